This is an optimization exercise on Yosys and OpenROAD, whose aim is small area, a short achievable clock period and few clock cycles, not a production implementation.
RTL that was checked went through simulation tests only; none was proved equivalent to the original.
Order is by start time. A run may have started before the one above it ended, and the first run may already hold edits.
Some runs may be left out. An edit can pass the tests and still lose a function that they never use.
No functional check of the RTL was part of runs 2 to 6.

<file path="flow/design.v">
`timescale 1ns/1ps
module mav_parser (
    input  wire        clk,
    input  wire        rst,           
    input  wire        in_we,
    input  wire [6:0]  in_waddr,
    input  wire [31:0] in_wdata,
    input  wire        cat_we,
    input  wire [2:0]  cat_waddr,
    input  wire [49:0] cat_wdata,
    input  wire        cmd_valid,
    input  wire        cmd_stream,    
    input  wire [15:0] cmd_n,
    output wire        busy,
    output reg         done,
    output reg  [7:0]  err,
    output reg  [15:0] res_start,
    output reg  [15:0] res_end,
    output reg  [15:0] consumed,
    output reg  [15:0] examined,
    output reg         frm_valid,
    output reg         frm_ver,
    output reg         frm_hassig,
    output reg  [7:0]  frm_len,
    output reg  [7:0]  frm_seq,
    output reg  [7:0]  frm_sysid,
    output reg  [7:0]  frm_compid,
    output reg  [7:0]  frm_incompat,
    output reg  [7:0]  frm_compat,
    output reg  [23:0] frm_msgid,
    output reg  [15:0] frm_cksum,
    input  wire [8:0]  rd_addr,
    output wire [7:0]  rd_data
);
    localparam IN_CAP = 320;
    localparam NCAT   = 8;
    localparam E_NONE      = 8'd0;
    localparam E_NOMARKER  = 8'd6;
    localparam E_SHORT     = 8'd7;
    localparam E_NOTFOUND  = 8'd9;
    localparam E_EXCLUDED  = 8'd10;
    localparam E_BADLEN    = 8'd11;
    localparam E_BADCRC    = 8'd13;
    localparam E_SIGLEN    = 8'd14;
    localparam E_NEEDMORE  = 8'd16;
    localparam E_ILLEGAL   = 8'd17;
    function [15:0] crc_acc;
        input [7:0]  b;
        input [15:0] crc;
        reg   [7:0]  ch;
        begin
            ch = b ^ crc[7:0];
            ch = ch ^ {ch[3:0], 4'b0};
            crc_acc = {8'h00, crc[15:8]} ^ {ch, 8'h00} ^ {5'b0, ch, 3'b0} ^ {12'h000, ch[7:4]};
        end
    endfunction
    reg [7:0] mem [0:IN_CAP-1];
    integer k;
    always @(posedge clk) begin
        if (in_we) begin
            for (k = 0; k < 4; k = k + 1)
                if ({in_waddr, 2'b00} + k[8:0] < IN_CAP)
                    mem[{in_waddr, 2'b00} + k[8:0]] <= in_wdata[8*k +: 8];
        end
    end
    reg        cat_used [0:NCAT-1];
    reg        cat_incl [0:NCAT-1];
    reg [23:0] cat_id   [0:NCAT-1];
    reg [7:0]  cat_crcx [0:NCAT-1];
    reg [7:0]  cat_base [0:NCAT-1];
    reg [7:0]  cat_max  [0:NCAT-1];
    integer c;
    always @(posedge clk) begin
        if (rst) begin
            for (c = 0; c < NCAT; c = c + 1) begin
                cat_used[c] <= 1'b0;
                cat_incl[c] <= 1'b0;
                cat_id[c]   <= 24'd0;
                cat_crcx[c] <= 8'd0;
                cat_base[c] <= 8'd0;
                cat_max[c]  <= 8'd0;
            end
        end else if (cat_we) begin
            cat_used[cat_waddr] <= cat_wdata[49];
            cat_incl[cat_waddr] <= cat_wdata[48];
            cat_id[cat_waddr]   <= cat_wdata[47:24];
            cat_crcx[cat_waddr] <= cat_wdata[23:16];
            cat_base[cat_waddr] <= cat_wdata[15:8];
            cat_max[cat_waddr]  <= cat_wdata[7:0];
        end
    end
    localparam S_IDLE = 2'd0;
    localparam S_SCAN = 2'd1;
    localparam S_CAND = 2'd2;
    localparam S_CHK  = 2'd3;
    reg [1:0]  state;
    reg        stream;
    reg [15:0] n;
    reg [15:0] pos;        
    reg [15:0] cand;       
    reg [8:0]  off;        
    reg [7:0]  last;       
    reg        c_v2;
    reg [7:0]  c_len, c_seq, c_sys, c_comp, c_incompat, c_compat;
    reg [23:0] c_id;
    reg [15:0] c_crc;
    reg [15:0] c_ck;
    reg [2:0]  c_ent;
    assign busy = (state != S_IDLE);
    wire [15:0] hdr_len = c_v2 ? 16'd10 : 16'd6;
    wire [15:0] avail   = n - cand;                        
    wire [15:0] rd_idx  = (state == S_SCAN) ? pos : cand + {7'd0, off};
    wire [7:0]  byte_in = (rd_idx < IN_CAP) ? mem[rd_idx[8:0]] : 8'h00;
    reg        lk_hit;
    reg [2:0]  lk_ent;
    integer    e;
    always @(*) begin
        lk_hit = 1'b0;
        lk_ent = 3'd0;
        for (e = NCAT - 1; e >= 0; e = e - 1)
            if (cat_used[e] && cat_id[e] == c_id) begin
                lk_hit = 1'b1;
                lk_ent = e[2:0];
            end
    end
    wire [7:0]  lk_limit  = c_v2 ? cat_max[lk_ent] : cat_base[lk_ent];
    wire [15:0] pay_end   = hdr_len + {8'd0, c_len};         
    wire [15:0] frame_end = cand + pay_end + 16'd2;
    wire        signed_v2 = c_v2 & c_incompat[0];
    task fail_cand;
        input [7:0] r;
        begin
            last  <= r;
            pos   <= cand + 16'd1;
            state <= S_SCAN;
        end
    endtask
    task finish;
        input [7:0] r;
        begin
            err   <= r;
            done  <= 1'b1;
            state <= S_IDLE;
        end
    endtask
    always @(posedge clk) begin
        if (rst) begin
            state        <= S_IDLE;
            done         <= 1'b0;
            err          <= 8'd0;
            res_start    <= 16'd0;
            res_end      <= 16'd0;
            consumed     <= 16'd0;
            examined     <= 16'd0;
            frm_valid    <= 1'b0;
            frm_ver      <= 1'b0;
            frm_hassig   <= 1'b0;
            frm_len      <= 8'd0;
            frm_seq      <= 8'd0;
            frm_sysid    <= 8'd0;
            frm_compid   <= 8'd0;
            frm_incompat <= 8'd0;
            frm_compat   <= 8'd0;
            frm_msgid    <= 24'd0;
            frm_cksum    <= 16'd0;
            stream       <= 1'b0;
            n            <= 16'd0;
            pos          <= 16'd0;
            cand         <= 16'd0;
            off          <= 9'd0;
            last         <= 8'd0;
            c_v2         <= 1'b0;
            c_len        <= 8'd0;
            c_seq        <= 8'd0;
            c_sys        <= 8'd0;
            c_comp       <= 8'd0;
            c_incompat   <= 8'd0;
            c_compat     <= 8'd0;
            c_id         <= 24'd0;
            c_crc        <= 16'hFFFF;
            c_ck         <= 16'd0;
            c_ent        <= 3'd0;
        end else begin
            done <= 1'b0;
            case (state)
            S_IDLE: begin
                if (cmd_valid) begin
                    if (cmd_n > IN_CAP) begin
                        err  <= E_ILLEGAL;
                        done <= 1'b1;
                    end else begin
                        stream       <= cmd_stream;
                        n            <= cmd_n;
                        pos          <= 16'd0;
                        last         <= 8'd0;
                        frm_valid    <= 1'b0;
                        frm_ver      <= 1'b0;
                        frm_hassig   <= 1'b0;
                        frm_len      <= 8'd0;
                        frm_seq      <= 8'd0;
                        frm_sysid    <= 8'd0;
                        frm_compid   <= 8'd0;
                        frm_incompat <= 8'd0;
                        frm_compat   <= 8'd0;
                        frm_msgid    <= 24'd0;
                        frm_cksum    <= 16'd0;
                        state        <= S_SCAN;
                    end
                end
            end
            S_SCAN: begin
                if (pos >= n) begin
                    if (stream) begin
                        consumed <= n;
                        examined <= n;
                    end
                    finish((last != 8'd0) ? last : E_NOMARKER);
                end else if (byte_in == 8'hFE || byte_in == 8'hFD) begin
                    cand       <= pos;
                    c_v2       <= (byte_in == 8'hFD);
                    c_incompat <= 8'd0;
                    c_compat   <= 8'd0;
                    c_crc      <= 16'hFFFF;
                    off        <= 9'd1;
                    if (n - pos < ((byte_in == 8'hFD) ? 16'd12 : 16'd8)) begin
                        if (stream) begin
                            consumed <= pos;
                            examined <= n;
                            finish(E_NEEDMORE);
                        end else begin
                            last <= E_SHORT;
                            pos  <= pos + 16'd1;
                        end
                    end else begin
                        state <= S_CAND;
                    end
                end else begin
                    pos <= pos + 16'd1;
                end
            end
            S_CAND: begin
                if (off == 9'd1) begin
                    c_len <= byte_in;
                    c_crc <= crc_acc(byte_in, c_crc);
                    off   <= off + 9'd1;
                    if (avail < hdr_len + {8'd0, byte_in} + 16'd2) begin
                        if (stream) begin
                            consumed <= cand;
                            examined <= n;
                            finish(E_NEEDMORE);
                        end else begin
                            fail_cand(E_SHORT);
                        end
                    end
                end else if ({7'd0, off} < hdr_len) begin
                    c_crc <= crc_acc(byte_in, c_crc);
                    off   <= off + 9'd1;
                    if (c_v2) begin
                        case (off)
                        9'd2: c_incompat   <= byte_in;
                        9'd3: c_compat     <= byte_in;
                        9'd4: c_seq        <= byte_in;
                        9'd5: c_sys        <= byte_in;
                        9'd6: c_comp       <= byte_in;
                        9'd7: c_id[7:0]    <= byte_in;
                        9'd8: c_id[15:8]   <= byte_in;
                        default: c_id[23:16] <= byte_in;
                        endcase
                    end else begin
                        case (off)
                        9'd2: c_seq  <= byte_in;
                        9'd3: c_sys  <= byte_in;
                        9'd4: c_comp <= byte_in;
                        default: c_id <= {16'd0, byte_in};
                        endcase
                    end
                end else begin
                    if ({7'd0, off} == hdr_len) begin
                        c_ent <= lk_ent;
                    end
                    if ({7'd0, off} == hdr_len && !lk_hit) begin
                        fail_cand(E_NOTFOUND);
                    end else if ({7'd0, off} == hdr_len && !cat_incl[lk_ent]) begin
                        fail_cand(E_EXCLUDED);
                    end else if ({7'd0, off} == hdr_len && c_len > lk_limit) begin
                        fail_cand(E_BADLEN);
                    end else if ({7'd0, off} < pay_end) begin
                        c_crc <= crc_acc(byte_in, c_crc);
                        off   <= off + 9'd1;
                    end else if ({7'd0, off} == pay_end) begin
                        c_ck[7:0] <= byte_in;
                        off       <= off + 9'd1;
                    end else begin
                        c_ck[15:8] <= byte_in;
                        state      <= S_CHK;
                    end
                end
            end
            S_CHK: begin
                if (crc_acc(cat_crcx[c_ent], c_crc) != c_ck) begin
                    fail_cand(E_BADCRC);
                end else if (signed_v2 && (n - frame_end < 16'd13)) begin
                    if (stream) begin
                        consumed <= cand;
                        examined <= n;
                        finish(E_NEEDMORE);
                    end else begin
                        fail_cand(E_SIGLEN);
                    end
                end else begin
                    frm_valid    <= 1'b1;
                    frm_ver      <= c_v2;
                    frm_hassig   <= signed_v2;
                    frm_len      <= c_len;
                    frm_seq      <= c_seq;
                    frm_sysid    <= c_sys;
                    frm_compid   <= c_comp;
                    frm_incompat <= c_incompat;
                    frm_compat   <= c_compat;
                    frm_msgid    <= c_id;
                    frm_cksum    <= c_ck;
                    res_start    <= cand;
                    res_end      <= signed_v2 ? frame_end + 16'd13 : frame_end;
                    if (stream) begin
                        consumed <= signed_v2 ? frame_end + 16'd13 : frame_end;
                        examined <= signed_v2 ? frame_end + 16'd13 : frame_end;
                    end
                    finish(E_NONE);
                end
            end
            endcase
        end
    end
    wire [15:0] rd_base  = res_start + (frm_ver ? 16'd10 : 16'd6);
    wire        rd_pay   = (rd_addr < 9'd255) && frm_valid && (rd_addr[7:0] < frm_len);
    wire        rd_sig   = (rd_addr >= 9'd256) && (rd_addr < 9'd269) && frm_valid && frm_hassig;
    wire [15:0] rd_idx2  = rd_pay ? rd_base + {7'd0, rd_addr}
                                  : rd_base + {8'd0, frm_len} + 16'd2 + {7'd0, rd_addr} - 16'd256;
    wire [7:0]  rd_byte  = (rd_idx2 < IN_CAP) ? mem[rd_idx2[8:0]] : 8'h00;
    assign rd_data = (rd_pay || rd_sig) ? rd_byte : 8'h00;
endmodule
</file>
<file path="flow/config.mk">
export PLATFORM = sky130hd
export DESIGN_NAME = mav_parser
export DESIGN_NICKNAME = mav_parser
export VERILOG_FILES = /design/flow/design.v
export SDC_FILE = /design/flow/constraint.sdc
export NUM_CORES = 4
export LEC_CHECK = 0
export CAP_MARGIN = 20
export CELL_PAD_IN_SITES_DETAIL_PLACEMENT = 2
export CELL_PAD_IN_SITES_GLOBAL_PLACEMENT = 2
export CORE_MARGIN = 2
export CORE_UTILIZATION = 22
export PLACE_DENSITY = 0.35
export SLEW_MARGIN = 20
</file>
<file path="flow/constraint.sdc">
create_clock -name core_clock -period 14.0 [get_ports {clk}]
set_input_delay 2.8000 -clock core_clock [delete_from_list [all_inputs] [get_ports {clk}]]
set_output_delay 2.8000 -clock core_clock [all_outputs]
set_load 0.01 [all_outputs]
</file>
<file path="flow/run.sh">
#!/bin/bash
# synth_recipe.tcl (not shown) runs the flow's synth.tcl, then flattens the netlist and writes it again
# the make line also repeats each setting of config.mk as NAME=value (left out here)
make -C /OpenROAD-flow-scripts/flow DESIGN_CONFIG=/design/flow/config.mk WORK_HOME=/design/flow/orfs CLKGATE_MAP_FILE= SYNTH_SCRIPT=/design/flow/synth_recipe.tcl finish
</file>
==> results_tabular.tex, run 1 <==
\begin{tabular}{lr}
\hline
Metric & Value \\
\hline
\multicolumn{2}{l}{\textbf{Detailed routing}} \\
\quad Post-route antenna net violation count & 0 \\
\quad Drt pass-1 iters & 5 \\
\quad Number of design-rule violations left by the first detailed-router iteration & between 15000 and 20000 \\
\quad Routed length per placed instance & 45.99 um \\
\quad Post-route DRC violation count & 0 \\
\quad DRT Wirelength & between 1000 and 1500 mm \\
\quad Vias & 151500 \\
\quad Ratio of routed vias to standard cells & between 5 and 6 \\
\multicolumn{2}{l}{\textbf{STA}} \\
\quad Max Clock Freq & around 75 MHz \\
\quad Setup repair after global routing missed its margin & false \\
\quad Worst max-slew margin expressed relative to the limit & 0.1249 \\
\quad Slew Limit Fails & 0 \\
\quad Least-Margin Pin Slew & around 1300 ps \\
\quad Post-route minimum period & about 13000 ps \\
\quad Final worst clock skew & roughly 77 ps \\
\quad Portion of the clock cycle consumed by the worst path in the final layout & 0.9494 \\
\quad Hold violation total from the final report & 0 \\
\quad Count of final setup violators & 0 \\
\multicolumn{2}{l}{\textbf{Die}} \\
\quad Area of the die & approximately 800000 um\^{}2 \\
\quad Die Wd & approximately 900 um \\
\quad Starting utilization of the core area & 0.2207 \\
\quad Core ar. & around 800000 um\^{}2 \\
\quad Die Span Y & around 900 um \\
\quad \# IOs & 296 \\
\quad Number of rows created at floorplan & roughly 330 \\
\multicolumn{2}{l}{\textbf{Final layout}} \\
\quad Area grow syn2layout & 20.65\% \\
\quad Area of combinational cells with multiple inputs & $\sim$75000 um\^{}2 \\
\quad Final Net Count & roughly 16000 \\
\quad Storage cell area & 95760 um\^{}2 \\
\quad Share of post-route cells with drive strength above 1 & 0.1623 \\
\quad Fillcell total & around 85000 \\
\quad Final cell area excluding filler cells & $\sim$210000 um\^{}2 \\
\multicolumn{2}{l}{\textbf{Placed design}} \\
\quad HPWL after detailed placement & about 830 mm \\
\quad Placer Congestion & between 0.8 and 0.9 \\
\quad Standard cell area after detailed placement & roughly 200000 um\^{}2 \\
\quad Number of input and output port buffers inserted & around 300 \\
\multicolumn{2}{l}{\textbf{Status}} \\
\quad Result of the run & no timing/DRC/antenna violations \\
\multicolumn{2}{l}{\textbf{CTS}} \\
\quad H-tree levels & 5 \\
\quad Deepest clock path buffer count & 4 \\
\quad \# resized after CTS & 0 \\
\quad Post-CTS Setup Repair Bufs & 0 \\
\quad Clock net sink count & about 3300 \\
\quad Latest clock arrival within the worst-skew pair & $\sim$1100 ps \\
\quad Clock tree from TritonCTS & done \\
\quad Number of hold buffers added after CTS & 0 \\
\quad Number of clock buffers inserted by TritonCTS & 455 \\
\quad Root Driver & sky130\_fd\_sc\_hd\_\_clkbuf\_16 \\
\quad Clock transition time at the flip-flop clock pins of the worst setup and hold paths & about 60 ps \\
\multicolumn{2}{l}{\textbf{Logic synthesis}} \\
\quad Most used standard cells in the synthesized netlist & sky130\_fd\_sc\_hd\_\_edfxtp\_1, sky130\_fd\_sc\_hd\_\_nand2\_1, sky130\_fd\_sc\_hd\_\_o21ai\_0 \\
\quad \#FFs+latches synth & around 3300 \\
\quad YS warnings & 1 \\
\quad Count of mapped cells out of synthesis & roughly 15000 \\
\quad Post-synthesis sequential area ratio & 0.5475 \\
\quad Commonest register cell after synthesis & sky130\_fd\_sc\_hd\_\_edfxtp\_1 \\
\quad Most numerous cell in the Yosys netlist & sky130\_fd\_sc\_hd\_\_edfxtp\_1 \\
\quad Cell type with the largest total area after synthesis & sky130\_fd\_sc\_hd\_\_edfxtp\_1 \\
\quad Mean cell area of the mapped netlist & 11.37 um\^{}2 \\
\quad Post-Synthesis Cell Area & between 150000 and 200000 um\^{}2 \\
\quad Number of different library cells in the post-synthesis netlist & between 100 and 150 \\
\quad Proportion of netlist area held by the largest area contributor & 0.5082 \\
\quad Fraction of registers with async set or reset after synthesis & 0 \\
\quad Top cells by area in the synthesized netlist & sky130\_fd\_sc\_hd\_\_edfxtp\_1, sky130\_fd\_sc\_hd\_\_mux4\_2, sky130\_fd\_sc\_hd\_\_dfxtp\_1, sky130\_fd\_sc\_hd\_\_o21ai\_0, sky130\_fd\_sc\_hd\_\_mux2i\_1 \\
\quad Number of enable flip-flop cells after synthesis & around 3000 \\
\multicolumn{2}{l}{\textbf{Hold path}} \\
\quad Class of the most critical hold timing path & flop to flop \\
\quad Origin of the worst min-delay path & res\_end[11] \\
\multicolumn{2}{l}{\textbf{Worst setup path}} \\
\quad Nature of the critical path startpoint & primary input \\
\quad Endpoint of the most critical register-to-register path & pos[2] \\
\quad Maximum single-stage delay on the critical path & approximately 800 ps \\
\quad End point of the critical path & rd\_data[5] \\
\quad Critical path, cell by cell & clkdlybuf4s50\_1 > fa\_1 > inv\_1 > ha\_1 > or2\_2 > fa\_1 > a21o\_1 > a21oi\_1 > xnor2\_1 > mux2\_8 > buf\_4 > nand2\_1 > a311oi\_1 > a221oi\_1 > o21ai\_0 > a32oi\_1 > buf\_4 > a311oi\_2 > buf\_4 > buf\_12 \\
\quad Kind of critical path & primary input to output pin \\
\quad CP Buf/Inv Count & 6 \\
\quad Endpoint type of the worst setup path & output pin \\
\quad Critical-path maximum fanout & 26 \\
\quad Slack of the worst reg-to-reg path & between 1500 and 2000 ps \\
\quad Largest delay share family, worst path & compound AO/OA/AOI/OAI gates \\
\quad Critical path launch point & rd\_addr[0] \\
\quad Worst flop-to-flop path startpoint & state[1] \\
\quad Most frequent CP cell & sky130\_fd\_sc\_hd\_\_buf\_4 \\
\quad Worst endpoint required time & around 11000 ps \\
\quad Reg2Reg Depth & 38 \\
\quad Endpoint arrival time on the critical path & 10490 ps \\
\quad CP Depth & 20 \\
\quad Worst-path cell with the longest stage delay & sky130\_fd\_sc\_hd\_\_o21ai\_0 \\
\multicolumn{2}{l}{\textbf{Global routing}} \\
\quad Number of antenna violations at the first check in global routing & between 200 and 250 \\
\quad First-pass GRT wire length & 1604 mm \\
\quad Largest net degree at the start of global routing & 94 \\
\quad Via count of the first global-routing pass & between 150k and 200k \\
\quad Remaining global-route overflow & 0 \\
\quad Overall track demand over capacity in global routing & 0.2966 \\
\multicolumn{2}{l}{\textbf{Flow run}} \\
\quad Count of maximum capacitance violations & 0 \\
\hline
\end{tabular}
worst min-delay path by stage:
stage,to,depth (start not counted)
final,res_end[11],2
after global routing,res_end[10],2
after CTS,res_end[11],2
after detailed placement,res_end[11],2
after global placement,c_incompat[2],2
after floorplan,c_compat[0],2
cell usage in the layout (no fill, tap or decap), drive strengths merged, types with 85 or more instances in the layout:
cell / instances
xnor2: 222
a211oi: 194
clkinv: 198
o22ai: 263
nor2: 1247
buf: 986
inv: 195
nand2: 1425
o211ai: 436
dfxtp: 343
clkbuf: 564
nor2b: 96
mux2i: 545
o21a: 96
diode: 85
clkdlybuf4s50: 254
edfxtp: 2960
nand3: 474
and2: 489
mux4: 516
a31oi: 115
a22oi: 197
nor3: 260
nor4: 104
a311oi: 142
xor2: 149
ha: 155
nand4: 92
o21ai: 1377
and3: 192
a21oi: 718
final cells by class:
type	count	share of cell area
diodes	85	0.001008
well taps	10530	0.06243
multi-input cells	10600	0.3534
flip-flops and latches	3303	0.4538
clock inverters	274	0.01328
clock buffers	564	0.05781
inverters	189	0.003534
repair buffers	1240	0.05466
routing by layer:
| layer | vias to the layer above | part of all wire | global-route usage | wire length, um |
|---|---|---|---|---|
| met4 | 44 | 0.047 | 0.1160 | 57570 |
| met1 | 83480 | 0.44 | 0.4035 | 540700 |
| met3 | 1653 | 0.057 | 0.03926 | 70110 |
| met5 | - | 0.00025 | 0 | 313 |
| met2 | 6210 | 0.46 | 0.4784 | 562700 |
| li1 | 60140 | - | - | - |
stage by stage:
stage / worst slack, ps / hold WS [ps] / instances / utilization / setup TNS [ps]
after floorplan: 3936 / 434.4 / 15380 / - / 0
after global placement: -10.52 / 443.2 / 25840 / 0.2466 / -10.52
after detailed placement: 786.7 / 455.3 / 25850 / 0.2470 / 0
after CTS: 758.4 / 463.5 / 26690 / 0.2659 / 0
after global routing: 710.3 / 470.3 / 26710 / 0.2660 / 0
final: 707.8 / 454.9 / 26780 / 0.2662 / 0
kinds of logic (layout without fill, tap and decap cells):
kind of cell	count (synthesis)	after routing	share of synthesized area
fa+ha+maj	172	172	0.01298
simple gates	4600	4600	0.1227
mux	1113	1113	0.1011
xor+xnor	371	371	0.01862
compound gates	4339	4339	0.1607
other cells	0	85	0
flops	3303	3303	0.5475
buf+inv	1485	2267	0.03649
registers in the layout, indices dropped and copies added, names as in the netlist, 9 cells and up, named ones only:
register and count:
off 9, frm_cksum 16, res_start 16, n 16
res_end 16, examined 16, cand 16, cat_base 64
mem 2560, consumed 16, pos 16, c_ck 16
cat_crcx 64, c_id 24, cat_max 64, frm_msgid 24
cat_id 192, c_crc 16
tightest hold or removal path, cell delays in order, from the launching register on:
cell	delay, ps
sky130_fd_sc_hd__dfxtp_1	310
sky130_fd_sc_hd__nand2_1	50
sky130_fd_sc_hd__a21oi_1	50
Testbench counts, summed over its fixed seeds: cycles 265,067.
Power of run 1 is not shown: the default activity estimate is doubtful for this run.
==> inputs of run 2 (changes only) <==
==> flow/design.v (replaced) <==
`timescale 1ns/1ps
module mav_parser (
    input  wire        clk,
    input  wire        rst,           
    input  wire        in_we,
    input  wire [6:0]  in_waddr,
    input  wire [31:0] in_wdata,
    input  wire        cat_we,
    input  wire [2:0]  cat_waddr,
    input  wire [49:0] cat_wdata,
    input  wire        cmd_valid,
    input  wire        cmd_stream,    
    input  wire [15:0] cmd_n,
    output wire        busy,
    output reg         done,
    output reg  [7:0]  err,
    output wire [15:0] res_start,
    output wire [15:0] res_end,
    output wire [15:0] consumed,
    output wire [15:0] examined,
    output reg         frm_valid,
    output reg         frm_ver,
    output reg         frm_hassig,
    output reg  [7:0]  frm_len,
    output reg  [7:0]  frm_seq,
    output reg  [7:0]  frm_sysid,
    output reg  [7:0]  frm_compid,
    output reg  [7:0]  frm_incompat,
    output reg  [7:0]  frm_compat,
    output reg  [23:0] frm_msgid,
    output reg  [15:0] frm_cksum,
    input  wire [8:0]  rd_addr,
    output wire [7:0]  rd_data
);
    localparam IN_CAP = 320;
    localparam NCAT   = 8;
    localparam E_NONE      = 8'd0;
    localparam E_NOMARKER  = 8'd6;
    localparam E_SHORT     = 8'd7;
    localparam E_NOTFOUND  = 8'd9;
    localparam E_EXCLUDED  = 8'd10;
    localparam E_BADLEN    = 8'd11;
    localparam E_BADCRC    = 8'd13;
    localparam E_SIGLEN    = 8'd14;
    localparam E_NEEDMORE  = 8'd16;
    localparam E_ILLEGAL   = 8'd17;
    function [15:0] crc_acc;
        input [7:0]  b;
        input [15:0] crc;
        reg   [7:0]  ch;
        begin
            ch = b ^ crc[7:0];
            ch = ch ^ {ch[3:0], 4'b0};
            crc_acc = {8'h00, crc[15:8]} ^ {ch, 8'h00} ^ {5'b0, ch, 3'b0} ^ {12'h000, ch[7:4]};
        end
    endfunction
    function [15:0] crc8;
        input [15:0] s;
        input [63:0] d;
        begin
            crc8[0] = s[0] ^ s[1] ^ s[6] ^ s[8] ^ s[9] ^ s[12] ^ s[13] ^ s[15] ^ d[0] ^ d[1] ^ d[6] ^ d[8] ^ d[9] ^ d[12] ^ d[13] ^ d[15] ^ d[16] ^ d[22] ^ d[29] ^ d[31] ^ d[32] ^ d[36] ^ d[37] ^ d[38] ^ d[42] ^ d[44] ^ d[45] ^ d[52] ^ d[53] ^ d[56] ^ d[60];
            crc8[1] = s[0] ^ s[1] ^ s[2] ^ s[7] ^ s[9] ^ s[10] ^ s[13] ^ s[14] ^ d[0] ^ d[1] ^ d[2] ^ d[7] ^ d[9] ^ d[10] ^ d[13] ^ d[14] ^ d[16] ^ d[17] ^ d[23] ^ d[30] ^ d[32] ^ d[33] ^ d[37] ^ d[38] ^ d[39] ^ d[43] ^ d[45] ^ d[46] ^ d[53] ^ d[54] ^ d[57] ^ d[61];
            crc8[2] = s[0] ^ s[1] ^ s[2] ^ s[3] ^ s[8] ^ s[10] ^ s[11] ^ s[14] ^ s[15] ^ d[0] ^ d[1] ^ d[2] ^ d[3] ^ d[8] ^ d[10] ^ d[11] ^ d[14] ^ d[15] ^ d[17] ^ d[18] ^ d[24] ^ d[31] ^ d[33] ^ d[34] ^ d[38] ^ d[39] ^ d[40] ^ d[44] ^ d[46] ^ d[47] ^ d[54] ^ d[55] ^ d[58] ^ d[62];
            crc8[3] = s[0] ^ s[1] ^ s[2] ^ s[3] ^ s[4] ^ s[9] ^ s[11] ^ s[12] ^ s[15] ^ d[0] ^ d[1] ^ d[2] ^ d[3] ^ d[4] ^ d[9] ^ d[11] ^ d[12] ^ d[15] ^ d[16] ^ d[18] ^ d[19] ^ d[25] ^ d[32] ^ d[34] ^ d[35] ^ d[39] ^ d[40] ^ d[41] ^ d[45] ^ d[47] ^ d[48] ^ d[55] ^ d[56] ^ d[59] ^ d[63];
            crc8[4] = s[0] ^ s[2] ^ s[3] ^ s[4] ^ s[5] ^ s[6] ^ s[8] ^ s[9] ^ s[10] ^ s[15] ^ d[0] ^ d[2] ^ d[3] ^ d[4] ^ d[5] ^ d[6] ^ d[8] ^ d[9] ^ d[10] ^ d[15] ^ d[17] ^ d[19] ^ d[20] ^ d[22] ^ d[26] ^ d[29] ^ d[31] ^ d[32] ^ d[33] ^ d[35] ^ d[37] ^ d[38] ^ d[40] ^ d[41] ^ d[44] ^ d[45] ^ d[46] ^ d[48] ^ d[49] ^ d[52] ^ d[53] ^ d[57];
            crc8[5] = s[0] ^ s[1] ^ s[3] ^ s[4] ^ s[5] ^ s[6] ^ s[7] ^ s[9] ^ s[10] ^ s[11] ^ d[0] ^ d[1] ^ d[3] ^ d[4] ^ d[5] ^ d[6] ^ d[7] ^ d[9] ^ d[10] ^ d[11] ^ d[16] ^ d[18] ^ d[20] ^ d[21] ^ d[23] ^ d[27] ^ d[30] ^ d[32] ^ d[33] ^ d[34] ^ d[36] ^ d[38] ^ d[39] ^ d[41] ^ d[42] ^ d[45] ^ d[46] ^ d[47] ^ d[49] ^ d[50] ^ d[53] ^ d[54] ^ d[58];
            crc8[6] = s[1] ^ s[2] ^ s[4] ^ s[5] ^ s[6] ^ s[7] ^ s[8] ^ s[10] ^ s[11] ^ s[12] ^ d[1] ^ d[2] ^ d[4] ^ d[5] ^ d[6] ^ d[7] ^ d[8] ^ d[10] ^ d[11] ^ d[12] ^ d[17] ^ d[19] ^ d[21] ^ d[22] ^ d[24] ^ d[28] ^ d[31] ^ d[33] ^ d[34] ^ d[35] ^ d[37] ^ d[39] ^ d[40] ^ d[42] ^ d[43] ^ d[46] ^ d[47] ^ d[48] ^ d[50] ^ d[51] ^ d[54] ^ d[55] ^ d[59];
            crc8[7] = s[0] ^ s[2] ^ s[3] ^ s[5] ^ s[6] ^ s[7] ^ s[8] ^ s[9] ^ s[11] ^ s[12] ^ s[13] ^ d[0] ^ d[2] ^ d[3] ^ d[5] ^ d[6] ^ d[7] ^ d[8] ^ d[9] ^ d[11] ^ d[12] ^ d[13] ^ d[18] ^ d[20] ^ d[22] ^ d[23] ^ d[25] ^ d[29] ^ d[32] ^ d[34] ^ d[35] ^ d[36] ^ d[38] ^ d[40] ^ d[41] ^ d[43] ^ d[44] ^ d[47] ^ d[48] ^ d[49] ^ d[51] ^ d[52] ^ d[55] ^ d[56] ^ d[60];
            crc8[8] = s[0] ^ s[1] ^ s[3] ^ s[4] ^ s[6] ^ s[7] ^ s[8] ^ s[9] ^ s[10] ^ s[12] ^ s[13] ^ s[14] ^ d[0] ^ d[1] ^ d[3] ^ d[4] ^ d[6] ^ d[7] ^ d[8] ^ d[9] ^ d[10] ^ d[12] ^ d[13] ^ d[14] ^ d[19] ^ d[21] ^ d[23] ^ d[24] ^ d[26] ^ d[30] ^ d[33] ^ d[35] ^ d[36] ^ d[37] ^ d[39] ^ d[41] ^ d[42] ^ d[44] ^ d[45] ^ d[48] ^ d[49] ^ d[50] ^ d[52] ^ d[53] ^ d[56] ^ d[57] ^ d[61];
            crc8[9] = s[1] ^ s[2] ^ s[4] ^ s[5] ^ s[7] ^ s[8] ^ s[9] ^ s[10] ^ s[11] ^ s[13] ^ s[14] ^ s[15] ^ d[1] ^ d[2] ^ d[4] ^ d[5] ^ d[7] ^ d[8] ^ d[9] ^ d[10] ^ d[11] ^ d[13] ^ d[14] ^ d[15] ^ d[20] ^ d[22] ^ d[24] ^ d[25] ^ d[27] ^ d[31] ^ d[34] ^ d[36] ^ d[37] ^ d[38] ^ d[40] ^ d[42] ^ d[43] ^ d[45] ^ d[46] ^ d[49] ^ d[50] ^ d[51] ^ d[53] ^ d[54] ^ d[57] ^ d[58] ^ d[62];
            crc8[10] = s[2] ^ s[3] ^ s[5] ^ s[6] ^ s[8] ^ s[9] ^ s[10] ^ s[11] ^ s[12] ^ s[14] ^ s[15] ^ d[2] ^ d[3] ^ d[5] ^ d[6] ^ d[8] ^ d[9] ^ d[10] ^ d[11] ^ d[12] ^ d[14] ^ d[15] ^ d[16] ^ d[21] ^ d[23] ^ d[25] ^ d[26] ^ d[28] ^ d[32] ^ d[35] ^ d[37] ^ d[38] ^ d[39] ^ d[41] ^ d[43] ^ d[44] ^ d[46] ^ d[47] ^ d[50] ^ d[51] ^ d[52] ^ d[54] ^ d[55] ^ d[58] ^ d[59] ^ d[63];
            crc8[11] = s[1] ^ s[3] ^ s[4] ^ s[7] ^ s[8] ^ s[10] ^ s[11] ^ d[1] ^ d[3] ^ d[4] ^ d[7] ^ d[8] ^ d[10] ^ d[11] ^ d[17] ^ d[24] ^ d[26] ^ d[27] ^ d[31] ^ d[32] ^ d[33] ^ d[37] ^ d[39] ^ d[40] ^ d[47] ^ d[48] ^ d[51] ^ d[55] ^ d[59];
            crc8[12] = s[2] ^ s[4] ^ s[5] ^ s[8] ^ s[9] ^ s[11] ^ s[12] ^ d[2] ^ d[4] ^ d[5] ^ d[8] ^ d[9] ^ d[11] ^ d[12] ^ d[18] ^ d[25] ^ d[27] ^ d[28] ^ d[32] ^ d[33] ^ d[34] ^ d[38] ^ d[40] ^ d[41] ^ d[48] ^ d[49] ^ d[52] ^ d[56] ^ d[60];
            crc8[13] = s[3] ^ s[5] ^ s[6] ^ s[9] ^ s[10] ^ s[12] ^ s[13] ^ d[3] ^ d[5] ^ d[6] ^ d[9] ^ d[10] ^ d[12] ^ d[13] ^ d[19] ^ d[26] ^ d[28] ^ d[29] ^ d[33] ^ d[34] ^ d[35] ^ d[39] ^ d[41] ^ d[42] ^ d[49] ^ d[50] ^ d[53] ^ d[57] ^ d[61];
            crc8[14] = s[4] ^ s[6] ^ s[7] ^ s[10] ^ s[11] ^ s[13] ^ s[14] ^ d[4] ^ d[6] ^ d[7] ^ d[10] ^ d[11] ^ d[13] ^ d[14] ^ d[20] ^ d[27] ^ d[29] ^ d[30] ^ d[34] ^ d[35] ^ d[36] ^ d[40] ^ d[42] ^ d[43] ^ d[50] ^ d[51] ^ d[54] ^ d[58] ^ d[62];
            crc8[15] = s[0] ^ s[5] ^ s[7] ^ s[8] ^ s[11] ^ s[12] ^ s[14] ^ s[15] ^ d[0] ^ d[5] ^ d[7] ^ d[8] ^ d[11] ^ d[12] ^ d[14] ^ d[15] ^ d[21] ^ d[28] ^ d[30] ^ d[31] ^ d[35] ^ d[36] ^ d[37] ^ d[41] ^ d[43] ^ d[44] ^ d[51] ^ d[52] ^ d[55] ^ d[59] ^ d[63];
        end
    endfunction
    function [15:0] ainv1;
        input [15:0] s;
        begin
            ainv1[0] = s[8] ^ s[13];
            ainv1[1] = s[9] ^ s[14];
            ainv1[2] = s[10] ^ s[15];
            ainv1[3] = s[11];
            ainv1[4] = s[8] ^ s[12] ^ s[13];
            ainv1[5] = s[9] ^ s[13] ^ s[14];
            ainv1[6] = s[10] ^ s[14] ^ s[15];
            ainv1[7] = s[11] ^ s[15];
            ainv1[8] = s[0] ^ s[12];
            ainv1[9] = s[1] ^ s[13];
            ainv1[10] = s[2] ^ s[14];
            ainv1[11] = s[3] ^ s[8] ^ s[13] ^ s[15];
            ainv1[12] = s[4] ^ s[9] ^ s[14];
            ainv1[13] = s[5] ^ s[10] ^ s[15];
            ainv1[14] = s[6] ^ s[11];
            ainv1[15] = s[7] ^ s[12];
        end
    endfunction
    function [15:0] ainv2;
        input [15:0] s;
        begin
            ainv2[0] = s[0] ^ s[5] ^ s[10] ^ s[12] ^ s[15];
            ainv2[1] = s[1] ^ s[6] ^ s[11] ^ s[13];
            ainv2[2] = s[2] ^ s[7] ^ s[12] ^ s[14];
            ainv2[3] = s[3] ^ s[8] ^ s[13] ^ s[15];
            ainv2[4] = s[0] ^ s[4] ^ s[5] ^ s[9] ^ s[10] ^ s[12] ^ s[14] ^ s[15];
            ainv2[5] = s[1] ^ s[5] ^ s[6] ^ s[10] ^ s[11] ^ s[13] ^ s[15];
            ainv2[6] = s[2] ^ s[6] ^ s[7] ^ s[11] ^ s[12] ^ s[14];
            ainv2[7] = s[3] ^ s[7] ^ s[8] ^ s[12] ^ s[13] ^ s[15];
            ainv2[8] = s[4] ^ s[8] ^ s[9] ^ s[13] ^ s[14];
            ainv2[9] = s[5] ^ s[9] ^ s[10] ^ s[14] ^ s[15];
            ainv2[10] = s[6] ^ s[10] ^ s[11] ^ s[15];
            ainv2[11] = s[0] ^ s[5] ^ s[7] ^ s[10] ^ s[11] ^ s[15];
            ainv2[12] = s[1] ^ s[6] ^ s[8] ^ s[11] ^ s[12];
            ainv2[13] = s[2] ^ s[7] ^ s[9] ^ s[12] ^ s[13];
            ainv2[14] = s[3] ^ s[8] ^ s[10] ^ s[13] ^ s[14];
            ainv2[15] = s[4] ^ s[9] ^ s[11] ^ s[14] ^ s[15];
        end
    endfunction
    function [15:0] ainv4;
        input [15:0] s;
        begin
            ainv4[0] = s[0] ^ s[4] ^ s[6] ^ s[8] ^ s[9] ^ s[10] ^ s[13] ^ s[14];
            ainv4[1] = s[0] ^ s[1] ^ s[5] ^ s[7] ^ s[9] ^ s[10] ^ s[11] ^ s[14] ^ s[15];
            ainv4[2] = s[1] ^ s[2] ^ s[6] ^ s[8] ^ s[10] ^ s[11] ^ s[12] ^ s[15];
            ainv4[3] = s[2] ^ s[3] ^ s[7] ^ s[9] ^ s[11] ^ s[12] ^ s[13];
            ainv4[4] = s[3] ^ s[6] ^ s[9] ^ s[12];
            ainv4[5] = s[0] ^ s[4] ^ s[7] ^ s[10] ^ s[13];
            ainv4[6] = s[0] ^ s[1] ^ s[5] ^ s[8] ^ s[11] ^ s[14];
            ainv4[7] = s[1] ^ s[2] ^ s[6] ^ s[9] ^ s[12] ^ s[15];
            ainv4[8] = s[0] ^ s[2] ^ s[3] ^ s[7] ^ s[10] ^ s[13];
            ainv4[9] = s[1] ^ s[3] ^ s[4] ^ s[8] ^ s[11] ^ s[14];
            ainv4[10] = s[0] ^ s[2] ^ s[4] ^ s[5] ^ s[9] ^ s[12] ^ s[15];
            ainv4[11] = s[1] ^ s[3] ^ s[4] ^ s[5] ^ s[8] ^ s[9] ^ s[14];
            ainv4[12] = s[0] ^ s[2] ^ s[4] ^ s[5] ^ s[6] ^ s[9] ^ s[10] ^ s[15];
            ainv4[13] = s[1] ^ s[3] ^ s[5] ^ s[6] ^ s[7] ^ s[10] ^ s[11];
            ainv4[14] = s[2] ^ s[4] ^ s[6] ^ s[7] ^ s[8] ^ s[11] ^ s[12];
            ainv4[15] = s[3] ^ s[5] ^ s[7] ^ s[8] ^ s[9] ^ s[12] ^ s[13];
        end
    endfunction
    localparam [15:0] CRC_INIT0 = 16'h3078;
    reg [8*IN_CAP-1:0] mv;
    genvar gw;
    generate
        for (gw = 0; gw < IN_CAP / 4; gw = gw + 1) begin : g_word
            always @(posedge clk)
                if (in_we && in_waddr == gw)
                    mv[32*gw +: 32] <= in_wdata;
        end
    endgenerate
    wire [511:0] bankv [0:7];
    genvar gb, gr;
    generate
        for (gb = 0; gb < 8; gb = gb + 1) begin : g_bank
            for (gr = 0; gr < 64; gr = gr + 1) begin : g_row
                if (gr < IN_CAP / 8)
                    assign bankv[gb][8*gr +: 8] = mv[8*(8*gr+gb) +: 8];
                else
                    assign bankv[gb][8*gr +: 8] = 8'h00;
            end
        end
    endgenerate
    reg        cat_used [0:NCAT-1];
    reg        cat_incl [0:NCAT-1];
    reg [23:0] cat_id   [0:NCAT-1];
    reg [7:0]  cat_crcx [0:NCAT-1];
    reg [7:0]  cat_base [0:NCAT-1];
    reg [7:0]  cat_max  [0:NCAT-1];
    integer c;
    always @(posedge clk) begin
        if (rst) begin
            for (c = 0; c < NCAT; c = c + 1)
                cat_used[c] <= 1'b0;
        end else if (cat_we) begin
            cat_used[cat_waddr] <= cat_wdata[49];
        end
    end
    always @(posedge clk) begin
        if (cat_we) begin
            cat_incl[cat_waddr] <= cat_wdata[48];
            cat_id[cat_waddr]   <= cat_wdata[47:24];
            cat_crcx[cat_waddr] <= cat_wdata[23:16];
            cat_base[cat_waddr] <= cat_wdata[15:8];
            cat_max[cat_waddr]  <= cat_wdata[7:0];
        end
    end
    localparam S_IDLE = 2'd0;
    localparam S_SCAN = 2'd1;    
    localparam S_BODY = 2'd2;    
    localparam S_FIN  = 2'd3;    
    reg [1:0]  state;
    reg        stream;
    reg [8:0]  n;
    reg [8:0]  pa;         
    reg [8:0]  cand;       
    reg [8:0]  rem;        
    reg        idok;       
    reg [15:0] crc;
    reg [8:0]  r_start, r_end, r_cons, r_exam;
    assign busy      = (state != S_IDLE);
    assign res_start = {7'd0, r_start};
    assign res_end   = {7'd0, r_end};
    assign consumed  = {7'd0, r_cons};
    assign examined  = {7'd0, r_exam};
    wire [8:0]  rd_base  = r_start + (frm_ver ? 9'd10 : 9'd6);
    wire        rd_pay   = !rd_addr[8] && frm_valid && (rd_addr[7:0] < frm_len);
    wire        rd_sig   = rd_addr[8] && (rd_addr[7:0] < 8'd13) && frm_valid && frm_hassig;
    wire [8:0]  rd_idx   = rd_addr[8] ? (r_end - 9'd13 + {5'd0, rd_addr[3:0]})
                                      : (rd_base + {1'b0, rd_addr[7:0]});
    wire [8:0]  p   = busy ? pa : rd_idx;
    wire [5:0]  p_q = p[8:3];
    wire [2:0]  p_s = p[2:0];
    wire [5:0]  p_q1 = p_q + 6'd1;
    wire [63:0] bank_out;
    genvar gk;
    generate
        for (gk = 0; gk < 8; gk = gk + 1) begin : g_rd
            wire [5:0] row = (gk >= p_s) ? p_q : p_q1;
            assign bank_out[8*gk +: 8] = bankv[gk][8*row +: 8];
        end
    endgenerate
    wire [127:0] bank_out2 = {bank_out, bank_out};
    wire [63:0]  win_rd    = bank_out2[8*p_s +: 64];    
    assign rd_data = (rd_pay || rd_sig) ? win_rd[7:0] : 8'h00;
    wire        acc    = (state == S_IDLE);
    wire [63:0] W      = acc ? mv[63:0] : win_rd;
    wire [8:0]  P      = acc ? 9'd0 : pa;
    wire [8:0]  N      = acc ? cmd_n[8:0] : n;
    wire        STR    = acc ? cmd_stream : stream;
    wire [7:0]  lastr  = acc ? 8'd0 : err;
    function [7:0] wb;
        input [63:0] w;
        input integer j;
        begin
            wb = w[8*j +: 8];
        end
    endfunction
    reg  [7:0] mk;
    integer j;
    always @(*) begin
        for (j = 0; j < 8; j = j + 1)
            mk[j] = (W[8*j+2 +: 6] == 6'h3F) && (W[8*j] ^ W[8*j+1])
                    && ({1'b0, P} + j < {1'b0, N});
    end
    reg [2:0] mk_first;
    always @(*) begin
        mk_first = 3'd0;
        for (j = 7; j >= 1; j = j - 1)
            if (mk[j]) mk_first = j[2:0];
    end
    wire        h_v2    = W[0];                       
    wire [7:0]  h_len   = W[15:8];
    wire [9:0]  h_avail = {1'b0, N} - {1'b0, P};
    wire [8:0]  h_tot   = (h_v2 ? 9'd10 : 9'd6) + {1'b0, h_len};    
    wire        h_short = (h_avail < (h_v2 ? 10'd12 : 10'd8)) || (h_avail < {1'b0, h_tot} + 10'd2);
    reg  [63:0] h_data;
    always @(*) begin
        for (j = 0; j < 8; j = j + 1)
            h_data[8*j +: 8] = (j != 0 && j < h_tot) ? W[8*j +: 8] : 8'h00;
    end
    wire [15:0] h_crc = crc8(CRC_INIT0, h_data);
    reg  [63:0] b_data;
    always @(*) begin
        for (j = 0; j < 8; j = j + 1)
            b_data[8*j +: 8] = (j < rem) ? W[8*j +: 8] : 8'h00;
    end
    wire [15:0] b_crc = crc8(crc, b_data);
    reg        lk_hit;
    reg [2:0]  lk_ent;
    integer    e;
    always @(*) begin
        lk_hit = 1'b0;
        lk_ent = 3'd0;
        for (e = NCAT - 1; e >= 0; e = e - 1)
            if (cat_used[e] && cat_id[e] == frm_msgid) begin
                lk_hit = 1'b1;
                lk_ent = e[2:0];
            end
    end
    wire [7:0] lk_limit = frm_ver ? cat_max[lk_ent] : cat_base[lk_ent];
    wire       lk_fail  = !lk_hit || !cat_incl[lk_ent] || (frm_len > lk_limit);
    wire [7:0] lk_reason = !lk_hit ? E_NOTFOUND : !cat_incl[lk_ent] ? E_EXCLUDED : E_BADLEN;
    wire [8:0]  f_tot = (frm_ver ? 9'd10 : 9'd6) + {1'b0, frm_len};
    wire [2:0]  f_q   = 3'd0 - f_tot[2:0];
    wire [15:0] f_s1  = f_q[0] ? ainv1(crc)  : crc;
    wire [15:0] f_s2  = f_q[1] ? ainv2(f_s1) : f_s1;
    wire [15:0] f_s4  = f_q[2] ? ainv4(f_s2) : f_s2;
    wire [15:0] f_exp = crc_acc(cat_crcx[lk_ent], f_s4);
    wire [15:0] f_ck  = W[15:0];
    wire        f_crcbad = (f_exp != f_ck);
    wire        f_signed = frm_ver && frm_incompat[0];
    wire [8:0]  f_end0   = pa + 9'd2;
    wire        f_sigshort = f_signed && ({1'b0, n} < {1'b0, f_end0} + 10'd13);
    task clear_frame;
        begin
            frm_valid    <= 1'b0;
            frm_ver      <= 1'b0;
            frm_hassig   <= 1'b0;
            frm_len      <= 8'd0;
            frm_seq      <= 8'd0;
            frm_sysid    <= 8'd0;
            frm_compid   <= 8'd0;
            frm_incompat <= 8'd0;
            frm_compat   <= 8'd0;
            frm_msgid    <= 24'd0;
            frm_cksum    <= 16'd0;
        end
    endtask
    task fail_cand;
        input [7:0] r;
        begin
            err   <= r;
            pa    <= cand + 9'd1;
            state <= S_SCAN;
        end
    endtask
    always @(posedge clk) begin
        if (rst) begin
            state        <= S_IDLE;
            done         <= 1'b0;
            err          <= 8'd0;
            r_start      <= 9'd0;
            r_end        <= 9'd0;
            r_cons       <= 9'd0;
            r_exam       <= 9'd0;
            clear_frame;
        end else begin
            done <= 1'b0;
            if (acc && cmd_valid && cmd_n > IN_CAP) begin
                err  <= E_ILLEGAL;
                done <= 1'b1;
            end else if ((acc && cmd_valid) || state == S_SCAN) begin
                if (acc) begin
                    stream <= cmd_stream;
                    n      <= cmd_n[8:0];
                end
                if (mk[0]) begin
                    cand <= P;
                    if (h_short) begin
                        if (STR) begin
                            r_cons <= P;
                            r_exam <= N;
                            err    <= E_NEEDMORE;
                            done   <= 1'b1;
                            state  <= S_IDLE;
                            clear_frame;
                        end else begin
                            err   <= E_SHORT;
                            pa    <= P + 9'd1;
                            state <= S_SCAN;
                        end
                    end else begin
                        err     <= lastr;
                        frm_ver <= h_v2;
                        frm_len <= h_len;
                        crc     <= h_crc;
                        idok    <= !h_v2;
                        if (h_v2) begin
                            frm_incompat    <= wb(W, 2);
                            frm_compat      <= wb(W, 3);
                            frm_seq         <= wb(W, 4);
                            frm_sysid       <= wb(W, 5);
                            frm_compid      <= wb(W, 6);
                            frm_msgid[7:0]  <= wb(W, 7);
                        end else begin
                            frm_incompat    <= 8'd0;
                            frm_compat      <= 8'd0;
                            frm_seq         <= wb(W, 2);
                            frm_sysid       <= wb(W, 3);
                            frm_compid      <= wb(W, 4);
                            frm_msgid       <= {16'd0, wb(W, 5)};
                        end
                        if (h_tot <= 9'd8) begin
                            pa    <= P + h_tot;
                            state <= S_FIN;
                        end else begin
                            pa    <= P + 9'd8;
                            rem   <= h_tot - 9'd8;
                            state <= S_BODY;
                        end
                    end
                end else if (mk[7:1] != 7'd0) begin
                    err   <= lastr;
                    pa    <= P + {6'd0, mk_first};
                    state <= S_SCAN;
                end else if ({1'b0, P} + 10'd8 >= {1'b0, N}) begin
                    if (STR) begin
                        r_cons <= N;
                        r_exam <= N;
                    end
                    err   <= (lastr != 8'd0) ? lastr : E_NOMARKER;
                    done  <= 1'b1;
                    state <= S_IDLE;
                    clear_frame;
                end else begin
                    err   <= lastr;
                    pa    <= P + 9'd8;
                    state <= S_SCAN;
                end
            end else if (state == S_BODY) begin
                if (idok && lk_fail) begin
                    fail_cand(lk_reason);
                end else begin
                    if (!idok) begin
                        frm_msgid[15:8]  <= wb(W, 0);
                        frm_msgid[23:16] <= wb(W, 1);
                        idok <= 1'b1;
                    end
                    crc <= b_crc;
                    if (rem <= 9'd8) begin
                        pa    <= pa + rem;
                        state <= S_FIN;
                    end else begin
                        pa    <= pa + 9'd8;
                        rem   <= rem - 9'd8;
                    end
                end
            end else if (state == S_FIN) begin
                if (lk_fail) begin
                    fail_cand(lk_reason);
                end else if (f_crcbad) begin
                    fail_cand(E_BADCRC);
                end else if (f_sigshort) begin
                    if (stream) begin
                        r_cons <= cand;
                        r_exam <= n;
                        err    <= E_NEEDMORE;
                        done   <= 1'b1;
                        state  <= S_IDLE;
                        clear_frame;
                    end else begin
                        fail_cand(E_SIGLEN);
                    end
                end else begin
                    frm_valid  <= 1'b1;
                    frm_hassig <= f_signed;
                    frm_cksum  <= f_ck;
                    r_start    <= cand;
                    r_end      <= f_signed ? f_end0 + 9'd13 : f_end0;
                    if (stream) begin
                        r_cons <= f_signed ? f_end0 + 9'd13 : f_end0;
                        r_exam <= f_signed ? f_end0 + 9'd13 : f_end0;
                    end
                    err   <= E_NONE;
                    done  <= 1'b1;
                    state <= S_IDLE;
                end
            end
        end
    end
endmodule
==> run 2 against run 1 <==
Effect of this change: flip-flop and latch count down 151; register-to-register slack gained 530 ps; critical path type unchanged; via count decreased by 29%; critical path depth rose by 10; first-iteration DRC count fell by 52%; worst hold slack better by 2.3 ps; count of clock-buffer cells in the layout is 65 lower; final cell count decreased by 17%; synthesized area fell by 14%; worst setup slack got worse by 520 ps.
==> results_tabular.tex, run 2 <==
\begin{tabular}{lr}
\hline
Metric & Value \\
\hline
\multicolumn{2}{l}{\textbf{Final layout}} \\
\quad Final Net Count & roughly 13000 \\
\quad Final cell area excluding filler cells & around 190000 um\^{}2 \\
\quad Number of flip-flops in the largest register & about 2600 \\
\quad Area grow syn2layout & 27.63\% \\
\quad Share of post-route cells with drive strength above 1 & 0.2466 \\
\quad Most common cell after layout, fill and taps aside & sky130\_fd\_sc\_hd\_\_edfxtp\_1 \\
\quad Commonest cells after routing, fill and taps aside & sky130\_fd\_sc\_hd\_\_edfxtp\_1, sky130\_fd\_sc\_hd\_\_buf\_4, sky130\_fd\_sc\_hd\_\_nand2\_1 \\
\quad Fillcell total & 71590 \\
\quad Storage cell area & roughly 93000 um\^{}2 \\
\quad Area of combinational cells with multiple inputs & between 50000 and 60000 um\^{}2 \\
\multicolumn{2}{l}{\textbf{STA}} \\
\quad Count of final setup violators & 0 \\
\quad Least-Margin Pin Slew & about 1300 ps \\
\quad Portion of the clock cycle consumed by the worst path in the final layout & 0.9866 \\
\quad Final worst clock skew & 92.07 ps \\
\quad Hold violation total from the final report & 0 \\
\quad Max Clock Freq & slightly above 70 MHz \\
\quad Post-route minimum period & 13810 ps \\
\quad Setup repair after global routing missed its margin & false \\
\quad Slew Limit Fails & 0 \\
\quad Worst max-slew margin expressed relative to the limit & 0.1465 \\
\multicolumn{2}{l}{\textbf{CTS}} \\
\quad Latest clock arrival within the worst-skew pair & between 1000 and 1500 ps \\
\quad H-tree levels & 5 \\
\quad Number of clock buffers inserted by TritonCTS & 400 \\
\quad Clock transition time at the flip-flop clock pins of the worst setup and hold paths & around 60 ps \\
\quad Clock net sink count & about 3200 \\
\quad Number of hold buffers added after CTS & 0 \\
\quad Root Driver & sky130\_fd\_sc\_hd\_\_clkbuf\_16 \\
\quad Clock tree from TritonCTS & done \\
\quad Deepest clock path buffer count & 4 \\
\multicolumn{2}{l}{\textbf{Placed design}} \\
\quad HPWL after detailed placement & slightly above 600 mm \\
\quad Number of input and output port buffers inserted & 267 \\
\quad Placer Congestion & approximately 0.86 \\
\quad Standard cell area after detailed placement & 178700 um\^{}2 \\
\multicolumn{2}{l}{\textbf{Logic synthesis}} \\
\quad Commonest register cell after synthesis & sky130\_fd\_sc\_hd\_\_edfxtp\_1 \\
\quad Main combinational cell family by area after synthesis & multiplexers \\
\quad \#FFs+latches synth & roughly 3200 \\
\quad Most numerous cell in the Yosys netlist & sky130\_fd\_sc\_hd\_\_edfxtp\_1 \\
\quad YS warnings & 1 \\
\quad Post-synthesis sequential area ratio & 0.6213 \\
\quad Number of enable flip-flop cells after synthesis & $\sim$3000 \\
\quad Cell type with the largest total area after synthesis & sky130\_fd\_sc\_hd\_\_edfxtp\_1 \\
\quad Portion of netlist area occupied by mux cells & 0.09766 \\
\quad Post-Synthesis Cell Area & $\sim$150000 um\^{}2 \\
\quad Top cells by area in the synthesized netlist & sky130\_fd\_sc\_hd\_\_edfxtp\_1, sky130\_fd\_sc\_hd\_\_mux4\_2, sky130\_fd\_sc\_hd\_\_xnor2\_1, sky130\_fd\_sc\_hd\_\_mux2i\_1, sky130\_fd\_sc\_hd\_\_nand2\_1 \\
\quad Fraction of the mapped netlist area in simple logic gates & 0.09282 \\
\quad Mean cell area of the mapped netlist & between 10 and 15 um\^{}2 \\
\quad Adder and majority cell fraction of the synthesized area & 0.01589 \\
\quad Fraction of registers with async set or reset after synthesis & 0 \\
\quad Count of mapped cells out of synthesis & 10960 \\
\quad Proportion of netlist area held by the largest area contributor & 0.6029 \\
\quad Number of different library cells in the post-synthesis netlist & between 100 and 150 \\
\quad Most used standard cells in the synthesized netlist & sky130\_fd\_sc\_hd\_\_edfxtp\_1, sky130\_fd\_sc\_hd\_\_nand2\_1, sky130\_fd\_sc\_hd\_\_xnor2\_1 \\
\quad Fraction of the mapped netlist area in compound gates & 0.08146 \\
\quad Fraction of synthesized cell area in xor and xnor cells & 0.06553 \\
\multicolumn{2}{l}{\textbf{Detailed routing}} \\
\quad Ratio of routed vias to standard cells & 4.852 \\
\quad Routed wl met2 & approximately 410 mm \\
\quad Detailed-routing wirelength on met1 & about 390 mm \\
\quad Post-route DRC violation count & 0 \\
\quad Total length of routed met3 wires & about 27 mm \\
\quad Number of design-rule violations left by the first detailed-router iteration & 7873 \\
\quad Routed length per placed instance & roughly 38 um \\
\quad Post-route antenna net violation count & 0 \\
\quad Top metal layer carrying routed signals & met5 \\
\quad Vias & around 110k \\
\quad DRT Wirelength & approximately 850 mm \\
\quad Drt pass-1 iters & 5 \\
\multicolumn{2}{l}{\textbf{Global routing}} \\
\quad Number of antenna violations at the first check in global routing & 87 \\
\quad Via count of the first global-routing pass & 116400 \\
\quad First-pass GRT wire length & 1128 mm \\
\quad Largest net degree at the start of global routing & 81 \\
\quad Overall track demand over capacity in global routing & 0.2399 \\
\quad Remaining global-route overflow & 0 \\
\multicolumn{2}{l}{\textbf{Worst setup path}} \\
\quad Maximum single-stage delay on the critical path & $\sim$630 ps \\
\quad Worst flop-to-flop path startpoint & frm\_ver \\
\quad End point of the critical path & rd\_data[2] \\
\quad Slack of the worst reg-to-reg path & about 2200 ps \\
\quad Endpoint of the most critical register-to-register path & crc[9] \\
\quad Endpoint arrival time on the critical path & about 11000 ps \\
\quad Endpoint type of the worst setup path & output pin \\
\quad Nature of the critical path startpoint & primary input \\
\quad Kind of critical path & primary input to output pin \\
\quad Worst endpoint required time & between 10000 and 15000 ps \\
\quad Critical path launch point & rd\_addr[2] \\
\quad Critical-path maximum fanout & 8 \\
\quad Most frequent CP cell & sky130\_fd\_sc\_hd\_\_buf\_4 \\
\quad Worst-path cell with the longest stage delay & sky130\_fd\_sc\_hd\_\_clkdlybuf4s50\_1 \\
\quad Reg2Reg Depth & 41 \\
\multicolumn{2}{l}{\textbf{Flow run}} \\
\quad Count of maximum capacitance violations & 0 \\
\multicolumn{2}{l}{\textbf{Die}} \\
\quad Die Wd & 830.0 um \\
\quad Starting utilization of the core area & 0.2206 \\
\quad Number of rows created at floorplan & between 300 and 400 \\
\quad Core ar. & 680500 um\^{}2 \\
\quad Die Span Y & just over 800 um \\
\quad Area of the die & $\sim$690000 um\^{}2 \\
\quad \# IOs & a little under 300 \\
\multicolumn{2}{l}{\textbf{Hold path}} \\
\quad Class of the most critical hold timing path & flop to flop \\
\quad Origin of the worst min-delay path & frm\_cksum[9] \\
\multicolumn{2}{l}{\textbf{Status}} \\
\quad Result of the run & no timing/DRC/antenna violations \\
\hline
\end{tabular}
## run 2: cell types whose count changed after synthesis, moves of 194 or more
cell and change:
sky130_fd_sc_hd__and2_1 -394, sky130_fd_sc_hd__o21ai_0 -1082, sky130_fd_sc_hd__a21oi_1 -311, sky130_fd_sc_hd__dfxtp_1 -205, sky130_fd_sc_hd__clkbuf_1 -370, sky130_fd_sc_hd__buf_2 -250, sky130_fd_sc_hd__o211ai_1 -347, sky130_fd_sc_hd__nand2_1 -194
sky130_fd_sc_hd__nor2_1 -659, sky130_fd_sc_hd__xnor2_1 +509
## run 2: worst min-delay path by stage
| stage | to | slack, ps | cells past startpoint |
|---|---|---|---|
| 2_1_floorplan | frm_valid | 480 | 2 |
| 5_1_grt | frm_cksum[3] | 490 | 2 |
| 3_5_place_dp | frm_cksum[3] | 460 | 2 |
| 3_3_place_gp | frm_msgid[11] | 460 | 2 |
| 6_report | frm_cksum[9] | 460 | 2 |
| 4_1_cts | frm_msgid[11] | 470 | 2 |
## run 2: cell type report
cell class | count | share of cell area
clock buffers | 499 | 0.05466
flip-flops and latches | 3152 | 0.4869
repair buffers | 2149 | 0.09938
multi-input cells | 7038 | 0.2855
inverters | 126 | 0.002547
diodes | 22 | 0.0002874
well taps | 8997 | 0.05876
clock inverters | 228 | 0.01199
## run 2: timing repair
action | in CTS | in global routing
setup endpoints to repair | 1 | 16
setup buffers | 2 | 0
gates resized for setup | 1 | 9
pin swaps | 1 | 0
## run 2: worst max-delay path: cells and delay by family
| family | cells | cell delay [ps] |
|---|---|---|
| buf+inv | 15 | 3620 |
| compound gates | 6 | 1390 |
| simple gates | 4 | 1230 |
| fa+ha+maj | 2 | 900 |
| mux | 2 | 720 |
| xor+xnor | 1 | 260 |
## run 2: layer usage
layer / up-vias / track usage
li1: 45770 / -
met1: 59130 / 0.3271
met2: 2155 / 0.4142
met3: 702 / 0.02203
met4: 10 / 0.05140
met5: - / 0
## run 2: metrics by stage
step                  util  setup TNS, ps  cells  hold slack [ps]  setup WS (ps)
floorplan                -              0  10990            478.8          338.8
global placement    0.2624        -165950  21460            457.2          -1154
detailed placement  0.2626         -52130  21460            456.1         -614.1
CTS                 0.2814              0  22190            469.4          24.39
global route        0.2815              0  22190            493.4          18.21
finish              0.2815              0  22210            457.3          187.5
## run 2: cells by family (layout without fill, tap and decap cells)
logic type,Yosys count,after routing
flops,3152,3152
fa+ha+maj,186,186
mux,1013,1013
simple gates,2997,2997
xor+xnor,1047,1047
other cells,2,51
buf+inv,799,3002
compound gates,1766,1766
Power of run 2 is not shown: the default activity estimate is doubtful for this run.
==> inputs of run 3 (changes only) <==
--- a/flow/design.v
+++ b/flow/design.v
@@ -21,12 +21,12 @@
     output reg         frm_valid,
-    output reg         frm_ver,
-    output reg         frm_hassig,
-    output reg  [7:0]  frm_len,
-    output reg  [7:0]  frm_seq,
-    output reg  [7:0]  frm_sysid,
-    output reg  [7:0]  frm_compid,
-    output reg  [7:0]  frm_incompat,
-    output reg  [7:0]  frm_compat,
-    output reg  [23:0] frm_msgid,
-    output reg  [15:0] frm_cksum,
+    output wire        frm_ver,
+    output wire        frm_hassig,
+    output wire [7:0]  frm_len,
+    output wire [7:0]  frm_seq,
+    output wire [7:0]  frm_sysid,
+    output wire [7:0]  frm_compid,
+    output wire [7:0]  frm_incompat,
+    output wire [7:0]  frm_compat,
+    output wire [23:0] frm_msgid,
+    output wire [15:0] frm_cksum,
     input  wire [8:0]  rd_addr,
@@ -200,16 +200,27 @@
     reg [8:0]  r_start, r_end, r_cons, r_exam;
-    assign busy      = (state != S_IDLE);
-    assign res_start = {7'd0, r_start};
-    assign res_end   = {7'd0, r_end};
-    assign consumed  = {7'd0, r_cons};
-    assign examined  = {7'd0, r_exam};
-    wire [8:0]  rd_base  = r_start + (frm_ver ? 9'd10 : 9'd6);
-    wire        rd_pay   = !rd_addr[8] && frm_valid && (rd_addr[7:0] < frm_len);
-    wire        rd_sig   = rd_addr[8] && (rd_addr[7:0] < 8'd13) && frm_valid && frm_hassig;
-    wire [8:0]  rd_idx   = rd_addr[8] ? (r_end - 9'd13 + {5'd0, rd_addr[3:0]})
-                                      : (rd_base + {1'b0, rd_addr[7:0]});
-    wire [8:0]  p   = busy ? pa : rd_idx;
-    wire [5:0]  p_q = p[8:3];
-    wire [2:0]  p_s = p[2:0];
-    wire [5:0]  p_q1 = p_q + 6'd1;
+    reg        f_ver, f_sig;
+    reg [7:0]  f_len, f_seq, f_sys, f_comp, f_inc, f_cmp;
+    reg [23:0] f_id;
+    reg [15:0] f_ck;
+    assign busy         = (state != S_IDLE);
+    assign res_start    = {7'd0, r_start};
+    assign res_end      = {7'd0, r_end};
+    assign consumed     = {7'd0, r_cons};
+    assign examined     = {7'd0, r_exam};
+    assign frm_ver      = frm_valid & f_ver;
+    assign frm_hassig   = frm_valid & f_sig;
+    assign frm_len      = {8{frm_valid}} & f_len;
+    assign frm_seq      = {8{frm_valid}} & f_seq;
+    assign frm_sysid    = {8{frm_valid}} & f_sys;
+    assign frm_compid   = {8{frm_valid}} & f_comp;
+    assign frm_incompat = {8{frm_valid}} & f_inc;
+    assign frm_compat   = {8{frm_valid}} & f_cmp;
+    assign frm_msgid    = {24{frm_valid}} & f_id;
+    assign frm_cksum    = {16{frm_valid}} & f_ck;
+    wire [8:0]  pb       = r_start + (f_ver ? 9'd10 : 9'd6);
+    wire [8:0]  sb       = r_end - 9'd13;
+    wire        rd_pay   = !rd_addr[8] && frm_valid && (rd_addr[7:0] < f_len);
+    wire        rd_sig   = rd_addr[8] && (rd_addr[7:0] < 8'd13) && frm_valid && f_sig;
+    wire [4:0]  rd_aq    = rd_addr[8] ? {4'd0, rd_addr[3]} : rd_addr[7:3];
+    wire [2:0]  rd_sel   = (rd_addr[8] ? sb[2:0] : pb[2:0]) + rd_addr[2:0];
     wire [63:0] bank_out;
@@ -218,3 +229,7 @@
         for (gk = 0; gk < 8; gk = gk + 1) begin : g_rd
-            wire [5:0] row = (gk >= p_s) ? p_q : p_q1;
+            wire [5:0] kw  = (gk >= pa[2:0]) ? pa[8:3] : pa[8:3] + 6'd1;
+            wire [5:0] kp  = (gk >= pb[2:0]) ? pb[8:3] : pb[8:3] + 6'd1;
+            wire [5:0] ks  = (gk >= sb[2:0]) ? sb[8:3] : sb[8:3] + 6'd1;
+            wire [5:0] kr  = (rd_addr[8] ? ks : kp) + {1'b0, rd_aq};
+            wire [5:0] row = busy ? kw : kr;
             assign bank_out[8*gk +: 8] = bankv[gk][8*row +: 8];
@@ -223,5 +238,8 @@
     wire [127:0] bank_out2 = {bank_out, bank_out};
-    wire [63:0]  win_rd    = bank_out2[8*p_s +: 64];    
-    assign rd_data = (rd_pay || rd_sig) ? win_rd[7:0] : 8'h00;
+    wire [63:0]  win_rd    = bank_out2[8*pa[2:0] +: 64];    
+    wire [7:0]   rd_byte   = bank_out[8*rd_sel +: 8];
+    assign rd_data = (rd_pay || rd_sig) ? rd_byte : 8'h00;
     wire        acc    = (state == S_IDLE);
+    wire        legal  = (cmd_n <= IN_CAP);
+    wire        first  = (acc && cmd_valid && legal) || (state == S_SCAN);
     wire [63:0] W      = acc ? mv[63:0] : win_rd;
@@ -238,2 +256,3 @@
     endfunction
+    wire [9:0] h_avail = {1'b0, N} - {1'b0, P};
     reg  [7:0] mk;
@@ -242,4 +261,3 @@
         for (j = 0; j < 8; j = j + 1)
-            mk[j] = (W[8*j+2 +: 6] == 6'h3F) && (W[8*j] ^ W[8*j+1])
-                    && ({1'b0, P} + j < {1'b0, N});
+            mk[j] = (W[8*j+2 +: 6] == 6'h3F) && (W[8*j] ^ W[8*j+1]) && (h_avail > j);
     end
@@ -253,5 +271,5 @@
     wire [7:0]  h_len   = W[15:8];
-    wire [9:0]  h_avail = {1'b0, N} - {1'b0, P};
     wire [8:0]  h_tot   = (h_v2 ? 9'd10 : 9'd6) + {1'b0, h_len};    
-    wire        h_short = (h_avail < (h_v2 ? 10'd12 : 10'd8)) || (h_avail < {1'b0, h_tot} + 10'd2);
+    wire [9:0]  h_room  = h_avail - (h_v2 ? 10'd12 : 10'd8);
+    wire        h_short = h_room[9] || ({2'b0, h_len} > h_room);
     reg  [63:0] h_data;
@@ -261,3 +279,2 @@
     end
-    wire [15:0] h_crc = crc8(CRC_INIT0, h_data);
     reg  [63:0] b_data;
@@ -267,3 +284,3 @@
     end
-    wire [15:0] b_crc = crc8(crc, b_data);
+    wire [15:0] c_next = crc8(first ? CRC_INIT0 : crc, first ? h_data : b_data);
     reg        lk_hit;
@@ -275,3 +292,3 @@
         for (e = NCAT - 1; e >= 0; e = e - 1)
-            if (cat_used[e] && cat_id[e] == frm_msgid) begin
+            if (cat_used[e] && cat_id[e] == f_id) begin
                 lk_hit = 1'b1;
@@ -280,6 +297,11 @@
     end
-    wire [7:0] lk_limit = frm_ver ? cat_max[lk_ent] : cat_base[lk_ent];
-    wire       lk_fail  = !lk_hit || !cat_incl[lk_ent] || (frm_len > lk_limit);
-    wire [7:0] lk_reason = !lk_hit ? E_NOTFOUND : !cat_incl[lk_ent] ? E_EXCLUDED : E_BADLEN;
-    wire [8:0]  f_tot = (frm_ver ? 9'd10 : 9'd6) + {1'b0, frm_len};
+    wire [7:0] lk_limit = f_ver ? cat_max[lk_ent] : cat_base[lk_ent];
+    reg        lkv, lkr_fail;
+    reg [7:0]  lkr_reason, lkr_crcx;
+    always @(posedge clk) begin
+        lkr_fail   <= !lk_hit || !cat_incl[lk_ent] || (f_len > lk_limit);
+        lkr_reason <= !lk_hit ? E_NOTFOUND : !cat_incl[lk_ent] ? E_EXCLUDED : E_BADLEN;
+        lkr_crcx   <= cat_crcx[lk_ent];
+    end
+    wire [8:0]  f_tot = (f_ver ? 9'd10 : 9'd6) + {1'b0, f_len};
     wire [2:0]  f_q   = 3'd0 - f_tot[2:0];
@@ -288,23 +310,44 @@
     wire [15:0] f_s4  = f_q[2] ? ainv4(f_s2) : f_s2;
-    wire [15:0] f_exp = crc_acc(cat_crcx[lk_ent], f_s4);
-    wire [15:0] f_ck  = W[15:0];
-    wire        f_crcbad = (f_exp != f_ck);
-    wire        f_signed = frm_ver && frm_incompat[0];
-    wire [8:0]  f_end0   = pa + 9'd2;
+    wire [15:0] f_exp = crc_acc(lkr_crcx, f_s4);
+    wire        f_crcbad   = (f_exp != W[15:0]);
+    wire        f_signed   = f_ver && f_inc[0];
+    wire [8:0]  f_end0     = pa + 9'd2;
     wire        f_sigshort = f_signed && ({1'b0, n} < {1'b0, f_end0} + 10'd13);
-    task clear_frame;
-        begin
-            frm_valid    <= 1'b0;
-            frm_ver      <= 1'b0;
-            frm_hassig   <= 1'b0;
-            frm_len      <= 8'd0;
-            frm_seq      <= 8'd0;
-            frm_sysid    <= 8'd0;
-            frm_compid   <= 8'd0;
-            frm_incompat <= 8'd0;
-            frm_compat   <= 8'd0;
-            frm_msgid    <= 24'd0;
-            frm_cksum    <= 16'd0;
+    wire [8:0]  f_end      = f_signed ? f_end0 + 9'd13 : f_end0;
+    always @(posedge clk) begin
+        if (first) begin
+            crc  <= c_next;
+            idok <= !h_v2;
+            lkv  <= 1'b0;
+            f_ver <= h_v2;
+            f_len <= h_len;
+            if (h_v2) begin
+                f_inc      <= wb(W, 2);
+                f_cmp      <= wb(W, 3);
+                f_seq      <= wb(W, 4);
+                f_sys      <= wb(W, 5);
+                f_comp     <= wb(W, 6);
+                f_id[7:0]  <= wb(W, 7);
+            end else begin
+                f_inc      <= 8'd0;
+                f_cmp      <= 8'd0;
+                f_seq      <= wb(W, 2);
+                f_sys      <= wb(W, 3);
+                f_comp     <= wb(W, 4);
+                f_id[7:0]  <= wb(W, 5);
+            end
         end
-    endtask
+        if (first || (state == S_BODY && !idok))
+            f_id[23:8] <= first ? 16'd0 : W[15:0];
+        if (state == S_BODY) begin
+            crc  <= c_next;
+            idok <= 1'b1;
+            lkv  <= idok;
+        end
+        if (state == S_FIN) begin
+            lkv   <= idok;
+            f_ck  <= W[15:0];
+            f_sig <= f_signed;
+        end
+    end
     task fail_cand;
@@ -319,19 +362,20 @@
         if (rst) begin
-            state        <= S_IDLE;
-            done         <= 1'b0;
-            err          <= 8'd0;
-            r_start      <= 9'd0;
-            r_end        <= 9'd0;
-            r_cons       <= 9'd0;
-            r_exam       <= 9'd0;
-            clear_frame;
+            state     <= S_IDLE;
+            done      <= 1'b0;
+            err       <= 8'd0;
+            r_start   <= 9'd0;
+            r_end     <= 9'd0;
+            r_cons    <= 9'd0;
+            r_exam    <= 9'd0;
+            frm_valid <= 1'b0;
         end else begin
             done <= 1'b0;
-            if (acc && cmd_valid && cmd_n > IN_CAP) begin
+            if (acc && cmd_valid && !legal) begin
                 err  <= E_ILLEGAL;
                 done <= 1'b1;
-            end else if ((acc && cmd_valid) || state == S_SCAN) begin
+            end else if (first) begin
                 if (acc) begin
-                    stream <= cmd_stream;
-                    n      <= cmd_n[8:0];
+                    stream    <= cmd_stream;
+                    n         <= cmd_n[8:0];
+                    frm_valid <= 1'b0;
                 end
@@ -346,3 +390,2 @@
                             state  <= S_IDLE;
-                            clear_frame;
                         end else begin
@@ -353,22 +396,3 @@
                     end else begin
-                        err     <= lastr;
-                        frm_ver <= h_v2;
-                        frm_len <= h_len;
-                        crc     <= h_crc;
-                        idok    <= !h_v2;
-                        if (h_v2) begin
-                            frm_incompat    <= wb(W, 2);
-                            frm_compat      <= wb(W, 3);
-                            frm_seq         <= wb(W, 4);
-                            frm_sysid       <= wb(W, 5);
-                            frm_compid      <= wb(W, 6);
-                            frm_msgid[7:0]  <= wb(W, 7);
-                        end else begin
-                            frm_incompat    <= 8'd0;
-                            frm_compat      <= 8'd0;
-                            frm_seq         <= wb(W, 2);
-                            frm_sysid       <= wb(W, 3);
-                            frm_compid      <= wb(W, 4);
-                            frm_msgid       <= {16'd0, wb(W, 5)};
-                        end
+                        err <= lastr;
                         if (h_tot <= 9'd8) begin
@@ -386,3 +410,3 @@
                     state <= S_SCAN;
-                end else if ({1'b0, P} + 10'd8 >= {1'b0, N}) begin
+                end else if (h_avail <= 10'd8) begin
                     if (STR) begin
@@ -394,3 +418,2 @@
                     state <= S_IDLE;
-                    clear_frame;
                 end else begin
@@ -401,22 +424,15 @@
             end else if (state == S_BODY) begin
-                if (idok && lk_fail) begin
-                    fail_cand(lk_reason);
+                if (lkv && lkr_fail) begin
+                    fail_cand(lkr_reason);
+                end else if (rem <= 9'd8) begin
+                    pa    <= pa + rem;
+                    state <= S_FIN;
                 end else begin
-                    if (!idok) begin
-                        frm_msgid[15:8]  <= wb(W, 0);
-                        frm_msgid[23:16] <= wb(W, 1);
-                        idok <= 1'b1;
-                    end
-                    crc <= b_crc;
-                    if (rem <= 9'd8) begin
-                        pa    <= pa + rem;
-                        state <= S_FIN;
-                    end else begin
-                        pa    <= pa + 9'd8;
-                        rem   <= rem - 9'd8;
-                    end
+                    pa    <= pa + 9'd8;
+                    rem   <= rem - 9'd8;
                 end
             end else if (state == S_FIN) begin
-                if (lk_fail) begin
-                    fail_cand(lk_reason);
+                if (!lkv) begin
+                end else if (lkr_fail) begin
+                    fail_cand(lkr_reason);
                 end else if (f_crcbad) begin
@@ -430,3 +446,2 @@
                         state  <= S_IDLE;
-                        clear_frame;
                     end else begin
@@ -435,10 +450,8 @@
                 end else begin
-                    frm_valid  <= 1'b1;
-                    frm_hassig <= f_signed;
-                    frm_cksum  <= f_ck;
-                    r_start    <= cand;
-                    r_end      <= f_signed ? f_end0 + 9'd13 : f_end0;
+                    frm_valid <= 1'b1;
+                    r_start   <= cand;
+                    r_end     <= f_end;
                     if (stream) begin
-                        r_cons <= f_signed ? f_end0 + 9'd13 : f_end0;
-                        r_exam <= f_signed ? f_end0 + 9'd13 : f_end0;
+                        r_cons <= f_end;
+                        r_exam <= f_end;
                     end
--- a/flow/config.mk
+++ b/flow/config.mk
@@ -11,4 +11,5 @@
 export CORE_MARGIN = 2
-export CORE_UTILIZATION = 22
-export PLACE_DENSITY = 0.35
+export CORE_UTILIZATION = 55
+export PLACE_DENSITY = 0.65
+export SETUP_SLACK_MARGIN = 5
 export SLEW_MARGIN = 20
==> run 3 against run 2 <==
Effect of this change: synthesized cell count rose by 0.37%; the run now fails in detailed placement (3_5_place_dp); synthesized area fell by 2.0%.
==> results_tabular.tex, run 3 <==
\begin{tabular}{lr}
\hline
Metric & Value \\
\hline
\multicolumn{2}{l}{\textbf{Die}} \\
\quad Starting utilization of the core area & 0.5540 \\
\quad Number of rows created at floorplan & between 150 and 200 \\
\quad Die Wd & between 500 and 600 um \\
\quad Die Span Y & 521.2 um \\
\quad \# IOs & roughly 300 \\
\multicolumn{2}{l}{\textbf{Placed design}} \\
\quad Number of input and output port buffers inserted & roughly 270 \\
\quad Placer Congestion & $\sim$0.99 \\
\quad HPWL after detailed placement & $\sim$520 mm \\
\multicolumn{2}{l}{\textbf{Logic synthesis}} \\
\quad \#FFs+latches synth & around 3200 \\
\quad Proportion of netlist area held by the largest area contributor & 0.6335 \\
\quad Fraction of registers with async set or reset after synthesis & 0 \\
\quad Most numerous cell in the Yosys netlist & sky130\_fd\_sc\_hd\_\_edfxtp\_1 \\
\quad Fraction of synthesized cell area in xor and xnor cells & 0.05517 \\
\quad Commonest register cell after synthesis & sky130\_fd\_sc\_hd\_\_edfxtp\_1 \\
\quad Adder and majority cell fraction of the synthesized area & 0.01439 \\
\quad YS warnings & 1 \\
\quad Number of enable flip-flop cells after synthesis & between 3000 and 4000 \\
\quad Fraction of the mapped netlist area in simple logic gates & 0.1090 \\
\quad Number of different library cells in the post-synthesis netlist & around 130 \\
\quad Count of mapped cells out of synthesis & 11000 \\
\quad Cell type with the largest total area after synthesis & sky130\_fd\_sc\_hd\_\_edfxtp\_1 \\
\quad Post-Synthesis Cell Area & 147100 um\^{}2 \\
\quad Fraction of the mapped netlist area in compound gates & 0.08696 \\
\quad Post-synthesis sequential area ratio & 0.6417 \\
\quad Top cells by area in the synthesized netlist & sky130\_fd\_sc\_hd\_\_edfxtp\_1, sky130\_fd\_sc\_hd\_\_nand2\_1, sky130\_fd\_sc\_hd\_\_mux4\_2, sky130\_fd\_sc\_hd\_\_xnor2\_1, sky130\_fd\_sc\_hd\_\_mux2i\_1 \\
\quad Mean cell area of the mapped netlist & $\sim$13 um\^{}2 \\
\quad Portion of netlist area occupied by mux cells & 0.06534 \\
\quad Main combinational cell family by area after synthesis & simple AND/OR/NAND/NOR gates \\
\quad Most used standard cells in the synthesized netlist & sky130\_fd\_sc\_hd\_\_edfxtp\_1, sky130\_fd\_sc\_hd\_\_nand2\_1, sky130\_fd\_sc\_hd\_\_nand3\_1 \\
\multicolumn{2}{l}{\textbf{Status}} \\
\quad Result of the run & stopped before the end \\
\quad Last stage reached & detailed placement (3\_5\_place\_dp) \\
\quad First error message & [ERROR DPL-0033] detailed placement checks failed during check placement. \\
\hline
\end{tabular}
run 3: changes by cell type after synthesis, moves of 53 or more:
cell and change:
sky130_fd_sc_hd__a211oi_1 +115, sky130_fd_sc_hd__a311oi_1 +78, sky130_fd_sc_hd__and2_1 +103, sky130_fd_sc_hd__dfxtp_1 -78, sky130_fd_sc_hd__edfxtp_1 +90, sky130_fd_sc_hd__mux2i_1 -198
sky130_fd_sc_hd__mux4_2 -132, sky130_fd_sc_hd__nand2_1 +371, sky130_fd_sc_hd__nand2b_1 -54, sky130_fd_sc_hd__nand3_1 +189, sky130_fd_sc_hd__nor2_1 -90, sky130_fd_sc_hd__o21ai_0 -53
sky130_fd_sc_hd__xnor2_1 -271, sky130_fd_sc_hd__xor2_1 +68
run 3: logic make-up after synthesis:
| kind of cell | after synthesis |
|---|---|
| simple gates | 3499 |
| buf+inv | 862 |
| other cells | 1 |
| fa+ha+maj | 161 |
| compound gates | 1799 |
| mux | 674 |
| xor+xnor | 843 |
| flops | 3164 |
run 3: worst max path at each step:
| stage | start | slack [ps] | cells after the start | to |
|---|---|---|---|---|
| global placement | f_ver | 550 | 36 | crc[4] |
| floorplan | rd_addr[8] | 3930 | 35 | crc[9] |
run 3: metrics by stage:
step	hold WS [ps]	instances	area (um^2)	worst slack (ps)
after floorplan	470.7	11030	148200	3926
after global placement	451.6	14550	155700	549.0
==> inputs of run 4 (changes only) <==
--- a/flow/config.mk
+++ b/flow/config.mk
@@ -8,7 +8,7 @@
 export CAP_MARGIN = 20
-export CELL_PAD_IN_SITES_DETAIL_PLACEMENT = 2
-export CELL_PAD_IN_SITES_GLOBAL_PLACEMENT = 2
+export CELL_PAD_IN_SITES_DETAIL_PLACEMENT = 1
+export CELL_PAD_IN_SITES_GLOBAL_PLACEMENT = 1
 export CORE_MARGIN = 2
-export CORE_UTILIZATION = 55
-export PLACE_DENSITY = 0.65
+export CORE_UTILIZATION = 45
+export PLACE_DENSITY = 0.55
 export SETUP_SLACK_MARGIN = 5
==> run 4 against run 3 <==
Effect of this change: now clean on timing, DRC and antenna; synthesized area did not move; synthesized cell count unchanged.
==> results_tabular.tex, run 4 <==
\begin{tabular}{lr}
\hline
Metric & Value \\
\hline
\multicolumn{2}{l}{\textbf{Logic synthesis}} \\
\quad Most numerous cell in the Yosys netlist & sky130\_fd\_sc\_hd\_\_edfxtp\_1 \\
\quad YS warnings & 1 \\
\quad Top cells by area in the synthesized netlist & sky130\_fd\_sc\_hd\_\_edfxtp\_1, sky130\_fd\_sc\_hd\_\_nand2\_1, sky130\_fd\_sc\_hd\_\_mux4\_2, sky130\_fd\_sc\_hd\_\_xnor2\_1, sky130\_fd\_sc\_hd\_\_mux2i\_1 \\
\quad Cell type with the largest total area after synthesis & sky130\_fd\_sc\_hd\_\_edfxtp\_1 \\
\quad Post-Synthesis Cell Area & 147100 um\^{}2 \\
\quad Fraction of registers with async set or reset after synthesis & 0 \\
\quad Number of enable flip-flop cells after synthesis & $\sim$3100 \\
\quad Proportion of netlist area held by the largest area contributor & 0.6335 \\
\quad Mean cell area of the mapped netlist & 13.37 um\^{}2 \\
\quad Count of mapped cells out of synthesis & between 10000 and 15000 \\
\quad Commonest register cell after synthesis & sky130\_fd\_sc\_hd\_\_edfxtp\_1 \\
\quad Number of different library cells in the post-synthesis netlist & around 130 \\
\quad Post-synthesis sequential area ratio & 0.6417 \\
\quad Most used standard cells in the synthesized netlist & sky130\_fd\_sc\_hd\_\_edfxtp\_1, sky130\_fd\_sc\_hd\_\_nand2\_1, sky130\_fd\_sc\_hd\_\_nand3\_1 \\
\quad \#FFs+latches synth & between 3000 and 4000 \\
\multicolumn{2}{l}{\textbf{Worst setup path}} \\
\quad Reg2Reg Depth & 32 \\
\quad Worst flop-to-flop path startpoint & pa[1] \\
\quad Endpoint arrival time on the critical path & 7450 ps \\
\quad Worst endpoint required time & between 10000 and 15000 ps \\
\quad Endpoint of the most critical register-to-register path & crc[10] \\
\quad Slack of the worst reg-to-reg path & around 4100 ps \\
\quad Critical-path maximum fanout & 14 \\
\quad Nature of the critical path startpoint & primary input \\
\quad Endpoint type of the worst setup path & output pin \\
\quad Kind of critical path & primary input to output pin \\
\multicolumn{2}{l}{\textbf{Detailed routing}} \\
\quad Routed length per placed instance & between 30 and 40 um \\
\quad Post-route DRC violation count & 0 \\
\quad Number of design-rule violations left by the first detailed-router iteration & 13320 \\
\quad Drt pass-1 iters & 6 \\
\quad DRT Wirelength & just over 600 mm \\
\quad Post-route antenna net violation count & 0 \\
\quad Ratio of routed vias to standard cells & between 6 and 7 \\
\quad Vias & approximately 110k \\
\multicolumn{2}{l}{\textbf{Status}} \\
\quad Result of the run & no timing/DRC/antenna violations \\
\multicolumn{2}{l}{\textbf{Global routing}} \\
\quad Overall track demand over capacity in global routing & 0.3592 \\
\quad Remaining global-route overflow & 0 \\
\quad Number of antenna violations at the first check in global routing & 36 \\
\quad First-pass GRT wire length & 840.0 mm \\
\quad Largest net degree at the start of global routing & just over 100 \\
\quad Via count of the first global-routing pass & roughly 110k \\
\multicolumn{2}{l}{\textbf{Die}} \\
\quad Number of rows created at floorplan & 209 \\
\quad Core ar. & around 320000 um\^{}2 \\
\quad Starting utilization of the core area & 0.4530 \\
\quad \# IOs & between 200 and 300 \\
\quad Area of the die & around 330000 um\^{}2 \\
\quad Die Wd & approximately 580 um \\
\quad Die Span Y & $\sim$580 um \\
\multicolumn{2}{l}{\textbf{CTS}} \\
\quad Number of clock buffers inserted by TritonCTS & approximately 350 \\
\quad Clock tree from TritonCTS & done \\
\quad Clock net sink count & 3164 \\
\quad H-tree levels & 5 \\
\quad Root Driver & sky130\_fd\_sc\_hd\_\_clkbuf\_16 \\
\quad Deepest clock path buffer count & 4 \\
\quad Clock transition time at the flip-flop clock pins of the worst setup and hold paths & 60 ps \\
\quad Latest clock arrival within the worst-skew pair & 970 ps \\
\multicolumn{2}{l}{\textbf{Hold path}} \\
\quad Min-Delay Endpoint & r\_exam[6] \\
\quad Origin of the worst min-delay path & r\_exam[6] \\
\quad Class of the most critical hold timing path & flop to flop \\
\quad Worst Hold Depth & 2 \\
\multicolumn{2}{l}{\textbf{Final layout}} \\
\quad Final Net Count & approximately 12000 \\
\quad Share of post-route cells with drive strength above 1 & 0.2201 \\
\quad Number of flip-flops in the largest register & between 2000 and 3000 \\
\quad Commonest cells after routing, fill and taps aside & sky130\_fd\_sc\_hd\_\_edfxtp\_1, sky130\_fd\_sc\_hd\_\_nand2\_1, sky130\_fd\_sc\_hd\_\_buf\_4 \\
\quad Most common cell after layout, fill and taps aside & sky130\_fd\_sc\_hd\_\_edfxtp\_1 \\
\quad Final standard cell utilization of the core & 0.5487 \\
\quad Area grow syn2layout & 21.13\% \\
\quad Final cell area excluding filler cells & around 180000 um\^{}2 \\
\multicolumn{2}{l}{\textbf{STA}} \\
\quad Worst max-slew margin expressed relative to the limit & 0.1333 \\
\quad Post-route minimum period & 10250 ps \\
\quad Hold violation total from the final report & 0 \\
\quad Least-Margin Pin Slew & $\sim$1300 ps \\
\quad Slew Limit Fails & 0 \\
\quad Final worst clock skew & between 90 and 100 ps \\
\quad Count of final setup violators & 0 \\
\quad Portion of the clock cycle consumed by the worst path in the final layout & 0.7320 \\
\quad Max Clock Freq & just under 100 MHz \\
\quad Setup total negative slack & 0 ps \\
\quad Setup repair after global routing missed its margin & true \\
\multicolumn{2}{l}{\textbf{Placed design}} \\
\quad Standard cell area after detailed placement & around 160000 um\^{}2 \\
\quad HPWL after detailed placement & $\sim$380 mm \\
\quad Placer Congestion & $\sim$0.99 \\
\quad Number of input and output port buffers inserted & around 270 \\
\multicolumn{2}{l}{\textbf{Flow run}} \\
\quad Count of maximum capacitance violations & 0 \\
\hline
\end{tabular}
-- run 4: cell type report --
type                       instances  area [um^2]
tap                             4325         5411
clock inverter                   191         1876
inverter                         143        575.6
timing repair buffer            1251        12250
sequential                      3164        94420
fill                           31570       146600
clock buffer                     429         9084
antenna                           20        50.05
multi-input combinational       7028        54550
-- run 4: cells by family after synthesis --
family,Yosys count,synth area share
AND/OR/NAND/NOR,3499,0.1090
flip-flops,3164,0.6417
AO/OA/AOI/OAI,1799,0.08696
buffers and inverters,862,0.02740
XOR/XNOR,843,0.05517
multiplexers,674,0.06534
adder cells (fa/ha/maj),161,0.01439
other,1,0.00002549
-- run 4: timing repair --
item / in CTS / in global routing
gates resized for setup: 705 / 331
hold buffers: 0 / 0
endpoints found under the hold margin: 0 / 0
pin swaps: 167 / 206
cloned: 46 / 13
setup buffers: 252 / 139
setup endpoints to repair: 129 / 99
-- run 4: worst max path at each step --
stage	start	endpoint	slack, ps	depth (start not counted)
floorplan	rd_addr[8]	crc[9]	3930	35
global placement	rd_addr[3]	crc[6]	590	27
detailed placement	rd_addr[3]	crc[6]	970	27
CTS	rd_addr[8]	rd_data[4]	3760	18
global route	rd_addr[8]	rd_data[5]	3800	22
finish	rd_addr[8]	rd_data[1]	3750	19
-- run 4: worst max-delay path, stage by stage --
cell	delay [ps]
sky130_fd_sc_hd__buf_16	140
sky130_fd_sc_hd__bufbuf_16	310
sky130_fd_sc_hd__nor2_1	60
sky130_fd_sc_hd__a21oi_2	220
sky130_fd_sc_hd__ha_4	260
sky130_fd_sc_hd__a21o_1	240
sky130_fd_sc_hd__or2_4	310
sky130_fd_sc_hd__a221oi_4	290
sky130_fd_sc_hd__buf_12	160
sky130_fd_sc_hd__buf_6	150
sky130_fd_sc_hd__buf_16	180
sky130_fd_sc_hd__a211oi_1	70
sky130_fd_sc_hd__a311oi_1	290
sky130_fd_sc_hd__nor3_1	100
sky130_fd_sc_hd__o41a_4	570
sky130_fd_sc_hd__mux4_2	580
sky130_fd_sc_hd__a211oi_4	360
sky130_fd_sc_hd__buf_6	180
sky130_fd_sc_hd__buf_6	100
-- run 4: metal layers --
layer	wire length, um	track usage	vias to the layer above
met2	274900	0.5554	5500
met3	58030	0.06635	1143
li1	-	-	43680
met4	27040	0.1324	10
met1	252900	0.5069	55860
met5	57	0	-
-- run 4: per-stage QoR --
step                setup WS [ps]  hold WS, ps  instances
finish                       3752        470.2      16550
global placement            593.4        452.7      15460
floorplan                    3926        470.7      11030
global route                 3804        490.8      16540
CTS                          3760        473.1      16380
detailed placement          966.6        464.6      15460
Power of run 4 is not shown: the default activity estimate is doubtful for this run.
==> inputs of run 5 (changes only) <==
--- a/flow/config.mk
+++ b/flow/config.mk
@@ -11,5 +11,6 @@
 export CORE_MARGIN = 2
-export CORE_UTILIZATION = 45
-export PLACE_DENSITY = 0.55
-export SETUP_SLACK_MARGIN = 5
+export CORE_UTILIZATION = 40
+export CTS_CLUSTER_DIAMETER = 60
+export CTS_CLUSTER_SIZE = 30
+export PLACE_DENSITY = 0.5
 export SLEW_MARGIN = 20
==> run 5 against run 4 <==
Effect of this change: still clean on timing, DRC and antenna; design area is 5.7% lower; wire length shrank 2.9%; worst hold slack worse by 8.3 ps; critical path type is now flop to output pin; critical endpoint is now rd_data[0].
==> results_tabular.tex, run 5 <==
\begin{tabular}{lr}
\hline
Metric & Value \\
\hline
\multicolumn{2}{l}{\textbf{Final layout}} \\
\quad Area grow syn2layout & 14.27\% \\
\quad Most common cell after layout, fill and taps aside & sky130\_fd\_sc\_hd\_\_edfxtp\_1 \\
\quad Final Net Count & 11650 \\
\quad Commonest cells after routing, fill and taps aside & sky130\_fd\_sc\_hd\_\_edfxtp\_1, sky130\_fd\_sc\_hd\_\_nand2\_1, sky130\_fd\_sc\_hd\_\_nand3\_1 \\
\quad Share of post-route cells with drive strength above 1 & 0.1402 \\
\quad Number of flip-flops in the largest register & around 2600 \\
\multicolumn{2}{l}{\textbf{Detailed routing}} \\
\quad Routed length per placed instance & approximately 36 um \\
\quad Vias & around 100k \\
\quad Ratio of routed vias to standard cells & 6.103 \\
\quad Drt pass-1 iters & 6 \\
\quad Number of design-rule violations left by the first detailed-router iteration & $\sim$11000 \\
\quad Post-route antenna net violation count & 0 \\
\quad Post-route DRC violation count & 0 \\
\quad DRT Wirelength & about 600 mm \\
\multicolumn{2}{l}{\textbf{Flow run}} \\
\quad Count of maximum capacitance violations & 0 \\
\multicolumn{2}{l}{\textbf{CTS}} \\
\quad Clock tree from TritonCTS & done \\
\quad Latest clock arrival within the worst-skew pair & roughly 970 ps \\
\quad \# resized after CTS & 0 \\
\quad Number of clock buffers inserted by TritonCTS & 296 \\
\quad H-tree levels & 5 \\
\quad Clock transition time at the flip-flop clock pins of the worst setup and hold paths & $\sim$60 ps \\
\quad Number of hold buffers added after CTS & 0 \\
\quad Deepest clock path buffer count & 4 \\
\quad Post-CTS Setup Repair Bufs & 0 \\
\quad Root Driver & sky130\_fd\_sc\_hd\_\_clkbuf\_16 \\
\quad Clock net sink count & around 3200 \\
\multicolumn{2}{l}{\textbf{STA}} \\
\quad Post-route minimum period & approximately 13000 ps \\
\quad Slew Limit Fails & 0 \\
\quad Worst max-slew margin expressed relative to the limit & 0.1944 \\
\quad Setup total negative slack & 0 ps \\
\quad Count of final setup violators & 0 \\
\quad Final worst clock skew & $\sim$96 ps \\
\quad Hold violation total from the final report & 0 \\
\quad Portion of the clock cycle consumed by the worst path in the final layout & 0.9459 \\
\quad Setup repair after global routing missed its margin & false \\
\quad Max Clock Freq & 75.52 MHz \\
\quad Least-Margin Pin Slew & 1175 ps \\
\multicolumn{2}{l}{\textbf{Logic synthesis}} \\
\quad Cell type with the largest total area after synthesis & sky130\_fd\_sc\_hd\_\_edfxtp\_1 \\
\quad \#FFs+latches synth & roughly 3200 \\
\quad Post-Synthesis Cell Area & $\sim$150000 um\^{}2 \\
\quad Proportion of netlist area held by the largest area contributor & 0.6335 \\
\quad Number of enable flip-flop cells after synthesis & 3104 \\
\quad Number of different library cells in the post-synthesis netlist & about 130 \\
\quad Most used standard cells in the synthesized netlist & sky130\_fd\_sc\_hd\_\_edfxtp\_1, sky130\_fd\_sc\_hd\_\_nand2\_1, sky130\_fd\_sc\_hd\_\_nand3\_1 \\
\quad Top cells by area in the synthesized netlist & sky130\_fd\_sc\_hd\_\_edfxtp\_1, sky130\_fd\_sc\_hd\_\_nand2\_1, sky130\_fd\_sc\_hd\_\_mux4\_2, sky130\_fd\_sc\_hd\_\_xnor2\_1, sky130\_fd\_sc\_hd\_\_mux2i\_1 \\
\quad Fraction of registers with async set or reset after synthesis & 0 \\
\quad Commonest register cell after synthesis & sky130\_fd\_sc\_hd\_\_edfxtp\_1 \\
\quad Count of mapped cells out of synthesis & 11000 \\
\quad Most numerous cell in the Yosys netlist & sky130\_fd\_sc\_hd\_\_edfxtp\_1 \\
\quad YS warnings & 1 \\
\quad Mean cell area of the mapped netlist & 13.37 um\^{}2 \\
\quad Post-synthesis sequential area ratio & 0.6417 \\
\multicolumn{2}{l}{\textbf{Global routing}} \\
\quad Overall track demand over capacity in global routing & 0.3137 \\
\quad Remaining global-route overflow & 0 \\
\quad Largest net degree at the start of global routing & 93 \\
\quad Number of antenna violations at the first check in global routing & 32 \\
\quad Via count of the first global-routing pass & roughly 100k \\
\quad First-pass GRT wire length & roughly 820 mm \\
\multicolumn{2}{l}{\textbf{Placed design}} \\
\quad Placer Congestion & 0.9538 \\
\quad Number of input and output port buffers inserted & approximately 270 \\
\quad HPWL after detailed placement & 391.5 mm \\
\multicolumn{2}{l}{\textbf{Hold path}} \\
\quad Worst Hold Depth & 2 \\
\quad Class of the most critical hold timing path & flop to flop \\
\multicolumn{2}{l}{\textbf{Die}} \\
\quad Die Wd & $\sim$610 um \\
\quad Starting utilization of the core area & 0.4022 \\
\quad Number of rows created at floorplan & $\sim$220 \\
\quad Die Span Y & 610.5 um \\
\quad Area of the die & between 300000 and 400000 um\^{}2 \\
\quad Core ar. & 365800 um\^{}2 \\
\quad \# IOs & slightly below 300 \\
\multicolumn{2}{l}{\textbf{Worst setup path}} \\
\quad Critical-path maximum fanout & 13 \\
\quad Endpoint arrival time on the critical path & 10440 ps \\
\quad Kind of critical path & flop to output pin \\
\quad Reg2Reg Depth & 36 \\
\quad Endpoint type of the worst setup path & output pin \\
\quad Worst endpoint required time & 11200 ps \\
\quad Nature of the critical path startpoint & flop \\
\multicolumn{2}{l}{\textbf{Status}} \\
\quad Result of the run & no timing/DRC/antenna violations \\
\hline
\end{tabular}
-- run 5: cell counts after synthesis --
Identical to the previous run, type by type.
-- run 5: area by class of cell --
cell class	instances	area, um^2
clock inverter	229	3042
sequential	3164	94420
multi-input combinational	7004	49920
clock buffer	315	7647
antenna	12	30.03
tap	4816	6026
inverter	143	548.0
timing repair buffer	761	6494
fill	36520	197700
-- run 5: path summary, 6_finish.rpt --
| path | start | endpoint | slack (ps) |
|---|---|---|---|
| worst min register to register | r_exam[8] | r_exam[8] | 460 |
| worst max-delay path | r_start[2] | rd_data[0] | 760 |
| worst max register to register | r_start[2] | crc[4] | 1340 |
| worst min-delay path | r_exam[8] | r_exam[8] | 460 |
-- run 5: per-stage QoR --
step	hold slack, ps	utilization	area [um^2]	worst slack [ps]	instances
finish	461.9	0.4596	168100	758.1	16440
global route	485.4	0.4595	168100	535.1	16440
CTS	466.3	0.4593	168000	950.0	16430
detailed placement	457.9	0.4301	157300	594.1	15890
global placement	452.6	0.4300	157300	614.0	15880
floorplan	470.7	-	147200	2344	11030
-- run 5: worst max-delay path, cell delays in order, from the launching register on --
cell	delay [ps]
sky130_fd_sc_hd__dfxtp_1	650
sky130_fd_sc_hd__ha_1	410
sky130_fd_sc_hd__a211oi_2	410
sky130_fd_sc_hd__nor2_1	140
sky130_fd_sc_hd__xnor2_1	150
sky130_fd_sc_hd__buf_4	200
sky130_fd_sc_hd__inv_1	250
sky130_fd_sc_hd__ha_1	520
sky130_fd_sc_hd__or3b_2	630
sky130_fd_sc_hd__nor2_1	160
sky130_fd_sc_hd__xor2_1	80
sky130_fd_sc_hd__o21ai_0	340
sky130_fd_sc_hd__ha_1	330
sky130_fd_sc_hd__and3_1	160
sky130_fd_sc_hd__nor3_1	540
sky130_fd_sc_hd__or2_2	540
sky130_fd_sc_hd__nand2_1	410
sky130_fd_sc_hd__a21oi_2	820
sky130_fd_sc_hd__mux2i_1	510
sky130_fd_sc_hd__mux4_2	550
sky130_fd_sc_hd__nor2b_1	140
sky130_fd_sc_hd__a211oi_1	760
sky130_fd_sc_hd__buf_4	260
sky130_fd_sc_hd__clkdlybuf4s50_1	560
-- run 5: cell families after synthesis --
family,share of synthesized area
buf+inv,0.02740
mux,0.06534
flops,0.6417
simple gates,0.1090
xor+xnor,0.05517
other cells,0.00002549
fa+ha+maj,0.01439
compound gates,0.08696
-- run 5: metal layers --
| metal | vias to the layer above | share of wire | GRT usage |
|---|---|---|---|
| met1 | 53490 | 0.44 | 0.4493 |
| met5 | - | 0 | 0 |
| met3 | 781 | 0.063 | 0.04060 |
| li1 | 42460 | - | - |
| met4 | 0 | 0.037 | 0.09852 |
| met2 | 3620 | 0.46 | 0.4962 |
Power of run 5 is not shown: the default activity estimate is doubtful for this run.
==> inputs of run 6 (changes only) <==
==> flow/design.v (replaced) <==
`timescale 1ns/1ps
module mav_parser (
    input  wire        clk,
    input  wire        rst,           
    input  wire        in_we,
    input  wire [6:0]  in_waddr,
    input  wire [31:0] in_wdata,
    input  wire        cat_we,
    input  wire [2:0]  cat_waddr,
    input  wire [49:0] cat_wdata,
    input  wire        cmd_valid,
    input  wire        cmd_stream,    
    input  wire [15:0] cmd_n,
    output wire        busy,
    output reg         done,
    output reg  [7:0]  err,
    output wire [15:0] res_start,
    output wire [15:0] res_end,
    output wire [15:0] consumed,
    output wire [15:0] examined,
    output reg         frm_valid,
    output wire        frm_ver,
    output wire        frm_hassig,
    output wire [7:0]  frm_len,
    output wire [7:0]  frm_seq,
    output wire [7:0]  frm_sysid,
    output wire [7:0]  frm_compid,
    output wire [7:0]  frm_incompat,
    output wire [7:0]  frm_compat,
    output wire [23:0] frm_msgid,
    output wire [15:0] frm_cksum,
    input  wire [8:0]  rd_addr,
    output wire [7:0]  rd_data
);
    localparam IN_CAP = 320;
    localparam NCAT   = 8;
    localparam E_NONE      = 8'd0;
    localparam E_NOMARKER  = 8'd6;
    localparam E_SHORT     = 8'd7;
    localparam E_NOTFOUND  = 8'd9;
    localparam E_EXCLUDED  = 8'd10;
    localparam E_BADLEN    = 8'd11;
    localparam E_BADCRC    = 8'd13;
    localparam E_SIGLEN    = 8'd14;
    localparam E_NEEDMORE  = 8'd16;
    localparam E_ILLEGAL   = 8'd17;
    reg [8*IN_CAP-1:0] mv;
    genvar gw;
    generate
        for (gw = 0; gw < IN_CAP / 4; gw = gw + 1) begin : g_word
            always @(posedge clk)
                if (in_we && in_waddr == gw)
                    mv[32*gw +: 32] <= in_wdata;
        end
    endgenerate
    reg        cat_used [0:NCAT-1];
    reg        cat_incl [0:NCAT-1];
    reg [23:0] cat_id   [0:NCAT-1];
    reg [7:0]  cat_crcx [0:NCAT-1];
    reg [7:0]  cat_base [0:NCAT-1];
    reg [7:0]  cat_max  [0:NCAT-1];
    integer c;
    always @(posedge clk) begin
        if (rst) begin
            for (c = 0; c < NCAT; c = c + 1)
                cat_used[c] <= 1'b0;
        end else if (cat_we) begin
            cat_used[cat_waddr] <= cat_wdata[49];
        end
    end
    always @(posedge clk) begin
        if (cat_we) begin
            cat_incl[cat_waddr] <= cat_wdata[48];
            cat_id[cat_waddr]   <= cat_wdata[47:24];
            cat_crcx[cat_waddr] <= cat_wdata[23:16];
            cat_base[cat_waddr] <= cat_wdata[15:8];
            cat_max[cat_waddr]  <= cat_wdata[7:0];
        end
    end
    localparam S_IDLE = 2'd0;
    localparam S_SCAN = 2'd1;    
    localparam S_BODY = 2'd2;    
    localparam S_FIN  = 2'd3;    
    reg [1:0]  state;
    reg        stream;
    reg [8:0]  n;
    reg [8:0]  pa;         
    reg [8:0]  cand;       
    reg [8:0]  rem;        
    reg        idok;       
    reg [15:0] crc;
    reg [8:0]  r_start, r_end, r_cons, r_exam;
    reg        f_ver, f_sig;
    reg [7:0]  f_len, f_seq, f_sys, f_comp, f_inc, f_cmp;
    reg [23:0] f_id;
    reg [15:0] f_ck;
    assign busy         = (state != S_IDLE);
    assign res_start    = {7'd0, r_start};
    assign res_end      = {7'd0, r_end};
    assign consumed     = {7'd0, r_cons};
    assign examined     = {7'd0, r_exam};
    assign frm_ver      = frm_valid & f_ver;
    assign frm_hassig   = frm_valid & f_sig;
    assign frm_len      = {8{frm_valid}} & f_len;
    assign frm_seq      = {8{frm_valid}} & f_seq;
    assign frm_sysid    = {8{frm_valid}} & f_sys;
    assign frm_compid   = {8{frm_valid}} & f_comp;
    assign frm_incompat = {8{frm_valid}} & f_inc;
    assign frm_compat   = {8{frm_valid}} & f_cmp;
    assign frm_msgid    = {24{frm_valid}} & f_id;
    assign frm_cksum    = {16{frm_valid}} & f_ck;
    reg  [8:0]  pb, sb;    
    wire [63:0] win_rd;    
    mp_read u_read (
        .mv(mv), .pa(pa), .busy(busy), .pb(pb), .sb(sb),
        .frm_valid(frm_valid), .f_len(f_len), .f_sig(f_sig),
        .rd_addr(rd_addr), .win_rd(win_rd), .rd_data(rd_data)
    );
    wire        acc    = (state == S_IDLE);
    wire        legal  = (cmd_n <= IN_CAP);
    wire        first  = (acc && cmd_valid && legal) || (state == S_SCAN);
    wire [63:0] W      = acc ? mv[63:0] : win_rd;
    wire [8:0]  P      = acc ? 9'd0 : pa;
    wire [8:0]  N      = acc ? cmd_n[8:0] : n;
    wire        STR    = acc ? cmd_stream : stream;
    wire [7:0]  lastr  = acc ? 8'd0 : err;
    function [7:0] wb;
        input [63:0] w;
        input integer j;
        begin
            wb = w[8*j +: 8];
        end
    endfunction
    wire [9:0] h_avail = {1'b0, N} - {1'b0, P};
    reg  [7:0] mk;
    integer j;
    always @(*) begin
        for (j = 0; j < 8; j = j + 1)
            mk[j] = (W[8*j+2 +: 6] == 6'h3F) && (W[8*j] ^ W[8*j+1]) && ((|h_avail[9:3]) || h_avail[2:0] > j);
    end
    reg [2:0] mk_first;
    always @(*) begin
        mk_first = 3'd0;
        for (j = 7; j >= 1; j = j - 1)
            if (mk[j]) mk_first = j[2:0];
    end
    wire        h_v2    = W[0];                       
    wire [7:0]  h_len   = W[15:8];
    wire [8:0]  h_tot   = (h_v2 ? 9'd10 : 9'd6) + {1'b0, h_len};    
    wire [9:0]  h_room  = h_avail - (h_v2 ? 10'd12 : 10'd8);
    wire        h_short = h_room[9] || ({2'b0, h_len} > h_room);
    wire [7:0]  h_mask  = {h_v2 || (|h_len[7:1]), h_v2 || (|h_len), 6'b111110};
    wire [7:0]  b_mask;
    genvar gm;
    generate
        for (gm = 0; gm < 8; gm = gm + 1) begin : g_mask
            assign b_mask[gm] = (|rem[8:3]) || rem[2:0] > gm;
        end
    endgenerate
    wire [7:0]  c_mask  = first ? h_mask : b_mask;
    reg  [63:0] c_data;
    always @(*) begin
        for (j = 0; j < 8; j = j + 1)
            c_data[8*j +: 8] = W[8*j +: 8] & {8{c_mask[j]}};
    end
    wire [15:0] c_next, f_exp;
    reg        lk_hit;
    reg [2:0]  lk_ent;
    integer    e;
    always @(*) begin
        lk_hit = 1'b0;
        lk_ent = 3'd0;
        for (e = NCAT - 1; e >= 0; e = e - 1)
            if (cat_used[e] && cat_id[e] == f_id) begin
                lk_hit = 1'b1;
                lk_ent = e[2:0];
            end
    end
    wire [7:0] lk_limit = f_ver ? cat_max[lk_ent] : cat_base[lk_ent];
    reg        lkv, lkr_fail;
    reg [7:0]  lkr_reason, lkr_crcx;
    always @(posedge clk) begin
        lkr_fail   <= !lk_hit || !cat_incl[lk_ent] || (f_len > lk_limit);
        lkr_reason <= !lk_hit ? E_NOTFOUND : !cat_incl[lk_ent] ? E_EXCLUDED : E_BADLEN;
        lkr_crcx   <= cat_crcx[lk_ent];
    end
    wire [8:0]  f_tot = (f_ver ? 9'd10 : 9'd6) + {1'b0, f_len};
    wire [2:0]  f_q   = 3'd0 - f_tot[2:0];
    mp_crc u_crc (
        .first(first), .crc(crc), .d(c_data), .c_next(c_next),
        .q(f_q), .x(lkr_crcx), .f_exp(f_exp)
    );
    wire        f_crcbad   = (f_exp != W[15:0]);
    wire        f_signed   = f_ver && f_inc[0];
    wire [8:0]  f_end0     = pa + 9'd2;
    wire        f_sigshort = f_signed && ({1'b0, n} < {1'b0, f_end0} + 10'd13);
    wire [8:0]  f_end      = f_signed ? f_end0 + 9'd13 : f_end0;
    always @(posedge clk) begin
        if (first) begin
            crc  <= c_next;
            idok <= !h_v2;
            lkv  <= 1'b0;
            f_ver <= h_v2;
            f_len <= h_len;
            if (h_v2) begin
                f_inc      <= wb(W, 2);
                f_cmp      <= wb(W, 3);
                f_seq      <= wb(W, 4);
                f_sys      <= wb(W, 5);
                f_comp     <= wb(W, 6);
                f_id[7:0]  <= wb(W, 7);
            end else begin
                f_inc      <= 8'd0;
                f_cmp      <= 8'd0;
                f_seq      <= wb(W, 2);
                f_sys      <= wb(W, 3);
                f_comp     <= wb(W, 4);
                f_id[7:0]  <= wb(W, 5);
            end
        end
        if (first || (state == S_BODY && !idok))
            f_id[23:8] <= first ? 16'd0 : W[15:0];
        if (state == S_BODY) begin
            crc  <= c_next;
            idok <= 1'b1;
            lkv  <= idok;
        end
        if (state == S_FIN) begin
            lkv   <= idok;
            f_ck  <= W[15:0];
            f_sig <= f_signed;
        end
    end
    task fail_cand;
        input [7:0] r;
        begin
            err   <= r;
            pa    <= cand + 9'd1;
            state <= S_SCAN;
        end
    endtask
    always @(posedge clk) begin
        if (rst) begin
            state     <= S_IDLE;
            done      <= 1'b0;
            err       <= 8'd0;
            r_start   <= 9'd0;
            r_end     <= 9'd0;
            r_cons    <= 9'd0;
            r_exam    <= 9'd0;
            frm_valid <= 1'b0;
        end else begin
            done <= 1'b0;
            if (acc && cmd_valid && !legal) begin
                err  <= E_ILLEGAL;
                done <= 1'b1;
            end else if (first) begin
                if (acc) begin
                    stream    <= cmd_stream;
                    n         <= cmd_n[8:0];
                    frm_valid <= 1'b0;
                end
                if (mk[0]) begin
                    cand <= P;
                    if (h_short) begin
                        if (STR) begin
                            r_cons <= P;
                            r_exam <= N;
                            err    <= E_NEEDMORE;
                            done   <= 1'b1;
                            state  <= S_IDLE;
                        end else begin
                            err   <= E_SHORT;
                            pa    <= P + 9'd1;
                            state <= S_SCAN;
                        end
                    end else begin
                        err <= lastr;
                        if (h_tot <= 9'd8) begin
                            pa    <= P + h_tot;
                            state <= S_FIN;
                        end else begin
                            pa    <= P + 9'd8;
                            rem   <= h_tot - 9'd8;
                            state <= S_BODY;
                        end
                    end
                end else if (mk[7:1] != 7'd0) begin
                    err   <= lastr;
                    pa    <= P + {6'd0, mk_first};
                    state <= S_SCAN;
                end else if (h_avail <= 10'd8) begin
                    if (STR) begin
                        r_cons <= N;
                        r_exam <= N;
                    end
                    err   <= (lastr != 8'd0) ? lastr : E_NOMARKER;
                    done  <= 1'b1;
                    state <= S_IDLE;
                end else begin
                    err   <= lastr;
                    pa    <= P + 9'd8;
                    state <= S_SCAN;
                end
            end else if (state == S_BODY) begin
                if (lkv && lkr_fail) begin
                    fail_cand(lkr_reason);
                end else if (rem <= 9'd8) begin
                    pa    <= pa + rem;
                    state <= S_FIN;
                end else begin
                    pa    <= pa + 9'd8;
                    rem   <= rem - 9'd8;
                end
            end else if (state == S_FIN) begin
                if (!lkv) begin
                end else if (lkr_fail) begin
                    fail_cand(lkr_reason);
                end else if (f_crcbad) begin
                    fail_cand(E_BADCRC);
                end else if (f_sigshort) begin
                    if (stream) begin
                        r_cons <= cand;
                        r_exam <= n;
                        err    <= E_NEEDMORE;
                        done   <= 1'b1;
                        state  <= S_IDLE;
                    end else begin
                        fail_cand(E_SIGLEN);
                    end
                end else begin
                    frm_valid <= 1'b1;
                    r_start   <= cand;
                    r_end     <= f_end;
                    pb        <= cand + (f_ver ? 9'd10 : 9'd6);
                    sb        <= f_end - 9'd13;
                    if (stream) begin
                        r_cons <= f_end;
                        r_exam <= f_end;
                    end
                    err   <= E_NONE;
                    done  <= 1'b1;
                    state <= S_IDLE;
                end
            end
        end
    end
endmodule
module mp_read (
    input  wire [2559:0] mv,
    input  wire [8:0]    pa,
    input  wire          busy,
    input  wire [8:0]    pb,
    input  wire [8:0]    sb,
    input  wire          frm_valid,
    input  wire [7:0]    f_len,
    input  wire          f_sig,
    input  wire [8:0]    rd_addr,
    output wire [63:0]   win_rd,
    output wire [7:0]    rd_data
);
    localparam IN_CAP = 320;
    function [5:0] add6;
        input [5:0] x;
        input [5:0] y;
        reg   [5:0] g, t, cy;
        integer i, k;
        begin
            g = x & y;
            t = x ^ y;
            for (i = 0; i < 6; i = i + 1) begin
                cy[i] = 1'b0;
                for (k = 0; k < i; k = k + 1)
                    cy[i] = cy[i] | (g[k] & ((t >> (k + 1)) & ((6'd1 << (i - k - 1)) - 6'd1)) == ((6'd1 << (i - k - 1)) - 6'd1));
            end
            add6 = t ^ cy;
        end
    endfunction
    wire [511:0] bankv [0:7];
    genvar gb, gr;
    generate
        for (gb = 0; gb < 8; gb = gb + 1) begin : g_bank
            for (gr = 0; gr < 64; gr = gr + 1) begin : g_row
                if (gr < IN_CAP / 8)
                    assign bankv[gb][8*gr +: 8] = mv[8*(8*gr+gb) +: 8];
                else
                    assign bankv[gb][8*gr +: 8] = 8'h00;
            end
        end
    endgenerate
    wire        rd_pay   = !rd_addr[8] && frm_valid && (rd_addr[7:0] < f_len);
    wire        rd_sig   = rd_addr[8] && (rd_addr[7:0] < 8'd13) && frm_valid && f_sig;
    wire [5:0]  pb_q1    = pb[8:3] + 6'd1;
    wire [5:0]  sb_q1    = sb[8:3] + 6'd1;
    wire [5:0]  sb_q2    = sb[8:3] + 6'd2;
    wire [5:0]  rp0      = add6(pb[8:3], {1'b0, rd_addr[7:3]});
    wire [5:0]  rp1      = add6(pb_q1,   {1'b0, rd_addr[7:3]});
    wire [5:0]  rs0      = rd_addr[3] ? sb_q1 : sb[8:3];
    wire [5:0]  rs1      = rd_addr[3] ? sb_q2 : sb_q1;
    wire [2:0]  rd_sel   = rd_addr[8] ? sb[2:0] + rd_addr[2:0] : pb[2:0] + rd_addr[2:0];
    wire [5:0]  pa_r1    = pa[8:3] + 6'd1;
    wire [63:0] bank_out;
    genvar gk;
    generate
        for (gk = 0; gk < 8; gk = gk + 1) begin : g_rd
            wire [5:0] kw  = (gk >= pa[2:0]) ? pa[8:3] : pa_r1;
            wire [5:0] kp  = (gk >= pb[2:0]) ? rp0 : rp1;
            wire [5:0] ks  = (gk >= sb[2:0]) ? rs0 : rs1;
            wire [5:0] row = busy ? kw : rd_addr[8] ? ks : kp;
            assign bank_out[8*gk +: 8] = bankv[gk][8*row +: 8];
        end
    endgenerate
    wire [127:0] bank_out2 = {bank_out, bank_out};
    assign win_rd = bank_out2[8*pa[2:0] +: 64];    
    wire [7:0]   rd_byte   = bank_out[8*rd_sel +: 8];
    assign rd_data = (rd_pay || rd_sig) ? rd_byte : 8'h00;
endmodule
module mp_crc (
    input  wire        first,
    input  wire [15:0] crc,
    input  wire [63:0] d,
    output wire [15:0] c_next,
    input  wire [2:0]  q,
    input  wire [7:0]  x,
    output wire [15:0] f_exp
);
    function [15:0] crc_acc;
        input [7:0]  b;
        input [15:0] crc;
        reg   [7:0]  ch;
        begin
            ch = b ^ crc[7:0];
            ch = ch ^ {ch[3:0], 4'b0};
            crc_acc = {8'h00, crc[15:8]} ^ {ch, 8'h00} ^ {5'b0, ch, 3'b0} ^ {12'h000, ch[7:4]};
        end
    endfunction
    function [15:0] crc8;
        input [15:0] s;
        input [63:0] d;
        begin
            crc8[0] = s[0] ^ s[1] ^ s[6] ^ s[8] ^ s[9] ^ s[12] ^ s[13] ^ s[15] ^ d[0] ^ d[1] ^ d[6] ^ d[8] ^ d[9] ^ d[12] ^ d[13] ^ d[15] ^ d[16] ^ d[22] ^ d[29] ^ d[31] ^ d[32] ^ d[36] ^ d[37] ^ d[38] ^ d[42] ^ d[44] ^ d[45] ^ d[52] ^ d[53] ^ d[56] ^ d[60];
            crc8[1] = s[0] ^ s[1] ^ s[2] ^ s[7] ^ s[9] ^ s[10] ^ s[13] ^ s[14] ^ d[0] ^ d[1] ^ d[2] ^ d[7] ^ d[9] ^ d[10] ^ d[13] ^ d[14] ^ d[16] ^ d[17] ^ d[23] ^ d[30] ^ d[32] ^ d[33] ^ d[37] ^ d[38] ^ d[39] ^ d[43] ^ d[45] ^ d[46] ^ d[53] ^ d[54] ^ d[57] ^ d[61];
            crc8[2] = s[0] ^ s[1] ^ s[2] ^ s[3] ^ s[8] ^ s[10] ^ s[11] ^ s[14] ^ s[15] ^ d[0] ^ d[1] ^ d[2] ^ d[3] ^ d[8] ^ d[10] ^ d[11] ^ d[14] ^ d[15] ^ d[17] ^ d[18] ^ d[24] ^ d[31] ^ d[33] ^ d[34] ^ d[38] ^ d[39] ^ d[40] ^ d[44] ^ d[46] ^ d[47] ^ d[54] ^ d[55] ^ d[58] ^ d[62];
            crc8[3] = s[0] ^ s[1] ^ s[2] ^ s[3] ^ s[4] ^ s[9] ^ s[11] ^ s[12] ^ s[15] ^ d[0] ^ d[1] ^ d[2] ^ d[3] ^ d[4] ^ d[9] ^ d[11] ^ d[12] ^ d[15] ^ d[16] ^ d[18] ^ d[19] ^ d[25] ^ d[32] ^ d[34] ^ d[35] ^ d[39] ^ d[40] ^ d[41] ^ d[45] ^ d[47] ^ d[48] ^ d[55] ^ d[56] ^ d[59] ^ d[63];
            crc8[4] = s[0] ^ s[2] ^ s[3] ^ s[4] ^ s[5] ^ s[6] ^ s[8] ^ s[9] ^ s[10] ^ s[15] ^ d[0] ^ d[2] ^ d[3] ^ d[4] ^ d[5] ^ d[6] ^ d[8] ^ d[9] ^ d[10] ^ d[15] ^ d[17] ^ d[19] ^ d[20] ^ d[22] ^ d[26] ^ d[29] ^ d[31] ^ d[32] ^ d[33] ^ d[35] ^ d[37] ^ d[38] ^ d[40] ^ d[41] ^ d[44] ^ d[45] ^ d[46] ^ d[48] ^ d[49] ^ d[52] ^ d[53] ^ d[57];
            crc8[5] = s[0] ^ s[1] ^ s[3] ^ s[4] ^ s[5] ^ s[6] ^ s[7] ^ s[9] ^ s[10] ^ s[11] ^ d[0] ^ d[1] ^ d[3] ^ d[4] ^ d[5] ^ d[6] ^ d[7] ^ d[9] ^ d[10] ^ d[11] ^ d[16] ^ d[18] ^ d[20] ^ d[21] ^ d[23] ^ d[27] ^ d[30] ^ d[32] ^ d[33] ^ d[34] ^ d[36] ^ d[38] ^ d[39] ^ d[41] ^ d[42] ^ d[45] ^ d[46] ^ d[47] ^ d[49] ^ d[50] ^ d[53] ^ d[54] ^ d[58];
            crc8[6] = s[1] ^ s[2] ^ s[4] ^ s[5] ^ s[6] ^ s[7] ^ s[8] ^ s[10] ^ s[11] ^ s[12] ^ d[1] ^ d[2] ^ d[4] ^ d[5] ^ d[6] ^ d[7] ^ d[8] ^ d[10] ^ d[11] ^ d[12] ^ d[17] ^ d[19] ^ d[21] ^ d[22] ^ d[24] ^ d[28] ^ d[31] ^ d[33] ^ d[34] ^ d[35] ^ d[37] ^ d[39] ^ d[40] ^ d[42] ^ d[43] ^ d[46] ^ d[47] ^ d[48] ^ d[50] ^ d[51] ^ d[54] ^ d[55] ^ d[59];
            crc8[7] = s[0] ^ s[2] ^ s[3] ^ s[5] ^ s[6] ^ s[7] ^ s[8] ^ s[9] ^ s[11] ^ s[12] ^ s[13] ^ d[0] ^ d[2] ^ d[3] ^ d[5] ^ d[6] ^ d[7] ^ d[8] ^ d[9] ^ d[11] ^ d[12] ^ d[13] ^ d[18] ^ d[20] ^ d[22] ^ d[23] ^ d[25] ^ d[29] ^ d[32] ^ d[34] ^ d[35] ^ d[36] ^ d[38] ^ d[40] ^ d[41] ^ d[43] ^ d[44] ^ d[47] ^ d[48] ^ d[49] ^ d[51] ^ d[52] ^ d[55] ^ d[56] ^ d[60];
            crc8[8] = s[0] ^ s[1] ^ s[3] ^ s[4] ^ s[6] ^ s[7] ^ s[8] ^ s[9] ^ s[10] ^ s[12] ^ s[13] ^ s[14] ^ d[0] ^ d[1] ^ d[3] ^ d[4] ^ d[6] ^ d[7] ^ d[8] ^ d[9] ^ d[10] ^ d[12] ^ d[13] ^ d[14] ^ d[19] ^ d[21] ^ d[23] ^ d[24] ^ d[26] ^ d[30] ^ d[33] ^ d[35] ^ d[36] ^ d[37] ^ d[39] ^ d[41] ^ d[42] ^ d[44] ^ d[45] ^ d[48] ^ d[49] ^ d[50] ^ d[52] ^ d[53] ^ d[56] ^ d[57] ^ d[61];
            crc8[9] = s[1] ^ s[2] ^ s[4] ^ s[5] ^ s[7] ^ s[8] ^ s[9] ^ s[10] ^ s[11] ^ s[13] ^ s[14] ^ s[15] ^ d[1] ^ d[2] ^ d[4] ^ d[5] ^ d[7] ^ d[8] ^ d[9] ^ d[10] ^ d[11] ^ d[13] ^ d[14] ^ d[15] ^ d[20] ^ d[22] ^ d[24] ^ d[25] ^ d[27] ^ d[31] ^ d[34] ^ d[36] ^ d[37] ^ d[38] ^ d[40] ^ d[42] ^ d[43] ^ d[45] ^ d[46] ^ d[49] ^ d[50] ^ d[51] ^ d[53] ^ d[54] ^ d[57] ^ d[58] ^ d[62];
            crc8[10] = s[2] ^ s[3] ^ s[5] ^ s[6] ^ s[8] ^ s[9] ^ s[10] ^ s[11] ^ s[12] ^ s[14] ^ s[15] ^ d[2] ^ d[3] ^ d[5] ^ d[6] ^ d[8] ^ d[9] ^ d[10] ^ d[11] ^ d[12] ^ d[14] ^ d[15] ^ d[16] ^ d[21] ^ d[23] ^ d[25] ^ d[26] ^ d[28] ^ d[32] ^ d[35] ^ d[37] ^ d[38] ^ d[39] ^ d[41] ^ d[43] ^ d[44] ^ d[46] ^ d[47] ^ d[50] ^ d[51] ^ d[52] ^ d[54] ^ d[55] ^ d[58] ^ d[59] ^ d[63];
            crc8[11] = s[1] ^ s[3] ^ s[4] ^ s[7] ^ s[8] ^ s[10] ^ s[11] ^ d[1] ^ d[3] ^ d[4] ^ d[7] ^ d[8] ^ d[10] ^ d[11] ^ d[17] ^ d[24] ^ d[26] ^ d[27] ^ d[31] ^ d[32] ^ d[33] ^ d[37] ^ d[39] ^ d[40] ^ d[47] ^ d[48] ^ d[51] ^ d[55] ^ d[59];
            crc8[12] = s[2] ^ s[4] ^ s[5] ^ s[8] ^ s[9] ^ s[11] ^ s[12] ^ d[2] ^ d[4] ^ d[5] ^ d[8] ^ d[9] ^ d[11] ^ d[12] ^ d[18] ^ d[25] ^ d[27] ^ d[28] ^ d[32] ^ d[33] ^ d[34] ^ d[38] ^ d[40] ^ d[41] ^ d[48] ^ d[49] ^ d[52] ^ d[56] ^ d[60];
            crc8[13] = s[3] ^ s[5] ^ s[6] ^ s[9] ^ s[10] ^ s[12] ^ s[13] ^ d[3] ^ d[5] ^ d[6] ^ d[9] ^ d[10] ^ d[12] ^ d[13] ^ d[19] ^ d[26] ^ d[28] ^ d[29] ^ d[33] ^ d[34] ^ d[35] ^ d[39] ^ d[41] ^ d[42] ^ d[49] ^ d[50] ^ d[53] ^ d[57] ^ d[61];
            crc8[14] = s[4] ^ s[6] ^ s[7] ^ s[10] ^ s[11] ^ s[13] ^ s[14] ^ d[4] ^ d[6] ^ d[7] ^ d[10] ^ d[11] ^ d[13] ^ d[14] ^ d[20] ^ d[27] ^ d[29] ^ d[30] ^ d[34] ^ d[35] ^ d[36] ^ d[40] ^ d[42] ^ d[43] ^ d[50] ^ d[51] ^ d[54] ^ d[58] ^ d[62];
            crc8[15] = s[0] ^ s[5] ^ s[7] ^ s[8] ^ s[11] ^ s[12] ^ s[14] ^ s[15] ^ d[0] ^ d[5] ^ d[7] ^ d[8] ^ d[11] ^ d[12] ^ d[14] ^ d[15] ^ d[21] ^ d[28] ^ d[30] ^ d[31] ^ d[35] ^ d[36] ^ d[37] ^ d[41] ^ d[43] ^ d[44] ^ d[51] ^ d[52] ^ d[55] ^ d[59] ^ d[63];
        end
    endfunction
    function [15:0] ainv1;
        input [15:0] s;
        begin
            ainv1[0] = s[8] ^ s[13];
            ainv1[1] = s[9] ^ s[14];
            ainv1[2] = s[10] ^ s[15];
            ainv1[3] = s[11];
            ainv1[4] = s[8] ^ s[12] ^ s[13];
            ainv1[5] = s[9] ^ s[13] ^ s[14];
            ainv1[6] = s[10] ^ s[14] ^ s[15];
            ainv1[7] = s[11] ^ s[15];
            ainv1[8] = s[0] ^ s[12];
            ainv1[9] = s[1] ^ s[13];
            ainv1[10] = s[2] ^ s[14];
            ainv1[11] = s[3] ^ s[8] ^ s[13] ^ s[15];
            ainv1[12] = s[4] ^ s[9] ^ s[14];
            ainv1[13] = s[5] ^ s[10] ^ s[15];
            ainv1[14] = s[6] ^ s[11];
            ainv1[15] = s[7] ^ s[12];
        end
    endfunction
    function [15:0] ainv2;
        input [15:0] s;
        begin
            ainv2[0] = s[0] ^ s[5] ^ s[10] ^ s[12] ^ s[15];
            ainv2[1] = s[1] ^ s[6] ^ s[11] ^ s[13];
            ainv2[2] = s[2] ^ s[7] ^ s[12] ^ s[14];
            ainv2[3] = s[3] ^ s[8] ^ s[13] ^ s[15];
            ainv2[4] = s[0] ^ s[4] ^ s[5] ^ s[9] ^ s[10] ^ s[12] ^ s[14] ^ s[15];
            ainv2[5] = s[1] ^ s[5] ^ s[6] ^ s[10] ^ s[11] ^ s[13] ^ s[15];
            ainv2[6] = s[2] ^ s[6] ^ s[7] ^ s[11] ^ s[12] ^ s[14];
            ainv2[7] = s[3] ^ s[7] ^ s[8] ^ s[12] ^ s[13] ^ s[15];
            ainv2[8] = s[4] ^ s[8] ^ s[9] ^ s[13] ^ s[14];
            ainv2[9] = s[5] ^ s[9] ^ s[10] ^ s[14] ^ s[15];
            ainv2[10] = s[6] ^ s[10] ^ s[11] ^ s[15];
            ainv2[11] = s[0] ^ s[5] ^ s[7] ^ s[10] ^ s[11] ^ s[15];
            ainv2[12] = s[1] ^ s[6] ^ s[8] ^ s[11] ^ s[12];
            ainv2[13] = s[2] ^ s[7] ^ s[9] ^ s[12] ^ s[13];
            ainv2[14] = s[3] ^ s[8] ^ s[10] ^ s[13] ^ s[14];
            ainv2[15] = s[4] ^ s[9] ^ s[11] ^ s[14] ^ s[15];
        end
    endfunction
    function [15:0] ainv4;
        input [15:0] s;
        begin
            ainv4[0] = s[0] ^ s[4] ^ s[6] ^ s[8] ^ s[9] ^ s[10] ^ s[13] ^ s[14];
            ainv4[1] = s[0] ^ s[1] ^ s[5] ^ s[7] ^ s[9] ^ s[10] ^ s[11] ^ s[14] ^ s[15];
            ainv4[2] = s[1] ^ s[2] ^ s[6] ^ s[8] ^ s[10] ^ s[11] ^ s[12] ^ s[15];
            ainv4[3] = s[2] ^ s[3] ^ s[7] ^ s[9] ^ s[11] ^ s[12] ^ s[13];
            ainv4[4] = s[3] ^ s[6] ^ s[9] ^ s[12];
            ainv4[5] = s[0] ^ s[4] ^ s[7] ^ s[10] ^ s[13];
            ainv4[6] = s[0] ^ s[1] ^ s[5] ^ s[8] ^ s[11] ^ s[14];
            ainv4[7] = s[1] ^ s[2] ^ s[6] ^ s[9] ^ s[12] ^ s[15];
            ainv4[8] = s[0] ^ s[2] ^ s[3] ^ s[7] ^ s[10] ^ s[13];
            ainv4[9] = s[1] ^ s[3] ^ s[4] ^ s[8] ^ s[11] ^ s[14];
            ainv4[10] = s[0] ^ s[2] ^ s[4] ^ s[5] ^ s[9] ^ s[12] ^ s[15];
            ainv4[11] = s[1] ^ s[3] ^ s[4] ^ s[5] ^ s[8] ^ s[9] ^ s[14];
            ainv4[12] = s[0] ^ s[2] ^ s[4] ^ s[5] ^ s[6] ^ s[9] ^ s[10] ^ s[15];
            ainv4[13] = s[1] ^ s[3] ^ s[5] ^ s[6] ^ s[7] ^ s[10] ^ s[11];
            ainv4[14] = s[2] ^ s[4] ^ s[6] ^ s[7] ^ s[8] ^ s[11] ^ s[12];
            ainv4[15] = s[3] ^ s[5] ^ s[7] ^ s[8] ^ s[9] ^ s[12] ^ s[13];
        end
    endfunction
    localparam [15:0] CRC_INIT0 = 16'h3078;
    assign c_next = crc8(first ? CRC_INIT0 : crc, d);
    wire [15:0] s1 = q[0] ? ainv1(crc) : crc;
    wire [15:0] s2 = q[1] ? ainv2(s1)  : s1;
    wire [15:0] s4 = q[2] ? ainv4(s2)  : s2;
    assign f_exp = crc_acc(x, s4);
endmodule
--- a/flow/config.mk
+++ b/flow/config.mk
@@ -11,6 +11,7 @@
 export CORE_MARGIN = 2
-export CORE_UTILIZATION = 40
-export CTS_CLUSTER_DIAMETER = 60
-export CTS_CLUSTER_SIZE = 30
-export PLACE_DENSITY = 0.5
+export CORE_UTILIZATION = 45
+export PLACE_DENSITY = 0.55
+export SETUP_SLACK_MARGIN = 5
 export SLEW_MARGIN = 20
+export SYNTH_HIERARCHICAL = 1
+export SYNTH_MINIMUM_KEEP_SIZE = 0
==> run 6 against run 5 <==
Effect of this change: critical path type is now primary input to output pin; final cell count is 0.41% higher; synthesized area is 1.2% higher; via count is 5.9% higher; non-clock buffer count is 292 higher; die area decreased by 10%; worst setup slack better by 3000 ps; flip-flop and latch count up 18; wire length up 2.2%; highest routed layer is now met5.
==> results_tabular.tex, run 6 <==
\begin{tabular}{lr}
\hline
Metric & Value \\
\hline
\multicolumn{2}{l}{\textbf{Logic synthesis}} \\
\quad Fraction of registers with async set or reset after synthesis & 0 \\
\quad YS warnings & 9 \\
\quad Mean cell area of the mapped netlist & around 13 um\^{}2 \\
\quad Most numerous cell in the Yosys netlist & sky130\_fd\_sc\_hd\_\_edfxtp\_1 \\
\quad Post-synthesis sequential area ratio & 0.6379 \\
\quad Post-Synthesis Cell Area & around 150000 um\^{}2 \\
\quad Cell type with the largest total area after synthesis & sky130\_fd\_sc\_hd\_\_edfxtp\_1 \\
\quad Most used standard cells in the synthesized netlist & sky130\_fd\_sc\_hd\_\_edfxtp\_1, sky130\_fd\_sc\_hd\_\_nand2\_1, sky130\_fd\_sc\_hd\_\_mux2i\_1 \\
\quad Count of mapped cells out of synthesis & around 11000 \\
\quad Top cells by area in the synthesized netlist & sky130\_fd\_sc\_hd\_\_edfxtp\_1, sky130\_fd\_sc\_hd\_\_mux2i\_1, sky130\_fd\_sc\_hd\_\_nand2\_1, sky130\_fd\_sc\_hd\_\_xnor2\_1, sky130\_fd\_sc\_hd\_\_mux4\_2 \\
\quad Number of enable flip-flop cells after synthesis & roughly 3100 \\
\quad \#FFs+latches synth & between 3000 and 4000 \\
\quad Commonest register cell after synthesis & sky130\_fd\_sc\_hd\_\_edfxtp\_1 \\
\quad Proportion of netlist area held by the largest area contributor & 0.6299 \\
\quad Number of different library cells in the post-synthesis netlist & about 140 \\
\multicolumn{2}{l}{\textbf{Die}} \\
\quad Starting utilization of the core area & 0.4514 \\
\quad Die Wd & approximately 580 um \\
\quad Core ar. & around 330000 um\^{}2 \\
\quad Area of the die & between 300000 and 400000 um\^{}2 \\
\quad \# IOs & $\sim$300 \\
\quad Die Span Y & 579.1 um \\
\quad Number of rows created at floorplan & approximately 210 \\
\multicolumn{2}{l}{\textbf{Global routing}} \\
\quad Overall track demand over capacity in global routing & 0.3555 \\
\quad First-pass GRT wire length & $\sim$840 mm \\
\quad Number of antenna violations at the first check in global routing & 32 \\
\quad Via count of the first global-routing pass & roughly 110k \\
\quad Largest net degree at the start of global routing & between 100 and 150 \\
\quad Remaining global-route overflow & 0 \\
\multicolumn{2}{l}{\textbf{Worst setup path}} \\
\quad Endpoint arrival time on the critical path & $\sim$7400 ps \\
\quad Endpoint type of the worst setup path & output pin \\
\quad CP Buf/Inv Count & 8 \\
\quad Largest delay share family, worst path & buffers and inverters \\
\quad Critical-path maximum fanout & 32 \\
\quad Maximum single-stage delay on the critical path & 720 ps \\
\quad Kind of critical path & primary input to output pin \\
\quad Worst-path cell with the longest stage delay & sky130\_fd\_sc\_hd\_\_fa\_2 \\
\quad Nature of the critical path startpoint & primary input \\
\quad Worst endpoint required time & between 10000 and 15000 ps \\
\quad Critical path, cell by cell & buf\_16 > ha\_4 > inv\_2 > fa\_2 > buf\_6 > a21oi\_1 > a21oi\_2 > o22ai\_4 > nor2\_4 > buf\_12 > buf\_16 > buf\_4 > nand3\_1 > a311o\_1 > a31oi\_2 > buf\_4 > o32ai\_1 > nor2\_1 > nand4\_1 > buf\_2 \\
\multicolumn{2}{l}{\textbf{STA}} \\
\quad Setup total negative slack & 0 ps \\
\quad Max Clock Freq & 97.93 MHz \\
\quad Count of final setup violators & 0 \\
\quad Worst max-slew margin expressed relative to the limit & 0.1762 \\
\quad Least-Margin Pin Slew & about 1200 ps \\
\quad Post-route minimum period & 10210 ps \\
\quad Setup repair after global routing missed its margin & true \\
\quad Slew Limit Fails & 0 \\
\quad Portion of the clock cycle consumed by the worst path in the final layout & 0.7294 \\
\quad Hold violation total from the final report & 0 \\
\quad Setup slack after layout & $\sim$3800 ps \\
\quad Final worst clock skew & $\sim$72 ps \\
\multicolumn{2}{l}{\textbf{Placed design}} \\
\quad Post-place setup slack & roughly 1400 ps \\
\quad Placer Congestion & around 1 \\
\quad Number of input and output port buffers inserted & around 270 \\
\quad HPWL after detailed placement & slightly below 400 mm \\
\multicolumn{2}{l}{\textbf{Final layout}} \\
\quad Number of flip-flops in the largest register & between 2000 and 3000 \\
\quad Fillcell total & around 32000 \\
\quad Commonest cells after routing, fill and taps aside & sky130\_fd\_sc\_hd\_\_edfxtp\_1, sky130\_fd\_sc\_hd\_\_nand2\_1, sky130\_fd\_sc\_hd\_\_mux2i\_1 \\
\quad Most common cell after layout, fill and taps aside & sky130\_fd\_sc\_hd\_\_edfxtp\_1 \\
\quad Final Net Count & 12060 \\
\quad Area grow syn2layout & 19.17\% \\
\quad Share of post-route cells with drive strength above 1 & 0.1972 \\
\multicolumn{2}{l}{\textbf{CTS}} \\
\quad Clock net sink count & 3182 \\
\quad Number of clock buffers inserted by TritonCTS & 353 \\
\quad Clock tree from TritonCTS & done \\
\quad Latest clock arrival within the worst-skew pair & 990 ps \\
\quad Root Driver & sky130\_fd\_sc\_hd\_\_clkbuf\_16 \\
\quad H-tree levels & 5 \\
\quad Number of hold buffers added after CTS & 0 \\
\quad Clock transition time at the flip-flop clock pins of the worst setup and hold paths & roughly 50 ps \\
\quad Deepest clock path buffer count & 4 \\
\multicolumn{2}{l}{\textbf{Flow run}} \\
\quad Count of maximum capacitance violations & 0 \\
\multicolumn{2}{l}{\textbf{Detailed routing}} \\
\quad Vias & approximately 110k \\
\quad Post-route DRC violation count & 0 \\
\quad Ratio of routed vias to standard cells & around 6.4 \\
\quad Number of design-rule violations left by the first detailed-router iteration & about 12000 \\
\quad Drt pass-1 iters & 6 \\
\quad Routed length per placed instance & 36.86 um \\
\quad Post-route antenna net violation count & 0 \\
\quad DRT Wirelength & around 610 mm \\
\multicolumn{2}{l}{\textbf{Hold path}} \\
\quad Class of the most critical hold timing path & flop to flop \\
\multicolumn{2}{l}{\textbf{Status}} \\
\quad Result of the run & no timing/DRC/antenna violations \\
\hline
\end{tabular}
[run 6: cell count changes after synthesis, moves of 50 or more]
cell and change:
sky130_fd_sc_hd__mux2_2 +51, sky130_fd_sc_hd__nand3_1 -91, sky130_fd_sc_hd__buf_2 +50, sky130_fd_sc_hd__mux4_2 -82
sky130_fd_sc_hd__o22ai_1 +67, sky130_fd_sc_hd__a22oi_1 +63, sky130_fd_sc_hd__mux2i_1 +386, sky130_fd_sc_hd__a211oi_1 -89
sky130_fd_sc_hd__o211ai_1 +61, sky130_fd_sc_hd__nand2_1 -233, sky130_fd_sc_hd__ha_1 -54
[run 6: metal layers]
metal,vias up,track usage,part of all wire
li1,44030,-,-
met1,55910,0.4919,0.41
met2,5243,0.5566,0.46
met3,1122,0.06367,0.086
met4,8,0.1409,0.046
met5,-,0,0.000094
[run 6: metrics by stage]
| step | cells | instance area (um^2) | hold WS (ps) | util |
|---|---|---|---|---|
| after floorplan | 11130 | 149300 | 452.0 | - |
| after global placement | 15470 | 158100 | 476.5 | 0.4795 |
| after detailed placement | 15480 | 158200 | 483.0 | 0.4797 |
| after CTS | 16410 | 175400 | 492.2 | 0.5318 |
| after global routing | 16500 | 177300 | 504.8 | 0.5378 |
| final | 16510 | 177400 | 489.0 | 0.5379 |
[run 6: kinds of logic after synthesis]
kind of cell	synth area share
mux	0.08236
fa+ha+maj	0.009482
buf+inv	0.02730
flops	0.6379
compound gates	0.09044
other cells	0.00002519
xor+xnor	0.05089
simple gates	0.1016
[run 6: timing repair]
item                                    in CTS  in global routing
resized for setup                          679                228
endpoints found under the setup margin     169                129
setup buffers                              249                 73
pin swaps                                  157                107
gates cloned                                42                  8
[run 6: cell type report]
class	instances	area, um^2	share of cell area
Sequential cell	3182	94950	0.5353
Clock buffer	437	9303	0.05245
Inverter	133	531.8	0.002998
Clock inverter	203	1757	0.009904
Timing Repair inverter	1	5.005	0.00002822
Antenna cell	20	50.05	0.0002822
Timing Repair Buffer	1053	10240	0.05774
Tap cell	4366	5463	0.03080
Multi-Input combinational cell	7116	55070	0.3105
[run 6: final timing paths]
kind	startpoint	to	slack, ps	depth (start not counted)
worst max-delay path	rd_addr[3]	rd_data[2]	3790	20
worst min-delay path	r_cons[2]	r_cons[2]	490	2
worst max register to register	state[1]	pa[8]	4450	34
worst min register to register	r_cons[2]	r_cons[2]	490	2
[run 6: Yosys stat by module, one instance, submodules excluded]
module      area, um^2  cells inside  times used  flops+latches
mp_crc            5221           605           1              0
mp_read          33290          4927           1              0
mav_parser      110300          5569           1           3182
[run 6: worst register-to-register path, delay by kind of cell (launching register included)]
| family | cells | cell delay (ps) |
|---|---|---|
| multiplexers | 1 | 130 |
| XOR/XNOR | 1 | 130 |
| adder cells (fa/ha/maj) | 2 | 580 |
| AND/OR/NAND/NOR | 8 | 2100 |
| AO/OA/AOI/OAI | 13 | 3410 |
| buffers and inverters | 9 | 2260 |
| flip-flops | 1 | 650 |
Power of run 6 is not shown: the default activity estimate is doubtful for this run.
==> inputs of run 7 (changes only) <==
--- a/flow/design.v
+++ b/flow/design.v
@@ -140,8 +140,2 @@
     end
-    reg [2:0] mk_first;
-    always @(*) begin
-        mk_first = 3'd0;
-        for (j = 7; j >= 1; j = j - 1)
-            if (mk[j]) mk_first = j[2:0];
-    end
     wire        h_v2    = W[0];                       
@@ -149,4 +143,32 @@
     wire [8:0]  h_tot   = (h_v2 ? 9'd10 : 9'd6) + {1'b0, h_len};    
-    wire [9:0]  h_room  = h_avail - (h_v2 ? 10'd12 : 10'd8);
-    wire        h_short = h_room[9] || ({2'b0, h_len} > h_room);
+    wire [9:0]  h_room1 = h_avail - 10'd8;     
+    wire [9:0]  h_room2 = h_avail - 10'd12;    
+    wire        h_short1 = h_room1[9] || ({2'b0, h_len} > h_room1);
+    wire        h_short2 = h_room2[9] || ({2'b0, h_len} > h_room2);
+    wire        h_short = h_v2 ? h_short2 : h_short1;
+    wire        h_le8   = !h_v2 && h_len[7:2] == 6'd0 && !(h_len[1] && h_len[0]);    
+    reg  [8:0]  pp [1:8];
+    reg  [8:1]  psel;
+    reg  [8:0]  pa_first;
+    integer     kk;
+    always @(*) begin
+        for (kk = 1; kk <= 8; kk = kk + 1)
+            pp[kk] = P + kk;
+        psel = 8'd0;
+        psel[8] = (mk[7:1] == 7'd0);
+        for (kk = 1; kk <= 7; kk = kk + 1)
+            psel[kk] = mk[kk] && ((mk[7:1] & ((7'd1 << (kk - 1)) - 7'd1)) == 7'd0);
+        if (mk[0]) begin
+            psel = 8'd0;
+            psel[1] = h_short;
+            psel[6] = !h_short && h_le8 && h_len[1:0] == 2'd0;
+            psel[7] = !h_short && h_le8 && h_len[1:0] == 2'd1;
+            psel[8] = !h_short && (!h_le8 || h_len[1:0] == 2'd2);
+        end
+        pa_first = 9'd0;
+        for (kk = 1; kk <= 8; kk = kk + 1)
+            pa_first = pa_first | (pp[kk] & {9{psel[kk]}});
+    end
+    wire        rem_le8 = rem[8:4] == 5'd0 && (!rem[3] || rem[2:0] == 3'd0);
+    wire [8:0]  pa_body = pa + (rem_le8 ? rem : 9'd8);
     wire [7:0]  h_mask  = {h_v2 || (|h_len[7:1]), h_v2 || (|h_len), 6'b111110};
@@ -199,2 +221,4 @@
         if (first) begin
+            cand <= P;
+            rem  <= h_tot - 9'd8;
             crc  <= c_next;
@@ -223,2 +247,3 @@
         if (state == S_BODY) begin
+            rem  <= rem - 9'd8;
             crc  <= c_next;
@@ -228,2 +253,4 @@
         if (state == S_FIN) begin
+            pb    <= cand + (f_ver ? 9'd10 : 9'd6);
+            sb    <= f_end - 9'd13;
             lkv   <= idok;
@@ -262,4 +289,4 @@
                 end
+                pa <= pa_first;
                 if (mk[0]) begin
-                    cand <= P;
                     if (h_short) begin
@@ -273,3 +300,2 @@
                             err   <= E_SHORT;
-                            pa    <= P + 9'd1;
                             state <= S_SCAN;
@@ -278,10 +304,6 @@
                         err <= lastr;
-                        if (h_tot <= 9'd8) begin
-                            pa    <= P + h_tot;
+                        if (h_le8)
                             state <= S_FIN;
-                        end else begin
-                            pa    <= P + 9'd8;
-                            rem   <= h_tot - 9'd8;
+                        else
                             state <= S_BODY;
-                        end
                     end
@@ -289,3 +311,2 @@
                     err   <= lastr;
-                    pa    <= P + {6'd0, mk_first};
                     state <= S_SCAN;
@@ -301,3 +322,2 @@
                     err   <= lastr;
-                    pa    <= P + 9'd8;
                     state <= S_SCAN;
@@ -307,8 +327,6 @@
                     fail_cand(lkr_reason);
-                end else if (rem <= 9'd8) begin
-                    pa    <= pa + rem;
-                    state <= S_FIN;
                 end else begin
-                    pa    <= pa + 9'd8;
-                    rem   <= rem - 9'd8;
+                    pa <= pa_body;
+                    if (rem_le8)
+                        state <= S_FIN;
                 end
@@ -334,4 +352,2 @@
                     r_end     <= f_end;
-                    pb        <= cand + (f_ver ? 9'd10 : 9'd6);
-                    sb        <= f_end - 9'd13;
                     if (stream) begin
@@ -409,3 +425,8 @@
             wire [5:0] row = busy ? kw : rd_addr[8] ? ks : kp;
-            assign bank_out[8*gk +: 8] = bankv[gk][8*row +: 8];
+            wire [39:0] sel;
+            genvar gs;
+            for (gs = 0; gs < IN_CAP / 8; gs = gs + 1) begin : g_sel
+                assign sel[gs] = (row == gs);
+            end
+            mp_andor u_ao (.d(bankv[gk][319:0]), .sel(sel), .o(bank_out[8*gk +: 8]));
         end
@@ -528 +549,13 @@
 endmodule
+module mp_andor (
+    input  wire [319:0] d,
+    input  wire [39:0]  sel,
+    output reg  [7:0]   o
+);
+    integer r;
+    always @(*) begin
+        o = 8'h00;
+        for (r = 0; r < 40; r = r + 1)
+            o = o | (d[8*r +: 8] & {8{sel[r]}});
+    end
+endmodule
==> run 7 against run 6 <==
Effect of this change: first-iteration DRC count rose by 17%; clock skew fell by 23 ps; sequential share of layout area rose by 2.2 points; utilization rose by 0.94 points; final cell count fell by 10%; design area fell by 4.0%; critical endpoint is now rd_data[1]; largest cell class unchanged.
==> results_tabular.tex, run 7 <==
\begin{tabular}{lr}
\hline
Metric & Value \\
\hline
\multicolumn{2}{l}{\textbf{Status}} \\
\quad Result of the run & no timing/DRC/antenna violations \\
\multicolumn{2}{l}{\textbf{Die}} \\
\quad \# IOs & approximately 300 \\
\quad Core ar. & about 310000 um\^{}2 \\
\quad Area of the die & $\sim$320000 um\^{}2 \\
\quad Number of rows created at floorplan & between 200 and 250 \\
\quad Die Wd & $\sim$560 um \\
\quad Starting utilization of the core area & 0.4512 \\
\quad Die Span Y & between 500 and 600 um \\
\multicolumn{2}{l}{\textbf{Final layout}} \\
\quad Final cell area excluding filler cells & approximately 170000 um\^{}2 \\
\quad Number of flip-flops in the largest register & about 2600 \\
\quad Final std cells w/o fill & $\sim$15000 \\
\quad Share of post-route cells with drive strength above 1 & 0.2505 \\
\quad Final Net Count & between 10000 and 15000 \\
\quad Fillcell total & around 29000 \\
\quad Area grow syn2layout & 21.31\% \\
\quad Most common cell after layout, fill and taps aside & sky130\_fd\_sc\_hd\_\_edfxtp\_1 \\
\quad Final standard cell utilization of the core & 0.5473 \\
\quad Commonest cells after routing, fill and taps aside & sky130\_fd\_sc\_hd\_\_edfxtp\_1, sky130\_fd\_sc\_hd\_\_a22oi\_1, sky130\_fd\_sc\_hd\_\_buf\_4 \\
\multicolumn{2}{l}{\textbf{Logic synthesis}} \\
\quad Commonest register cell after synthesis & sky130\_fd\_sc\_hd\_\_edfxtp\_1 \\
\quad Number of different library cells in the post-synthesis netlist & 120 \\
\quad Top cells by area in the synthesized netlist & sky130\_fd\_sc\_hd\_\_edfxtp\_1, sky130\_fd\_sc\_hd\_\_a22oi\_1, sky130\_fd\_sc\_hd\_\_xnor2\_1, sky130\_fd\_sc\_hd\_\_mux4\_2, sky130\_fd\_sc\_hd\_\_buf\_6 \\
\quad \#FFs+latches synth & roughly 3200 \\
\quad Main combinational cell family by area after synthesis & compound AO/OA/AOI/OAI gates \\
\quad Count of mapped cells out of synthesis & approximately 9400 \\
\quad Mean cell area of the mapped netlist & roughly 15 um\^{}2 \\
\quad Fraction of synthesized cell area in xor and xnor cells & 0.05392 \\
\quad Number of enable flip-flop cells after synthesis & $\sim$3100 \\
\quad Most used standard cells in the synthesized netlist & sky130\_fd\_sc\_hd\_\_edfxtp\_1, sky130\_fd\_sc\_hd\_\_a22oi\_1, sky130\_fd\_sc\_hd\_\_xnor2\_1 \\
\quad YS warnings & 11 \\
\quad Post-Synthesis Cell Area & 140400 um\^{}2 \\
\quad Fraction of the mapped netlist area in simple logic gates & 0.07869 \\
\quad Fraction of registers with async set or reset after synthesis & 0 \\
\quad Most numerous cell in the Yosys netlist & sky130\_fd\_sc\_hd\_\_edfxtp\_1 \\
\quad Fraction of the mapped netlist area in compound gates & 0.1075 \\
\quad Post-synthesis sequential area ratio & 0.6764 \\
\quad Adder and majority cell fraction of the synthesized area & 0.01055 \\
\quad Proportion of netlist area held by the largest area contributor & 0.6678 \\
\quad Portion of netlist area occupied by mux cells & 0.03683 \\
\quad Cell type with the largest total area after synthesis & sky130\_fd\_sc\_hd\_\_edfxtp\_1 \\
\multicolumn{2}{l}{\textbf{Global routing}} \\
\quad First-pass GRT wire length & around 820 mm \\
\quad Via count of the first global-routing pass & between 90000 and 100k \\
\quad Number of antenna violations at the first check in global routing & 30 \\
\quad Largest net degree at the start of global routing & 94 \\
\quad Overall track demand over capacity in global routing & 0.3750 \\
\quad Remaining global-route overflow & 0 \\
\multicolumn{2}{l}{\textbf{CTS}} \\
\quad Number of clock buffers inserted by TritonCTS & approximately 340 \\
\quad Root Driver & sky130\_fd\_sc\_hd\_\_clkbuf\_16 \\
\quad Clock transition time at the flip-flop clock pins of the worst setup and hold paths & around 60 ps \\
\quad Deepest clock path buffer count & 4 \\
\quad H-tree levels & 5 \\
\quad Latest clock arrival within the worst-skew pair & around 960 ps \\
\quad Clock net sink count & around 3200 \\
\quad Clock tree from TritonCTS & done \\
\quad Number of hold buffers added after CTS & 0 \\
\multicolumn{2}{l}{\textbf{Detailed routing}} \\
\quad Routed length per placed instance & about 41 um \\
\quad Number of design-rule violations left by the first detailed-router iteration & 14530 \\
\quad DRT Wirelength & around 610 mm \\
\quad Drt pass-1 iters & 8 \\
\quad Ratio of routed vias to standard cells & 6.678 \\
\quad Vias & 99280 \\
\quad Post-route antenna net violation count & 0 \\
\quad Post-route DRC violation count & 0 \\
\multicolumn{2}{l}{\textbf{Worst setup path}} \\
\quad Kind of critical path & primary input to output pin \\
\quad Nature of the critical path startpoint & primary input \\
\quad Endpoint arrival time on the critical path & a little under 8000 ps \\
\quad Critical-path maximum fanout & 13 \\
\quad Worst endpoint required time & around 11000 ps \\
\quad Endpoint type of the worst setup path & output pin \\
\multicolumn{2}{l}{\textbf{Placed design}} \\
\quad HPWL after detailed placement & 386.7 mm \\
\quad Number of input and output port buffers inserted & 267 \\
\quad Standard cell area after detailed placement & between 150000 and 200000 um\^{}2 \\
\quad Placed cell count & between 10000 and 15000 \\
\quad Placer Congestion & about 0.96 \\
\multicolumn{2}{l}{\textbf{STA}} \\
\quad Setup total negative slack & 0 ps \\
\quad Hold violation total from the final report & 0 \\
\quad Final worst clock skew & around 48 ps \\
\quad Max Clock Freq & 92.99 MHz \\
\quad Count of final setup violators & 0 \\
\quad Post-route minimum period & approximately 11000 ps \\
\quad Least-Margin Pin Slew & $\sim$1300 ps \\
\quad Setup repair after global routing missed its margin & true \\
\quad Worst max-slew margin expressed relative to the limit & 0.1541 \\
\quad Portion of the clock cycle consumed by the worst path in the final layout & 0.7681 \\
\quad Slew Limit Fails & 0 \\
\multicolumn{2}{l}{\textbf{Flow run}} \\
\quad Count of maximum capacitance violations & 0 \\
\multicolumn{2}{l}{\textbf{Hold path}} \\
\quad Class of the most critical hold timing path & flop to flop \\
\hline
\end{tabular}
==> run 7: changes by cell type after synthesis, moves of 90 or more <==
cell,change
sky130_fd_sc_hd__nand4_1,+265
sky130_fd_sc_hd__nand3_1,-373
sky130_fd_sc_hd__nand2_1,-1021
sky130_fd_sc_hd__o21ai_0,-134
sky130_fd_sc_hd__buf_6,+213
sky130_fd_sc_hd__buf_2,-155
sky130_fd_sc_hd__nor3_1,+102
sky130_fd_sc_hd__a22oi_1,+1038
sky130_fd_sc_hd__nor4_1,+147
sky130_fd_sc_hd__a21oi_1,-144
sky130_fd_sc_hd__a311oi_1,-91
sky130_fd_sc_hd__nor2_1,-90
sky130_fd_sc_hd__and3_1,-108
sky130_fd_sc_hd__mux2i_1,-619
==> run 7: worst max-delay path, cell delays in order <==
cell,delay [ps]
sky130_fd_sc_hd__buf_16,130
sky130_fd_sc_hd__buf_4,190
sky130_fd_sc_hd__maj3_2,350
sky130_fd_sc_hd__nor3b_1,160
sky130_fd_sc_hd__a221oi_2,600
sky130_fd_sc_hd__buf_6,280
sky130_fd_sc_hd__a31o_4,200
sky130_fd_sc_hd__nand3b_1,220
sky130_fd_sc_hd__buf_4,160
sky130_fd_sc_hd__buf_4,90
sky130_fd_sc_hd__nor3_1,80
sky130_fd_sc_hd__buf_4,200
sky130_fd_sc_hd__a22oi_2,200
sky130_fd_sc_hd__nand4_1,190
sky130_fd_sc_hd__nor4_4,350
sky130_fd_sc_hd__nand4_1,300
sky130_fd_sc_hd__buf_6,250
sky130_fd_sc_hd__mux4_2,520
sky130_fd_sc_hd__mux2i_1,170
sky130_fd_sc_hd__a211oi_1,70
sky130_fd_sc_hd__buf_4,260
sky130_fd_sc_hd__buf_6,130
==> run 7: repair_timing <==
action,4_1_cts,5_1_grt
setup buffers,380,90
gates cloned,18,0
endpoints found under the setup margin,189,97
pin swaps,298,214
gates resized for setup,634,241
==> run 7: stage by stage <==
stage / setup WS, ps / hold WS, ps
final: 3247 / 457.5
after global routing: 3270 / 487.0
after CTS: 3427 / 461.7
after detailed placement: 735.0 / 453.3
after global placement: 584.7 / 445.0
after floorplan: 4977 / 444.3
==> run 7: worst paths after layout <==
| kind | startpoint | end | depth (start not counted) | slack [ps] |
|---|---|---|---|---|
| setup / recovery | rd_addr[3] | rd_data[1] | 22 | 3250 |
| hold / removal | r_start[4] | r_start[4] | 2 | 460 |
| setup reg to reg | pa[3] | rem[8] | 43 | 3700 |
| hold reg to reg | r_start[4] | r_start[4] | 2 | 460 |
==> run 7: final cells by class <==
class | instances | area (um^2) | share of cell area
multi-input cells | 5455 | 46540 | 0.2733
repair buffers | 1343 | 12040 | 0.07068
flip-flops and latches | 3182 | 94950 | 0.5576
clock inverters | 204 | 2103 | 0.01235
inverters | 109 | 432.9 | 0.002542
clock buffers | 419 | 9004 | 0.05287
diodes | 15 | 37.54 | 0.0002204
well taps | 4140 | 5180 | 0.03042
==> run 7: per-module statistics from Yosys, one instance, submodules excluded <==
module      area, um^2  flops+latches  times used
mp_andor          1921              0           8
mav_parser      109900           3182           1
mp_read           9847              0           1
mp_crc            5221              0           1
==> run 7: logic make-up after synthesis <==
logic type / after synthesis
AOI/OAI and AO/OA: 2039
and+or+nand+nor: 2101
buffers and inverters: 792
xor gates and xnor gates: 813
muxes: 350
other: 1
DFF: 3182
adders and majority gates: 115
==> run 7: layer usage <==
metal,up-vias,part of all wire,track usage
met5,-,0.00014,0
met4,14,0.048,0.1562
met3,1193,0.11,0.07536
met2,6235,0.44,0.5656
met1,52400,0.40,0.5304
li1,39440,-,-
Testbench counts for the RTL of run 7, summed over its fixed seeds: cycles 121,130.
Power of run 7 is not shown: the default activity estimate is doubtful for this run.
==> inputs of run 8 (changes only) <==
--- a/flow/config.mk
+++ b/flow/config.mk
@@ -12,2 +12,3 @@
 export CORE_UTILIZATION = 45
+export CTS_BUF_LIST = sky130_fd_sc_hd__clkbuf_8
 export PLACE_DENSITY = 0.55
@@ -17 +18,2 @@
 export SYNTH_MINIMUM_KEEP_SIZE = 0
+export TNS_END_PERCENT = 5
==> run 8 against run 7 <==
Effect of this change: still clean; clock skew increased by 45 ps; first-iteration DRC count decreased by 1.3%; fmax decreased by 1.2%; die area unchanged; highest routed layer unchanged.
==> results_tabular.tex, run 8 <==
\begin{tabular}{lr}
\hline
Metric & Value \\
\hline
\multicolumn{2}{l}{\textbf{Detailed routing}} \\
\quad Number of design-rule violations left by the first detailed-router iteration & around 14000 \\
\quad Post-route antenna net violation count & 0 \\
\quad Post-route DRC violation count & 0 \\
\quad Drt pass-1 iters & 6 \\
\quad Ratio of routed vias to standard cells & between 6 and 7 \\
\quad Vias & approximately 100000 \\
\quad DRT Wirelength & just over 600 mm \\
\quad Routed length per placed instance & 40.16 um \\
\multicolumn{2}{l}{\textbf{Worst setup path}} \\
\quad Critical-path maximum fanout & 17 \\
\quad Worst-path cell with the longest stage delay & sky130\_fd\_sc\_hd\_\_a221oi\_2 \\
\quad Kind of critical path & primary input to output pin \\
\quad Worst endpoint required time & about 11000 ps \\
\quad CP Buf/Inv Count & 9 \\
\quad Endpoint type of the worst setup path & output pin \\
\quad Nature of the critical path startpoint & primary input \\
\quad Endpoint arrival time on the critical path & just over 8000 ps \\
\quad Largest delay share family, worst path & buffers and inverters \\
\quad Maximum single-stage delay on the critical path & roughly 530 ps \\
\quad Most frequent CP cell & sky130\_fd\_sc\_hd\_\_buf\_6 \\
\quad Critical path, cell by cell & buf\_16 > buf\_4 > maj3\_2 > nor3b\_1 > a221oi\_2 > buf\_6 > buf\_4 > a31o\_4 > nand3b\_1 > buf\_6 > nor3\_4 > buf\_6 > a22oi\_2 > nand4\_1 > nor4\_4 > nand4\_1 > buf\_6 > mux4\_2 > mux2i\_4 > a211oi\_2 > buf\_6 > buf\_6 \\
\multicolumn{2}{l}{\textbf{STA}} \\
\quad Setup repair after global routing missed its margin & true \\
\quad Setup total negative slack & 0 ps \\
\quad Post-route minimum period & 10890 ps \\
\quad Max Clock Freq & between 90 and 100 MHz \\
\quad Portion of the clock cycle consumed by the worst path in the final layout & 0.7777 \\
\quad Worst max-slew margin expressed relative to the limit & 0.1907 \\
\quad Count of final setup violators & 0 \\
\quad Least-Margin Pin Slew & between 1000 and 1500 ps \\
\quad Hold violation total from the final report & 0 \\
\quad Slew Limit Fails & 0 \\
\quad Final worst clock skew & around 94 ps \\
\multicolumn{2}{l}{\textbf{Logic synthesis}} \\
\quad Number of enable flip-flop cells after synthesis & approximately 3100 \\
\quad Fraction of registers with async set or reset after synthesis & 0 \\
\quad YS warnings & 11 \\
\quad Mean cell area of the mapped netlist & approximately 15 um\^{}2 \\
\quad Post-synthesis sequential area ratio & 0.6764 \\
\quad Most numerous cell in the Yosys netlist & sky130\_fd\_sc\_hd\_\_edfxtp\_1 \\
\quad Count of mapped cells out of synthesis & roughly 9400 \\
\quad Top cells by area in the synthesized netlist & sky130\_fd\_sc\_hd\_\_edfxtp\_1, sky130\_fd\_sc\_hd\_\_a22oi\_1, sky130\_fd\_sc\_hd\_\_xnor2\_1, sky130\_fd\_sc\_hd\_\_mux4\_2, sky130\_fd\_sc\_hd\_\_buf\_6 \\
\quad Most used standard cells in the synthesized netlist & sky130\_fd\_sc\_hd\_\_edfxtp\_1, sky130\_fd\_sc\_hd\_\_a22oi\_1, sky130\_fd\_sc\_hd\_\_xnor2\_1 \\
\quad Number of different library cells in the post-synthesis netlist & 120 \\
\quad Post-Synthesis Cell Area & about 140000 um\^{}2 \\
\quad Commonest register cell after synthesis & sky130\_fd\_sc\_hd\_\_edfxtp\_1 \\
\quad \#FFs+latches synth & 3182 \\
\quad Proportion of netlist area held by the largest area contributor & 0.6678 \\
\quad Cell type with the largest total area after synthesis & sky130\_fd\_sc\_hd\_\_edfxtp\_1 \\
\multicolumn{2}{l}{\textbf{CTS}} \\
\quad Clock tree from TritonCTS & done \\
\quad H-tree levels & 6 \\
\quad Deepest clock path buffer count & 4 \\
\quad Clock transition time at the flip-flop clock pins of the worst setup and hold paths & approximately 50 ps \\
\quad Clock net sink count & roughly 3200 \\
\quad Root Driver & sky130\_fd\_sc\_hd\_\_clkbuf\_8 \\
\quad Latest clock arrival within the worst-skew pair & roughly 1200 ps \\
\quad Number of clock buffers inserted by TritonCTS & 549 \\
\multicolumn{2}{l}{\textbf{Final layout}} \\
\quad Area grow syn2layout & 18.31\% \\
\quad Commonest cells after routing, fill and taps aside & sky130\_fd\_sc\_hd\_\_edfxtp\_1, sky130\_fd\_sc\_hd\_\_a22oi\_1, sky130\_fd\_sc\_hd\_\_buf\_4 \\
\quad Final Net Count & 10770 \\
\quad Fillcell total & 29700 \\
\quad Number of flip-flops in the largest register & roughly 2600 \\
\quad Share of post-route cells with drive strength above 1 & 0.2334 \\
\quad Most common cell after layout, fill and taps aside & sky130\_fd\_sc\_hd\_\_edfxtp\_1 \\
\multicolumn{2}{l}{\textbf{Global routing}} \\
\quad Via count of the first global-routing pass & between 90000 and 100k \\
\quad Remaining global-route overflow & 0 \\
\quad Largest net degree at the start of global routing & 96 \\
\quad Number of antenna violations at the first check in global routing & 23 \\
\quad Overall track demand over capacity in global routing & 0.3753 \\
\quad First-pass GRT wire length & 821.2 mm \\
\multicolumn{2}{l}{\textbf{Placed design}} \\
\quad Placer Congestion & approximately 1.0 \\
\quad HPWL after detailed placement & 387.6 mm \\
\quad Number of input and output port buffers inserted & 267 \\
\multicolumn{2}{l}{\textbf{Status}} \\
\quad Result of the run & no timing/DRC/antenna violations \\
\multicolumn{2}{l}{\textbf{Flow run}} \\
\quad Count of maximum capacitance violations & 0 \\
\multicolumn{2}{l}{\textbf{Hold path}} \\
\quad Class of the most critical hold timing path & flop to flop \\
\multicolumn{2}{l}{\textbf{Die}} \\
\quad Area of the die & 316400 um\^{}2 \\
\quad Die Span Y & approximately 560 um \\
\quad Core ar. & a little over 300000 um\^{}2 \\
\quad Starting utilization of the core area & 0.4512 \\
\quad Die Wd & 562.5 um \\
\quad \# IOs & $\sim$300 \\
\quad Number of rows created at floorplan & between 200 and 250 \\
\hline
\end{tabular}
[run 8: cell counts after synthesis]
No cell type changed its count.
[run 8: modules after synthesis (local to each module, per instance)]
module / times used / flops+latches
mp_andor: 8 / 0
mav_parser: 1 / 3182
mp_crc: 1 / 0
mp_read: 1 / 0
[run 8: timing repair]
item,CTS,global route
resized for setup,451,48
endpoints found under the setup margin,189,95
gates cloned,8,0
hold buffers,0,0
pin swaps,185,59
setup buffers,314,49
[run 8: layer usage]
metal | global-route usage | up-vias | wire [um]
li1 | - | 39710 | -
met1 | 0.5256 | 52560 | 244100
met2 | 0.5702 | 6292 | 270000
met3 | 0.08053 | 1169 | 63980
met4 | 0.1515 | 10 | 28400
met5 | 0 | - | 57
[run 8: path summary, 6_finish.rpt]
| check | startpoint | to | slack [ps] | depth (start not counted) |
|---|---|---|---|---|
| setup reg to reg | pa[4] | pa[1] | 4180 | 32 |
| hold / removal | r_cons[3] | r_cons[3] | 450 | 2 |
| setup / recovery | rd_addr[3] | rd_data[4] | 3110 | 22 |
| hold reg to reg | r_cons[3] | r_cons[3] | 450 | 2 |
[run 8: metrics by stage]
stage	cells	cell area [um^2]	worst slack [ps]	hold WS (ps)	util
3_5_place_dp	13750	150400	248.5	450.1	0.4833
5_1_grt	15090	166000	3119	479.9	0.5336
4_1_cts	15030	165400	3281	457.4	0.5315
2_1_floorplan	9424	140800	4944	444.3	-
3_3_place_gp	13750	150300	62.61	444.8	0.4830
6_report	15100	166100	3112	454.6	0.5338
[run 8: cell type report]
| cell class | count | area (um^2) | share of cell area |
|---|---|---|---|
| Clock buffer | 559 | 7694 | 0.04633 |
| Sequential cell | 3182 | 94950 | 0.5718 |
| Antenna cell | 21 | 52.55 | 0.0003164 |
| Tap cell | 4140 | 5180 | 0.03119 |
| Multi-Input combinational cell | 5453 | 44910 | 0.2704 |
| Timing Repair Buffer | 1237 | 10560 | 0.06359 |
| Inverter | 109 | 425.4 | 0.002562 |
| Clock inverter | 401 | 2297 | 0.01383 |
[run 8: cell families (layout without fill, tap and decap cells)]
family,Yosys count,after routing,synth area share
simple gates,2101,2102,0.07869
buf+inv,792,2306,0.03610
flops,3182,3182,0.6764
other cells,1,53,0.00002671
mux,350,350,0.03683
fa+ha+maj,115,115,0.01055
xor+xnor,813,813,0.05392
compound gates,2039,2041,0.1075
[run 8: worst reg2reg max path, delay by kind of cell, from the launching register on]
kind                       cells  cell delay, ps
xor gates and xnor gates       1             120
adders and majority gates      1             110
buffers and inverters          7            1540
and+or+nand+nor               11            3550
muxes                          4            1180
AOI/OAI and AO/OA              8            2480
DFF                            1             600
Power of run 8 is not shown: the default activity estimate is doubtful for this run.
==> inputs of run 9 (changes only) <==
--- a/flow/design.v
+++ b/flow/design.v
@@ -408,2 +408,3 @@
     wire        rd_sig   = rd_addr[8] && (rd_addr[7:0] < 8'd13) && frm_valid && f_sig;
+    wire        rd_en    = rd_pay || rd_sig;
     wire [5:0]  pb_q1    = pb[8:3] + 6'd1;
@@ -415,3 +416,2 @@
     wire [5:0]  rs1      = rd_addr[3] ? sb_q2 : sb_q1;
-    wire [2:0]  rd_sel   = rd_addr[8] ? sb[2:0] + rd_addr[2:0] : pb[2:0] + rd_addr[2:0];
     wire [5:0]  pa_r1    = pa[8:3] + 6'd1;
@@ -425,2 +425,5 @@
             wire [5:0] row = busy ? kw : rd_addr[8] ? ks : kp;
+            wire [2:0] tp  = gk - pb[2:0];
+            wire [2:0] ts  = gk - sb[2:0];
+            wire       en  = busy || (rd_en && rd_addr[2:0] == (rd_addr[8] ? ts : tp));
             wire [39:0] sel;
@@ -428,3 +431,3 @@
             for (gs = 0; gs < IN_CAP / 8; gs = gs + 1) begin : g_sel
-                assign sel[gs] = (row == gs);
+                assign sel[gs] = en && (row == gs);
             end
@@ -435,4 +438,10 @@
     assign win_rd = bank_out2[8*pa[2:0] +: 64];    
-    wire [7:0]   rd_byte   = bank_out[8*rd_sel +: 8];
-    assign rd_data = (rd_pay || rd_sig) ? rd_byte : 8'h00;
+    reg  [7:0]   rd_or;
+    integer      q;
+    always @(*) begin
+        rd_or = 8'h00;
+        for (q = 0; q < 8; q = q + 1)
+            rd_or = rd_or | bank_out[8*q +: 8];
+    end
+    assign rd_data = rd_or;
 endmodule
==> run 9 against run 8 <==
Effect of this change: worst hold slack improved by 5.2 ps; synthesized cell count decreased by 0.51%; first-iteration DRC count decreased by 2.2%; highest routed layer unchanged; via count decreased by 1.6%; final cell count decreased by 1.2%; count of clock-buffer cells in the layout decreased by 8; wire length decreased by 1.4%.
==> results_tabular.tex, run 9 <==
\begin{tabular}{lr}
\hline
Metric & Value \\
\hline
\multicolumn{2}{l}{\textbf{Final layout}} \\
\quad Number of flip-flops in the largest register & between 2000 and 3000 \\
\quad Area grow syn2layout & 17.60\% \\
\quad Most common cell after layout, fill and taps aside & sky130\_fd\_sc\_hd\_\_edfxtp\_1 \\
\quad Final Net Count & 10640 \\
\quad Share of post-route cells with drive strength above 1 & 0.2291 \\
\quad Final std cells w/o fill & approximately 15000 \\
\quad Commonest cells after routing, fill and taps aside & sky130\_fd\_sc\_hd\_\_edfxtp\_1, sky130\_fd\_sc\_hd\_\_a22oi\_1, sky130\_fd\_sc\_hd\_\_buf\_4 \\
\quad Fillcell total & between 20000 and 30000 \\
\multicolumn{2}{l}{\textbf{Worst setup path}} \\
\quad Worst endpoint required time & between 10000 and 15000 ps \\
\quad Worst-path cell with the longest stage delay & sky130\_fd\_sc\_hd\_\_a311oi\_4 \\
\quad Critical path launch point & rd\_addr[7] \\
\quad Worst flop-to-flop path startpoint & sb[2] \\
\quad End point of the critical path & rd\_data[5] \\
\quad CP Buf/Inv Count & 7 \\
\quad Endpoint of the most critical register-to-register path & r\_cons[1] \\
\quad Reg2Reg Depth & 34 \\
\quad CP Depth & 21 \\
\quad Endpoint arrival time on the critical path & 7550 ps \\
\quad Slack of the worst reg-to-reg path & 4250 ps \\
\quad Nature of the critical path startpoint & primary input \\
\quad Critical path, cell by cell & buf\_4 > ha\_4 > and3\_4 > a221oi\_2 > xnor3\_2 > a311oi\_4 > buf\_6 > o21bai\_4 > nand3b\_1 > buf\_6 > buf\_8 > nor3\_1 > buf\_4 > a22oi\_2 > nand4\_1 > nor4\_2 > nand4\_1 > buf\_6 > nor4\_4 > nand2\_4 > buf\_6 \\
\quad Largest delay share family, worst path & simple AND/OR/NAND/NOR gates \\
\quad Kind of critical path & primary input to output pin \\
\quad Most frequent CP cell & sky130\_fd\_sc\_hd\_\_buf\_6 \\
\quad Endpoint type of the worst setup path & output pin \\
\quad Maximum single-stage delay on the critical path & 460 ps \\
\quad Critical-path maximum fanout & 6 \\
\multicolumn{2}{l}{\textbf{Logic synthesis}} \\
\quad Proportion of netlist area held by the largest area contributor & 0.6689 \\
\quad Number of enable flip-flop cells after synthesis & around 3100 \\
\quad Most used standard cells in the synthesized netlist & sky130\_fd\_sc\_hd\_\_edfxtp\_1, sky130\_fd\_sc\_hd\_\_a22oi\_1, sky130\_fd\_sc\_hd\_\_nor2\_1 \\
\quad Top cells by area in the synthesized netlist & sky130\_fd\_sc\_hd\_\_edfxtp\_1, sky130\_fd\_sc\_hd\_\_a22oi\_1, sky130\_fd\_sc\_hd\_\_xnor2\_1, sky130\_fd\_sc\_hd\_\_buf\_6, sky130\_fd\_sc\_hd\_\_mux4\_2 \\
\quad Count of mapped cells out of synthesis & 9345 \\
\quad Post-Synthesis Cell Area & 140200 um\^{}2 \\
\quad Commonest register cell after synthesis & sky130\_fd\_sc\_hd\_\_edfxtp\_1 \\
\quad Fraction of registers with async set or reset after synthesis & 0 \\
\quad Cell type with the largest total area after synthesis & sky130\_fd\_sc\_hd\_\_edfxtp\_1 \\
\quad Number of different library cells in the post-synthesis netlist & about 120 \\
\quad Post-synthesis sequential area ratio & 0.6774 \\
\quad YS warnings & 11 \\
\quad \#FFs+latches synth & approximately 3200 \\
\quad Most numerous cell in the Yosys netlist & sky130\_fd\_sc\_hd\_\_edfxtp\_1 \\
\quad Mean cell area of the mapped netlist & 15.00 um\^{}2 \\
\multicolumn{2}{l}{\textbf{Detailed routing}} \\
\quad DRT Wirelength & $\sim$600 mm \\
\quad Post-route antenna net violation count & 0 \\
\quad Drt pass-1 iters & 6 \\
\quad Ratio of routed vias to standard cells & between 6 and 7 \\
\quad Post-route DRC violation count & 0 \\
\quad Vias & 98190 \\
\quad Routed length per placed instance & between 40 and 50 um \\
\quad Number of design-rule violations left by the first detailed-router iteration & 14040 \\
\multicolumn{2}{l}{\textbf{Die}} \\
\quad Area of the die & 316000 um\^{}2 \\
\quad Die Wd & about 560 um \\
\quad \# IOs & between 200 and 300 \\
\quad Die Span Y & around 560 um \\
\quad Core ar. & $\sim$310000 um\^{}2 \\
\quad Number of rows created at floorplan & around 200 \\
\quad Starting utilization of the core area & 0.4531 \\
\multicolumn{2}{l}{\textbf{STA}} \\
\quad Setup repair after global routing missed its margin & true \\
\quad Least-Margin Pin Slew & 1286 ps \\
\quad Post-route minimum period & slightly above 10000 ps \\
\quad Hold violation total from the final report & 0 \\
\quad Count of final setup violators & 0 \\
\quad Slew Limit Fails & 0 \\
\quad Worst max-slew margin expressed relative to the limit & 0.1183 \\
\quad Setup total negative slack & 0 ps \\
\quad Final worst clock skew & 151.5 ps \\
\quad Max Clock Freq & 96.62 MHz \\
\quad Setup slack after layout & roughly 3700 ps \\
\quad Portion of the clock cycle consumed by the worst path in the final layout & 0.7393 \\
\multicolumn{2}{l}{\textbf{Flow run}} \\
\quad Count of maximum capacitance violations & 0 \\
\multicolumn{2}{l}{\textbf{CTS}} \\
\quad Clock tree from TritonCTS & done \\
\quad Clock net sink count & between 3000 and 4000 \\
\quad Clock transition time at the flip-flop clock pins of the worst setup and hold paths & approximately 60 ps \\
\quad Root Driver & sky130\_fd\_sc\_hd\_\_clkbuf\_8 \\
\quad H-tree levels & 6 \\
\quad Latest clock arrival within the worst-skew pair & roughly 1200 ps \\
\quad Number of hold buffers added after CTS & 0 \\
\quad Deepest clock path buffer count & 4 \\
\quad Number of clock buffers inserted by TritonCTS & between 500 and 600 \\
\multicolumn{2}{l}{\textbf{Status}} \\
\quad Result of the run & no timing/DRC/antenna violations \\
\multicolumn{2}{l}{\textbf{Global routing}} \\
\quad Remaining global-route overflow & 0 \\
\quad Number of antenna violations at the first check in global routing & 25 \\
\quad First-pass GRT wire length & about 800 mm \\
\quad Via count of the first global-routing pass & $\sim$97000 \\
\quad Overall track demand over capacity in global routing & 0.3710 \\
\quad Largest net degree at the start of global routing & $\sim$110 \\
\multicolumn{2}{l}{\textbf{Placed design}} \\
\quad Placed cell count & between 10000 and 15000 \\
\quad Number of input and output port buffers inserted & $\sim$270 \\
\quad Placer Congestion & 0.9591 \\
\quad Post-place setup slack & $\sim$990 ps \\
\quad HPWL after detailed placement & $\sim$390 mm \\
\multicolumn{2}{l}{\textbf{Hold path}} \\
\quad Class of the most critical hold timing path & flop to flop \\
\quad Origin of the worst min-delay path & r\_exam[6] \\
\hline
\end{tabular}
==> run 9: cell types whose count changed after synthesis, moves of 18 or more <==
| cell | change |
|---|---|
| sky130_fd_sc_hd__inv_1 | +18 |
| sky130_fd_sc_hd__nor4_1 | -79 |
| sky130_fd_sc_hd__nand2_1 | -20 |
| sky130_fd_sc_hd__nor3_1 | -66 |
| sky130_fd_sc_hd__nor2_1 | +110 |
| sky130_fd_sc_hd__a211oi_1 | -31 |
| sky130_fd_sc_hd__xnor2_1 | -36 |
| sky130_fd_sc_hd__xor2_1 | +28 |
| sky130_fd_sc_hd__clkbuf_1 | -56 |
| sky130_fd_sc_hd__ha_1 | +22 |
==> run 9: routing by layer <==
| layer | share of wire | up-vias | GRT usage | wire [um] |
|---|---|---|---|---|
| li1 | - | 39140 | - | - |
| met1 | 0.41 | 51810 | 0.5211 | 242500 |
| met2 | 0.45 | 6044 | 0.5749 | 271000 |
| met3 | 0.098 | 1191 | 0.06705 | 58480 |
| met4 | 0.043 | 6 | 0.1424 | 25840 |
| met5 | 0.00011 | - | 0 | 63 |
==> run 9: per-stage QoR <==
stage               instance area [um^2]  utilization  hold slack (ps)
detailed placement                149200       0.4823            452.2
global route                      164800       0.5328            483.9
global placement                  149200       0.4822            463.7
finish                            164800       0.5328            459.8
CTS                               163500       0.5285            460.5
floorplan                         140600            -            444.4
==> run 9: repair_timing <==
| action | in CTS | in global routing |
|---|---|---|
| pin swaps | 194 | 111 |
| endpoints found under the hold margin | 0 | 0 |
| setup buffers | 198 | 60 |
| endpoints found under the setup margin | 179 | 96 |
| gates cloned | 2 | 1 |
| gates resized for setup | 575 | 139 |
==> run 9: cell families after synthesis <==
group,Yosys count,share of synthesized area
flip-flops,3182,0.6774
AND/OR/NAND/NOR,2107,0.07832
AO/OA/AOI/OAI,2004,0.1059
XOR/XNOR,805,0.05342
buffers and inverters,747,0.03531
multiplexers,362,0.03709
adder cells (fa/ha/maj),137,0.01248
other,1,0.00002676
==> run 9: tightest hold or removal path, delay by kind of cell (launching register included) <==
kind | cells | cell delay (ps)
flops | 1 | 310
simple gates | 1 | 50
compound gates | 1 | 50
==> run 9: area by class of cell <==
class | count | area (um^2) | share of cell area
flip-flops and latches | 3182 | 94950 | 0.5761
multi-input cells | 5450 | 44820 | 0.2719
repair buffers | 1089 | 9354 | 0.05675
clock buffers | 551 | 7584 | 0.04601
well taps | 4120 | 5155 | 0.03127
clock inverters | 397 | 2479 | 0.01504
inverters | 119 | 464.2 | 0.002816
diodes | 11 | 27.53 | 0.0001670
==> run 9: worst min-delay path by stage <==
stage / endpoint / slack (ps) / cells after the start
5_1_grt: r_cons[4] / 480 / 2
2_1_floorplan: idok / 440 / 2
6_report: r_exam[6] / 460 / 2
4_1_cts: r_exam[6] / 460 / 2
3_5_place_dp: r_exam[6] / 450 / 2
3_3_place_gp: r_exam[5] / 460 / 2
==> run 9: Yosys stat by module, one instance, submodules excluded <==
module / cells / copies in the design / flops+latches / area [um^2]
mp_crc: 605 / 1 / 0 / 5221
mp_read: 1414 / 1 / 0 / 10030
mav_parser: 5342 / 1 / 3182 / 109500
mp_andor: 248 / 8 / 0 / 1921
Testbench counts for the RTL of run 9, summed over its fixed seeds: cycles 121,130.
Power of run 9 is not shown: the default activity estimate is doubtful for this run.

==> re-timing with driven ports <==
Ports are ideal in the flow. The routed layouts listed here were re-timed in OpenROAD. Step 1 assumes that a clkbuf_16 drives the clock port and a buf_2 every other input. Step 2 adds t to the input delays and takes it off the output delays; t is the mean of the earliest and latest rising clock arrival at the registers after step 1. Input paths then give back, and output paths get back, about the clock's delay inside the block. a / b / c = no drivers / after step 1 / after step 2; a / b = the first two.
| run | shift t [ns] | slack for setup (ns) | latest minus earliest clock arrival (ns) | worst register clock-pin slew, ns | cell pins on the clock port's net |
|---|---|---|---|---|---|
| run 1 | 1.232 | 0.708 / 0.683 / 0.683 | 0.078 / 0.079 | 0.07 / 0.07 | 1 |
| run 2 | 1.139 | 0.188 / 0.156 / -0.586 | 0.104 / 0.103 | 0.07 / 0.07 | 1 |
| run 4 | 1.044 | 3.752 / 3.312 / 2.600 | 0.093 / 0.093 | 0.08 / 0.08 | 1 |
| run 5 | 1.036 | 0.758 / 0.645 / 0.296 | 0.097 / 0.097 | 0.09 / 0.09 | 1 |
| run 6 | 1.048 | 3.789 / 3.699 / 3.166 | 0.075 / 0.075 | 0.07 / 0.07 | 1 |
| run 7 | 1.034 | 3.247 / 3.057 / 2.300 | 0.075 / 0.075 | 0.08 / 0.08 | 1 |
| run 8 | 1.260 | 3.112 / 2.926 / 2.505 | 0.115 / 0.115 | 0.07 / 0.07 | 1 |
| run 9 | 1.249 | 3.650 / 3.567 / 2.756 | 0.152 / 0.152 | 0.07 / 0.07 | 1 |
With both steps, setup timing fails in run 2, where it was met with ideal ports. For run 4, which loses most, drivers alone change the setup slack by -0.440 ns; drivers and shift together by -1.152 ns.
